Context: an optimization exercise on an open-source flow, tuned for small area. The choices shown serve that exercise and are no tape-out recipe.
The RTL was checked by simulation tests, not by an equivalence proof against the original design.
Runs are listed by start time; runs that overlapped did not see each other's results, and the first one shown may already differ from the original design.
The series may have gaps, and a smaller design here may also do less where the tests do not look. No driver is modelled on the clock port, so clocking that relies on it looks cheaper here than on a real chip.

<file path="flow/design.v">
module mac_engine #(
    parameter integer K = 31,
    parameter [18*K-1:0] COEF = {18*K{1'b0}}
) (
    input  wire               clk,
    input  wire               rst,
    input  wire               shift,
    input  wire signed [15:0] x_re,
    input  wire signed [15:0] x_im,
    output wire signed [39:0] out_re,
    output wire signed [39:0] out_im
);
    reg signed [15:0] d_re [0:K-1];
    reg signed [15:0] d_im [0:K-1];
    reg signed [15:0] s_re [0:K-2];
    reg signed [15:0] s_im [0:K-2];
    reg signed [39:0] a_re [0:K-1];
    reg signed [39:0] a_im [0:K-1];
    genvar i;
    generate
        for (i = 0; i < K; i = i + 1) begin : tap
            wire signed [17:0] c = COEF[18*i +: 18];
            wire signed [33:0] p_re = c * d_re[i];
            wire signed [33:0] p_im = c * d_im[i];
            wire signed [39:0] acc_re;
            wire signed [39:0] acc_im;
            if (i == 0) begin : first
                assign acc_re = {{6{p_re[33]}}, p_re};
                assign acc_im = {{6{p_im[33]}}, p_im};
            end else begin : rest
                assign acc_re = a_re[i-1] + {{6{p_re[33]}}, p_re};
                assign acc_im = a_im[i-1] + {{6{p_im[33]}}, p_im};
            end
            always @(posedge clk) begin
                if (rst) begin
                    d_re[i] <= 16'sd0;
                    d_im[i] <= 16'sd0;
                    a_re[i] <= 40'sd0;
                    a_im[i] <= 40'sd0;
                end else if (shift) begin
                    if (i == 0) begin
                        d_re[i] <= x_re;
                        d_im[i] <= x_im;
                    end else begin
                        d_re[i] <= s_re[i-1];
                        d_im[i] <= s_im[i-1];
                    end
                    a_re[i] <= acc_re;
                    a_im[i] <= acc_im;
                end
            end
            if (i < K - 1) begin : skew
                always @(posedge clk) begin
                    if (rst) begin
                        s_re[i] <= 16'sd0;
                        s_im[i] <= 16'sd0;
                    end else if (shift) begin
                        s_re[i] <= d_re[i];
                        s_im[i] <= d_im[i];
                    end
                end
            end
        end
    endgenerate
    assign out_re = a_re[K-1];
    assign out_im = a_im[K-1];
endmodule
module rsat (
    input  wire signed [39:0] v,
    output wire signed [15:0] r
);
    wire signed [40:0] biased  = {v[39], v} + 41'sd65536 - {40'd0, v[39]};
    wire signed [23:0] rounded = biased[40:17];
    assign r = (rounded > 24'sd32767)  ? 16'sh7fff :
               (rounded < -24'sd32768) ? 16'sh8000 :
               rounded[15:0];
endmodule
module scalar_stage #(
    parameter [18*31-1:0] COEF = {18*31{1'b0}}
) (
    input  wire        clk,
    input  wire        rst,
    input  wire        vin,
    input  wire [31:0] u,       
    output wire        vout,
    output wire [31:0] y        
);
    localparam integer K = 31;
    localparam integer L = 32;
    wire step = vin & ~rst;
    wire signed [39:0] acc_re;
    wire signed [39:0] acc_im;
    mac_engine #(.K(K), .COEF(COEF)) eng (
        .clk   (clk),
        .rst   (rst),
        .shift (step),
        .x_re  (u[15:0]),
        .x_im  (u[31:16]),
        .out_re(acc_re),
        .out_im(acc_im)
    );
    wire [15:0] y_re;
    wire [15:0] y_im;
    rsat sat_re (.v(acc_re), .r(y_re));
    rsat sat_im (.v(acc_im), .r(y_im));
    assign y = {y_im, y_re};
    reg         skip;
    reg [L-1:0] vf;
    always @(posedge clk) begin
        if (rst) begin
            skip <= 1'b0;
            vf   <= {L{1'b0}};
        end else if (vin) begin
            skip <= ~skip;
            vf   <= {vf[L-2:0], ~skip};
        end
    end
    assign vout = step & vf[L-1];
endmodule
module hb_decim (
    input  wire        clk,
    input  wire        rst,       
    input  wire        vin,
    input  wire [31:0] x,         
    output wire        vout,
    output wire [31:0] y          
);
    localparam [18*31-1:0] HS = {
        -18'sd223,   18'sd0,  18'sd384,    18'sd0,  -18'sd881,   18'sd0,
         18'sd1844,  18'sd0, -18'sd3505,   18'sd0,   18'sd6425,  18'sd0,
        -18'sd12685, 18'sd0,  18'sd41302,  18'sd65536, 18'sd41302, 18'sd0,
        -18'sd12685, 18'sd0,  18'sd6425,   18'sd0,  -18'sd3505,  18'sd0,
         18'sd1844,  18'sd0, -18'sd881,    18'sd0,   18'sd384,   18'sd0,
        -18'sd223
    };
    scalar_stage #(.COEF(HS)) stage (
        .clk(clk), .rst(rst), .vin(vin), .u(x), .vout(vout), .y(y)
    );
endmodule
</file>
<file path="flow/constraint.sdc">
create_clock -name core_clock -period 20.0 [get_ports {clk}]
set_input_delay 4.0000 -clock core_clock [delete_from_list [all_inputs] [get_ports {clk}]]
set_output_delay 4.0000 -clock core_clock [all_outputs]
set_load 0.01 [all_outputs]
</file>
<file path="flow/config.mk">
export PLATFORM = sky130hd
export DESIGN_NAME = hb_decim
export DESIGN_NICKNAME = hb_decim
export VERILOG_FILES = /design/flow/design.v
export SDC_FILE = /design/flow/constraint.sdc
export NUM_CORES = 4
export LEC_CHECK = 0
export CAP_MARGIN = 20
export CORE_MARGIN = 2
export CORE_UTILIZATION = 40
export SLEW_MARGIN = 20
</file>
<file path="flow/run.sh">
#!/bin/bash
# synth_recipe.tcl (not shown) runs the flow's synth.tcl, then flattens the netlist and writes it again
# the make line also repeats each setting of config.mk as NAME=value (left out here)
make -C /OpenROAD-flow-scripts/flow DESIGN_CONFIG=/design/flow/config.mk WORK_HOME=/design/flow/orfs CLKGATE_MAP_FILE= SYNTH_SCRIPT=/design/flow/synth_recipe.tcl finish
</file>
==> summary.md, run 1 <==
| Metric | Value |
|---|---|
| #FFs+latches synth | about 4300 |
| CTS sink count | 4312 |
| Multi-input logic area | 204000 um^2 |
| Drt first pass iters | 6 |
| Fillers | 75000 |
| Initial core utilization | between 40% and 50% |
| Nets | 39300 |
| Die Width | 885 um |
| Synthesized instance count | 33700 |
| Worst R2R Setup Slack | ~11 ns |
| Final min period | 10.36 ns |
| Clock slew at reported path FFs | 0.07 ns |
| Die Y | 885 um |
| Met2 wire length | 318 mm |
| Reg area | roughly 86000 um^2 |
| Gr usage total | 17.0% |
| Max-slew violations | 0 |
| Die footprint | 783000 um^2 |
| Post-layout util | 43.7% |
| Avg WL per Cell | roughly 16 um |
| GP Congestion | 0.854 |
| Num rows | between 300 and 400 |
| Setup TNS | 0 ns |
| Layout cell share with drive strength beyond 1 | 3.45% |
| DP HPWL | 523 mm |
| Fmax | a little under 100 MHz |
| Layout area overhead | 8.74% |
| DR DRC count | 0 |
| Critical Path RT | 16.00 ns |
| EDFF count, synth | 0 |
| Post-CTS sizing | 0 |
| Mapped Nets | 39700 |
| Worst endpoint data arrival time | 6.36 ns |
| Post-synthesis sequential area ratio | 27.8% |
| Worst hold path type | reg2reg |
| Global route overflow | 0 |
| CTS buffer count | 469 |
| Unrepaired setup endpoints after global routing | no |
| Setup Fix Bufs, Post-CTS | 0 |
| Area leader, netlist | dfxtp_1 |
| Yosys warning count | 8 |
| Pin count of the biggest net entering global routing | 196 |
| Initial antenna violation count | 8 |
| Synth area leaders | dfxtp_1, ha_1, mux2i_1, fa_1, nor2_1 |
| CTS tree | done |
| Post-CTS Hold Buffers | 0 |
| Element type at the critical path end | output port |
| Least-Margin Pin Slew | 1.11 ns |
| Max_cap viols | 0 |
| Detail Route Antenna Nets | 0 |
| Synth Cell Area | 311000 um^2 |
| Routed via count | 220000 |
| First-pass GRT wire length | 1130 mm |
| Clk latency of the worst-skew pair | 1.07 ns |
| Final period util | 51.8% |
| DR WL met3 | 18.2 mm |
| Area share of the largest cell type after synthesis | 27.8% |
| Vias in the first global route | 217000 |
| IO buf count | 67 |
| Core area | between 700000 and 800000 um^2 |
| Clk root buf | clkbuf_16 |
| Ys flop type | dfxtp_1 |
| Detailed Route WL | 685 mm |
| Count of final hold-check violations | 0 |
| H-tree depth | 5 |
| Vias per inst | 5.01 |
| Final Skew | between 0.07 and 0.08 ns |
| Clock Path Buffers | 4 |
| Yosys cell types | 96 |
| Fraction of registers with async set/reset | 0% |
| Crit start category | input port |
| Setup CP Type | in2out |
| CP Max Fanout | 82 |
| Status | finished clean |
| Highest routed layer | met4 |
| Io pins | 68 |
| DRT met1 WL | 335 mm |
| 1st-iter DRT viols | 10700 |
| Mean Syn Cell Area | 9.21 um^2 |
| Setup Viol. Count Final | 0 |
| Slew HR | 26.1% |
## sequential cells by signal, summed over array words and instances (netlist names)
signal and cells:
stage.eng.s_im 475, stage.vf 32, stage.eng.d_re 491, stage.eng.d_im 491, stage.eng.a_re 1174, stage.eng.s_re 475, stage.eng.a_im 1174
## layout by cell type (no fill, tap or decap), drive strengths merged, types with 42 or more instances in the layout
cell type / synthesis / routed
o31ai: 100 / 100
ha: 4161 / 4161
nand3: 310 / 310
nor2: 4901 / 4901
a21boi: 83 / 83
inv: 4343 / 4375
clkdlybuf4s50: 0 / 65
nand2b: 204 / 204
xnor2: 1297 / 1297
or3: 117 / 117
bufinv: 0 / 42
nor2b: 240 / 240
nand2: 1021 / 1021
a31oi: 131 / 131
and3: 145 / 145
clkinv: 1 / 99
nor3: 333 / 333
o21a: 265 / 265
a21o: 743 / 743
and2: 83 / 83
xor2: 458 / 458
o21bai: 265 / 265
nand4: 85 / 85
a211oi: 225 / 225
buf: 281 / 174
a31o: 44 / 44
or2: 74 / 74
a21oi: 1481 / 1481
o21ai: 1055 / 1055
fa: 1740 / 1740
clkbuf: 787 / 659
dfxtp: 4312 / 4312
mux2i: 3639 / 3639
mux2: 51 / 51
o211ai: 61 / 61
## cells by family after synthesis
logic type	count (synthesis)	synth area share (%)
XOR/XNOR	1761	4.99
flip-flops	4312	27.8
AO/OA/AOI/OAI	4991	10.3
adder cells (fa/ha/maj)	5901	28.0
buffers and inverters	5412	6.55
multiplexers	3690	11.9
AND/OR/NAND/NOR	7666	10.5
## layout make-up
class	count	area share [%]
repair buffers	239	0.641
multi-input cells	24000	60.4
diodes	4	0.00296
flip-flops and latches	4312	25.6
inverters	4344	4.83
clock inverters	203	0.768
well taps	10200	3.79
clock buffers	659	4.00
## cell usage after synthesis (all sizes together), types with 204 or more instances
cell	number
buf	281
a211oi	225
a21oi	1481
nand3	310
xnor2	1297
nand2	1021
o21a	265
inv	4343
o21ai	1055
nor2	4901
clkbuf	787
a21o	743
ha	4161
nor2b	240
nor3	333
xor2	458
fa	1740
o21bai	265
dfxtp	4312
mux2i	3639
nand2b	204
## worst max-delay path: stages
cell,delay (ns)
buf_16,0.18
inv_4,0.35
and3_1,0.93
clkdlybuf4s50_1,0.72
## final timing paths
kind	start	end	depth (start not counted)
worst min-delay path	stage.eng.a_re[28][4]$_SDFFE_PP0P_	stage.eng.a_re[29][4]$_SDFFE_PP0P_	2
worst min register to register	stage.eng.a_re[28][4]$_SDFFE_PP0P_	stage.eng.a_re[29][4]$_SDFFE_PP0P_	2
worst max register to register	stage.eng.d_re[22][4]$_SDFFE_PP0P_	stage.eng.a_re[22][38]$_SDFFE_PP0P_	32
worst max-delay path	rst	vout	4
## routing by layer
metal | vias to the layer above | GRT usage (%)
li1 | 112000 | -
met1 | 105000 | 23.8
met2 | 2207 | 28.8
met3 | 769 | 1.52
met4 | 0 | 3.16
met5 | - | 0
## metrics by stage
stage | worst slack [ns] | cell area, um^2 | instances | hold slack [ns]
2_1_floorplan | 10.59 | 311000 | 33700 | 0.420
3_3_place_gp | 9.28 | 321000 | 43100 | 0.433
3_5_place_dp | 9.21 | 322000 | 43100 | 0.440
4_1_cts | 9.66 | 338000 | 44000 | 0.415
5_1_grt | 9.42 | 338000 | 44000 | 0.470
6_report | 9.64 | 338000 | 44000 | 0.426
Power of run 1 is not shown: the default activity estimate is doubtful for this run.
==> run 2, diff against run 1 <==
==> flow/design.v (replaced) <==
module mac_engine (
    input  wire [15:0]      tap0,   
    input  wire [16*15-1:0] taps,   
    input  wire [15:1]      tv,     
    input  wire [15:0]      ctr,    
    input  wire             cv,     
    output wire [15:0]      r
);
    wire [15:0] nt [0:15];
    assign nt[0] = ~tap0;
    assign nt[1] = ~(taps[0 +: 16] & {16{tv[1]}});
    assign nt[2] = ~(taps[16 +: 16] & {16{tv[2]}});
    assign nt[3] = ~(taps[32 +: 16] & {16{tv[3]}});
    assign nt[4] = ~(taps[48 +: 16] & {16{tv[4]}});
    assign nt[5] = ~(taps[64 +: 16] & {16{tv[5]}});
    assign nt[6] = ~(taps[80 +: 16] & {16{tv[6]}});
    assign nt[7] = ~(taps[96 +: 16] & {16{tv[7]}});
    assign nt[8] = ~(taps[112 +: 16] & {16{tv[8]}});
    assign nt[9] = ~(taps[128 +: 16] & {16{tv[9]}});
    assign nt[10] = ~(taps[144 +: 16] & {16{tv[10]}});
    assign nt[11] = ~(taps[160 +: 16] & {16{tv[11]}});
    assign nt[12] = ~(taps[176 +: 16] & {16{tv[12]}});
    assign nt[13] = ~(taps[192 +: 16] & {16{tv[13]}});
    assign nt[14] = ~(taps[208 +: 16] & {16{tv[14]}});
    assign nt[15] = ~(taps[224 +: 16] & {16{tv[15]}});
    wire [15:0] nz = ~(ctr & {16{cv}});
    wire s1, c2;
    xr s1_u (.a(nt[0][0]), .b(nt[15][0]), .y(s1));
    or2 c2_u (.a(nt[0][0]), .b(nt[15][0]), .y(c2));
    wire s3, c4;
    fa s3_u (.a(nt[0][1]), .b(nt[15][1]), .c(c2), .s(s3), .co(c4));
    wire s5, c6;
    fa s5_u (.a(nt[0][2]), .b(nt[15][2]), .c(c4), .s(s5), .co(c6));
    wire s7, c8;
    fa s7_u (.a(nt[0][3]), .b(nt[15][3]), .c(c6), .s(s7), .co(c8));
    wire s9, c10;
    fa s9_u (.a(nt[0][4]), .b(nt[15][4]), .c(c8), .s(s9), .co(c10));
    wire s11, c12;
    fa s11_u (.a(nt[0][5]), .b(nt[15][5]), .c(c10), .s(s11), .co(c12));
    wire s13, c14;
    fa s13_u (.a(nt[0][6]), .b(nt[15][6]), .c(c12), .s(s13), .co(c14));
    wire s15, c16;
    fa s15_u (.a(nt[0][7]), .b(nt[15][7]), .c(c14), .s(s15), .co(c16));
    wire s17, c18;
    fa s17_u (.a(nt[0][8]), .b(nt[15][8]), .c(c16), .s(s17), .co(c18));
    wire s19, c20;
    fa s19_u (.a(nt[0][9]), .b(nt[15][9]), .c(c18), .s(s19), .co(c20));
    wire s21, c22;
    fa s21_u (.a(nt[0][10]), .b(nt[15][10]), .c(c20), .s(s21), .co(c22));
    wire s23, c24;
    fa s23_u (.a(nt[0][11]), .b(nt[15][11]), .c(c22), .s(s23), .co(c24));
    wire s25, c26;
    fa s25_u (.a(nt[0][12]), .b(nt[15][12]), .c(c24), .s(s25), .co(c26));
    wire s27, c28;
    fa s27_u (.a(nt[0][13]), .b(nt[15][13]), .c(c26), .s(s27), .co(c28));
    wire s29, c30;
    fa s29_u (.a(nt[0][14]), .b(nt[15][14]), .c(c28), .s(s29), .co(c30));
    wire s31, c32;
    fa s31_u (.a(nt[0][15]), .b(nt[15][15]), .c(c30), .s(s31), .co(c32));
    wire s33, c34;
    fa s33_u (.a(nt[0][15]), .b(nt[15][15]), .c(c32), .s(s33), .co(c34));
    wire s35, c36;
    xr s35_u (.a(nt[1][0]), .b(nt[14][0]), .y(s35));
    or2 c36_u (.a(nt[1][0]), .b(nt[14][0]), .y(c36));
    wire s37, c38;
    fa s37_u (.a(nt[1][1]), .b(nt[14][1]), .c(c36), .s(s37), .co(c38));
    wire s39, c40;
    fa s39_u (.a(nt[1][2]), .b(nt[14][2]), .c(c38), .s(s39), .co(c40));
    wire s41, c42;
    fa s41_u (.a(nt[1][3]), .b(nt[14][3]), .c(c40), .s(s41), .co(c42));
    wire s43, c44;
    fa s43_u (.a(nt[1][4]), .b(nt[14][4]), .c(c42), .s(s43), .co(c44));
    wire s45, c46;
    fa s45_u (.a(nt[1][5]), .b(nt[14][5]), .c(c44), .s(s45), .co(c46));
    wire s47, c48;
    fa s47_u (.a(nt[1][6]), .b(nt[14][6]), .c(c46), .s(s47), .co(c48));
    wire s49, c50;
    fa s49_u (.a(nt[1][7]), .b(nt[14][7]), .c(c48), .s(s49), .co(c50));
    wire s51, c52;
    fa s51_u (.a(nt[1][8]), .b(nt[14][8]), .c(c50), .s(s51), .co(c52));
    wire s53, c54;
    fa s53_u (.a(nt[1][9]), .b(nt[14][9]), .c(c52), .s(s53), .co(c54));
    wire s55, c56;
    fa s55_u (.a(nt[1][10]), .b(nt[14][10]), .c(c54), .s(s55), .co(c56));
    wire s57, c58;
    fa s57_u (.a(nt[1][11]), .b(nt[14][11]), .c(c56), .s(s57), .co(c58));
    wire s59, c60;
    fa s59_u (.a(nt[1][12]), .b(nt[14][12]), .c(c58), .s(s59), .co(c60));
    wire s61, c62;
    fa s61_u (.a(nt[1][13]), .b(nt[14][13]), .c(c60), .s(s61), .co(c62));
    wire s63, c64;
    fa s63_u (.a(nt[1][14]), .b(nt[14][14]), .c(c62), .s(s63), .co(c64));
    wire s65, c66;
    fa s65_u (.a(nt[1][15]), .b(nt[14][15]), .c(c64), .s(s65), .co(c66));
    wire s67, c68;
    fa s67_u (.a(nt[1][15]), .b(nt[14][15]), .c(c66), .s(s67), .co(c68));
    wire s69, c70;
    xr s69_u (.a(nt[2][0]), .b(nt[13][0]), .y(s69));
    or2 c70_u (.a(nt[2][0]), .b(nt[13][0]), .y(c70));
    wire s71, c72;
    fa s71_u (.a(nt[2][1]), .b(nt[13][1]), .c(c70), .s(s71), .co(c72));
    wire s73, c74;
    fa s73_u (.a(nt[2][2]), .b(nt[13][2]), .c(c72), .s(s73), .co(c74));
    wire s75, c76;
    fa s75_u (.a(nt[2][3]), .b(nt[13][3]), .c(c74), .s(s75), .co(c76));
    wire s77, c78;
    fa s77_u (.a(nt[2][4]), .b(nt[13][4]), .c(c76), .s(s77), .co(c78));
    wire s79, c80;
    fa s79_u (.a(nt[2][5]), .b(nt[13][5]), .c(c78), .s(s79), .co(c80));
    wire s81, c82;
    fa s81_u (.a(nt[2][6]), .b(nt[13][6]), .c(c80), .s(s81), .co(c82));
    wire s83, c84;
    fa s83_u (.a(nt[2][7]), .b(nt[13][7]), .c(c82), .s(s83), .co(c84));
    wire s85, c86;
    fa s85_u (.a(nt[2][8]), .b(nt[13][8]), .c(c84), .s(s85), .co(c86));
    wire s87, c88;
    fa s87_u (.a(nt[2][9]), .b(nt[13][9]), .c(c86), .s(s87), .co(c88));
    wire s89, c90;
    fa s89_u (.a(nt[2][10]), .b(nt[13][10]), .c(c88), .s(s89), .co(c90));
    wire s91, c92;
    fa s91_u (.a(nt[2][11]), .b(nt[13][11]), .c(c90), .s(s91), .co(c92));
    wire s93, c94;
    fa s93_u (.a(nt[2][12]), .b(nt[13][12]), .c(c92), .s(s93), .co(c94));
    wire s95, c96;
    fa s95_u (.a(nt[2][13]), .b(nt[13][13]), .c(c94), .s(s95), .co(c96));
    wire s97, c98;
    fa s97_u (.a(nt[2][14]), .b(nt[13][14]), .c(c96), .s(s97), .co(c98));
    wire s99, c100;
    fa s99_u (.a(nt[2][15]), .b(nt[13][15]), .c(c98), .s(s99), .co(c100));
    wire s101, c102;
    fa s101_u (.a(nt[2][15]), .b(nt[13][15]), .c(c100), .s(s101), .co(c102));
    wire s103, c104;
    xr s103_u (.a(nt[3][0]), .b(nt[12][0]), .y(s103));
    or2 c104_u (.a(nt[3][0]), .b(nt[12][0]), .y(c104));
    wire s105, c106;
    fa s105_u (.a(nt[3][1]), .b(nt[12][1]), .c(c104), .s(s105), .co(c106));
    wire s107, c108;
    fa s107_u (.a(nt[3][2]), .b(nt[12][2]), .c(c106), .s(s107), .co(c108));
    wire s109, c110;
    fa s109_u (.a(nt[3][3]), .b(nt[12][3]), .c(c108), .s(s109), .co(c110));
    wire s111, c112;
    fa s111_u (.a(nt[3][4]), .b(nt[12][4]), .c(c110), .s(s111), .co(c112));
    wire s113, c114;
    fa s113_u (.a(nt[3][5]), .b(nt[12][5]), .c(c112), .s(s113), .co(c114));
    wire s115, c116;
    fa s115_u (.a(nt[3][6]), .b(nt[12][6]), .c(c114), .s(s115), .co(c116));
    wire s117, c118;
    fa s117_u (.a(nt[3][7]), .b(nt[12][7]), .c(c116), .s(s117), .co(c118));
    wire s119, c120;
    fa s119_u (.a(nt[3][8]), .b(nt[12][8]), .c(c118), .s(s119), .co(c120));
    wire s121, c122;
    fa s121_u (.a(nt[3][9]), .b(nt[12][9]), .c(c120), .s(s121), .co(c122));
    wire s123, c124;
    fa s123_u (.a(nt[3][10]), .b(nt[12][10]), .c(c122), .s(s123), .co(c124));
    wire s125, c126;
    fa s125_u (.a(nt[3][11]), .b(nt[12][11]), .c(c124), .s(s125), .co(c126));
    wire s127, c128;
    fa s127_u (.a(nt[3][12]), .b(nt[12][12]), .c(c126), .s(s127), .co(c128));
    wire s129, c130;
    fa s129_u (.a(nt[3][13]), .b(nt[12][13]), .c(c128), .s(s129), .co(c130));
    wire s131, c132;
    fa s131_u (.a(nt[3][14]), .b(nt[12][14]), .c(c130), .s(s131), .co(c132));
    wire s133, c134;
    fa s133_u (.a(nt[3][15]), .b(nt[12][15]), .c(c132), .s(s133), .co(c134));
    wire s135, c136;
    fa s135_u (.a(nt[3][15]), .b(nt[12][15]), .c(c134), .s(s135), .co(c136));
    wire s137, c138;
    xr s137_u (.a(nt[4][0]), .b(nt[11][0]), .y(s137));
    or2 c138_u (.a(nt[4][0]), .b(nt[11][0]), .y(c138));
    wire s139, c140;
    fa s139_u (.a(nt[4][1]), .b(nt[11][1]), .c(c138), .s(s139), .co(c140));
    wire s141, c142;
    fa s141_u (.a(nt[4][2]), .b(nt[11][2]), .c(c140), .s(s141), .co(c142));
    wire s143, c144;
    fa s143_u (.a(nt[4][3]), .b(nt[11][3]), .c(c142), .s(s143), .co(c144));
    wire s145, c146;
    fa s145_u (.a(nt[4][4]), .b(nt[11][4]), .c(c144), .s(s145), .co(c146));
    wire s147, c148;
    fa s147_u (.a(nt[4][5]), .b(nt[11][5]), .c(c146), .s(s147), .co(c148));
    wire s149, c150;
    fa s149_u (.a(nt[4][6]), .b(nt[11][6]), .c(c148), .s(s149), .co(c150));
    wire s151, c152;
    fa s151_u (.a(nt[4][7]), .b(nt[11][7]), .c(c150), .s(s151), .co(c152));
    wire s153, c154;
    fa s153_u (.a(nt[4][8]), .b(nt[11][8]), .c(c152), .s(s153), .co(c154));
    wire s155, c156;
    fa s155_u (.a(nt[4][9]), .b(nt[11][9]), .c(c154), .s(s155), .co(c156));
    wire s157, c158;
    fa s157_u (.a(nt[4][10]), .b(nt[11][10]), .c(c156), .s(s157), .co(c158));
    wire s159, c160;
    fa s159_u (.a(nt[4][11]), .b(nt[11][11]), .c(c158), .s(s159), .co(c160));
    wire s161, c162;
    fa s161_u (.a(nt[4][12]), .b(nt[11][12]), .c(c160), .s(s161), .co(c162));
    wire s163, c164;
    fa s163_u (.a(nt[4][13]), .b(nt[11][13]), .c(c162), .s(s163), .co(c164));
    wire s165, c166;
    fa s165_u (.a(nt[4][14]), .b(nt[11][14]), .c(c164), .s(s165), .co(c166));
    wire s167, c168;
    fa s167_u (.a(nt[4][15]), .b(nt[11][15]), .c(c166), .s(s167), .co(c168));
    wire s169, c170;
    fa s169_u (.a(nt[4][15]), .b(nt[11][15]), .c(c168), .s(s169), .co(c170));
    wire s171, c172;
    xr s171_u (.a(nt[5][0]), .b(nt[10][0]), .y(s171));
    or2 c172_u (.a(nt[5][0]), .b(nt[10][0]), .y(c172));
    wire s173, c174;
    fa s173_u (.a(nt[5][1]), .b(nt[10][1]), .c(c172), .s(s173), .co(c174));
    wire s175, c176;
    fa s175_u (.a(nt[5][2]), .b(nt[10][2]), .c(c174), .s(s175), .co(c176));
    wire s177, c178;
    fa s177_u (.a(nt[5][3]), .b(nt[10][3]), .c(c176), .s(s177), .co(c178));
    wire s179, c180;
    fa s179_u (.a(nt[5][4]), .b(nt[10][4]), .c(c178), .s(s179), .co(c180));
    wire s181, c182;
    fa s181_u (.a(nt[5][5]), .b(nt[10][5]), .c(c180), .s(s181), .co(c182));
    wire s183, c184;
    fa s183_u (.a(nt[5][6]), .b(nt[10][6]), .c(c182), .s(s183), .co(c184));
    wire s185, c186;
    fa s185_u (.a(nt[5][7]), .b(nt[10][7]), .c(c184), .s(s185), .co(c186));
    wire s187, c188;
    fa s187_u (.a(nt[5][8]), .b(nt[10][8]), .c(c186), .s(s187), .co(c188));
    wire s189, c190;
    fa s189_u (.a(nt[5][9]), .b(nt[10][9]), .c(c188), .s(s189), .co(c190));
    wire s191, c192;
    fa s191_u (.a(nt[5][10]), .b(nt[10][10]), .c(c190), .s(s191), .co(c192));
    wire s193, c194;
    fa s193_u (.a(nt[5][11]), .b(nt[10][11]), .c(c192), .s(s193), .co(c194));
    wire s195, c196;
    fa s195_u (.a(nt[5][12]), .b(nt[10][12]), .c(c194), .s(s195), .co(c196));
    wire s197, c198;
    fa s197_u (.a(nt[5][13]), .b(nt[10][13]), .c(c196), .s(s197), .co(c198));
    wire s199, c200;
    fa s199_u (.a(nt[5][14]), .b(nt[10][14]), .c(c198), .s(s199), .co(c200));
    wire s201, c202;
    fa s201_u (.a(nt[5][15]), .b(nt[10][15]), .c(c200), .s(s201), .co(c202));
    wire s203, c204;
    fa s203_u (.a(nt[5][15]), .b(nt[10][15]), .c(c202), .s(s203), .co(c204));
    wire s205, c206;
    xr s205_u (.a(nt[6][0]), .b(nt[9][0]), .y(s205));
    or2 c206_u (.a(nt[6][0]), .b(nt[9][0]), .y(c206));
    wire s207, c208;
    fa s207_u (.a(nt[6][1]), .b(nt[9][1]), .c(c206), .s(s207), .co(c208));
    wire s209, c210;
    fa s209_u (.a(nt[6][2]), .b(nt[9][2]), .c(c208), .s(s209), .co(c210));
    wire s211, c212;
    fa s211_u (.a(nt[6][3]), .b(nt[9][3]), .c(c210), .s(s211), .co(c212));
    wire s213, c214;
    fa s213_u (.a(nt[6][4]), .b(nt[9][4]), .c(c212), .s(s213), .co(c214));
    wire s215, c216;
    fa s215_u (.a(nt[6][5]), .b(nt[9][5]), .c(c214), .s(s215), .co(c216));
    wire s217, c218;
    fa s217_u (.a(nt[6][6]), .b(nt[9][6]), .c(c216), .s(s217), .co(c218));
    wire s219, c220;
    fa s219_u (.a(nt[6][7]), .b(nt[9][7]), .c(c218), .s(s219), .co(c220));
    wire s221, c222;
    fa s221_u (.a(nt[6][8]), .b(nt[9][8]), .c(c220), .s(s221), .co(c222));
    wire s223, c224;
    fa s223_u (.a(nt[6][9]), .b(nt[9][9]), .c(c222), .s(s223), .co(c224));
    wire s225, c226;
    fa s225_u (.a(nt[6][10]), .b(nt[9][10]), .c(c224), .s(s225), .co(c226));
    wire s227, c228;
    fa s227_u (.a(nt[6][11]), .b(nt[9][11]), .c(c226), .s(s227), .co(c228));
    wire s229, c230;
    fa s229_u (.a(nt[6][12]), .b(nt[9][12]), .c(c228), .s(s229), .co(c230));
    wire s231, c232;
    fa s231_u (.a(nt[6][13]), .b(nt[9][13]), .c(c230), .s(s231), .co(c232));
    wire s233, c234;
    fa s233_u (.a(nt[6][14]), .b(nt[9][14]), .c(c232), .s(s233), .co(c234));
    wire s235, c236;
    fa s235_u (.a(nt[6][15]), .b(nt[9][15]), .c(c234), .s(s235), .co(c236));
    wire s237, c238;
    fa s237_u (.a(nt[6][15]), .b(nt[9][15]), .c(c236), .s(s237), .co(c238));
    wire s239, c240;
    xr s239_u (.a(nt[7][0]), .b(nt[8][0]), .y(s239));
    or2 c240_u (.a(nt[7][0]), .b(nt[8][0]), .y(c240));
    wire s241, c242;
    fa s241_u (.a(nt[7][1]), .b(nt[8][1]), .c(c240), .s(s241), .co(c242));
    wire s243, c244;
    fa s243_u (.a(nt[7][2]), .b(nt[8][2]), .c(c242), .s(s243), .co(c244));
    wire s245, c246;
    fa s245_u (.a(nt[7][3]), .b(nt[8][3]), .c(c244), .s(s245), .co(c246));
    wire s247, c248;
    fa s247_u (.a(nt[7][4]), .b(nt[8][4]), .c(c246), .s(s247), .co(c248));
    wire s249, c250;
    fa s249_u (.a(nt[7][5]), .b(nt[8][5]), .c(c248), .s(s249), .co(c250));
    wire s251, c252;
    fa s251_u (.a(nt[7][6]), .b(nt[8][6]), .c(c250), .s(s251), .co(c252));
    wire s253, c254;
    fa s253_u (.a(nt[7][7]), .b(nt[8][7]), .c(c252), .s(s253), .co(c254));
    wire s255, c256;
    fa s255_u (.a(nt[7][8]), .b(nt[8][8]), .c(c254), .s(s255), .co(c256));
    wire s257, c258;
    fa s257_u (.a(nt[7][9]), .b(nt[8][9]), .c(c256), .s(s257), .co(c258));
    wire s259, c260;
    fa s259_u (.a(nt[7][10]), .b(nt[8][10]), .c(c258), .s(s259), .co(c260));
    wire s261, c262;
    fa s261_u (.a(nt[7][11]), .b(nt[8][11]), .c(c260), .s(s261), .co(c262));
    wire s263, c264;
    fa s263_u (.a(nt[7][12]), .b(nt[8][12]), .c(c262), .s(s263), .co(c264));
    wire s265, c266;
    fa s265_u (.a(nt[7][13]), .b(nt[8][13]), .c(c264), .s(s265), .co(c266));
    wire s267, c268;
    fa s267_u (.a(nt[7][14]), .b(nt[8][14]), .c(c266), .s(s267), .co(c268));
    wire s269, c270;
    fa s269_u (.a(nt[7][15]), .b(nt[8][15]), .c(c268), .s(s269), .co(c270));
    wire s271, c272;
    fa s271_u (.a(nt[7][15]), .b(nt[8][15]), .c(c270), .s(s271), .co(c272));
    wire s273, c274;
    fa s273_u (.a(s69), .b(s137), .c(s205), .s(s273), .co(c274));
    wire s275, c276;
    fa s275_u (.a(s1), .b(s171), .c(~s273), .s(s275), .co(c276));
    wire s277, c278;
    fa s277_u (.a(s71), .b(s139), .c(s207), .s(s277), .co(c278));
    wire s279, c280;
    fa s279_u (.a(s239), .b(c274), .c(s3), .s(s279), .co(c280));
    wire s281, c282;
    fa s281_u (.a(s173), .b(s279), .c(~c276), .s(s281), .co(c282));
    wire s283, c284;
    xn s283_u (.a(s103), .b(s205), .y(s283));
    or2 c284_u (.a(s103), .b(s205), .y(c284));
    wire s285, c286;
    fa s285_u (.a(s283), .b(s241), .c(s73), .s(s285), .co(c286));
    wire s287, c288;
    fa s287_u (.a(c280), .b(s5), .c(s175), .s(s287), .co(c288));
    wire s289, c290;
    fa s289_u (.a(s141), .b(s209), .c(c278), .s(s289), .co(c290));
    wire s291, c292;
    fa s291_u (.a(s285), .b(~s287), .c(s289), .s(s291), .co(c292));
    wire s293, c294;
    fa s293_u (.a(s171), .b(s239), .c(s105), .s(s293), .co(c294));
    wire s295, c296;
    fa s295_u (.a(c284), .b(~s207), .c(s243), .s(s295), .co(c296));
    wire s297, c298;
    fa s297_u (.a(c286), .b(s75), .c(s143), .s(s297), .co(c298));
    wire s299, c300;
    fa s299_u (.a(s293), .b(s7), .c(s177), .s(s299), .co(c300));
    wire s301, c302;
    fa s301_u (.a(s211), .b(c290), .c(s295), .s(s301), .co(c302));
    wire s303, c304;
    fa s303_u (.a(s297), .b(s301), .c(c292), .s(s303), .co(c304));
    wire s305, c306;
    fa s305_u (.a(c288), .b(s299), .c(~s303), .s(s305), .co(c306));
    wire s307, c308;
    xn s307_u (.a(s69), .b(s137), .y(s307));
    or2 c308_u (.a(s69), .b(s137), .y(c308));
    wire s309, c310;
    fa s309_u (.a(s307), .b(s173), .c(s241), .s(s309), .co(c310));
    wire s311, c312;
    fa s311_u (.a(s103), .b(s205), .c(c294), .s(s311), .co(c312));
    wire s313, c314;
    fa s313_u (.a(s309), .b(c296), .c(s245), .s(s313), .co(c314));
    wire s315, c316;
    fa s315_u (.a(s107), .b(s209), .c(s311), .s(s315), .co(c316));
    wire s317, c318;
    fa s317_u (.a(s77), .b(s145), .c(s213), .s(s317), .co(c318));
    wire s319, c320;
    fa s319_u (.a(s9), .b(s179), .c(c300), .s(s319), .co(c320));
    wire s321, c322;
    fa s321_u (.a(c298), .b(c302), .c(s313), .s(s321), .co(c322));
    wire s323, c324;
    fa s323_u (.a(s317), .b(s321), .c(c304), .s(s323), .co(c324));
    wire s325, c326;
    fa s325_u (.a(s315), .b(s319), .c(c306), .s(s325), .co(c326));
    wire s327, c328;
    fa s327_u (.a(s1), .b(s171), .c(c308), .s(s327), .co(c328));
    wire s329, c330;
    fa s329_u (.a(s239), .b(s71), .c(s139), .s(s329), .co(c330));
    wire s331, c332;
    fa s331_u (.a(s105), .b(s207), .c(s327), .s(s331), .co(c332));
    wire s333, c334;
    fa s333_u (.a(s175), .b(s243), .c(c310), .s(s333), .co(c334));
    wire s335, c336;
    fa s335_u (.a(s329), .b(c312), .c(s109), .s(s335), .co(c336));
    wire s337, c338;
    fa s337_u (.a(s331), .b(s333), .c(s247), .s(s337), .co(c338));
    wire s339, c340;
    fa s339_u (.a(s211), .b(c316), .c(s335), .s(s339), .co(c340));
    wire s341, c342;
    fa s341_u (.a(c314), .b(s79), .c(s147), .s(s341), .co(c342));
    wire s343, c344;
    fa s343_u (.a(s11), .b(s181), .c(c320), .s(s343), .co(c344));
    wire s345, c346;
    fa s345_u (.a(s215), .b(c318), .c(s337), .s(s345), .co(c346));
    wire s347, c348;
    fa s347_u (.a(c322), .b(s341), .c(s345), .s(s347), .co(c348));
    wire s349, c350;
    fa s349_u (.a(s339), .b(s343), .c(~c324), .s(s349), .co(c350));
    wire s351, c352;
    fa s351_u (.a(~s347), .b(c326), .c(s349), .s(s351), .co(c352));
    wire s353, c354;
    xn s353_u (.a(s103), .b(s137), .y(s353));
    or2 c354_u (.a(s103), .b(s137), .y(c354));
    wire s355, c356;
    fa s355_u (.a(s353), .b(s241), .c(c328), .s(s355), .co(c356));
    wire s357, c358;
    fa s357_u (.a(s3), .b(s173), .c(s73), .s(s357), .co(c358));
    wire s359, c360;
    fa s359_u (.a(s107), .b(s209), .c(c332), .s(s359), .co(c360));
    wire s361, c362;
    fa s361_u (.a(s355), .b(s177), .c(s245), .s(s361), .co(c362));
    wire s363, c364;
    fa s363_u (.a(s141), .b(c330), .c(s357), .s(s363), .co(c364));
    wire s365, c366;
    fa s365_u (.a(s111), .b(s213), .c(c336), .s(s365), .co(c366));
    wire s367, c368;
    fa s367_u (.a(c334), .b(s359), .c(s361), .s(s367), .co(c368));
    wire s369, c370;
    fa s369_u (.a(s363), .b(c340), .c(s365), .s(s369), .co(c370));
    wire s371, c372;
    fa s371_u (.a(s249), .b(c338), .c(s367), .s(s371), .co(c372));
    wire s373, c374;
    fa s373_u (.a(s81), .b(s149), .c(s217), .s(s373), .co(c374));
    wire s375, c376;
    fa s375_u (.a(s13), .b(s183), .c(c344), .s(s375), .co(c376));
    wire s377, c378;
    fa s377_u (.a(c342), .b(c346), .c(s371), .s(s377), .co(c378));
    wire s379, c380;
    fa s379_u (.a(s369), .b(s375), .c(c350), .s(s379), .co(c380));
    wire s381, c382;
    fa s381_u (.a(s373), .b(c348), .c(s377), .s(s381), .co(c382));
    wire s383, c384;
    fa s383_u (.a(s379), .b(c352), .c(~s381), .s(s383), .co(c384));
    wire s385, c386;
    fa s385_u (.a(s69), .b(s205), .c(c354), .s(s385), .co(c386));
    wire s387, c388;
    fa s387_u (.a(s35), .b(s239), .c(s105), .s(s387), .co(c388));
    wire s389, c390;
    fa s389_u (.a(s139), .b(s5), .c(s175), .s(s389), .co(c390));
    wire s391, c392;
    fa s391_u (.a(s385), .b(s243), .c(c356), .s(s391), .co(c392));
    wire s393, c394;
    fa s393_u (.a(s387), .b(c358), .c(s75), .s(s393), .co(c394));
    wire s395, c396;
    fa s395_u (.a(s109), .b(s211), .c(c360), .s(s395), .co(c396));
    wire s397, c398;
    fa s397_u (.a(s391), .b(s179), .c(s247), .s(s397), .co(c398));
    wire s399, c400;
    fa s399_u (.a(s143), .b(s389), .c(c364), .s(s399), .co(c400));
    wire s401, c402;
    fa s401_u (.a(s393), .b(s113), .c(s215), .s(s401), .co(c402));
    wire s403, c404;
    fa s403_u (.a(c362), .b(s395), .c(c368), .s(s403), .co(c404));
    wire s405, c406;
    fa s405_u (.a(c366), .b(~s397), .c(s399), .s(s405), .co(c406));
    wire s407, c408;
    fa s407_u (.a(s251), .b(c372), .c(s403), .s(s407), .co(c408));
    wire s409, c410;
    fa s409_u (.a(s401), .b(c370), .c(s405), .s(s409), .co(c410));
    wire s411, c412;
    fa s411_u (.a(s83), .b(s151), .c(s219), .s(s411), .co(c412));
    wire s413, c414;
    fa s413_u (.a(s15), .b(s185), .c(c376), .s(s413), .co(c414));
    wire s415, c416;
    fa s415_u (.a(c374), .b(c378), .c(s407), .s(s415), .co(c416));
    wire s417, c418;
    fa s417_u (.a(s409), .b(s413), .c(c380), .s(s417), .co(c418));
    wire s419, c420;
    fa s419_u (.a(s411), .b(c382), .c(s415), .s(s419), .co(c420));
    wire s421, c422;
    fa s421_u (.a(s417), .b(c384), .c(~s419), .s(s421), .co(c422));
    wire s423, c424;
    xn s423_u (.a(~s1), .b(~s103), .y(s423));
    or2 c424_u (.a(~s1), .b(~s103), .y(c424));
    wire s425, c426;
    fa s425_u (.a(s171), .b(s423), .c(s37), .s(s425), .co(c426));
    wire s427, c428;
    fa s427_u (.a(s71), .b(s207), .c(~s241), .s(s427), .co(c428));
    wire s429, c430;
    fa s429_u (.a(c388), .b(s107), .c(s141), .s(s429), .co(c430));
    wire s431, c432;
    fa s431_u (.a(c386), .b(s425), .c(s245), .s(s431), .co(c432));
    wire s433, c434;
    fa s433_u (.a(s427), .b(s7), .c(s177), .s(s433), .co(c434));
    wire s435, c436;
    fa s435_u (.a(c392), .b(s111), .c(s213), .s(s435), .co(c436));
    wire s437, c438;
    fa s437_u (.a(c390), .b(s429), .c(s77), .s(s437), .co(c438));
    wire s439, c440;
    fa s439_u (.a(s145), .b(c394), .c(s433), .s(s439), .co(c440));
    wire s441, c442;
    fa s441_u (.a(s431), .b(c396), .c(s181), .s(s441), .co(c442));
    wire s443, c444;
    fa s443_u (.a(s249), .b(c398), .c(s435), .s(s443), .co(c444));
    wire s445, c446;
    fa s445_u (.a(c400), .b(s437), .c(s439), .s(s445), .co(c446));
    wire s447, c448;
    fa s447_u (.a(s115), .b(s217), .c(c402), .s(s447), .co(c448));
    wire s449, c450;
    fa s449_u (.a(s441), .b(c404), .c(s443), .s(s449), .co(c450));
    wire s451, c452;
    fa s451_u (.a(c406), .b(s445), .c(s447), .s(s451), .co(c452));
    wire s453, c454;
    fa s453_u (.a(s253), .b(c408), .c(s449), .s(s453), .co(c454));
    wire s455, c456;
    fa s455_u (.a(s85), .b(s153), .c(s221), .s(s455), .co(c456));
    wire s457, c458;
    fa s457_u (.a(s17), .b(s187), .c(c410), .s(s457), .co(c458));
    wire s459, c460;
    fa s459_u (.a(c412), .b(c416), .c(s453), .s(s459), .co(c460));
    wire s461, c462;
    fa s461_u (.a(c414), .b(s451), .c(s457), .s(s461), .co(c462));
    wire s463, c464;
    fa s463_u (.a(s455), .b(c420), .c(s459), .s(s463), .co(c464));
    wire s465, c466;
    fa s465_u (.a(c418), .b(s461), .c(c422), .s(s465), .co(c466));
    wire s467, c468;
    fa s467_u (.a(s35), .b(s137), .c(s239), .s(s467), .co(c468));
    wire s469, c470;
    fa s469_u (.a(c424), .b(s3), .c(s105), .s(s469), .co(c470));
    wire s471, c472;
    fa s471_u (.a(s467), .b(c426), .c(s39), .s(s471), .co(c472));
    wire s473, c474;
    fa s473_u (.a(s205), .b(s173), .c(s73), .s(s473), .co(c474));
    wire s475, c476;
    fa s475_u (.a(s209), .b(~s243), .c(c428), .s(s475), .co(c476));
    wire s477, c478;
    fa s477_u (.a(s109), .b(s143), .c(c430), .s(s477), .co(c478));
    wire s479, c480;
    fa s479_u (.a(s469), .b(s471), .c(s247), .s(s479), .co(c480));
    wire s481, c482;
    fa s481_u (.a(s473), .b(s475), .c(s9), .s(s481), .co(c482));
    wire s483, c484;
    fa s483_u (.a(s179), .b(c434), .c(s477), .s(s483), .co(c484));
    wire s485, c486;
    fa s485_u (.a(c432), .b(s113), .c(s215), .s(s485), .co(c486));
    wire s487, c488;
    fa s487_u (.a(s79), .b(s147), .c(c438), .s(s487), .co(c488));
    wire s489, c490;
    fa s489_u (.a(s481), .b(c440), .c(s483), .s(s489), .co(c490));
    wire s491, c492;
    fa s491_u (.a(c436), .b(s479), .c(s183), .s(s491), .co(c492));
    wire s493, c494;
    fa s493_u (.a(s251), .b(c442), .c(c444), .s(s493), .co(c494));
    wire s495, c496;
    fa s495_u (.a(s487), .b(c446), .c(s489), .s(s495), .co(c496));
    wire s497, c498;
    fa s497_u (.a(s117), .b(s219), .c(c448), .s(s497), .co(c498));
    wire s499, c500;
    fa s499_u (.a(s485), .b(s491), .c(c450), .s(s499), .co(c500));
    wire s501, c502;
    fa s501_u (.a(s495), .b(c452), .c(s497), .s(s501), .co(c502));
    wire s503, c504;
    fa s503_u (.a(s493), .b(s255), .c(c454), .s(s503), .co(c504));
    wire s505, c506;
    fa s505_u (.a(s499), .b(s87), .c(s155), .s(s505), .co(c506));
    wire s507, c508;
    fa s507_u (.a(s19), .b(s189), .c(c458), .s(s507), .co(c508));
    wire s509, c510;
    fa s509_u (.a(s223), .b(c456), .c(s503), .s(s509), .co(c510));
    wire s511, c512;
    fa s511_u (.a(s501), .b(s507), .c(c462), .s(s511), .co(c512));
    wire s513, c514;
    fa s513_u (.a(c460), .b(s505), .c(s509), .s(s513), .co(c514));
    wire s515, c516;
    fa s515_u (.a(c464), .b(~s511), .c(s513), .s(s515), .co(c516));
    wire s517, c518;
    fa s517_u (.a(s69), .b(s37), .c(s139), .s(s517), .co(c518));
    wire s519, c520;
    fa s519_u (.a(c468), .b(s207), .c(~s241), .s(s519), .co(c520));
    wire s521, c522;
    fa s521_u (.a(s5), .b(s107), .c(c470), .s(s521), .co(c522));
    wire s523, c524;
    fa s523_u (.a(s175), .b(s517), .c(c474), .s(s523), .co(c524));
    wire s525, c526;
    fa s525_u (.a(s519), .b(s41), .c(s245), .s(s525), .co(c526));
    wire s527, c528;
    fa s527_u (.a(s75), .b(s211), .c(c476), .s(s527), .co(c528));
    wire s529, c530;
    fa s529_u (.a(s111), .b(s145), .c(c478), .s(s529), .co(c530));
    wire s531, c532;
    fa s531_u (.a(c472), .b(s521), .c(s525), .s(s531), .co(c532));
    wire s533, c534;
    fa s533_u (.a(s523), .b(s527), .c(s11), .s(s533), .co(c534));
    wire s535, c536;
    fa s535_u (.a(s181), .b(c482), .c(c484), .s(s535), .co(c536));
    wire s537, c538;
    fa s537_u (.a(s249), .b(c480), .c(s531), .s(s537), .co(c538));
    wire s539, c540;
    fa s539_u (.a(s529), .b(s81), .c(s149), .s(s539), .co(c540));
    wire s541, c542;
    fa s541_u (.a(s115), .b(s217), .c(c486), .s(s541), .co(c542));
    wire s543, c544;
    fa s543_u (.a(c488), .b(s533), .c(c490), .s(s543), .co(c544));
    wire s545, c546;
    fa s545_u (.a(s537), .b(s185), .c(s253), .s(s545), .co(c546));
    wire s547, c548;
    fa s547_u (.a(c492), .b(c494), .c(s541), .s(s547), .co(c548));
    wire s549, c550;
    fa s549_u (.a(s535), .b(s539), .c(c496), .s(s549), .co(c550));
    wire s551, c552;
    fa s551_u (.a(s543), .b(s119), .c(s221), .s(s551), .co(c552));
    wire s553, c554;
    fa s553_u (.a(s545), .b(c500), .c(s547), .s(s553), .co(c554));
    wire s555, c556;
    fa s555_u (.a(c498), .b(s549), .c(s551), .s(s555), .co(c556));
    wire s557, c558;
    fa s557_u (.a(s257), .b(c504), .c(s89), .s(s557), .co(c558));
    wire s559, c560;
    fa s559_u (.a(c502), .b(s21), .c(s191), .s(s559), .co(c560));
    wire s561, c562;
    fa s561_u (.a(s157), .b(s225), .c(s553), .s(s561), .co(c562));
    wire s563, c564;
    fa s563_u (.a(c506), .b(c510), .c(s557), .s(s563), .co(c564));
    wire s565, c566;
    fa s565_u (.a(c508), .b(s555), .c(s559), .s(s565), .co(c566));
    wire s567, c568;
    fa s567_u (.a(s561), .b(c514), .c(s563), .s(s567), .co(c568));
    wire s569, c570;
    fa s569_u (.a(c512), .b(s565), .c(~c516), .s(s569), .co(c570));
    wire s571, c572;
    fa s571_u (.a(s103), .b(~s171), .c(s71), .s(s571), .co(c572));
    wire s573, c574;
    fa s573_u (.a(s39), .b(s141), .c(s243), .s(s573), .co(c574));
    wire s575, c576;
    fa s575_u (.a(s209), .b(c520), .c(s571), .s(s575), .co(c576));
    wire s577, c578;
    fa s577_u (.a(s7), .b(s109), .c(c522), .s(s577), .co(c578));
    wire s579, c580;
    fa s579_u (.a(c518), .b(s177), .c(s573), .s(s579), .co(c580));
    wire s581, c582;
    fa s581_u (.a(s575), .b(s43), .c(s247), .s(s581), .co(c582));
    wire s583, c584;
    fa s583_u (.a(c524), .b(s77), .c(s213), .s(s583), .co(c584));
    wire s585, c586;
    fa s585_u (.a(c528), .b(s579), .c(s113), .s(s585), .co(c586));
    wire s587, c588;
    fa s587_u (.a(c526), .b(s577), .c(c532), .s(s587), .co(c588));
    wire s589, c590;
    fa s589_u (.a(s147), .b(c530), .c(s583), .s(s589), .co(c590));
    wire s591, c592;
    fa s591_u (.a(s13), .b(s183), .c(c534), .s(s591), .co(c592));
    wire s593, c594;
    fa s593_u (.a(s581), .b(s251), .c(c538), .s(s593), .co(c594));
    wire s595, c596;
    fa s595_u (.a(s585), .b(c536), .c(s589), .s(s595), .co(c596));
    wire s597, c598;
    fa s597_u (.a(s587), .b(s117), .c(s219), .s(s597), .co(c598));
    wire s599, c600;
    fa s599_u (.a(s83), .b(s151), .c(c540), .s(s599), .co(c600));
    wire s601, c602;
    fa s601_u (.a(s591), .b(c544), .c(s595), .s(s601), .co(c602));
    wire s603, c604;
    fa s603_u (.a(c542), .b(s593), .c(s187), .s(s603), .co(c604));
    wire s605, c606;
    fa s605_u (.a(s255), .b(c546), .c(s597), .s(s605), .co(c606));
    wire s607, c608;
    fa s607_u (.a(s599), .b(c550), .c(s121), .s(s607), .co(c608));
    wire s609, c610;
    fa s609_u (.a(s223), .b(s601), .c(c552), .s(s609), .co(c610));
    wire s611, c612;
    fa s611_u (.a(c548), .b(s603), .c(s605), .s(s611), .co(c612));
    wire s613, c614;
    fa s613_u (.a(s607), .b(c556), .c(s609), .s(s613), .co(c614));
    wire s615, c616;
    fa s615_u (.a(c554), .b(s259), .c(s611), .s(s615), .co(c616));
    wire s617, c618;
    fa s617_u (.a(s91), .b(s159), .c(s227), .s(s617), .co(c618));
    wire s619, c620;
    fa s619_u (.a(s23), .b(s193), .c(c560), .s(s619), .co(c620));
    wire s621, c622;
    fa s621_u (.a(c558), .b(c562), .c(s615), .s(s621), .co(c622));
    wire s623, c624;
    fa s623_u (.a(s613), .b(s619), .c(c566), .s(s623), .co(c624));
    wire s625, c626;
    fa s625_u (.a(c564), .b(s617), .c(s621), .s(s625), .co(c626));
    wire s627, c628;
    fa s627_u (.a(c568), .b(~s623), .c(s625), .s(s627), .co(c628));
    wire s629, c630;
    fa s629_u (.a(s137), .b(~s205), .c(s105), .s(s629), .co(c630));
    wire s631, c632;
    fa s631_u (.a(s173), .b(c572), .c(s73), .s(s631), .co(c632));
    wire s633, c634;
    fa s633_u (.a(s629), .b(s41), .c(s143), .s(s633), .co(c634));
    wire s635, c636;
    fa s635_u (.a(s211), .b(c576), .c(s631), .s(s635), .co(c636));
    wire s637, c638;
    fa s637_u (.a(s245), .b(c574), .c(s179), .s(s637), .co(c638));
    wire s639, c640;
    fa s639_u (.a(s9), .b(s111), .c(c578), .s(s639), .co(c640));
    wire s641, c642;
    fa s641_u (.a(s635), .b(s45), .c(s249), .s(s641), .co(c642));
    wire s643, c644;
    fa s643_u (.a(c580), .b(s633), .c(s79), .s(s643), .co(c644));
    wire s645, c646;
    fa s645_u (.a(s215), .b(c584), .c(s637), .s(s645), .co(c646));
    wire s647, c648;
    fa s647_u (.a(s115), .b(s149), .c(c586), .s(s647), .co(c648));
    wire s649, c650;
    fa s649_u (.a(c582), .b(s639), .c(c588), .s(s649), .co(c650));
    wire s651, c652;
    fa s651_u (.a(s643), .b(c590), .c(s645), .s(s651), .co(c652));
    wire s653, c654;
    fa s653_u (.a(s15), .b(s185), .c(c592), .s(s653), .co(c654));
    wire s655, c656;
    fa s655_u (.a(s641), .b(s253), .c(c594), .s(s655), .co(c656));
    wire s657, c658;
    fa s657_u (.a(s647), .b(c596), .c(s651), .s(s657), .co(c658));
    wire s659, c660;
    fa s659_u (.a(s649), .b(s119), .c(s221), .s(s659), .co(c660));
    wire s661, c662;
    fa s661_u (.a(s85), .b(s153), .c(c600), .s(s661), .co(c662));
    wire s663, c664;
    fa s663_u (.a(c598), .b(s655), .c(s189), .s(s663), .co(c664));
    wire s665, c666;
    fa s665_u (.a(s653), .b(c602), .c(s657), .s(s665), .co(c666));
    wire s667, c668;
    fa s667_u (.a(s257), .b(c604), .c(c606), .s(s667), .co(c668));
    wire s669, c670;
    fa s669_u (.a(s661), .b(s123), .c(s225), .s(s669), .co(c670));
    wire s671, c672;
    fa s671_u (.a(c608), .b(c610), .c(s665), .s(s671), .co(c672));
    wire s673, c674;
    fa s673_u (.a(s659), .b(s663), .c(c612), .s(s673), .co(c674));
    wire s675, c676;
    fa s675_u (.a(s669), .b(c614), .c(s671), .s(s675), .co(c676));
    wire s677, c678;
    fa s677_u (.a(s667), .b(s261), .c(c616), .s(s677), .co(c678));
    wire s679, c680;
    fa s679_u (.a(s673), .b(s93), .c(s161), .s(s679), .co(c680));
    wire s681, c682;
    fa s681_u (.a(s25), .b(s195), .c(c620), .s(s681), .co(c682));
    wire s683, c684;
    fa s683_u (.a(s229), .b(c618), .c(c622), .s(s683), .co(c684));
    wire s685, c686;
    fa s685_u (.a(s675), .b(s681), .c(c624), .s(s685), .co(c686));
    wire s687, c688;
    fa s687_u (.a(s677), .b(s679), .c(c626), .s(s687), .co(c688));
    wire s689, c690;
    fa s689_u (.a(s683), .b(c628), .c(s687), .s(s689), .co(c690));
    wire s691, c692;
    xn s691_u (.a(s171), .b(s239), .y(s691));
    or2 c692_u (.a(s171), .b(s239), .y(c692));
    wire s693, c694;
    fa s693_u (.a(s691), .b(s139), .c(~s207), .s(s693), .co(c694));
    wire s695, c696;
    fa s695_u (.a(c630), .b(s107), .c(~s175), .s(s695), .co(c696));
    wire s697, c698;
    fa s697_u (.a(s693), .b(s75), .c(c632), .s(s697), .co(c698));
    wire s699, c700;
    fa s699_u (.a(s695), .b(s43), .c(s145), .s(s699), .co(c700));
    wire s701, c702;
    fa s701_u (.a(s213), .b(c636), .c(s697), .s(s701), .co(c702));
    wire s703, c704;
    fa s703_u (.a(s247), .b(c634), .c(s181), .s(s703), .co(c704));
    wire s705, c706;
    fa s705_u (.a(s11), .b(s113), .c(c640), .s(s705), .co(c706));
    wire s707, c708;
    fa s707_u (.a(s701), .b(s47), .c(s251), .s(s707), .co(c708));
    wire s709, c710;
    fa s709_u (.a(c638), .b(s699), .c(s81), .s(s709), .co(c710));
    wire s711, c712;
    fa s711_u (.a(s217), .b(c644), .c(c646), .s(s711), .co(c712));
    wire s713, c714;
    fa s713_u (.a(s703), .b(s117), .c(s151), .s(s713), .co(c714));
    wire s715, c716;
    fa s715_u (.a(c642), .b(s705), .c(c650), .s(s715), .co(c716));
    wire s717, c718;
    fa s717_u (.a(c648), .b(s709), .c(s711), .s(s717), .co(c718));
    wire s719, c720;
    fa s719_u (.a(c652), .b(s17), .c(s187), .s(s719), .co(c720));
    wire s721, c722;
    fa s721_u (.a(s707), .b(s255), .c(c656), .s(s721), .co(c722));
    wire s723, c724;
    fa s723_u (.a(c654), .b(s713), .c(s717), .s(s723), .co(c724));
    wire s725, c726;
    fa s725_u (.a(s715), .b(s121), .c(s223), .s(s725), .co(c726));
    wire s727, c728;
    fa s727_u (.a(c658), .b(s87), .c(s155), .s(s727), .co(c728));
    wire s729, c730;
    fa s729_u (.a(c662), .b(s719), .c(s723), .s(s729), .co(c730));
    wire s731, c732;
    fa s731_u (.a(c660), .b(s721), .c(s191), .s(s731), .co(c732));
    wire s733, c734;
    fa s733_u (.a(s259), .b(c664), .c(s725), .s(s733), .co(c734));
    wire s735, c736;
    fa s735_u (.a(c666), .b(s727), .c(s125), .s(s735), .co(c736));
    wire s737, c738;
    fa s737_u (.a(s227), .b(c670), .c(s729), .s(s737), .co(c738));
    wire s739, c740;
    fa s739_u (.a(c668), .b(s731), .c(s733), .s(s739), .co(c740));
    wire s741, c742;
    fa s741_u (.a(c672), .b(s735), .c(s737), .s(s741), .co(c742));
    wire s743, c744;
    fa s743_u (.a(c674), .b(s263), .c(s739), .s(s743), .co(c744));
    wire s745, c746;
    fa s745_u (.a(c678), .b(s95), .c(s163), .s(s745), .co(c746));
    wire s747, c748;
    fa s747_u (.a(c676), .b(s27), .c(s197), .s(s747), .co(c748));
    wire s749, c750;
    fa s749_u (.a(s231), .b(c680), .c(~c682), .s(s749), .co(c750));
    wire s751, c752;
    fa s751_u (.a(s743), .b(c684), .c(s745), .s(s751), .co(c752));
    wire s753, c754;
    fa s753_u (.a(s741), .b(s747), .c(c686), .s(s753), .co(c754));
    wire s755, c756;
    fa s755_u (.a(s749), .b(c688), .c(s751), .s(s755), .co(c756));
    wire s757, c758;
    fa s757_u (.a(~s753), .b(c690), .c(s755), .s(s757), .co(c758));
    wire s759, c760;
    fa s759_u (.a(s205), .b(s173), .c(s241), .s(s759), .co(c760));
    wire s761, c762;
    xn s761_u (.a(c692), .b(s141), .y(s761));
    or2 c762_u (.a(c692), .b(s141), .y(c762));
    wire s763, c764;
    fa s763_u (.a(c694), .b(s761), .c(s177), .s(s763), .co(c764));
    wire s765, c766;
    fa s765_u (.a(s209), .b(s759), .c(s109), .s(s765), .co(c766));
    wire s767, c768;
    fa s767_u (.a(s77), .b(c698), .c(s763), .s(s767), .co(c768));
    wire s769, c770;
    fa s769_u (.a(c696), .b(s765), .c(s45), .s(s769), .co(c770));
    wire s771, c772;
    fa s771_u (.a(s147), .b(s249), .c(c700), .s(s771), .co(c772));
    wire s773, c774;
    fa s773_u (.a(s215), .b(c702), .c(s767), .s(s773), .co(c774));
    wire s775, c776;
    fa s775_u (.a(s13), .b(s115), .c(c706), .s(s775), .co(c776));
    wire s777, c778;
    fa s777_u (.a(s183), .b(c704), .c(s769), .s(s777), .co(c778));
    wire s779, c780;
    fa s779_u (.a(s773), .b(s49), .c(s253), .s(s779), .co(c780));
    wire s781, c782;
    fa s781_u (.a(s771), .b(s83), .c(s219), .s(s781), .co(c782));
    wire s783, c784;
    fa s783_u (.a(c710), .b(c712), .c(s777), .s(s783), .co(c784));
    wire s785, c786;
    fa s785_u (.a(s119), .b(s153), .c(c714), .s(s785), .co(c786));
    wire s787, c788;
    fa s787_u (.a(c708), .b(s775), .c(c716), .s(s787), .co(c788));
    wire s789, c790;
    fa s789_u (.a(s781), .b(c718), .c(s783), .s(s789), .co(c790));
    wire s791, c792;
    fa s791_u (.a(s19), .b(s189), .c(c720), .s(s791), .co(c792));
    wire s793, c794;
    fa s793_u (.a(s779), .b(s257), .c(c722), .s(s793), .co(c794));
    wire s795, c796;
    fa s795_u (.a(s785), .b(c724), .c(s789), .s(s795), .co(c796));
    wire s797, c798;
    fa s797_u (.a(s787), .b(s123), .c(s225), .s(s797), .co(c798));
    wire s799, c800;
    fa s799_u (.a(s89), .b(s157), .c(c728), .s(s799), .co(c800));
    wire s801, c802;
    fa s801_u (.a(c726), .b(s793), .c(s193), .s(s801), .co(c802));
    wire s803, c804;
    fa s803_u (.a(s791), .b(c730), .c(s795), .s(s803), .co(c804));
    wire s805, c806;
    fa s805_u (.a(s261), .b(c732), .c(c734), .s(s805), .co(c806));
    wire s807, c808;
    fa s807_u (.a(s799), .b(s127), .c(s229), .s(s807), .co(c808));
    wire s809, c810;
    fa s809_u (.a(c736), .b(c738), .c(s803), .s(s809), .co(c810));
    wire s811, c812;
    fa s811_u (.a(s797), .b(s801), .c(c740), .s(s811), .co(c812));
    wire s813, c814;
    fa s813_u (.a(s807), .b(c742), .c(s809), .s(s813), .co(c814));
    wire s815, c816;
    fa s815_u (.a(s805), .b(s265), .c(c744), .s(s815), .co(c816));
    wire s817, c818;
    fa s817_u (.a(s811), .b(s97), .c(s165), .s(s817), .co(c818));
    wire s819, c820;
    fa s819_u (.a(s29), .b(s199), .c(c748), .s(s819), .co(c820));
    wire s821, c822;
    fa s821_u (.a(s233), .b(c746), .c(c750), .s(s821), .co(c822));
    wire s823, c824;
    fa s823_u (.a(s815), .b(c752), .c(s817), .s(s823), .co(c824));
    wire s825, c826;
    fa s825_u (.a(s813), .b(s819), .c(c754), .s(s825), .co(c826));
    wire s827, c828;
    fa s827_u (.a(s821), .b(c756), .c(s823), .s(s827), .co(c828));
    wire s829, c830;
    fa s829_u (.a(~s825), .b(c758), .c(s827), .s(s829), .co(c830));
    wire s831, c832;
    fa s831_u (.a(s175), .b(s243), .c(c760), .s(s831), .co(c832));
    wire s833, c834;
    fa s833_u (.a(s239), .b(s207), .c(c762), .s(s833), .co(c834));
    wire s835, c836;
    fa s835_u (.a(s143), .b(s833), .c(s179), .s(s835), .co(c836));
    wire s837, c838;
    fa s837_u (.a(s211), .b(s831), .c(s111), .s(s837), .co(c838));
    wire s839, c840;
    fa s839_u (.a(c764), .b(s79), .c(c768), .s(s839), .co(c840));
    wire s841, c842;
    fa s841_u (.a(c766), .b(s837), .c(s47), .s(s841), .co(c842));
    wire s843, c844;
    fa s843_u (.a(s149), .b(s251), .c(c770), .s(s843), .co(c844));
    wire s845, c846;
    fa s845_u (.a(s835), .b(s217), .c(s839), .s(s845), .co(c846));
    wire s847, c848;
    fa s847_u (.a(c774), .b(s15), .c(s117), .s(s847), .co(c848));
    wire s849, c850;
    fa s849_u (.a(c772), .b(s185), .c(c778), .s(s849), .co(c850));
    wire s851, c852;
    fa s851_u (.a(c776), .b(s845), .c(s51), .s(s851), .co(c852));
    wire s853, c854;
    fa s853_u (.a(s841), .b(s843), .c(s85), .s(s853), .co(c854));
    wire s855, c856;
    fa s855_u (.a(s255), .b(c780), .c(s847), .s(s855), .co(c856));
    wire s857, c858;
    fa s857_u (.a(s221), .b(c782), .c(c784), .s(s857), .co(c858));
    wire s859, c860;
    fa s859_u (.a(s849), .b(s121), .c(s155), .s(s859), .co(c860));
    wire s861, c862;
    fa s861_u (.a(s851), .b(c788), .c(s855), .s(s861), .co(c862));
    wire s863, c864;
    fa s863_u (.a(c786), .b(s853), .c(c790), .s(s863), .co(c864));
    wire s865, c866;
    fa s865_u (.a(s857), .b(s21), .c(s191), .s(s865), .co(c866));
    wire s867, c868;
    fa s867_u (.a(s259), .b(c794), .c(s861), .s(s867), .co(c868));
    wire s869, c870;
    fa s869_u (.a(c792), .b(s859), .c(c796), .s(s869), .co(c870));
    wire s871, c872;
    fa s871_u (.a(s863), .b(s91), .c(s159), .s(s871), .co(c872));
    wire s873, c874;
    fa s873_u (.a(s125), .b(s227), .c(c798), .s(s873), .co(c874));
    wire s875, c876;
    fa s875_u (.a(s195), .b(s263), .c(c802), .s(s875), .co(c876));
    wire s877, c878;
    fa s877_u (.a(c800), .b(s865), .c(c804), .s(s877), .co(c878));
    wire s879, c880;
    fa s879_u (.a(s867), .b(c806), .c(s873), .s(s879), .co(c880));
    wire s881, c882;
    fa s881_u (.a(s869), .b(s871), .c(s129), .s(s881), .co(c882));
    wire s883, c884;
    fa s883_u (.a(s231), .b(c808), .c(c810), .s(s883), .co(c884));
    wire s885, c886;
    fa s885_u (.a(s875), .b(c812), .c(s879), .s(s885), .co(c886));
    wire s887, c888;
    fa s887_u (.a(s877), .b(s881), .c(s883), .s(s887), .co(c888));
    wire s889, c890;
    fa s889_u (.a(s267), .b(c816), .c(s99), .s(s889), .co(c890));
    wire s891, c892;
    fa s891_u (.a(c814), .b(s31), .c(s201), .s(s891), .co(c892));
    wire s893, c894;
    fa s893_u (.a(s167), .b(s235), .c(s885), .s(s893), .co(c894));
    wire s895, c896;
    fa s895_u (.a(c818), .b(~c820), .c(c822), .s(s895), .co(c896));
    wire s897, c898;
    fa s897_u (.a(s889), .b(s893), .c(c824), .s(s897), .co(c898));
    wire s899, c900;
    fa s899_u (.a(s887), .b(s891), .c(c826), .s(s899), .co(c900));
    wire s901, c902;
    fa s901_u (.a(s895), .b(s897), .c(c828), .s(s901), .co(c902));
    wire s903, c904;
    fa s903_u (.a(~s899), .b(c830), .c(s901), .s(s903), .co(c904));
    wire s905, c906;
    fa s905_u (.a(nz[0]), .b(s241), .c(~s209), .s(s905), .co(c906));
    wire s907, c908;
    fa s907_u (.a(s177), .b(s245), .c(c832), .s(s907), .co(c908));
    wire s909, c910;
    fa s909_u (.a(s905), .b(s213), .c(s907), .s(s909), .co(c910));
    wire s911, c912;
    fa s911_u (.a(c834), .b(s145), .c(s181), .s(s911), .co(c912));
    wire s913, c914;
    fa s913_u (.a(s113), .b(c838), .c(s909), .s(s913), .co(c914));
    wire s915, c916;
    fa s915_u (.a(c836), .b(s81), .c(c840), .s(s915), .co(c916));
    wire s917, c918;
    fa s917_u (.a(s913), .b(s49), .c(s151), .s(s917), .co(c918));
    wire s919, c920;
    fa s919_u (.a(s253), .b(c842), .c(c844), .s(s919), .co(c920));
    wire s921, c922;
    fa s921_u (.a(s911), .b(s219), .c(c846), .s(s921), .co(c922));
    wire s923, c924;
    fa s923_u (.a(s915), .b(s17), .c(s119), .s(s923), .co(c924));
    wire s925, c926;
    fa s925_u (.a(s187), .b(c850), .c(s917), .s(s925), .co(c926));
    wire s927, c928;
    fa s927_u (.a(c848), .b(s921), .c(s53), .s(s927), .co(c928));
    wire s929, c930;
    fa s929_u (.a(s919), .b(s87), .c(s223), .s(s929), .co(c930));
    wire s931, c932;
    fa s931_u (.a(s257), .b(c852), .c(c856), .s(s931), .co(c932));
    wire s933, c934;
    fa s933_u (.a(c854), .b(c858), .c(s925), .s(s933), .co(c934));
    wire s935, c936;
    fa s935_u (.a(s123), .b(s157), .c(c860), .s(s935), .co(c936));
    wire s937, c938;
    fa s937_u (.a(s923), .b(s927), .c(c862), .s(s937), .co(c938));
    wire s939, c940;
    fa s939_u (.a(s929), .b(c864), .c(s933), .s(s939), .co(c940));
    wire s941, c942;
    fa s941_u (.a(s23), .b(s193), .c(c866), .s(s941), .co(c942));
    wire s943, c944;
    fa s943_u (.a(s931), .b(s261), .c(c868), .s(s943), .co(c944));
    wire s945, c946;
    fa s945_u (.a(s937), .b(s127), .c(s229), .s(s945), .co(c946));
    wire s947, c948;
    fa s947_u (.a(s935), .b(c870), .c(s93), .s(s947), .co(c948));
    wire s949, c950;
    fa s949_u (.a(s161), .b(s939), .c(c872), .s(s949), .co(c950));
    wire s951, c952;
    fa s951_u (.a(c874), .b(s197), .c(s265), .s(s951), .co(c952));
    wire s953, c954;
    fa s953_u (.a(s941), .b(c878), .c(s947), .s(s953), .co(c954));
    wire s955, c956;
    fa s955_u (.a(s943), .b(c876), .c(s945), .s(s955), .co(c956));
    wire s957, c958;
    fa s957_u (.a(s949), .b(s131), .c(s233), .s(s957), .co(c958));
    wire s959, c960;
    fa s959_u (.a(c882), .b(c884), .c(s953), .s(s959), .co(c960));
    wire s961, c962;
    fa s961_u (.a(c880), .b(s951), .c(s955), .s(s961), .co(c962));
    wire s963, c964;
    fa s963_u (.a(s957), .b(c888), .c(s959), .s(s963), .co(c964));
    wire s965, c966;
    fa s965_u (.a(c886), .b(s269), .c(s961), .s(s965), .co(c966));
    wire s967, c968;
    fa s967_u (.a(s33), .b(s203), .c(c890), .s(s967), .co(c968));
    wire s969, c970;
    fa s969_u (.a(s101), .b(s169), .c(s237), .s(s969), .co(c970));
    wire s971, c972;
    fa s971_u (.a(c894), .b(c896), .c(s965), .s(s971), .co(c972));
    wire s973, c974;
    fa s973_u (.a(c892), .b(s963), .c(s969), .s(s973), .co(c974));
    wire s975, c976;
    fa s975_u (.a(s967), .b(c898), .c(s971), .s(s975), .co(c976));
    wire s977, c978;
    fa s977_u (.a(c900), .b(s973), .c(~c902), .s(s977), .co(c978));
    wire s979, c980;
    fa s979_u (.a(s975), .b(c904), .c(~s977), .s(s979), .co(c980));
    wire s981, c982;
    xn s981_u (.a(~nz[1]), .b(~s243), .y(s981));
    or2 c982_u (.a(~nz[1]), .b(~s243), .y(c982));
    wire s983, c984;
    fa s983_u (.a(s981), .b(s211), .c(~c906), .s(s983), .co(c984));
    wire s985, c986;
    fa s985_u (.a(s179), .b(s247), .c(c908), .s(s985), .co(c986));
    wire s987, c988;
    fa s987_u (.a(s215), .b(c910), .c(s985), .s(s987), .co(c988));
    wire s989, c990;
    fa s989_u (.a(s983), .b(s147), .c(s183), .s(s989), .co(c990));
    wire s991, c992;
    fa s991_u (.a(s115), .b(c914), .c(s987), .s(s991), .co(c992));
    wire s993, c994;
    fa s993_u (.a(c912), .b(s83), .c(c916), .s(s993), .co(c994));
    wire s995, c996;
    fa s995_u (.a(s51), .b(s153), .c(s255), .s(s995), .co(c996));
    wire s997, c998;
    fa s997_u (.a(s991), .b(c918), .c(c920), .s(s997), .co(c998));
    wire s999, c1000;
    fa s999_u (.a(s989), .b(s221), .c(c922), .s(s999), .co(c1000));
    wire s1001, c1002;
    fa s1001_u (.a(s993), .b(s19), .c(s121), .s(s1001), .co(c1002));
    wire s1003, c1004;
    fa s1003_u (.a(s189), .b(c926), .c(s995), .s(s1003), .co(c1004));
    wire s1005, c1006;
    fa s1005_u (.a(c924), .b(s999), .c(s55), .s(s1005), .co(c1006));
    wire s1007, c1008;
    fa s1007_u (.a(s997), .b(s89), .c(s225), .s(s1007), .co(c1008));
    wire s1009, c1010;
    fa s1009_u (.a(s259), .b(c928), .c(s1001), .s(s1009), .co(c1010));
    wire s1011, c1012;
    fa s1011_u (.a(c930), .b(c934), .c(s1003), .s(s1011), .co(c1012));
    wire s1013, c1014;
    fa s1013_u (.a(s125), .b(s159), .c(c936), .s(s1013), .co(c1014));
    wire s1015, c1016;
    fa s1015_u (.a(c932), .b(s1005), .c(s1009), .s(s1015), .co(c1016));
    wire s1017, c1018;
    fa s1017_u (.a(s1007), .b(c940), .c(s25), .s(s1017), .co(c1018));
    wire s1019, c1020;
    fa s1019_u (.a(s195), .b(s1011), .c(c942), .s(s1019), .co(c1020));
    wire s1021, c1022;
    fa s1021_u (.a(c938), .b(s263), .c(s1015), .s(s1021), .co(c1022));
    wire s1023, c1024;
    fa s1023_u (.a(c944), .b(s129), .c(s231), .s(s1023), .co(c1024));
    wire s1025, c1026;
    fa s1025_u (.a(s1013), .b(s95), .c(s163), .s(s1025), .co(c1026));
    wire s1027, c1028;
    fa s1027_u (.a(c948), .b(c950), .c(s1017), .s(s1027), .co(c1028));
    wire s1029, c1030;
    fa s1029_u (.a(c946), .b(s199), .c(s267), .s(s1029), .co(c1030));
    wire s1031, c1032;
    fa s1031_u (.a(s1021), .b(c952), .c(s1023), .s(s1031), .co(c1032));
    wire s1033, c1034;
    fa s1033_u (.a(s1019), .b(c954), .c(s1025), .s(s1033), .co(c1034));
    wire s1035, c1036;
    fa s1035_u (.a(s1027), .b(s133), .c(s235), .s(s1035), .co(c1036));
    wire s1037, c1038;
    fa s1037_u (.a(c956), .b(s1029), .c(s1031), .s(s1037), .co(c1038));
    wire s1039, c1040;
    fa s1039_u (.a(c958), .b(c960), .c(s1033), .s(s1039), .co(c1040));
    wire s1041, c1042;
    fa s1041_u (.a(s271), .b(s1035), .c(c964), .s(s1041), .co(c1042));
    wire s1043, c1044;
    fa s1043_u (.a(c962), .b(s1037), .c(c966), .s(s1043), .co(c1044));
    wire s1045, c1046;
    fa s1045_u (.a(s1039), .b(~c968), .c(c970), .s(s1045), .co(c1046));
    wire s1047, c1048;
    fa s1047_u (.a(s1041), .b(c974), .c(s1045), .s(s1047), .co(c1048));
    wire s1049, c1050;
    fa s1049_u (.a(c972), .b(s1043), .c(c976), .s(s1049), .co(c1050));
    wire s1051, c1052;
    fa s1051_u (.a(s1047), .b(c978), .c(~s1049), .s(s1051), .co(c1052));
    wire s1053, c1054;
    fa s1053_u (.a(nz[2]), .b(~c982), .c(s245), .s(s1053), .co(c1054));
    wire s1055, c1056;
    fa s1055_u (.a(s1053), .b(s181), .c(s249), .s(s1055), .co(c1056));
    wire s1057, c1058;
    fa s1057_u (.a(s213), .b(c984), .c(~c986), .s(s1057), .co(c1058));
    wire s1059, c1060;
    fa s1059_u (.a(s217), .b(s1055), .c(c988), .s(s1059), .co(c1060));
    wire s1061, c1062;
    fa s1061_u (.a(s149), .b(s1057), .c(s185), .s(s1061), .co(c1062));
    wire s1063, c1064;
    fa s1063_u (.a(s117), .b(c992), .c(s1059), .s(s1063), .co(c1064));
    wire s1065, c1066;
    fa s1065_u (.a(c990), .b(s85), .c(c994), .s(s1065), .co(c1066));
    wire s1067, c1068;
    fa s1067_u (.a(s53), .b(s155), .c(s257), .s(s1067), .co(c1068));
    wire s1069, c1070;
    fa s1069_u (.a(c996), .b(c998), .c(s1063), .s(s1069), .co(c1070));
    wire s1071, c1072;
    fa s1071_u (.a(s1061), .b(s223), .c(c1000), .s(s1071), .co(c1072));
    wire s1073, c1074;
    fa s1073_u (.a(s1065), .b(s21), .c(s123), .s(s1073), .co(c1074));
    wire s1075, c1076;
    fa s1075_u (.a(s191), .b(s1067), .c(c1004), .s(s1075), .co(c1076));
    wire s1077, c1078;
    fa s1077_u (.a(c1002), .b(s1071), .c(s57), .s(s1077), .co(c1078));
    wire s1079, c1080;
    fa s1079_u (.a(s1069), .b(s91), .c(s227), .s(s1079), .co(c1080));
    wire s1081, c1082;
    fa s1081_u (.a(s261), .b(c1006), .c(c1010), .s(s1081), .co(c1082));
    wire s1083, c1084;
    fa s1083_u (.a(c1008), .b(s1075), .c(c1012), .s(s1083), .co(c1084));
    wire s1085, c1086;
    fa s1085_u (.a(s127), .b(s161), .c(c1014), .s(s1085), .co(c1086));
    wire s1087, c1088;
    fa s1087_u (.a(s1073), .b(s1077), .c(c1016), .s(s1087), .co(c1088));
    wire s1089, c1090;
    fa s1089_u (.a(s1079), .b(s27), .c(s197), .s(s1089), .co(c1090));
    wire s1091, c1092;
    fa s1091_u (.a(c1018), .b(c1020), .c(s1083), .s(s1091), .co(c1092));
    wire s1093, c1094;
    fa s1093_u (.a(s1081), .b(s265), .c(c1022), .s(s1093), .co(c1094));
    wire s1095, c1096;
    fa s1095_u (.a(s1087), .b(s131), .c(s233), .s(s1095), .co(c1096));
    wire s1097, c1098;
    fa s1097_u (.a(s1085), .b(s97), .c(s165), .s(s1097), .co(c1098));
    wire s1099, c1100;
    fa s1099_u (.a(c1026), .b(c1028), .c(s1089), .s(s1099), .co(c1100));
    wire s1101, c1102;
    fa s1101_u (.a(c1024), .b(s201), .c(s269), .s(s1101), .co(c1102));
    wire s1103, c1104;
    fa s1103_u (.a(s1093), .b(c1030), .c(c1032), .s(s1103), .co(c1104));
    wire s1105, c1106;
    fa s1105_u (.a(s1091), .b(c1034), .c(s1097), .s(s1105), .co(c1106));
    wire s1107, c1108;
    fa s1107_u (.a(s1095), .b(s135), .c(s237), .s(s1107), .co(c1108));
    wire s1109, c1110;
    fa s1109_u (.a(s1101), .b(c1038), .c(s1103), .s(s1109), .co(c1110));
    wire s1111, c1112;
    fa s1111_u (.a(s1099), .b(c1036), .c(c1040), .s(s1111), .co(c1112));
    wire s1113, c1114;
    fa s1113_u (.a(s1105), .b(c1042), .c(s1111), .s(s1113), .co(c1114));
    wire s1115, c1116;
    fa s1115_u (.a(s1107), .b(c1044), .c(s1109), .s(s1115), .co(c1116));
    wire s1117, c1118;
    fa s1117_u (.a(c1046), .b(s1113), .c(c1048), .s(s1117), .co(c1118));
    wire s1119, c1120;
    fa s1119_u (.a(s1115), .b(c1050), .c(~s1117), .s(s1119), .co(c1120));
    wire s1121, c1122;
    fa s1121_u (.a(nz[3]), .b(s247), .c(c1054), .s(s1121), .co(c1122));
    wire s1123, c1124;
    fa s1123_u (.a(s1121), .b(s183), .c(s251), .s(s1123), .co(c1124));
    wire s1125, c1126;
    fa s1125_u (.a(s215), .b(c1058), .c(s151), .s(s1125), .co(c1126));
    wire s1127, c1128;
    fa s1127_u (.a(c1056), .b(s219), .c(s1123), .s(s1127), .co(c1128));
    wire s1129, c1130;
    fa s1129_u (.a(s187), .b(c1062), .c(s1125), .s(s1129), .co(c1130));
    wire s1131, c1132;
    fa s1131_u (.a(c1060), .b(s119), .c(s1127), .s(s1131), .co(c1132));
    wire s1133, c1134;
    fa s1133_u (.a(s87), .b(c1066), .c(s1129), .s(s1133), .co(c1134));
    wire s1135, c1136;
    fa s1135_u (.a(c1064), .b(s1131), .c(s55), .s(s1135), .co(c1136));
    wire s1137, c1138;
    fa s1137_u (.a(s157), .b(s259), .c(c1068), .s(s1137), .co(c1138));
    wire s1139, c1140;
    fa s1139_u (.a(s225), .b(c1072), .c(s1133), .s(s1139), .co(c1140));
    wire s1141, c1142;
    fa s1141_u (.a(s23), .b(s125), .c(c1074), .s(s1141), .co(c1142));
    wire s1143, c1144;
    fa s1143_u (.a(c1070), .b(s193), .c(s1135), .s(s1143), .co(c1144));
    wire s1145, c1146;
    fa s1145_u (.a(s1139), .b(s59), .c(s263), .s(s1145), .co(c1146));
    wire s1147, c1148;
    fa s1147_u (.a(s1137), .b(c1076), .c(s93), .s(s1147), .co(c1148));
    wire s1149, c1150;
    fa s1149_u (.a(c1078), .b(c1082), .c(s1141), .s(s1149), .co(c1150));
    wire s1151, c1152;
    fa s1151_u (.a(s229), .b(c1080), .c(s1143), .s(s1151), .co(c1152));
    wire s1153, c1154;
    fa s1153_u (.a(c1084), .b(s129), .c(s163), .s(s1153), .co(c1154));
    wire s1155, c1156;
    fa s1155_u (.a(c1086), .b(s1147), .c(s1151), .s(s1155), .co(c1156));
    wire s1157, c1158;
    fa s1157_u (.a(s1145), .b(c1088), .c(s1149), .s(s1157), .co(c1158));
    wire s1159, c1160;
    fa s1159_u (.a(s29), .b(s199), .c(c1090), .s(s1159), .co(c1160));
    wire s1161, c1162;
    fa s1161_u (.a(c1092), .b(s1153), .c(s1155), .s(s1161), .co(c1162));
    wire s1163, c1164;
    fa s1163_u (.a(s267), .b(c1094), .c(s133), .s(s1163), .co(c1164));
    wire s1165, c1166;
    fa s1165_u (.a(s235), .b(s1157), .c(c1096), .s(s1165), .co(c1166));
    wire s1167, c1168;
    fa s1167_u (.a(s99), .b(s167), .c(c1098), .s(s1167), .co(c1168));
    wire s1169, c1170;
    fa s1169_u (.a(c1100), .b(s1159), .c(s203), .s(s1169), .co(c1170));
    wire s1171, c1172;
    fa s1171_u (.a(c1102), .b(s1163), .c(c1104), .s(s1171), .co(c1172));
    wire s1173, c1174;
    fa s1173_u (.a(s271), .b(s1161), .c(s1167), .s(s1173), .co(c1174));
    wire s1175, c1176;
    fa s1175_u (.a(c1106), .b(s1169), .c(s1173), .s(s1175), .co(c1176));
    wire s1177, c1178;
    fa s1177_u (.a(s1165), .b(c1108), .c(s1171), .s(s1177), .co(c1178));
    wire s1179, c1180;
    fa s1179_u (.a(c1112), .b(s1175), .c(c1114), .s(s1179), .co(c1180));
    wire s1181, c1182;
    fa s1181_u (.a(c1110), .b(s1177), .c(c1116), .s(s1181), .co(c1182));
    wire s1183, c1184;
    fa s1183_u (.a(s1179), .b(~s1181), .c(c1118), .s(s1183), .co(c1184));
    wire s1185, c1186;
    fa s1185_u (.a(nz[4]), .b(s249), .c(c1122), .s(s1185), .co(c1186));
    wire s1187, c1188;
    fa s1187_u (.a(s1185), .b(s185), .c(s253), .s(s1187), .co(c1188));
    wire s1189, c1190;
    fa s1189_u (.a(s217), .b(s153), .c(c1126), .s(s1189), .co(c1190));
    wire s1191, c1192;
    fa s1191_u (.a(c1124), .b(s221), .c(c1128), .s(s1191), .co(c1192));
    wire s1193, c1194;
    fa s1193_u (.a(s189), .b(c1130), .c(s1189), .s(s1193), .co(c1194));
    wire s1195, c1196;
    fa s1195_u (.a(s1187), .b(s121), .c(c1132), .s(s1195), .co(c1196));
    wire s1197, c1198;
    fa s1197_u (.a(s89), .b(c1134), .c(s1193), .s(s1197), .co(c1198));
    wire s1199, c1200;
    fa s1199_u (.a(s1191), .b(s1195), .c(s57), .s(s1199), .co(c1200));
    wire s1201, c1202;
    fa s1201_u (.a(s159), .b(s261), .c(c1136), .s(s1201), .co(c1202));
    wire s1203, c1204;
    fa s1203_u (.a(s227), .b(c1140), .c(s1197), .s(s1203), .co(c1204));
    wire s1205, c1206;
    fa s1205_u (.a(s25), .b(s127), .c(c1142), .s(s1205), .co(c1206));
    wire s1207, c1208;
    fa s1207_u (.a(c1138), .b(s195), .c(c1144), .s(s1207), .co(c1208));
    wire s1209, c1210;
    fa s1209_u (.a(s1199), .b(s1201), .c(s95), .s(s1209), .co(c1210));
    wire s1211, c1212;
    fa s1211_u (.a(s61), .b(s265), .c(s1203), .s(s1211), .co(c1212));
    wire s1213, c1214;
    fa s1213_u (.a(s231), .b(c1148), .c(c1152), .s(s1213), .co(c1214));
    wire s1215, c1216;
    fa s1215_u (.a(c1146), .b(s1205), .c(c1150), .s(s1215), .co(c1216));
    wire s1217, c1218;
    fa s1217_u (.a(s1207), .b(s131), .c(s165), .s(s1217), .co(c1218));
    wire s1219, c1220;
    fa s1219_u (.a(c1154), .b(s1209), .c(c1156), .s(s1219), .co(c1220));
    wire s1221, c1222;
    fa s1221_u (.a(s1211), .b(c1158), .c(s1215), .s(s1221), .co(c1222));
    wire s1223, c1224;
    fa s1223_u (.a(s1213), .b(s31), .c(s201), .s(s1223), .co(c1224));
    wire s1225, c1226;
    fa s1225_u (.a(c1160), .b(s1217), .c(c1162), .s(s1225), .co(c1226));
    wire s1227, c1228;
    fa s1227_u (.a(s269), .b(s101), .c(s169), .s(s1227), .co(c1228));
    wire s1229, c1230;
    fa s1229_u (.a(s1219), .b(s135), .c(s237), .s(s1229), .co(c1230));
    wire s1231, c1232;
    fa s1231_u (.a(c1164), .b(c1166), .c(s1221), .s(s1231), .co(c1232));
    wire s1233, c1234;
    fa s1233_u (.a(c1168), .b(s1223), .c(c1170), .s(s1233), .co(c1234));
    wire s1235, c1236;
    fa s1235_u (.a(s1225), .b(c1174), .c(s1229), .s(s1235), .co(c1236));
    wire s1237, c1238;
    fa s1237_u (.a(c1172), .b(s1227), .c(s1231), .s(s1237), .co(c1238));
    wire s1239, c1240;
    fa s1239_u (.a(s1233), .b(c1176), .c(s1235), .s(s1239), .co(c1240));
    wire s1241, c1242;
    fa s1241_u (.a(c1178), .b(s1237), .c(c1182), .s(s1241), .co(c1242));
    wire s1243, c1244;
    fa s1243_u (.a(c1180), .b(s1239), .c(c1184), .s(s1243), .co(c1244));
    wire s1245, c1246;
    fa s1245_u (.a(nz[5]), .b(s251), .c(c1186), .s(s1245), .co(c1246));
    wire s1247, c1248;
    fa s1247_u (.a(s1245), .b(s187), .c(s255), .s(s1247), .co(c1248));
    wire s1249, c1250;
    fa s1249_u (.a(s219), .b(s155), .c(c1190), .s(s1249), .co(c1250));
    wire s1251, c1252;
    fa s1251_u (.a(c1188), .b(s223), .c(c1192), .s(s1251), .co(c1252));
    wire s1253, c1254;
    fa s1253_u (.a(s191), .b(s1249), .c(c1194), .s(s1253), .co(c1254));
    wire s1255, c1256;
    fa s1255_u (.a(s1247), .b(s123), .c(c1196), .s(s1255), .co(c1256));
    wire s1257, c1258;
    fa s1257_u (.a(s91), .b(c1198), .c(s1253), .s(s1257), .co(c1258));
    wire s1259, c1260;
    fa s1259_u (.a(s1251), .b(s1255), .c(s59), .s(s1259), .co(c1260));
    wire s1261, c1262;
    fa s1261_u (.a(s161), .b(s263), .c(c1200), .s(s1261), .co(c1262));
    wire s1263, c1264;
    fa s1263_u (.a(s229), .b(c1204), .c(s27), .s(s1263), .co(c1264));
    wire s1265, c1266;
    fa s1265_u (.a(s129), .b(s1257), .c(c1206), .s(s1265), .co(c1266));
    wire s1267, c1268;
    fa s1267_u (.a(c1202), .b(s197), .c(c1208), .s(s1267), .co(c1268));
    wire s1269, c1270;
    fa s1269_u (.a(s1259), .b(s1261), .c(s97), .s(s1269), .co(c1270));
    wire s1271, c1272;
    fa s1271_u (.a(s63), .b(s267), .c(c1212), .s(s1271), .co(c1272));
    wire s1273, c1274;
    fa s1273_u (.a(s233), .b(c1210), .c(c1214), .s(s1273), .co(c1274));
    wire s1275, c1276;
    fa s1275_u (.a(s1263), .b(s1265), .c(c1216), .s(s1275), .co(c1276));
    wire s1277, c1278;
    fa s1277_u (.a(s1267), .b(s133), .c(s167), .s(s1277), .co(c1278));
    wire s1279, c1280;
    fa s1279_u (.a(c1218), .b(s1269), .c(c1220), .s(s1279), .co(c1280));
    wire s1281, c1282;
    fa s1281_u (.a(s1271), .b(s1275), .c(c1222), .s(s1281), .co(c1282));
    wire s1283, c1284;
    fa s1283_u (.a(s1273), .b(s271), .c(c1224), .s(s1283), .co(c1284));
    wire s1285, c1286;
    fa s1285_u (.a(s1277), .b(c1226), .c(s1279), .s(s1285), .co(c1286));
    wire s1287, c1288;
    fa s1287_u (.a(s33), .b(s203), .c(c1228), .s(s1287), .co(c1288));
    wire s1289, c1290;
    fa s1289_u (.a(c1230), .b(s1283), .c(c1234), .s(s1289), .co(c1290));
    wire s1291, c1292;
    fa s1291_u (.a(c1232), .b(s1281), .c(s1287), .s(s1291), .co(c1292));
    wire s1293, c1294;
    fa s1293_u (.a(s1285), .b(c1236), .c(s1289), .s(s1293), .co(c1294));
    wire s1295, c1296;
    fa s1295_u (.a(c1238), .b(s1291), .c(~c1240), .s(s1295), .co(c1296));
    wire s1297, c1298;
    fa s1297_u (.a(~s1293), .b(c1242), .c(s1295), .s(s1297), .co(c1298));
    wire s1299, c1300;
    fa s1299_u (.a(nz[6]), .b(s253), .c(c1246), .s(s1299), .co(c1300));
    wire s1301, c1302;
    fa s1301_u (.a(s1299), .b(s189), .c(s257), .s(s1301), .co(c1302));
    wire s1303, c1304;
    xn s1303_u (.a(s221), .b(~c1248), .y(s1303));
    or2 c1304_u (.a(s221), .b(~c1248), .y(c1304));
    wire s1305, c1306;
    fa s1305_u (.a(s1303), .b(s157), .c(c1250), .s(s1305), .co(c1306));
    wire s1307, c1308;
    fa s1307_u (.a(s225), .b(s1301), .c(c1252), .s(s1307), .co(c1308));
    wire s1309, c1310;
    fa s1309_u (.a(s193), .b(s1305), .c(c1254), .s(s1309), .co(c1310));
    wire s1311, c1312;
    fa s1311_u (.a(s125), .b(c1256), .c(s1307), .s(s1311), .co(c1312));
    wire s1313, c1314;
    fa s1313_u (.a(s93), .b(c1258), .c(s1309), .s(s1313), .co(c1314));
    wire s1315, c1316;
    fa s1315_u (.a(s61), .b(s163), .c(s265), .s(s1315), .co(c1316));
    wire s1317, c1318;
    fa s1317_u (.a(c1260), .b(s1311), .c(c1262), .s(s1317), .co(c1318));
    wire s1319, c1320;
    fa s1319_u (.a(s231), .b(s29), .c(s131), .s(s1319), .co(c1320));
    wire s1321, c1322;
    fa s1321_u (.a(c1264), .b(c1266), .c(s1313), .s(s1321), .co(c1322));
    wire s1323, c1324;
    fa s1323_u (.a(s199), .b(c1268), .c(s1315), .s(s1323), .co(c1324));
    wire s1325, c1326;
    fa s1325_u (.a(s1317), .b(s99), .c(s235), .s(s1325), .co(c1326));
    wire s1327, c1328;
    fa s1327_u (.a(s65), .b(s269), .c(c1272), .s(s1327), .co(c1328));
    wire s1329, c1330;
    fa s1329_u (.a(s1319), .b(c1276), .c(s1321), .s(s1329), .co(c1330));
    wire s1331, c1332;
    fa s1331_u (.a(c1270), .b(c1274), .c(s1323), .s(s1331), .co(c1332));
    wire s1333, c1334;
    fa s1333_u (.a(s135), .b(s169), .c(s1327), .s(s1333), .co(c1334));
    wire s1335, c1336;
    fa s1335_u (.a(c1278), .b(s1325), .c(c1280), .s(s1335), .co(c1336));
    wire s1337, c1338;
    fa s1337_u (.a(c1282), .b(s1329), .c(s1333), .s(s1337), .co(c1338));
    wire s1339, c1340;
    fa s1339_u (.a(s1331), .b(c1284), .c(s1335), .s(s1339), .co(c1340));
    wire s1341, c1342;
    fa s1341_u (.a(c1286), .b(c1290), .c(s1339), .s(s1341), .co(c1342));
    wire s1343, c1344;
    fa s1343_u (.a(c1288), .b(s1337), .c(c1292), .s(s1343), .co(c1344));
    wire s1345, c1346;
    fa s1345_u (.a(c1294), .b(s1341), .c(~s1343), .s(s1345), .co(c1346));
    wire s1347, c1348;
    fa s1347_u (.a(c1296), .b(~s1345), .c(c1298), .s(s1347), .co(c1348));
    wire s1349, c1350;
    fa s1349_u (.a(nz[7]), .b(s255), .c(c1300), .s(s1349), .co(c1350));
    wire s1351, c1352;
    xn s1351_u (.a(s223), .b(c1304), .y(s1351));
    or2 c1352_u (.a(s223), .b(c1304), .y(c1352));
    wire s1353, c1354;
    fa s1353_u (.a(s1349), .b(s191), .c(s259), .s(s1353), .co(c1354));
    wire s1355, c1356;
    fa s1355_u (.a(s1351), .b(s159), .c(c1306), .s(s1355), .co(c1356));
    wire s1357, c1358;
    fa s1357_u (.a(c1302), .b(s227), .c(s1353), .s(s1357), .co(c1358));
    wire s1359, c1360;
    fa s1359_u (.a(s195), .b(s1355), .c(c1310), .s(s1359), .co(c1360));
    wire s1361, c1362;
    fa s1361_u (.a(c1308), .b(s127), .c(s1357), .s(s1361), .co(c1362));
    wire s1363, c1364;
    fa s1363_u (.a(s95), .b(s1359), .c(c1314), .s(s1363), .co(c1364));
    wire s1365, c1366;
    fa s1365_u (.a(c1312), .b(s1361), .c(s63), .s(s1365), .co(c1366));
    wire s1367, c1368;
    fa s1367_u (.a(s165), .b(s267), .c(c1316), .s(s1367), .co(c1368));
    wire s1369, c1370;
    fa s1369_u (.a(s233), .b(s31), .c(s133), .s(s1369), .co(c1370));
    wire s1371, c1372;
    fa s1371_u (.a(c1320), .b(s1363), .c(c1322), .s(s1371), .co(c1372));
    wire s1373, c1374;
    fa s1373_u (.a(c1318), .b(s201), .c(s1365), .s(s1373), .co(c1374));
    wire s1375, c1376;
    fa s1375_u (.a(c1324), .b(s1367), .c(s67), .s(s1375), .co(c1376));
    wire s1377, c1378;
    fa s1377_u (.a(s101), .b(s237), .c(c1328), .s(s1377), .co(c1378));
    wire s1379, c1380;
    fa s1379_u (.a(s271), .b(c1326), .c(s1373), .s(s1379), .co(c1380));
    wire s1381, c1382;
    fa s1381_u (.a(s1369), .b(c1330), .c(s1371), .s(s1381), .co(c1382));
    wire s1383, c1384;
    fa s1383_u (.a(c1332), .b(s1375), .c(c1336), .s(s1383), .co(c1384));
    wire s1385, c1386;
    fa s1385_u (.a(c1334), .b(s1377), .c(s1381), .s(s1385), .co(c1386));
    wire s1387, c1388;
    fa s1387_u (.a(s1379), .b(c1340), .c(s1383), .s(s1387), .co(c1388));
    wire s1389, c1390;
    fa s1389_u (.a(c1338), .b(s1385), .c(c1344), .s(s1389), .co(c1390));
    wire s1391, c1392;
    fa s1391_u (.a(c1342), .b(s1387), .c(c1346), .s(s1391), .co(c1392));
    wire s1393, c1394;
    fa s1393_u (.a(s1389), .b(~s1391), .c(c1348), .s(s1393), .co(c1394));
    wire s1395, c1396;
    fa s1395_u (.a(nz[8]), .b(s257), .c(c1350), .s(s1395), .co(c1396));
    wire s1397, c1398;
    xn s1397_u (.a(s225), .b(c1352), .y(s1397));
    or2 c1398_u (.a(s225), .b(c1352), .y(c1398));
    wire s1399, c1400;
    fa s1399_u (.a(s1395), .b(s193), .c(s261), .s(s1399), .co(c1400));
    wire s1401, c1402;
    fa s1401_u (.a(s1397), .b(s161), .c(c1356), .s(s1401), .co(c1402));
    wire s1403, c1404;
    fa s1403_u (.a(c1354), .b(s229), .c(s1399), .s(s1403), .co(c1404));
    wire s1405, c1406;
    fa s1405_u (.a(s197), .b(s1401), .c(c1360), .s(s1405), .co(c1406));
    wire s1407, c1408;
    fa s1407_u (.a(c1358), .b(s129), .c(s1403), .s(s1407), .co(c1408));
    wire s1409, c1410;
    fa s1409_u (.a(s97), .b(s1405), .c(c1364), .s(s1409), .co(c1410));
    wire s1411, c1412;
    fa s1411_u (.a(c1362), .b(s1407), .c(s65), .s(s1411), .co(c1412));
    wire s1413, c1414;
    fa s1413_u (.a(s167), .b(s269), .c(c1366), .s(s1413), .co(c1414));
    wire s1415, c1416;
    fa s1415_u (.a(c1368), .b(s33), .c(s135), .s(s1415), .co(c1416));
    wire s1417, c1418;
    fa s1417_u (.a(s235), .b(s203), .c(c1370), .s(s1417), .co(c1418));
    wire s1419, c1420;
    fa s1419_u (.a(s1411), .b(c1374), .c(s1413), .s(s1419), .co(c1420));
    wire s1421, c1422;
    fa s1421_u (.a(s1409), .b(c1372), .c(c1378), .s(s1421), .co(c1422));
    wire s1423, c1424;
    fa s1423_u (.a(c1376), .b(s1415), .c(c1380), .s(s1423), .co(c1424));
    wire s1425, c1426;
    fa s1425_u (.a(s1417), .b(c1382), .c(s1421), .s(s1425), .co(c1426));
    wire s1427, c1428;
    fa s1427_u (.a(s1419), .b(c1384), .c(s1423), .s(s1427), .co(c1428));
    wire s1429, c1430;
    fa s1429_u (.a(c1386), .b(s1425), .c(~c1388), .s(s1429), .co(c1430));
    wire s1431, c1432;
    fa s1431_u (.a(~s1427), .b(c1390), .c(s1429), .s(s1431), .co(c1432));
    wire s1433, c1434;
    fa s1433_u (.a(~c1392), .b(s1431), .c(c1394), .s(s1433), .co(c1434));
    wire s1435, c1436;
    fa s1435_u (.a(nz[9]), .b(s259), .c(c1396), .s(s1435), .co(c1436));
    wire s1437, c1438;
    fa s1437_u (.a(s1435), .b(s195), .c(s263), .s(s1437), .co(c1438));
    wire s1439, c1440;
    fa s1439_u (.a(s227), .b(c1398), .c(~c1400), .s(s1439), .co(c1440));
    wire s1441, c1442;
    fa s1441_u (.a(s231), .b(c1404), .c(s1437), .s(s1441), .co(c1442));
    wire s1443, c1444;
    fa s1443_u (.a(s163), .b(c1402), .c(s1439), .s(s1443), .co(c1444));
    wire s1445, c1446;
    fa s1445_u (.a(s199), .b(c1406), .c(s1443), .s(s1445), .co(c1446));
    wire s1447, c1448;
    fa s1447_u (.a(s131), .b(c1408), .c(s1441), .s(s1447), .co(c1448));
    wire s1449, c1450;
    fa s1449_u (.a(s99), .b(c1410), .c(s1445), .s(s1449), .co(c1450));
    wire s1451, c1452;
    fa s1451_u (.a(s67), .b(s169), .c(s271), .s(s1451), .co(c1452));
    wire s1453, c1454;
    fa s1453_u (.a(s237), .b(c1412), .c(s1447), .s(s1453), .co(c1454));
    wire s1455, c1456;
    fa s1455_u (.a(c1414), .b(c1416), .c(c1420), .s(s1455), .co(c1456));
    wire s1457, c1458;
    fa s1457_u (.a(c1418), .b(s1449), .c(s1451), .s(s1457), .co(c1458));
    wire s1459, c1460;
    fa s1459_u (.a(s1453), .b(c1424), .c(s1455), .s(s1459), .co(c1460));
    wire s1461, c1462;
    fa s1461_u (.a(c1422), .b(s1457), .c(c1426), .s(s1461), .co(c1462));
    wire s1463, c1464;
    fa s1463_u (.a(c1428), .b(s1459), .c(~s1461), .s(s1463), .co(c1464));
    wire s1465, c1466;
    fa s1465_u (.a(c1430), .b(~s1463), .c(c1432), .s(s1465), .co(c1466));
    wire s1467, c1468;
    fa s1467_u (.a(nz[10]), .b(s261), .c(c1436), .s(s1467), .co(c1468));
    wire s1469, c1470;
    fa s1469_u (.a(s1467), .b(s197), .c(s265), .s(s1469), .co(c1470));
    wire s1471, c1472;
    xn s1471_u (.a(s229), .b(c1440), .y(s1471));
    or2 c1472_u (.a(s229), .b(c1440), .y(c1472));
    wire s1473, c1474;
    fa s1473_u (.a(c1438), .b(s233), .c(s1469), .s(s1473), .co(c1474));
    wire s1475, c1476;
    fa s1475_u (.a(s1471), .b(s165), .c(c1444), .s(s1475), .co(c1476));
    wire s1477, c1478;
    fa s1477_u (.a(c1442), .b(s133), .c(s1473), .s(s1477), .co(c1478));
    wire s1479, c1480;
    fa s1479_u (.a(s201), .b(c1446), .c(s1475), .s(s1479), .co(c1480));
    wire s1481, c1482;
    fa s1481_u (.a(c1448), .b(s101), .c(s1477), .s(s1481), .co(c1482));
    wire s1483, c1484;
    fa s1483_u (.a(c1450), .b(c1452), .c(s1479), .s(s1483), .co(c1484));
    wire s1485, c1486;
    fa s1485_u (.a(c1454), .b(s1481), .c(c1456), .s(s1485), .co(c1486));
    wire s1487, c1488;
    fa s1487_u (.a(c1458), .b(s1483), .c(c1462), .s(s1487), .co(c1488));
    wire s1489, c1490;
    fa s1489_u (.a(c1460), .b(s1485), .c(c1464), .s(s1489), .co(c1490));
    wire s1491, c1492;
    fa s1491_u (.a(s1487), .b(~s1489), .c(c1466), .s(s1491), .co(c1492));
    wire s1493, c1494;
    fa s1493_u (.a(nz[11]), .b(s263), .c(c1468), .s(s1493), .co(c1494));
    wire s1495, c1496;
    xn s1495_u (.a(s231), .b(c1472), .y(s1495));
    or2 c1496_u (.a(s231), .b(c1472), .y(c1496));
    wire s1497, c1498;
    fa s1497_u (.a(s1493), .b(s199), .c(s267), .s(s1497), .co(c1498));
    wire s1499, c1500;
    fa s1499_u (.a(c1470), .b(s235), .c(c1474), .s(s1499), .co(c1500));
    wire s1501, c1502;
    fa s1501_u (.a(s1495), .b(s167), .c(c1476), .s(s1501), .co(c1502));
    wire s1503, c1504;
    fa s1503_u (.a(s1497), .b(s203), .c(c1478), .s(s1503), .co(c1504));
    wire s1505, c1506;
    fa s1505_u (.a(s135), .b(s1501), .c(c1480), .s(s1505), .co(c1506));
    wire s1507, c1508;
    fa s1507_u (.a(s1499), .b(c1482), .c(s1503), .s(s1507), .co(c1508));
    wire s1509, c1510;
    fa s1509_u (.a(s1505), .b(c1484), .c(~s1507), .s(s1509), .co(c1510));
    wire s1511, c1512;
    fa s1511_u (.a(~c1486), .b(s1509), .c(c1488), .s(s1511), .co(c1512));
    wire s1513, c1514;
    fa s1513_u (.a(s1511), .b(~c1490), .c(c1492), .s(s1513), .co(c1514));
    wire s1515, c1516;
    fa s1515_u (.a(nz[12]), .b(s265), .c(c1494), .s(s1515), .co(c1516));
    wire s1517, c1518;
    xn s1517_u (.a(s233), .b(c1496), .y(s1517));
    or2 c1518_u (.a(s233), .b(c1496), .y(c1518));
    wire s1519, c1520;
    fa s1519_u (.a(s1515), .b(s201), .c(s269), .s(s1519), .co(c1520));
    wire s1521, c1522;
    fa s1521_u (.a(c1498), .b(s169), .c(c1500), .s(s1521), .co(c1522));
    wire s1523, c1524;
    fa s1523_u (.a(s1517), .b(s237), .c(c1502), .s(s1523), .co(c1524));
    wire s1525, c1526;
    fa s1525_u (.a(s1519), .b(c1504), .c(s1521), .s(s1525), .co(c1526));
    wire s1527, c1528;
    fa s1527_u (.a(s1523), .b(c1506), .c(~c1508), .s(s1527), .co(c1528));
    wire s1529, c1530;
    fa s1529_u (.a(~s1525), .b(s1527), .c(c1510), .s(s1529), .co(c1530));
    wire s1531, c1532;
    fa s1531_u (.a(s1529), .b(c1512), .c(c1514), .s(s1531), .co(c1532));
    wire s1533, c1534;
    fa s1533_u (.a(nz[13]), .b(s267), .c(c1516), .s(s1533), .co(c1534));
    wire s1535, c1536;
    xn s1535_u (.a(s235), .b(c1518), .y(s1535));
    or2 c1536_u (.a(s235), .b(c1518), .y(c1536));
    wire s1537, c1538;
    fa s1537_u (.a(s1535), .b(s203), .c(s271), .s(s1537), .co(c1538));
    wire s1539, c1540;
    fa s1539_u (.a(s1533), .b(c1520), .c(c1522), .s(s1539), .co(c1540));
    wire s1541, c1542;
    fa s1541_u (.a(s1537), .b(c1524), .c(~s1539), .s(s1541), .co(c1542));
    wire s1543, c1544;
    fa s1543_u (.a(~c1526), .b(s1541), .c(c1528), .s(s1543), .co(c1544));
    wire s1545, c1546;
    fa s1545_u (.a(c1530), .b(s1543), .c(c1532), .s(s1545), .co(c1546));
    wire s1547, c1548;
    fa s1547_u (.a(nz[14]), .b(s269), .c(c1534), .s(s1547), .co(c1548));
    wire s1549, c1550;
    fa s1549_u (.a(~c1536), .b(s237), .c(s1547), .s(s1549), .co(c1550));
    wire s1551, c1552;
    fa s1551_u (.a(~c1538), .b(s1549), .c(c1540), .s(s1551), .co(c1552));
    wire s1553, c1554;
    fa s1553_u (.a(~s1551), .b(c1542), .c(c1544), .s(s1553), .co(c1554));
    wire s1555, c1556;
    fa s1555_u (.a(nz[15]), .b(s271), .c(~c1548), .s(s1555), .co(c1556));
    wire s1557, c1558;
    fa s1557_u (.a(c1550), .b(~s1555), .c(c1552), .s(s1557), .co(c1558));
    wire s1559, c1560;
    ha s1559_u (.a(s277), .b(~s281), .s(s1559), .co(c1560));
    wire s1561, c1562;
    fa s1561_u (.a(~c282), .b(c1560), .c(s291), .s(s1561), .co(c1562));
    wire s1563, c1564;
    ha s1563_u (.a(~s305), .b(c1562), .s(s1563), .co(c1564));
    wire s1565, c1566;
    fa s1565_u (.a(s323), .b(c1564), .c(~s325), .s(s1565), .co(c1566));
    wire s1567, c1568;
    ha s1567_u (.a(~s351), .b(c1566), .s(s1567), .co(c1568));
    wire s1569, c1570;
    ha s1569_u (.a(~s383), .b(c1568), .s(s1569), .co(c1570));
    wire s1571, c1572;
    ha s1571_u (.a(~s421), .b(c1570), .s(s1571), .co(c1572));
    wire s1573, c1574;
    fa s1573_u (.a(s463), .b(c1572), .c(~s465), .s(s1573), .co(c1574));
    wire s1575, c1576;
    fa s1575_u (.a(~c466), .b(s515), .c(c1574), .s(s1575), .co(c1576));
    wire s1577, c1578;
    fa s1577_u (.a(s567), .b(~s569), .c(c1576), .s(s1577), .co(c1578));
    wire s1579, c1580;
    fa s1579_u (.a(~c570), .b(s627), .c(c1578), .s(s1579), .co(c1580));
    wire s1581, c1582;
    fa s1581_u (.a(~s685), .b(s689), .c(c1580), .s(s1581), .co(c1582));
    wire s1583, c1584;
    ha s1583_u (.a(s757), .b(c1582), .s(s1583), .co(c1584));
    wire s1585, c1586;
    ha s1585_u (.a(s829), .b(c1584), .s(s1585), .co(c1586));
    wire s1587, c1588;
    ha s1587_u (.a(s903), .b(c1586), .s(s1587), .co(c1588));
    wire s1589, c1590;
    ha s1589_u (.a(s979), .b(c1588), .s(s1589), .co(c1590));
    wire ones1591;
    assign ones1591 = &{s275, s1559, s1561, s1563, s1565, s1567, s1569, s1571, s1573, s1575, s1577, s1579, s1581, s1583, s1585, s1587, s1589};
    wire s1592, c1593;
    ha s1592_u (.a(c980), .b(~s1051), .s(s1592), .co(c1593));
    wire s1594, c1595;
    fa s1594_u (.a(~c1052), .b(s1119), .c(c1593), .s(s1594), .co(c1595));
    wire s1596, c1597;
    fa s1596_u (.a(~s1183), .b(c1120), .c(c1595), .s(s1596), .co(c1597));
    wire s1598, c1599;
    fa s1598_u (.a(s1241), .b(~s1243), .c(c1597), .s(s1598), .co(c1599));
    wire s1600, c1601;
    fa s1600_u (.a(s1297), .b(~c1244), .c(c1599), .s(s1600), .co(c1601));
    wire s1602, c1603;
    ha s1602_u (.a(s1347), .b(c1601), .s(s1602), .co(c1603));
    wire s1604, c1605;
    ha s1604_u (.a(s1393), .b(c1603), .s(s1604), .co(c1605));
    wire s1606, c1607;
    ha s1606_u (.a(s1433), .b(c1605), .s(s1606), .co(c1607));
    wire s1608, c1609;
    xn s1608_u (.a(c980), .b(~s1051), .y(s1608));
    or2 c1609_u (.a(c980), .b(~s1051), .y(c1609));
    wire s1610, c1611;
    fa s1610_u (.a(~c1052), .b(s1119), .c(c1609), .s(s1610), .co(c1611));
    wire s1612, c1613;
    fa s1612_u (.a(~s1183), .b(c1120), .c(c1611), .s(s1612), .co(c1613));
    wire s1614, c1615;
    fa s1614_u (.a(s1241), .b(~s1243), .c(c1613), .s(s1614), .co(c1615));
    wire s1616, c1617;
    fa s1616_u (.a(s1297), .b(~c1244), .c(c1615), .s(s1616), .co(c1617));
    wire s1618, c1619;
    ha s1618_u (.a(s1347), .b(c1617), .s(s1618), .co(c1619));
    wire s1620, c1621;
    ha s1620_u (.a(s1393), .b(c1619), .s(s1620), .co(c1621));
    wire s1622, c1623;
    ha s1622_u (.a(s1433), .b(c1621), .s(s1622), .co(c1623));
    wire s1624, c1625;
    ha s1624_u (.a(c1434), .b(s1465), .s(s1624), .co(c1625));
    wire s1626, c1627;
    ha s1626_u (.a(s1491), .b(c1625), .s(s1626), .co(c1627));
    wire s1628, c1629;
    ha s1628_u (.a(s1513), .b(c1627), .s(s1628), .co(c1629));
    wire s1630, c1631;
    ha s1630_u (.a(s1531), .b(c1629), .s(s1630), .co(c1631));
    wire s1632, c1633;
    ha s1632_u (.a(s1545), .b(c1631), .s(s1632), .co(c1633));
    wire s1634, c1635;
    fa s1634_u (.a(s1553), .b(c1546), .c(c1633), .s(s1634), .co(c1635));
    wire s1636, c1637;
    fa s1636_u (.a(~s1557), .b(c1554), .c(c1635), .s(s1636), .co(c1637));
    wire s1638, c1639;
    fa s1638_u (.a(c1556), .b(~c1558), .c(c1637), .s(s1638), .co(c1639));
    wire s1640, c1641;
    xn s1640_u (.a(s1465), .b(c1434), .y(s1640));
    or2 c1641_u (.a(s1465), .b(c1434), .y(c1641));
    wire s1642, c1643;
    ha s1642_u (.a(s1491), .b(c1641), .s(s1642), .co(c1643));
    wire s1644, c1645;
    ha s1644_u (.a(s1513), .b(c1643), .s(s1644), .co(c1645));
    wire s1646, c1647;
    ha s1646_u (.a(s1531), .b(c1645), .s(s1646), .co(c1647));
    wire s1648, c1649;
    ha s1648_u (.a(s1545), .b(c1647), .s(s1648), .co(c1649));
    wire s1650, c1651;
    fa s1650_u (.a(s1553), .b(c1546), .c(c1649), .s(s1650), .co(c1651));
    wire s1652, c1653;
    fa s1652_u (.a(~s1557), .b(c1554), .c(c1651), .s(s1652), .co(c1653));
    wire s1654, c1655;
    fa s1654_u (.a(c1556), .b(~c1558), .c(c1653), .s(s1654), .co(c1655));
    wire u0c1656;
    assign u0c1656 = c1607 ? ~c1655 : ~c1639;
    wire sel1657;
    assign sel1657 = c1590 | (ones1591 & ~u0c1656);
    wire rr1658;
    assign rr1658 = sel1657 ? s1608 : s1592;
    wire rr1659;
    assign rr1659 = sel1657 ? s1610 : s1594;
    wire rr1660;
    assign rr1660 = sel1657 ? s1612 : s1596;
    wire rr1661;
    assign rr1661 = sel1657 ? s1614 : s1598;
    wire rr1662;
    assign rr1662 = sel1657 ? s1616 : s1600;
    wire rr1663;
    assign rr1663 = sel1657 ? s1618 : s1602;
    wire rr1664;
    assign rr1664 = sel1657 ? s1620 : s1604;
    wire rr1665;
    assign rr1665 = sel1657 ? s1622 : s1606;
    wire cs1666;
    assign cs1666 = sel1657 ? c1623 : c1607;
    wire rr1667;
    assign rr1667 = cs1666 ? s1640 : s1624;
    wire rr1668;
    assign rr1668 = cs1666 ? s1642 : s1626;
    wire rr1669;
    assign rr1669 = cs1666 ? s1644 : s1628;
    wire rr1670;
    assign rr1670 = cs1666 ? s1646 : s1630;
    wire rr1671;
    assign rr1671 = cs1666 ? s1648 : s1632;
    wire rr1672;
    assign rr1672 = cs1666 ? s1650 : s1634;
    wire rr1673;
    assign rr1673 = cs1666 ? s1652 : s1636;
    wire rr1674;
    assign rr1674 = cs1666 ? s1654 : s1638;
    wire rr1675;
    assign rr1675 = cs1666 ? ~c1655 : ~c1639;
    rsat sat (.rr({rr1675, rr1674, rr1673, rr1672, rr1671, rr1670, rr1669, rr1668, rr1667, rr1665, rr1664, rr1663, rr1662, rr1661, rr1660, rr1659, rr1658}), .r(r));
endmodule
module fa (
    input  wire a, b, c,
    output wire s, co
);
    assign s  = a ^ b ^ c;
    assign co = (a & b) | (c & (a ^ b));
endmodule
module ha (
    input  wire a, b,
    output wire s, co
);
    assign s  = a ^ b;
    assign co = a & b;
endmodule
module xr (
    input  wire a, b,
    output wire y
);
    assign y = a ^ b;
endmodule
module xn (
    input  wire a, b,
    output wire y
);
    assign y = ~(a ^ b);
endmodule
module or2 (
    input  wire a, b,
    output wire y
);
    assign y = a | b;
endmodule
module rsat (
    input  wire [16:0] rr,
    output wire [15:0] r
);
    assign r = (rr[16] != rr[15]) ? {rr[16], {15{~rr[16]}}} : rr[15:0];
endmodule
module scalar_stage (
    input  wire [4:0]       g,
    input  wire [15:0]      tap0,
    input  wire [16*15-1:0] taps,
    input  wire [15:0]      ctr,
    output wire [15:0]      r
);
    wire [15:1] tv;
    genvar j;
    generate
        for (j = 1; j < 16; j = j + 1) begin : v
            assign tv[j] = (g > j);
        end
    endgenerate
    mac_engine eng (
        .tap0(tap0), .taps(taps), .tv(tv), .ctr(ctr), .cv(g > 5'd8), .r(r)
    );
endmodule
module hb_decim (
    input  wire        clk,
    input  wire        rst,       
    input  wire        vin,
    input  wire [31:0] x,         
    output wire        vout,
    output wire [31:0] y          
);
    wire step = vin & ~rst;
    reg        par;             
    reg  [4:0] g;               
    always @(posedge clk) begin
        if (rst) begin
            par <= 1'b0;
            g   <= 5'd0;
        end else if (vin) begin
            par <= ~par;
            if (!par && !g[4])
                g <= g + 5'd1;
        end
    end
    reg [15:0] xi;
    reg [15:0] a0;
    reg [15:0] e [0:29];
    reg [15:0] q [0:15];
    reg [15:0] f [0:30];
    wire [16*15-1:0] taps;
    genvar j;
    generate
        for (j = 1; j < 16; j = j + 1) begin : tp
            assign taps[16*(j-1) +: 16] = e[2*j-1];
        end
    endgenerate
    wire [15:0] r;
    scalar_stage stage (.g(g), .tap0(a0), .taps(taps), .ctr(q[15]), .r(r));
    integer i;
    always @(posedge clk) begin
        if (step) begin
            xi   <= x[31:16];
            a0   <= par ? xi : x[15:0];
            e[0] <= a0;
            for (i = 1; i < 30; i = i + 1) e[i] <= e[i-1];
            q[0] <= par ? x[15:0] : xi;
            for (i = 1; i < 16; i = i + 1) q[i] <= q[i-1];
            f[0] <= r;
            for (i = 1; i < 31; i = i + 1) f[i] <= f[i-1];
        end
    end
    assign y    = {f[29], f[30]};
    assign vout = step & ~par & g[4];
endmodule
--- a/flow/config.mk
+++ b/flow/config.mk
@@ -9,3 +9,4 @@
 export CORE_MARGIN = 2
 export CORE_UTILIZATION = 40
 export SLEW_MARGIN = 20
+export SYNTH_HIERARCHICAL = 1
==> run 2 against run 1 <==
Net effect: first-iteration DRC count fell by 82%; worst hold slack worse by 0.030 ns; worst setup slack worse by 7.4 ns; non-clock buffer count decreased by 146; count of clock-buffer cells in the layout shrank 504; critical path depth is 39 higher; synthesized cell count is 92% lower; largest cell class is now sequential cells.
==> summary.md, run 2 <==
| Metric | Value |
|---|---|
| Fraction of registers with async set/reset | 0% |
| Post-synthesis sequential area ratio | 66.4% |
| Status | finished clean |
| Place WS | 2.13 ns |
| Yosys warning count | 14 |
| Final period util | around nine tenths |
| #FFs+latches synth | 1270 |
| DP HPWL | a little over 80 mm |
| Post-CTS Hold Buffers | 0 |
| Setup CP Type | reg2reg |
| Global route overflow | 0 |
| Detailed Route WL | 108 mm |
| Setup Viol. Count Final | 0 |
| Worst hold path type | reg2reg |
| Final min period | 17.79 ns |
| Ys flop type | edfxtp_1 |
| Max_cap viols | 0 |
| First-pass GRT wire length | 164 mm |
| Layout area overhead | 12.7% |
| IO buf count | 67 |
| CTS tree | done |
| Num rows | 138 |
| Fmax | 56.2 MHz |
| Largest registers | f x496, e x480, q x256 |
| Core area | approximately 140000 um^2 |
| Synthesized instance count | ~2700 |
| Mean Syn Cell Area | 21.2 um^2 |
| Clock slew at reported path FFs | 0.06 ns |
| DR DRC count | 0 |
| Slowest CP cell | fa_1 |
| Io pins | between 60 and 70 |
| Max FFs per register | about 500 |
| Crit-path max cell delay | between 0.9 and 1 ns |
| Die Width | 383 um |
| EDFF count, synth | 1264 |
| Most frequent cells in the layout | edfxtp_1, fa_1, nand2_1, clkbuf_16, inv_1 |
| Detail Route Antenna Nets | 0 |
| Element type at the critical path end | flop |
| CP Max Fanout | 16 |
| CP dominant cell by count | fa_1 |
| CTS sink count | 1270 |
| Fin cells | 4862 |
| Setup TNS | 0 ns |
| GP Congestion | 0.844 |
| # diodes | 0 |
| Clk root buf | clkbuf_16 |
| Post-synth top cells | edfxtp_1, fa_1, nand2_1 |
| Vias per inst | 4.81 |
| 1st-iter DRT viols | 1967 |
| Worst endpoint data arrival time | 18.27 ns |
| Synth area leaders | edfxtp_1, fa_1, nand2_1, mux2_2, inv_1 |
| Pin count of the biggest net entering global routing | 200 |
| Biggest register | f |
| Yosys cell types | 44 |
| Avg WL per Cell | approximately 22 um |
| Count leader, synth | edfxtp_1 |
| Synth Cell Area | 57300 um^2 |
| Final Skew | 0.0269 ns |
| Vias in the first global route | ~26000 |
| Post-layout util | 45.5% |
| Die footprint | 146000 um^2 |
| Drt first pass iters | 5 |
| Fin worst setup slack | between 2 and 2.5 ns |
| Mapped Nets | between 3000 and 4000 |
| Layout cell share with drive strength beyond 1 | 8.88% |
| Die Y | 383 um |
| Reg area | 38100 um^2 |
| Area leader, netlist | edfxtp_1 |
| Routed via count | 23400 |
| Unrepaired setup endpoints after global routing | no |
| Gr usage total | 15.5% |
| Slew HR | 26.2% |
| H-tree depth | 4 |
| Post-CTS sizing | 0 |
| Max-slew violations | 0 |
| CTS buffer count | 130 |
| Initial core utilization | between 40% and 50% |
| Nets | 3720 |
| Placed Instances | about 4600 |
| Least-Margin Pin Slew | 1.10 ns |
| Critical Path RT | 20.48 ns |
| Most common library cell in the layout ignoring fill and taps | edfxtp_1 |
| Setup Fix Bufs, Post-CTS | 0 |
| Fillers | 12000 |
| Multi-input logic area | roughly 19000 um^2 |
| Clock Path Buffers | 3 |
| Initial antenna violation count | 0 |
| Clk latency of the worst-skew pair | 0.74 ns |
| Crit start category | flop |
| Area share of the largest cell type after synthesis | between 60% and 70% |
| Count of final hold-check violations | 0 |
[run 2: worst paths after layout]
path | from | end | slack, ns | depth (start not counted)
hold reg to reg | f[6][14]$_DFFE_PP_ | f[7][14]$_DFFE_PP_ | 0.40 | 0
hold / removal | f[6][14]$_DFFE_PP_ | f[7][14]$_DFFE_PP_ | 0.40 | 0
setup reg to reg | g[1]$_SDFFE_PP0P_ | f[0][8]$_DFFE_PP_ | 2.21 | 43
setup / recovery | g[1]$_SDFFE_PP0P_ | f[0][8]$_DFFE_PP_ | 2.21 | 43
[run 2: routing by layer]
layer,part of all wire (%),GRT usage [%]
met2,48,24.6
met5,0,0
met4,2.1,4.17
met3,5.7,3.51
met1,44,21.5
[run 2: logic make-up (layout without fill, tap and decap cells)]
| logic type | Yosys count | in the layout | share of synthesized area, % |
|---|---|---|---|
| XOR/XNOR | 27 | 27 | 0.412 |
| buffers and inverters | 147 | 416 | 1.04 |
| AO/OA/AOI/OAI | 53 | 53 | 0.659 |
| multiplexers | 61 | 61 | 1.17 |
| flip-flops | 1270 | 1270 | 66.4 |
| AND/OR/NAND/NOR | 339 | 339 | 2.54 |
| adder cells (fa/ha/maj) | 806 | 806 | 27.8 |
[run 2: worst max-delay path, delay by kind of cell, from the launching register on]
kind,cells,cell delay (ns)
AND/OR/NAND/NOR,5,1.22
flip-flops,1,0.55
multiplexers,2,0.63
AO/OA/AOI/OAI,3,1.75
adder cells (fa/ha/maj),33,13.35
[run 2: through the flow]
stage,hold WS [ns],area (um^2)
global route,0.407,64600
global placement,0.400,60400
CTS,0.393,64500
floorplan,0.400,57400
detailed placement,0.405,60400
finish,0.395,64600
[run 2: cell type report]
type                       instances  area share [%]
timing repair buffer              93            1.47
clock inverter                    70            1.17
sequential                      1270            58.9
clock buffer                     155            5.21
multi-input combinational       1286            29.0
inverter                          98           0.569
tap                             1890            3.66
[run 2: modules after synthesis, one instance, submodules excluded]
module,times used,flip-flops and latches
xn,16,0
ha,25,0
hb_decim,1,1270
or2,24,0
rsat,1,0
fa,778,0
mac_engine,1,0
scalar_stage,1,0
xr,8,0
Power of run 2 is not shown: the default activity estimate is doubtful for this run.
--- run 3: outline of the changes from run 2 ---
flow/design.v: 1855 -> 1559 lines; modules unchanged: 8
  mac_engine: edited, 1748 -> 1452 lines, shown in part
==> module mac_engine, changes in run 3, first 35 of 2083 lines <==
@@ -305,1444 +305,1148 @@
     wire s271, c272;
     fa s271_u (.a(nt[7][15]), .b(nt[8][15]), .c(c270), .s(s271), .co(c272));
     wire s273, c274;
-    fa s273_u (.a(s69), .b(s137), .c(s205), .s(s273), .co(c274));
+    ha s273_u (.a(~s209), .b(~s103), .s(s273), .co(c274));
     wire s275, c276;
-    fa s275_u (.a(s1), .b(s171), .c(~s273), .s(s275), .co(c276));
+    fa s275_u (.a(s105), .b(c274), .c(~s211), .s(s275), .co(c276));
     wire s277, c278;
-    fa s277_u (.a(s71), .b(s139), .c(s207), .s(s277), .co(c278));
+    fa s277_u (.a(s107), .b(~s213), .c(c276), .s(s277), .co(c278));
     wire s279, c280;
-    fa s279_u (.a(s239), .b(c274), .c(s3), .s(s279), .co(c280));
+    fa s279_u (.a(s109), .b(~s215), .c(c278), .s(s279), .co(c280));
     wire s281, c282;
-    fa s281_u (.a(s173), .b(s279), .c(~c276), .s(s281), .co(c282));
+    fa s281_u (.a(s111), .b(~s217), .c(c280), .s(s281), .co(c282));
     wire s283, c284;
-    xn s283_u (.a(s103), .b(s205), .y(s283));
-    or2 c284_u (.a(s103), .b(s205), .y(c284));
+    fa s283_u (.a(s113), .b(~s219), .c(c282), .s(s283), .co(c284));
     wire s285, c286;
-    fa s285_u (.a(s283), .b(s241), .c(s73), .s(s285), .co(c286));
+    fa s285_u (.a(s115), .b(~s221), .c(c284), .s(s285), .co(c286));
     wire s287, c288;
-    fa s287_u (.a(c280), .b(s5), .c(s175), .s(s287), .co(c288));
+    fa s287_u (.a(s117), .b(~s223), .c(c286), .s(s287), .co(c288));
     wire s289, c290;
-    fa s289_u (.a(s141), .b(s209), .c(c278), .s(s289), .co(c290));
+    fa s289_u (.a(s119), .b(~s225), .c(c288), .s(s289), .co(c290));
     wire s291, c292;
-    fa s291_u (.a(s285), .b(~s287), .c(s289), .s(s291), .co(c292));
+    fa s291_u (.a(s121), .b(~s227), .c(c290), .s(s291), .co(c292));
     wire s293, c294;
--- a/flow/config.mk
+++ b/flow/config.mk
@@ -7,6 +7,8 @@
 export LEC_CHECK = 0
 export CAP_MARGIN = 20
 export CORE_MARGIN = 2
-export CORE_UTILIZATION = 40
+export CORE_UTILIZATION = 60
+export CTS_BUF_LIST = sky130_fd_sc_hd__clkbuf_8
+export CTS_CLUSTER_SIZE = 20
 export SLEW_MARGIN = 20
 export SYNTH_HIERARCHICAL = 1
==> run 3 against run 2 <==
Net effect: count of clock-buffer cells in the layout rose by 30; critical path depth rose by 8; first-iteration DRC count rose by 3.7%; synthesized cell count fell by 3.4%; via count fell by 2.1%; worst setup slack got worse by 0.11 ns; wire length fell by 0.91%; synthesized area fell by 5.1%; clock skew rose by 0.022 ns; global-route usage rose by 8.7 points.
==> summary.md, run 3 <==
| Metric | Value |
|---|---|
| Setup Viol. Count Final | 0 |
| Vias per inst | roughly 5.5 |
| Reg2reg path depth | 51 |
| Clock Path Buffers | 3 |
| Initial antenna violation count | 2 |
| Largest registers | f x496, e x480, q x256 |
| Ys flop type | edfxtp_1 |
| Routed via count | between 20000 and 25000 |
| Hold EP | f[25][3]$_DFFE_PP_ |
| Drt first pass iters | 5 |
| Yosys warning count | 14 |
| Pin count of the biggest net entering global routing | a little over 200 |
| Post-synth top cells | edfxtp_1, fa_1, nand2_1 |
| Slew HR | 23.9% |
| Mean Syn Cell Area | 20.8 um^2 |
| Worst R2R Setup Slack | between 2 and 2.5 ns |
| Fraction of registers with async set/reset | 0% |
| Slowest CP cell | ha_1 |
| Final Skew | 0.0492 ns |
| Post-CTS sizing | 0 |
| Max_cap viols | 0 |
| Global route overflow | 0 |
| Hold path startpoint | f[24][3]$_DFFE_PP_ |
| Num rows | 110 |
| Mapped Nets | 3298 |
| EDFF count, synth | 1264 |
| Core area | 90000 um^2 |
| Area leader, netlist | edfxtp_1 |
| Clk root buf | clkbuf_8 |
| IO buf count | 67 |
| Setup CP Type | reg2reg |
| Layout cell share with drive strength beyond 1 | 10.2% |
| Worst r2r src | g[1]$_SDFFE_PP0P_ |
| Biggest register | f |
| Element type at the critical path end | flop |
| Die footprint | 93100 um^2 |
| Most frequent cells in the layout | edfxtp_1, fa_1, nand2_1, inv_1, clkbuf_8 |
| Max FFs per register | 496 |
| Detailed Route WL | 107 mm |
| 1st-iter DRT viols | 2039 |
| Yosys cell types | 49 |
| Most common library cell in the layout ignoring fill and taps | edfxtp_1 |
| H-tree depth | 4 |
| Setup Fix Bufs, Post-CTS | 0 |
| Unrepaired setup endpoints after global routing | no |
| Post-synthesis sequential area ratio | around 70% |
| CTS sink count | 1270 |
| #FFs+latches synth | approximately 1300 |
| Status | finished clean |
| Area share of the largest cell type after synthesis | a little over two thirds |
| CTS tree | done |
| Detail Route Antenna Nets | 0 |
| Die Y | 305 um |
| Initial core utilization | around three fifths |
| DP HPWL | 80.3 mm |
| Clk latency of the worst-skew pair | 0.87 ns |
| Crit start category | flop |
| Die Width | approximately 310 um |
| Worst flop-to-flop path endpoint | f[0][7]$_DFFE_PP_ |
| Gr usage total | 24.1% |
| First-pass GRT wire length | approximately 160 mm |
| Least-Margin Pin Slew | 1.14 ns |
| Synth Cell Area | between 50000 and 60000 um^2 |
| Hold Crit Depth | 0 |
| Max-slew violations | 0 |
| Count of final hold-check violations | 0 |
| CTS buffer count | about 180 |
| CP Max Fanout | 16 |
| DR DRC count | 0 |
| Nets | 3526 |
| GP Congestion | between 0.8 and 0.9 |
| Final min period | 17.90 ns |
| Final period util | roughly nine tenths |
| Worst hold path type | reg2reg |
| Design Area, Final | 59900 um^2 |
| Vias in the first global route | 24700 |
| Crit-path max cell delay | approximately 0.68 ns |
| Worst endpoint data arrival time | approximately 18 ns |
| Layout area overhead | 10.1% |
| CP dominant cell by count | fa_1 |
| Synthesized instance count | 2611 |
| Critical Path RT | 20.57 ns |
| Area after DPL | 56500 um^2 |
| Avg WL per Cell | 25.8 um |
| Count leader, synth | edfxtp_1 |
| Clock slew at reported path FFs | 0.06 ns |
| Synth area leaders | edfxtp_1, fa_1, nand2_1, inv_1, ha_1 |
| Io pins | 68 |
| Fmax | 55.9 MHz |
| Post-CTS Hold Buffers | 0 |
==> run 3: Yosys stat by module (local to each module, per instance) <==
module,cell area (um^2),cells,copies in the design
scalar_stage,138,26,1
xn,8.76,1,20
fa,20.0,1,609
rsat,201,23,1
ha,12.5,1,40
or2,6.26,1,26
xr,8.76,1,8
hb_decim,38600,1325,1
mac_engine,2380,534,1
==> run 3: routing by layer <==
layer | global-route usage [%] | vias to the layer above | part of all wire [%]
met5 | 0 | - | 0
met4 | 5.88 | 0 | 1.6
met3 | 3.90 | 119 | 5.2
met2 | 36.5 | 649 | 46
met1 | 37.8 | 12400 | 47
li1 | - | 9756 | -
==> run 3: area by class of cell <==
class / instances / area [um^2]
Timing Repair Buffer: 88 / 901
Multi-Input combinational cell: 1136 / 15600
Clock buffer: 185 / 2550
Tap cell: 1176 / 1470
Clock inverter: 143 / 786
Antenna cell: 1 / 2.50
Fill cell: 5717 / 30100
Sequential cell: 1270 / 38100
Inverter: 159 / 597
==> run 3: critical path, delay by kind of cell (launching register included) <==
kind / cells / cell delay [ns]
adder cells (fa/ha/maj): 33 / 13.38
XOR/XNOR: 1 / 0.09
AND/OR/NAND/NOR: 5 / 1.73
flip-flops: 1 / 0.54
buffers and inverters: 7 / 0.53
multiplexers: 2 / 0.69
AO/OA/AOI/OAI: 3 / 0.62
==> run 3: how the worst max path moves through the flow <==
stage                      start            endpoint  slack (ns)  cells past startpoint
2_1_floorplan                vin                vout       -7.74                      2
3_3_place_gp   g[2]$_SDFFE_PP0P_   f[0][0]$_DFFE_PP_        2.43                     51
3_5_place_dp   g[1]$_SDFFE_PP0P_  f[0][13]$_DFFE_PP_        2.11                     51
4_1_cts        g[1]$_SDFFE_PP0P_   f[0][7]$_DFFE_PP_        2.10                     51
5_1_grt        g[1]$_SDFFE_PP0P_   f[0][7]$_DFFE_PP_        1.30                     51
6_report       g[1]$_SDFFE_PP0P_   f[0][7]$_DFFE_PP_        2.10                     51
==> run 3: logic make-up (layout without fill, tap and decap cells) <==
family                     Yosys count  after routing  synth area share [%]
other                                0              1                     0
and+or+nand+nor                    350            350                  2.83
DFF                               1270           1270                  70.0
xor gates and xnor gates            31             31                 0.499
AOI/OAI and AO/OA                   42             42                 0.607
buffers and inverters              205            575                  1.48
muxes                               61             61                  1.25
adders and majority gates          652            652                  23.4
==> run 3: metrics by stage <==
step           cells  setup TNS, ns  setup WS, ns  util [%]  hold slack (ns)
2_1_floorplan   2611       -4163.39         -7.74         -            0.400
3_3_place_gp    3826              0          2.43      62.8            0.400
3_5_place_dp    3827              0          2.11      62.8            0.405
4_1_cts         4155              0          2.10      66.5            0.379
5_1_grt         4158              0          1.30      66.6            0.392
6_report        4158              0          2.10      66.6            0.392
Power of run 3 is not shown: the default activity estimate is doubtful for this run.
==> run 4: too many edits to list; what changed since run 3 <==
flow/design.v: 1559 -> 1566 lines; modules unchanged: 5
  mac_engine: edited, 1452 -> 1457 lines, shown in part
  rsat: edited, 6 -> 8 lines
  scalar_stage: edited, 18 -> 18 lines
  hb_decim: edited, 51 -> 51 lines
==> module mac_engine, changes in run 4, first 34 of 1263 lines <==
@@ -28,37 +28,37 @@
     xr s1_u (.a(nt[0][0]), .b(nt[15][0]), .y(s1));
     or2 c2_u (.a(nt[0][0]), .b(nt[15][0]), .y(c2));
     wire s3, c4;
-    fa s3_u (.a(nt[0][1]), .b(nt[15][1]), .c(c2), .s(s3), .co(c4));
+    fa s3_u (.a(nt[15][1]), .b(c2), .c(nt[0][1]), .s(s3), .co(c4));
     wire s5, c6;
-    fa s5_u (.a(nt[0][2]), .b(nt[15][2]), .c(c4), .s(s5), .co(c6));
+    fa s5_u (.a(nt[15][2]), .b(nt[0][2]), .c(c4), .s(s5), .co(c6));
     wire s7, c8;
-    fa s7_u (.a(nt[0][3]), .b(nt[15][3]), .c(c6), .s(s7), .co(c8));
+    fa s7_u (.a(nt[15][3]), .b(nt[0][3]), .c(c6), .s(s7), .co(c8));
     wire s9, c10;
-    fa s9_u (.a(nt[0][4]), .b(nt[15][4]), .c(c8), .s(s9), .co(c10));
+    fa s9_u (.a(nt[15][4]), .b(nt[0][4]), .c(c8), .s(s9), .co(c10));
     wire s11, c12;
-    fa s11_u (.a(nt[0][5]), .b(nt[15][5]), .c(c10), .s(s11), .co(c12));
+    fa s11_u (.a(nt[15][5]), .b(nt[0][5]), .c(c10), .s(s11), .co(c12));
     wire s13, c14;
-    fa s13_u (.a(nt[0][6]), .b(nt[15][6]), .c(c12), .s(s13), .co(c14));
+    fa s13_u (.a(nt[15][6]), .b(nt[0][6]), .c(c12), .s(s13), .co(c14));
     wire s15, c16;
-    fa s15_u (.a(nt[0][7]), .b(nt[15][7]), .c(c14), .s(s15), .co(c16));
+    fa s15_u (.a(nt[15][7]), .b(nt[0][7]), .c(c14), .s(s15), .co(c16));
     wire s17, c18;
-    fa s17_u (.a(nt[0][8]), .b(nt[15][8]), .c(c16), .s(s17), .co(c18));
+    fa s17_u (.a(nt[15][8]), .b(nt[0][8]), .c(c16), .s(s17), .co(c18));
     wire s19, c20;
-    fa s19_u (.a(nt[0][9]), .b(nt[15][9]), .c(c18), .s(s19), .co(c20));
+    fa s19_u (.a(nt[15][9]), .b(nt[0][9]), .c(c18), .s(s19), .co(c20));
     wire s21, c22;
-    fa s21_u (.a(nt[0][10]), .b(nt[15][10]), .c(c20), .s(s21), .co(c22));
+    fa s21_u (.a(nt[15][10]), .b(nt[0][10]), .c(c20), .s(s21), .co(c22));
     wire s23, c24;
==> module rsat as of run 4 <==
module rsat (
    input  wire [15:0] rr,
    input  wire        ovf,
    input  wire        sgn,
    output wire [15:0] r
);
    assign r = ovf ? {sgn, {15{~sgn}}} : rr;
endmodule
==> module scalar_stage as of run 4 <==
module scalar_stage (
    input  wire [4:0]       h,
    input  wire [15:0]      tap0,
    input  wire [16*15-1:0] taps,
    input  wire [15:0]      ctr,
    output wire [15:0]      r
);
    wire [15:1] tv;
    genvar j;
    generate
        for (j = 1; j < 16; j = j + 1) begin : v
            assign tv[j] = (h >= j);
        end
    endgenerate
    mac_engine eng (
        .tap0(tap0), .taps(taps), .tv(tv), .ctr(ctr), .cv(h[4] | h[3]), .r(r)
    );
endmodule
==> module hb_decim as of run 4 <==
module hb_decim (
    input  wire        clk,
    input  wire        rst,       
    input  wire        vin,
    input  wire [31:0] x,         
    output wire        vout,
    output wire [31:0] y          
);
    wire step = vin & ~rst;
    reg        par;             
    reg  [4:0] h;               
    always @(posedge clk) begin
        if (rst) begin
            par <= 1'b0;
            h   <= 5'd0;
        end else if (vin) begin
            par <= ~par;
            if (par && !h[4])
                h <= h + 5'd1;
        end
    end
    reg [15:0] xi;
    reg [15:0] e [0:29];
    reg [15:0] q [0:14];
    reg [15:0] f [0:31];
    wire [15:0] a0  = par ? xi : x[15:0];
    wire [15:0] qin = par ? x[15:0] : xi;
    wire [16*15-1:0] taps;
    genvar j;
    generate
        for (j = 1; j < 16; j = j + 1) begin : tp
            assign taps[16*(j-1) +: 16] = e[2*j-1];
        end
    endgenerate
    wire [15:0] r;
    scalar_stage stage (.h(h), .tap0(a0), .taps(taps), .ctr(q[14]), .r(r));
    integer i;
    always @(posedge clk) begin
        if (step) begin
            xi   <= x[31:16];
            e[0] <= a0;
            for (i = 1; i < 30; i = i + 1) e[i] <= e[i-1];
            q[0] <= qin;
            for (i = 1; i < 15; i = i + 1) q[i] <= q[i-1];
            f[0] <= r;
            for (i = 1; i < 32; i = i + 1) f[i] <= f[i-1];
        end
    end
    assign y    = {f[30], f[31]};
    assign vout = step & ~par & h[4];
endmodule
==> run 4 against run 3 <==
Net effect: still clean on timing, DRC and antenna; critical path depth fell by 1; wire length shrank 3.3%; synthesized area fell by 0.68%; non-clock buffer count rose by 8; maximum frequency fell by 2.7%; global-route usage down 0.58 points; final area down 0.34%; core utilization rose by 0.081 points; cell count grew 1.3%; via count grew 0.63%; sequential share of layout area fell by 0.59 points; sequential cell count fell by 16; highest routed layer unchanged.
==> summary.md, run 4 <==
| Metric | Value |
|---|---|
| Status | finished clean |
| Worst path bufs/invs | 7 |
| Initial antenna violation count | 2 |
| Post-CTS sizing | 0 |
| Max FFs per register | between 500 and 600 |
| CTS tree | done |
| Slew HR | 28.5% |
| Total number of cells along the worst setup path | 50 |
| CP dominant cell by count | fa_1 |
| Clock slew at reported path FFs | 0.06 ns |
| GP Congestion | ~0.91 |
| DR DRC count | 0 |
| Biggest register | f |
| Least-Margin Pin Slew | 1.07 ns |
| Synth Cell Area | 54100 um^2 |
| Post-CTS Hold Buffers | 0 |
| Count leader, synth | edfxtp_1 |
| Io pins | 68 |
| Post-synth top cells | edfxtp_1, fa_1, nand2_1 |
| Mean Syn Cell Area | slightly above 20 um^2 |
| Detail Route Antenna Nets | 0 |
| Post-synthesis adder-cell area fraction | 23.5% |
| Multi-input logic area | 15600 um^2 |
| Setup Fix Bufs, Post-CTS | 0 |
| Hold EP | f[9][8]$_DFFE_PP_ |
| Ys flop type | edfxtp_1 |
| Crit-path max cell delay | 0.75 ns |
| Clk root buf | clkbuf_8 |
| Count of final hold-check violations | 0 |
| Hold path startpoint | f[8][8]$_DFFE_PP_ |
| Largest registers | f x512, e x480, q x240 |
| Synth area leaders | edfxtp_1, fa_1, nand2_1, inv_1, ha_1 |
| Area share of the largest cell type after synthesis | 69.3% |
| Fmax | roughly 54 MHz |
| Setup Viol. Count Final | 0 |
| Reg2reg path depth | 50 |
| Worst flop-to-flop path endpoint | f[0][15]$_DFFE_PP_ |
| Fraction of registers with async set/reset | 0% |
| Fillers | between 5000 and 6000 |
| Post-synthesis compound-gate area fraction | 0.616% |
| Vias per inst | 5.47 |
| Final min period | 18.39 ns |
| Post-synthesis sequential area ratio | 69.5% |
| Num rows | 110 |
| Top delay family on crit path | adder cells |
| CTS sink count | 1254 |
| Hold Crit Depth | 0 |
| #FFs+latches synth | 1254 |
| Worst hold path type | reg2reg |
| Avg WL per Cell | 24.6 um |
| Yosys warning count | 14 |
| Slowest CP cell | fa_1 |
| 1st-iter DRT viols | just under 2000 |
| Unrepaired setup endpoints after global routing | no |
| EDFF count, synth | between 1000 and 1500 |
| Element type at the critical path end | flop |
| Area leader, netlist | edfxtp_1 |
| Core area | approximately 90000 um^2 |
| Setup CP Type | reg2reg |
| Layout cell share with drive strength beyond 1 | 10.4% |
| Yosys cell types | 49 |
| Largest family of logic cells by synthesized area | adder cells |
| Worst R2R Setup Slack | 1.61 ns |
| Initial core utilization | 60.3% |
| Die Y | ~300 um |
| Worst endpoint data arrival time | 18.99 ns |
| Reg area | 37600 um^2 |
| CP Max Fanout | 17 |
| Mapped Nets | 3329 |
| Xor and xnor area share after synthesis | less than 1% |
| Worst r2r src | h[4]$_SDFFE_PP0P_ |
| Crit start category | flop |
| Detailed Route WL | 104 mm |
| CTS buffer count | 189 |
| Routed via count | 23000 |
| Critical Path RT | about 21 ns |
| Drt first pass iters | 5 |
| H-tree depth | 4 |
| Gr usage total | about a quarter |
| Placed Instances | 3868 |
| Layout area overhead | 10.5% |
| Clk latency of the worst-skew pair | 0.87 ns |
| Pin count of the biggest net entering global routing | 195 |
| Final Skew | 0.0605 ns |
| Max_cap viols | 0 |
| Die Width | 304 um |
| Die footprint | 92500 um^2 |
| IO buf count | 67 |
| Nets | 3569 |
| Simple-Gate Fraction of Synth Area | under 10% |
| Most frequent cells in the layout | edfxtp_1, fa_1, nand2_1, inv_1, clkbuf_8 |
| DP HPWL | 75.5 mm |
| Global route overflow | 0 |
| Synthesized instance count | around 2600 |
| Fin cells | approximately 4200 |
| Final period util | 92.0% |
| Post-synthesis mux area share | under 10% |
| Clock Path Buffers | 3 |
| Vias in the first global route | 25300 |
| Most common library cell in the layout ignoring fill and taps | edfxtp_1 |
| First-pass GRT wire length | between 150 and 200 mm |
| Max-slew violations | 0 |
[run 4: cell types whose count changed after synthesis, moves of 3 or more]
cell      delta
o21ai_0     +19
a22oi_1      -8
inv_1       +28
buf_6        +3
mux2i_1      +5
mux2_2       -5
o21ai_1      +4
nand2_1      +9
a31oi_1      +7
edfxtp_1    -16
a21o_1      -15
[run 4: logic make-up (layout without fill, tap and decap cells)]
kind of cell	after synthesis	after routing
mux	59	59
fa+ha+maj	650	650
flops	1254	1254
other cells	0	2
buf+inv	236	624
xor+xnor	33	33
simple gates	359	359
compound gates	53	53
[run 4: metal layers]
metal  up-vias  share of wire (%)  track usage, %
li1       9834                  -               -
met4         0                2.1            6.85
met5         -                  0               0
met1     12400                 45            35.5
met3       143                5.4            4.67
met2       665                 47            35.9
[run 4: final cells by class]
class | count | area share, %
Inverter | 189 | 1.19
Timing Repair Buffer | 96 | 1.55
Tap cell | 1176 | 2.46
Multi-Input combinational cell | 1154 | 26.1
Antenna cell | 2 | 0.00838
Clock inverter | 146 | 1.35
Clock buffer | 193 | 4.45
Sequential cell | 1254 | 62.9
[run 4: worst register-to-register path: cells and delay by family (launching register included)]
kind / cells / cell delay [ns]
AO/OA/AOI/OAI: 2 / 0.61
multiplexers: 3 / 1.08
flip-flops: 1 / 0.57
AND/OR/NAND/NOR: 4 / 1.16
adder cells (fa/ha/maj): 33 / 13.87
buffers and inverters: 7 / 0.71
XOR/XNOR: 1 / 0.11
[run 4: modules after synthesis (local to each module, per instance), excerpt]
module / cell area (um^2) / copies in the design
scalar_stage: 136 / 1
xn: 8.76 / 20
rsat: 168 / 1
fa: 20.0 / 609
mac_engine: 2530 / 1
hb_decim: 38100 / 1
xr: 8.76 / 8
[run 4: per-stage QoR]
step / TNS (ns) / hold WS, ns / setup WS, ns / util (%) / instance area (um^2)
floorplan: -3813.06 / 0.400 / -7.49 / - / 54100
global placement: 0 / 0.400 / 1.14 / 62.8 / 56200
detailed placement: 0 / 0.405 / 1.01 / 62.8 / 56200
CTS: 0 / 0.384 / 1.72 / 66.6 / 59700
global route: 0 / 0.390 / 1.04 / 66.7 / 59700
finish: 0 / 0.390 / 1.61 / 66.7 / 59700
[run 4: worst max-delay path by stage]
stage / startpoint / to / slack (ns)
floorplan: vin / vout / -7.49
global placement: x[0] / f[0][15]$_DFFE_PP_ / 1.14
detailed placement: x[0] / f[0][15]$_DFFE_PP_ / 1.01
CTS: h[4]$_SDFFE_PP0P_ / f[0][15]$_DFFE_PP_ / 1.72
global route: h[4]$_SDFFE_PP0P_ / f[0][15]$_DFFE_PP_ / 1.04
finish: h[4]$_SDFFE_PP0P_ / f[0][15]$_DFFE_PP_ / 1.61
Power of run 4 is not shown: the default activity estimate is doubtful for this run.
==> run 5, diff against run 4 <==
--- a/flow/design.v
+++ b/flow/design.v
@@ -28,37 +28,37 @@
     xr s1_u (.a(nt[0][0]), .b(nt[15][0]), .y(s1));
     or2 c2_u (.a(nt[0][0]), .b(nt[15][0]), .y(c2));
     wire s3, c4;
-    fa s3_u (.a(nt[15][1]), .b(c2), .c(nt[0][1]), .s(s3), .co(c4));
+    fa s3_u (.a(nt[0][1]), .b(nt[15][1]), .c(c2), .s(s3), .co(c4));
     wire s5, c6;
-    fa s5_u (.a(nt[15][2]), .b(nt[0][2]), .c(c4), .s(s5), .co(c6));
+    fa s5_u (.a(nt[0][2]), .b(nt[15][2]), .c(c4), .s(s5), .co(c6));
     wire s7, c8;
-    fa s7_u (.a(nt[15][3]), .b(nt[0][3]), .c(c6), .s(s7), .co(c8));
+    fa s7_u (.a(nt[0][3]), .b(nt[15][3]), .c(c6), .s(s7), .co(c8));
     wire s9, c10;
-    fa s9_u (.a(nt[15][4]), .b(nt[0][4]), .c(c8), .s(s9), .co(c10));
+    fa s9_u (.a(nt[0][4]), .b(nt[15][4]), .c(c8), .s(s9), .co(c10));
     wire s11, c12;
-    fa s11_u (.a(nt[15][5]), .b(nt[0][5]), .c(c10), .s(s11), .co(c12));
+    fa s11_u (.a(nt[0][5]), .b(nt[15][5]), .c(c10), .s(s11), .co(c12));
     wire s13, c14;
-    fa s13_u (.a(nt[15][6]), .b(nt[0][6]), .c(c12), .s(s13), .co(c14));
+    fa s13_u (.a(nt[0][6]), .b(nt[15][6]), .c(c12), .s(s13), .co(c14));
     wire s15, c16;
-    fa s15_u (.a(nt[15][7]), .b(nt[0][7]), .c(c14), .s(s15), .co(c16));
+    fa s15_u (.a(nt[0][7]), .b(nt[15][7]), .c(c14), .s(s15), .co(c16));
     wire s17, c18;
-    fa s17_u (.a(nt[15][8]), .b(nt[0][8]), .c(c16), .s(s17), .co(c18));
+    fa s17_u (.a(nt[0][8]), .b(nt[15][8]), .c(c16), .s(s17), .co(c18));
     wire s19, c20;
-    fa s19_u (.a(nt[15][9]), .b(nt[0][9]), .c(c18), .s(s19), .co(c20));
+    fa s19_u (.a(nt[0][9]), .b(nt[15][9]), .c(c18), .s(s19), .co(c20));
     wire s21, c22;
-    fa s21_u (.a(nt[15][10]), .b(nt[0][10]), .c(c20), .s(s21), .co(c22));
+    fa s21_u (.a(nt[0][10]), .b(nt[15][10]), .c(c20), .s(s21), .co(c22));
     wire s23, c24;
-    fa s23_u (.a(nt[15][11]), .b(nt[0][11]), .c(c22), .s(s23), .co(c24));
+    fa s23_u (.a(nt[0][11]), .b(nt[15][11]), .c(c22), .s(s23), .co(c24));
     wire s25, c26;
-    fa s25_u (.a(nt[15][12]), .b(nt[0][12]), .c(c24), .s(s25), .co(c26));
+    fa s25_u (.a(nt[0][12]), .b(nt[15][12]), .c(c24), .s(s25), .co(c26));
     wire s27, c28;
-    fa s27_u (.a(nt[15][13]), .b(nt[0][13]), .c(c26), .s(s27), .co(c28));
+    fa s27_u (.a(nt[0][13]), .b(nt[15][13]), .c(c26), .s(s27), .co(c28));
     wire s29, c30;
-    fa s29_u (.a(nt[15][14]), .b(nt[0][14]), .c(c28), .s(s29), .co(c30));
+    fa s29_u (.a(nt[0][14]), .b(nt[15][14]), .c(c28), .s(s29), .co(c30));
     wire s31, c32;
-    fa s31_u (.a(nt[15][15]), .b(nt[0][15]), .c(c30), .s(s31), .co(c32));
+    fa s31_u (.a(nt[0][15]), .b(nt[15][15]), .c(c30), .s(s31), .co(c32));
     wire s33, c34;
-    fa s33_u (.a(nt[15][15]), .b(nt[0][15]), .c(c32), .s(s33), .co(c34));
+    fa s33_u (.a(nt[0][15]), .b(nt[15][15]), .c(c32), .s(s33), .co(c34));
     wire s35, c36;
     xr s35_u (.a(nt[1][0]), .b(nt[14][0]), .y(s35));
     or2 c36_u (.a(nt[1][0]), .b(nt[14][0]), .y(c36));
@@ -549,30 +549,30 @@
     wire s515, c516;
     fa s515_u (.a(s71), .b(s139), .c(s207), .s(s515), .co(c516));
     wire s517, c518;
-    fa s517_u (.a(s239), .b(c512), .c(s173), .s(s517), .co(c518));
+    fa s517_u (.a(s239), .b(c512), .c(s3), .s(s517), .co(c518));
     wire s519, c520;
-    fa s519_u (.a(~s517), .b(c514), .c(s515), .s(s519), .co(c520));
+    fa s519_u (.a(s173), .b(s517), .c(~c514), .s(s519), .co(c520));
     wire s521, c522;
     fa s521_u (.a(s205), .b(s241), .c(s73), .s(s521), .co(c522));
     wire s523, c524;
-    fa s523_u (.a(c518), .b(~s141), .c(s175), .s(s523), .co(c524));
+    fa s523_u (.a(c518), .b(s5), .c(s175), .s(s523), .co(c524));
     wire s525, c526;
-    fa s525_u (.a(c516), .b(s521), .c(c520), .s(s525), .co(c526));
+    fa s525_u (.a(s141), .b(c516), .c(s521), .s(s525), .co(c526));
     wire s527, c528;
-    fa s527_u (.a(s273), .b(s523), .c(~s525), .s(s527), .co(c528));
+    fa s527_u (.a(s273), .b(s523), .c(c520), .s(s527), .co(c528));
     wire s529, c530;
     xn s529_u (.a(~s409), .b(~s207), .y(s529));
     or2 c530_u (.a(~s409), .b(~s207), .y(c530));
     wire s531, c532;
     fa s531_u (.a(s529), .b(s243), .c(c522), .s(s531), .co(c532));
     wire s533, c534;
-    fa s533_u (.a(s75), .b(s143), .c(~s177), .s(s533), .co(c534));
+    fa s533_u (.a(s7), .b(s177), .c(c524), .s(s533), .co(c534));
     wire s535, c536;
-    fa s535_u (.a(s531), .b(s533), .c(c526), .s(s535), .co(c536));
+    fa s535_u (.a(s75), .b(s143), .c(c526), .s(s535), .co(c536));
     wire s537, c538;
-    fa s537_u (.a(c524), .b(s275), .c(c528), .s(s537), .co(c538));
+    fa s537_u (.a(s275), .b(s533), .c(c528), .s(s537), .co(c538));
     wire s539, c540;
-    fa s539_u (.a(~s535), .b(s537), .c(s7), .s(s539), .co(c540));
+    fa s539_u (.a(s531), .b(s535), .c(~s537), .s(s539), .co(c540));
     wire s541, c542;
     fa s541_u (.a(s137), .b(s69), .c(~s205), .s(s541), .co(c542));
     wire s543, c544;
@@ -582,13 +582,13 @@
     wire s547, c548;
     fa s547_u (.a(c532), .b(s77), .c(s145), .s(s547), .co(c548));
     wire s549, c550;
-    fa s549_u (.a(c534), .b(s545), .c(s547), .s(s549), .co(c550));
+    fa s549_u (.a(s9), .b(s179), .c(c534), .s(s549), .co(c550));
     wire s551, c552;
-    fa s551_u (.a(s179), .b(~c536), .c(s277), .s(s551), .co(c552));
+    fa s551_u (.a(s545), .b(c536), .c(s547), .s(s551), .co(c552));
     wire s553, c554;
-    fa s553_u (.a(~s549), .b(c538), .c(s551), .s(s553), .co(c554));
+    fa s553_u (.a(s549), .b(c538), .c(s277), .s(s553), .co(c554));
     wire s555, c556;
-    fa s555_u (.a(s553), .b(s9), .c(c540), .s(s555), .co(c556));
+    fa s555_u (.a(s551), .b(~s553), .c(c540), .s(s555), .co(c556));
     wire s557, c558;
     xn s557_u (.a(s1), .b(c542), .y(s557));
     or2 c558_u (.a(s1), .b(c542), .y(c558));
@@ -599,65 +599,65 @@
     wire s563, c564;
     fa s563_u (.a(s275), .b(c546), .c(s79), .s(s563), .co(c564));
     wire s565, c566;
-    fa s565_u (.a(s139), .b(s443), .c(s181), .s(s565), .co(c566));
+    fa s565_u (.a(s139), .b(s443), .c(s11), .s(s565), .co(c566));
     wire s567, c568;
     fa s567_u (.a(s147), .b(c548), .c(s561), .s(s567), .co(c568));
     wire s569, c570;
-    fa s569_u (.a(s563), .b(c550), .c(s567), .s(s569), .co(c570));
+    fa s569_u (.a(s181), .b(c550), .c(s565), .s(s569), .co(c570));
     wire s571, c572;
-    fa s571_u (.a(s565), .b(s279), .c(c552), .s(s571), .co(c572));
+    fa s571_u (.a(s563), .b(c552), .c(s567), .s(s571), .co(c572));
     wire s573, c574;
-    fa s573_u (.a(~s569), .b(s571), .c(c554), .s(s573), .co(c574));
+    fa s573_u (.a(s279), .b(c554), .c(s569), .s(s573), .co(c574));
     wire s575, c576;
-    fa s575_u (.a(s573), .b(s11), .c(c556), .s(s575), .co(c576));
+    fa s575_u (.a(s571), .b(c556), .c(~s573), .s(s575), .co(c576));
     wire s577, c578;
-    xn s577_u (.a(c558), .b(~s141), .y(s577));
-    or2 c578_u (.a(c558), .b(~s141), .y(c578));
+    xn s577_u (.a(~s3), .b(c558), .y(s577));
+    or2 c578_u (.a(~s3), .b(c558), .y(c578));
     wire s579, c580;
-    fa s579_u (.a(~s273), .b(c560), .c(s577), .s(s579), .co(c580));
+    fa s579_u (.a(s141), .b(~s577), .c(s273), .s(s579), .co(c580));
     wire s581, c582;
-    fa s581_u (.a(s341), .b(s579), .c(s249), .s(s581), .co(c582));
+    fa s581_u (.a(c560), .b(~s579), .c(s341), .s(s581), .co(c582));
     wire s583, c584;
-    fa s583_u (.a(c562), .b(s277), .c(s445), .s(s583), .co(c584));
+    fa s583_u (.a(s249), .b(c562), .c(s277), .s(s583), .co(c584));
     wire s585, c586;
-    fa s585_u (.a(s81), .b(s149), .c(c564), .s(s585), .co(c586));
+    fa s585_u (.a(s581), .b(s445), .c(s81), .s(s585), .co(c586));
     wire s587, c588;
-    fa s587_u (.a(c568), .b(s581), .c(s583), .s(s587), .co(c588));
+    fa s587_u (.a(s13), .b(s183), .c(c566), .s(s587), .co(c588));
     wire s589, c590;
-    fa s589_u (.a(s183), .b(c566), .c(s281), .s(s589), .co(c590));
+    fa s589_u (.a(s149), .b(c564), .c(c568), .s(s589), .co(c590));
     wire s591, c592;
-    fa s591_u (.a(s585), .b(c570), .c(s587), .s(s591), .co(c592));
+    fa s591_u (.a(s583), .b(s585), .c(s589), .s(s591), .co(c592));
     wire s593, c594;
-    fa s593_u (.a(c572), .b(s589), .c(c574), .s(s593), .co(c594));
+    fa s593_u (.a(c570), .b(s587), .c(s281), .s(s593), .co(c594));
     wire s595, c596;
-    fa s595_u (.a(~s591), .b(s3), .c(s593), .s(s595), .co(c596));
+    fa s595_u (.a(c572), .b(~c574), .c(s591), .s(s595), .co(c596));
     wire s597, c598;
-    fa s597_u (.a(s595), .b(s13), .c(c576), .s(s597), .co(c598));
+    fa s597_u (.a(~s593), .b(c576), .c(s595), .s(s597), .co(c598));
     wire s599, c600;
     xn s599_u (.a(s69), .b(~s375), .y(s599));
     or2 c600_u (.a(s69), .b(~s375), .y(c600));
     wire s601, c602;
-    fa s601_u (.a(s599), .b(c578), .c(~s143), .s(s601), .co(c602));
+    fa s601_u (.a(s599), .b(~s5), .c(c578), .s(s601), .co(c602));
     wire s603, c604;
-    fa s603_u (.a(c580), .b(s601), .c(s251), .s(s603), .co(c604));
+    fa s603_u (.a(s143), .b(~s601), .c(c580), .s(s603), .co(c604));
     wire s605, c606;
-    fa s605_u (.a(c582), .b(s279), .c(c584), .s(s605), .co(c606));
+    fa s605_u (.a(s477), .b(s603), .c(s343), .s(s605), .co(c606));
     wire s607, c608;
-    fa s607_u (.a(s447), .b(s83), .c(s151), .s(s607), .co(c608));
+    fa s607_u (.a(c582), .b(s251), .c(s279), .s(s607), .co(c608));
     wire s609, c610;
-    fa s609_u (.a(s477), .b(s343), .c(s185), .s(s609), .co(c610));
+    fa s609_u (.a(c584), .b(s447), .c(s83), .s(s609), .co(c610));
     wire s611, c612;
-    fa s611_u (.a(c586), .b(s603), .c(c588), .s(s611), .co(c612));
+    fa s611_u (.a(s605), .b(s15), .c(s185), .s(s611), .co(c612));
     wire s613, c614;
-    fa s613_u (.a(s609), .b(s283), .c(c590), .s(s613), .co(c614));
+    fa s613_u (.a(s151), .b(c586), .c(c590), .s(s613), .co(c614));
     wire s615, c616;
-    fa s615_u (.a(s605), .b(s607), .c(c592), .s(s615), .co(c616));
+    fa s615_u (.a(s607), .b(s609), .c(c592), .s(s615), .co(c616));
     wire s617, c618;
-    fa s617_u (.a(~s611), .b(s613), .c(c594), .s(s617), .co(c618));
+    fa s617_u (.a(c588), .b(s611), .c(s283), .s(s617), .co(c618));
     wire s619, c620;
-    fa s619_u (.a(s5), .b(s617), .c(c596), .s(s619), .co(c620));
+    fa s619_u (.a(s613), .b(s615), .c(c596), .s(s619), .co(c620));
     wire s621, c622;
-    fa s621_u (.a(s619), .b(s15), .c(c598), .s(s621), .co(c622));
+    fa s621_u (.a(c594), .b(s617), .c(~c598), .s(s621), .co(c622));
     wire s623, c624;
     xn s623_u (.a(~s1), .b(~s103), .y(s623));
     or2 c624_u (.a(~s1), .b(~s103), .y(c624));
@@ -666,566 +666,566 @@
     wire s627, c628;
     fa s627_u (.a(s377), .b(s625), .c(c602), .s(s627), .co(c628));
     wire s629, c630;
-    fa s629_u (.a(s145), .b(s345), .c(s479), .s(s629), .co(c630));
+    fa s629_u (.a(s7), .b(s145), .c(c604), .s(s629), .co(c630));
     wire s631, c632;
-    fa s631_u (.a(s627), .b(s253), .c(c604), .s(s631), .co(c632));
+    fa s631_u (.a(s629), .b(c606), .c(s345), .s(s631), .co(c632));
     wire s633, c634;
-    fa s633_u (.a(s281), .b(c606), .c(s449), .s(s633), .co(c634));
+    fa s633_u (.a(s627), .b(s253), .c(c608), .s(s633), .co(c634));
     wire s635, c636;
-    fa s635_u (.a(s85), .b(s153), .c(c608), .s(s635), .co(c636));
+    fa s635_u (.a(s281), .b(s449), .c(s85), .s(s635), .co(c636));
     wire s637, c638;
-    fa s637_u (.a(s187), .b(c610), .c(s629), .s(s637), .co(c638));
+    fa s637_u (.a(s479), .b(s17), .c(s187), .s(s637), .co(c638));
     wire s639, c640;
-    fa s639_u (.a(s631), .b(c612), .c(s633), .s(s639), .co(c640));
+    fa s639_u (.a(s153), .b(c610), .c(c614), .s(s639), .co(c640));
     wire s641, c642;
-    fa s641_u (.a(s637), .b(s285), .c(c614), .s(s641), .co(c642));
+    fa s641_u (.a(s631), .b(c612), .c(s637), .s(s641), .co(c642));
     wire s643, c644;
-    fa s643_u (.a(s635), .b(c616), .c(s639), .s(s643), .co(c644));
+    fa s643_u (.a(s633), .b(s635), .c(c616), .s(s643), .co(c644));
     wire s645, c646;
-    fa s645_u (.a(s641), .b(c618), .c(s7), .s(s645), .co(c646));
+    fa s645_u (.a(~s639), .b(c618), .c(s285), .s(s645), .co(c646));
     wire s647, c648;
-    fa s647_u (.a(~s643), .b(c620), .c(s645), .s(s647), .co(c648));
+    fa s647_u (.a(~s641), .b(s643), .c(c620), .s(s647), .co(c648));
     wire s649, c650;
-    fa s649_u (.a(s647), .b(s17), .c(c622), .s(s649), .co(c650));
+    fa s649_u (.a(s645), .b(c622), .c(~s647), .s(s649), .co(c650));
     wire s651, c652;
     xn s651_u (.a(s375), .b(c624), .y(s651));
     or2 c652_u (.a(s375), .b(c624), .y(c652));
     wire s653, c654;
-    fa s653_u (.a(~s205), .b(s105), .c(s651), .s(s653), .co(c654));
+    fa s653_u (.a(s3), .b(s105), .c(s651), .s(s653), .co(c654));
     wire s655, c656;
     fa s655_u (.a(s653), .b(c626), .c(s379), .s(s655), .co(c656));
     wire s657, c658;
-    fa s657_u (.a(s341), .b(s655), .c(c628), .s(s657), .co(c658));
+    fa s657_u (.a(s341), .b(c628), .c(s655), .s(s657), .co(c658));
     wire s659, c660;
-    fa s659_u (.a(s147), .b(s347), .c(c630), .s(s659), .co(c660));
+    fa s659_u (.a(s205), .b(s9), .c(s147), .s(s659), .co(c660));
     wire s661, c662;
-    fa s661_u (.a(s657), .b(s255), .c(c632), .s(s661), .co(c662));
+    fa s661_u (.a(~s657), .b(c630), .c(s659), .s(s661), .co(c662));
     wire s663, c664;
-    fa s663_u (.a(s283), .b(s451), .c(c634), .s(s663), .co(c664));
+    fa s663_u (.a(s661), .b(c632), .c(s347), .s(s663), .co(c664));
     wire s665, c666;
-    fa s665_u (.a(s87), .b(s155), .c(c636), .s(s665), .co(c666));
+    fa s665_u (.a(s255), .b(s283), .c(c634), .s(s665), .co(c666));
     wire s667, c668;
-    fa s667_u (.a(s481), .b(s189), .c(c638), .s(s667), .co(c668));
+    fa s667_u (.a(s451), .b(s87), .c(s155), .s(s667), .co(c668));
     wire s669, c670;
-    fa s669_u (.a(s661), .b(c640), .c(s663), .s(s669), .co(c670));
+    fa s669_u (.a(s481), .b(s19), .c(s189), .s(s669), .co(c670));
     wire s671, c672;
-    fa s671_u (.a(s659), .b(s667), .c(s287), .s(s671), .co(c672));
+    fa s671_u (.a(c636), .b(c640), .c(s665), .s(s671), .co(c672));
     wire s673, c674;
-    fa s673_u (.a(s3), .b(s665), .c(c644), .s(s673), .co(c674));
+    fa s673_u (.a(c638), .b(s663), .c(s669), .s(s673), .co(c674));
     wire s675, c676;
-    fa s675_u (.a(c642), .b(~s669), .c(s671), .s(s675), .co(c676));
+    fa s675_u (.a(c642), .b(s287), .c(c646), .s(s675), .co(c676));
     wire s677, c678;
-    fa s677_u (.a(s675), .b(s9), .c(c646), .s(s677), .co(c678));
+    fa s677_u (.a(s667), .b(c644), .c(s671), .s(s677), .co(c678));
     wire s679, c680;
-    fa s679_u (.a(~s673), .b(c648), .c(s677), .s(s679), .co(c680));
+    fa s679_u (.a(s673), .b(~c648), .c(s675), .s(s679), .co(c680));
     wire s681, c682;
-    fa s681_u (.a(s679), .b(s19), .c(c650), .s(s681), .co(c682));
+    fa s681_u (.a(~s677), .b(c650), .c(s679), .s(s681), .co(c682));
     wire s683, c684;
     xn s683_u (.a(s207), .b(c652), .y(s683));
     or2 c684_u (.a(s207), .b(c652), .y(c684));
     wire s685, c686;
-    fa s685_u (.a(s107), .b(s683), .c(c654), .s(s685), .co(c686));
+    fa s685_u (.a(s5), .b(s107), .c(s683), .s(s685), .co(c686));
     wire s687, c688;
-    fa s687_u (.a(s69), .b(s377), .c(~s685), .s(s687), .co(c688));
+    fa s687_u (.a(s69), .b(~c654), .c(s377), .s(s687), .co(c688));
     wire s689, c690;
-    fa s689_u (.a(s381), .b(c656), .c(~s687), .s(s689), .co(c690));
+    fa s689_u (.a(s685), .b(s381), .c(c656), .s(s689), .co(c690));
     wire s691, c692;
-    fa s691_u (.a(s343), .b(s149), .c(~c658), .s(s691), .co(c692));
+    fa s691_u (.a(s687), .b(s11), .c(s343), .s(s691), .co(c692));
     wire s693, c694;
-    fa s693_u (.a(s691), .b(s349), .c(c660), .s(s693), .co(c694));
+    fa s693_u (.a(c658), .b(s689), .c(~s149), .s(s693), .co(c694));
     wire s695, c696;
-    fa s695_u (.a(s689), .b(s257), .c(c662), .s(s695), .co(c696));
+    fa s695_u (.a(c660), .b(s691), .c(c662), .s(s695), .co(c696));
     wire s697, c698;
-    fa s697_u (.a(s285), .b(s453), .c(c664), .s(s697), .co(c698));
+    fa s697_u (.a(s695), .b(s349), .c(c664), .s(s697), .co(c698));
     wire s699, c700;
-    fa s699_u (.a(s89), .b(s157), .c(c666), .s(s699), .co(c700));
+    fa s699_u (.a(s693), .b(s257), .c(s285), .s(s699), .co(c700));
     wire s701, c702;
-    fa s701_u (.a(s483), .b(s191), .c(c668), .s(s701), .co(c702));
+    fa s701_u (.a(c666), .b(s453), .c(s89), .s(s701), .co(c702));
     wire s703, c704;
-    fa s703_u (.a(s695), .b(c670), .c(s697), .s(s703), .co(c704));
+    fa s703_u (.a(s483), .b(s21), .c(s191), .s(s703), .co(c704));
     wire s705, c706;
-    fa s705_u (.a(s693), .b(s701), .c(c672), .s(s705), .co(c706));
+    fa s705_u (.a(s157), .b(c668), .c(s699), .s(s705), .co(c706));
     wire s707, c708;
-    fa s707_u (.a(s5), .b(s699), .c(c674), .s(s707), .co(c708));
+    fa s707_u (.a(c670), .b(s697), .c(c674), .s(s707), .co(c708));
     wire s709, c710;
-    fa s709_u (.a(s289), .b(c676), .c(s705), .s(s709), .co(c710));
+    fa s709_u (.a(s703), .b(s289), .c(c676), .s(s709), .co(c710));
     wire s711, c712;
-    fa s711_u (.a(s709), .b(s11), .c(c678), .s(s711), .co(c712));
+    fa s711_u (.a(c672), .b(s701), .c(s705), .s(s711), .co(c712));
     wire s713, c714;
-    fa s713_u (.a(s703), .b(s707), .c(~c680), .s(s713), .co(c714));
+    fa s713_u (.a(s707), .b(s709), .c(c680), .s(s713), .co(c714));
     wire s715, c716;
-    fa s715_u (.a(s711), .b(s21), .c(c682), .s(s715), .co(c716));
+    fa s715_u (.a(c678), .b(s711), .c(~s713), .s(s715), .co(c716));
     wire s717, c718;
     xn s717_u (.a(~s307), .b(c684), .y(s717));
     or2 c718_u (.a(~s307), .b(c684), .y(c718));
     wire s719, c720;
-    fa s719_u (.a(s717), .b(s109), .c(c686), .s(s719), .co(c720));
+    fa s719_u (.a(s717), .b(s7), .c(s109), .s(s719), .co(c720));
     wire s721, c722;
     fa s721_u (.a(s273), .b(s379), .c(c688), .s(s721), .co(c722));
     wire s723, c724;
-    fa s723_u (.a(s719), .b(s383), .c(c690), .s(s723), .co(c724));
+    fa s723_u (.a(c686), .b(s719), .c(s383), .s(s723), .co(c724));
     wire s725, c726;
-    fa s725_u (.a(s721), .b(s345), .c(s151), .s(s725), .co(c726));
+    fa s725_u (.a(s721), .b(s13), .c(c692), .s(s725), .co(c726));
     wire s727, c728;
-    fa s727_u (.a(~s723), .b(c692), .c(s725), .s(s727), .co(c728));
+    fa s727_u (.a(c690), .b(s723), .c(c694), .s(s727), .co(c728));
     wire s729, c730;
-    fa s729_u (.a(s727), .b(s351), .c(c694), .s(s729), .co(c730));
+    fa s729_u (.a(s345), .b(s151), .c(s725), .s(s729), .co(c730));
     wire s731, c732;
-    fa s731_u (.a(s259), .b(c696), .c(s287), .s(s731), .co(c732));
+    fa s731_u (.a(c696), .b(s729), .c(s351), .s(s731), .co(c732));
     wire s733, c734;
-    fa s733_u (.a(s455), .b(c698), .c(s91), .s(s733), .co(c734));
+    fa s733_u (.a(s727), .b(s259), .c(s287), .s(s733), .co(c734));
     wire s735, c736;
-    fa s735_u (.a(s485), .b(s193), .c(c702), .s(s735), .co(c736));
+    fa s735_u (.a(c700), .b(s455), .c(s91), .s(s735), .co(c736));
     wire s737, c738;
-    fa s737_u (.a(s159), .b(c700), .c(s731), .s(s737), .co(c738));
+    fa s737_u (.a(c698), .b(s485), .c(s23), .s(s737), .co(c738));
     wire s739, c740;
-    fa s739_u (.a(c704), .b(s733), .c(s7), .s(s739), .co(c740));
+    fa s739_u (.a(s193), .b(s731), .c(c704), .s(s739), .co(c740));
     wire s741, c742;
-    fa s741_u (.a(s729), .b(s735), .c(s291), .s(s741), .co(c742));
+    fa s741_u (.a(s159), .b(c702), .c(s733), .s(s741), .co(c742));
     wire s743, c744;
     fa s743_u (.a(s737), .b(c708), .c(s739), .s(s743), .co(c744));
     wire s745, c746;
-    fa s745_u (.a(c706), .b(s741), .c(c710), .s(s745), .co(c746));
+    fa s745_u (.a(c706), .b(s735), .c(s741), .s(s745), .co(c746));
     wire s747, c748;
-    fa s747_u (.a(s745), .b(s13), .c(c712), .s(s747), .co(c748));
+    fa s747_u (.a(s291), .b(c710), .c(s743), .s(s747), .co(c748));
     wire s749, c750;
-    fa s749_u (.a(s743), .b(~s747), .c(c714), .s(s749), .co(c750));
+    fa s749_u (.a(c712), .b(~c714), .c(s745), .s(s749), .co(c750));
     wire s751, c752;
-    fa s751_u (.a(~s749), .b(s23), .c(c716), .s(s751), .co(c752));
+    fa s751_u (.a(~s747), .b(c716), .c(s749), .s(s751), .co(c752));
     wire s753, c754;
-    fa s753_u (.a(c718), .b(s111), .c(c720), .s(s753), .co(c754));
+    fa s753_u (.a(c718), .b(s9), .c(s111), .s(s753), .co(c754));
     wire s755, c756;
-    fa s755_u (.a(s341), .b(s381), .c(s477), .s(s755), .co(c756));
+    fa s755_u (.a(s341), .b(s381), .c(c722), .s(s755), .co(c756));
     wire s757, c758;
-    fa s757_u (.a(s753), .b(s385), .c(c724), .s(s757), .co(c758));
+    fa s757_u (.a(c720), .b(~s477), .c(s753), .s(s757), .co(c758));
     wire s759, c760;
-    fa s759_u (.a(c722), .b(s755), .c(s347), .s(s759), .co(c760));
+    fa s759_u (.a(s385), .b(c724), .c(s757), .s(s759), .co(c760));
     wire s761, c762;
-    fa s761_u (.a(s153), .b(c726), .c(s759), .s(s761), .co(c762));
+    fa s761_u (.a(s755), .b(s15), .c(c726), .s(s761), .co(c762));
     wire s763, c764;
-    fa s763_u (.a(c728), .b(s761), .c(s353), .s(s763), .co(c764));
+    fa s763_u (.a(s347), .b(s153), .c(c730), .s(s763), .co(c764));
     wire s765, c766;
-    fa s765_u (.a(s757), .b(s261), .c(c732), .s(s765), .co(c766));
+    fa s765_u (.a(s759), .b(c728), .c(~s761), .s(s765), .co(c766));
     wire s767, c768;
-    fa s767_u (.a(s289), .b(s457), .c(s93), .s(s767), .co(c768));
+    fa s767_u (.a(s763), .b(s353), .c(c732), .s(s767), .co(c768));
     wire s769, c770;
-    fa s769_u (.a(c730), .b(s487), .c(s195), .s(s769), .co(c770));
+    fa s769_u (.a(s765), .b(s261), .c(c734), .s(s769), .co(c770));
     wire s771, c772;
-    fa s771_u (.a(s161), .b(c734), .c(c738), .s(s771), .co(c772));
+    fa s771_u (.a(s289), .b(s457), .c(s93), .s(s771), .co(c772));
     wire s773, c774;
-    fa s773_u (.a(s763), .b(c736), .c(s769), .s(s773), .co(c774));
+    fa s773_u (.a(s487), .b(s25), .c(s195), .s(s773), .co(c774));
     wire s775, c776;
-    fa s775_u (.a(s765), .b(s767), .c(s9), .s(s775), .co(c776));
+    fa s775_u (.a(c738), .b(c740), .c(s767), .s(s775), .co(c776));
     wire s777, c778;
-    fa s777_u (.a(~c740), .b(c742), .c(s293), .s(s777), .co(c778));
+    fa s777_u (.a(s161), .b(c736), .c(c742), .s(s777), .co(c778));
     wire s779, c780;
-    fa s779_u (.a(s771), .b(s775), .c(c744), .s(s779), .co(c780));
+    fa s779_u (.a(s773), .b(c744), .c(s775), .s(s779), .co(c780));
     wire s781, c782;
-    fa s781_u (.a(s773), .b(c746), .c(s777), .s(s781), .co(c782));
+    fa s781_u (.a(s769), .b(s771), .c(c746), .s(s781), .co(c782));
     wire s783, c784;
-    fa s783_u (.a(s781), .b(s15), .c(c748), .s(s783), .co(c784));
+    fa s783_u (.a(s293), .b(c748), .c(s779), .s(s783), .co(c784));
     wire s785, c786;
-    fa s785_u (.a(s779), .b(~s783), .c(c750), .s(s785), .co(c786));
+    fa s785_u (.a(s777), .b(s781), .c(c750), .s(s785), .co(c786));
     wire s787, c788;
-    fa s787_u (.a(~s785), .b(s25), .c(c752), .s(s787), .co(c788));
+    fa s787_u (.a(~s783), .b(s785), .c(c752), .s(s787), .co(c788));
     wire s789, c790;
-    xn s789_u (.a(s409), .b(s113), .y(s789));
-    or2 c790_u (.a(s409), .b(s113), .y(c790));
+    xn s789_u (.a(s409), .b(s11), .y(s789));
+    or2 c790_u (.a(s409), .b(s11), .y(c790));
     wire s791, c792;
-    fa s791_u (.a(c754), .b(s343), .c(s789), .s(s791), .co(c792));
+    fa s791_u (.a(s113), .b(c754), .c(s343), .s(s791), .co(c792));
     wire s793, c794;
-    fa s793_u (.a(s383), .b(c756), .c(s479), .s(s793), .co(c794));
+    fa s793_u (.a(s383), .b(c756), .c(~s789), .s(s793), .co(c794));
     wire s795, c796;
-    fa s795_u (.a(s791), .b(s387), .c(c758), .s(s795), .co(c796));
+    fa s795_u (.a(c758), .b(s791), .c(s387), .s(s795), .co(c796));
     wire s797, c798;
-    fa s797_u (.a(s793), .b(s349), .c(c760), .s(s797), .co(c798));
+    fa s797_u (.a(s479), .b(s793), .c(s17), .s(s797), .co(c798));
     wire s799, c800;
-    fa s799_u (.a(s155), .b(c762), .c(s797), .s(s799), .co(c800));
+    fa s799_u (.a(c762), .b(s349), .c(s155), .s(s799), .co(c800));
     wire s801, c802;
-    fa s801_u (.a(s799), .b(s355), .c(c764), .s(s801), .co(c802));
+    fa s801_u (.a(c760), .b(s795), .c(~s797), .s(s801), .co(c802));
     wire s803, c804;
-    fa s803_u (.a(s795), .b(s263), .c(s291), .s(s803), .co(c804));
+    fa s803_u (.a(c764), .b(~c766), .c(s799), .s(s803), .co(c804));
     wire s805, c806;
-    fa s805_u (.a(c766), .b(s459), .c(s95), .s(s805), .co(c806));
+    fa s805_u (.a(s803), .b(s355), .c(c768), .s(s805), .co(c806));
     wire s807, c808;
-    fa s807_u (.a(s489), .b(s197), .c(c770), .s(s807), .co(c808));
+    fa s807_u (.a(s801), .b(s263), .c(s291), .s(s807), .co(c808));
     wire s809, c810;
-    fa s809_u (.a(s163), .b(c768), .c(c772), .s(s809), .co(c810));
+    fa s809_u (.a(c770), .b(s459), .c(s95), .s(s809), .co(c810));
     wire s811, c812;
-    fa s811_u (.a(s803), .b(s805), .c(s11), .s(s811), .co(c812));
+    fa s811_u (.a(s489), .b(s27), .c(s197), .s(s811), .co(c812));
     wire s813, c814;
-    fa s813_u (.a(s801), .b(c774), .c(s807), .s(s813), .co(c814));
+    fa s813_u (.a(c774), .b(s805), .c(c776), .s(s813), .co(c814));
     wire s815, c816;
-    fa s815_u (.a(~c776), .b(s295), .c(c778), .s(s815), .co(c816));
+    fa s815_u (.a(s163), .b(c772), .c(c778), .s(s815), .co(c816));
     wire s817, c818;
-    fa s817_u (.a(s809), .b(s811), .c(c780), .s(s817), .co(c818));
+    fa s817_u (.a(s811), .b(c780), .c(s295), .s(s817), .co(c818));
     wire s819, c820;
-    fa s819_u (.a(s813), .b(s815), .c(c782), .s(s819), .co(c820));
+    fa s819_u (.a(s807), .b(s809), .c(c782), .s(s819), .co(c820));
     wire s821, c822;
-    fa s821_u (.a(s17), .b(s819), .c(c784), .s(s821), .co(c822));
+    fa s821_u (.a(s813), .b(c784), .c(s817), .s(s821), .co(c822));
     wire s823, c824;
-    fa s823_u (.a(s817), .b(~s821), .c(c786), .s(s823), .co(c824));
+    fa s823_u (.a(s815), .b(s819), .c(c786), .s(s823), .co(c824));
     wire s825, c826;
-    fa s825_u (.a(~s823), .b(s27), .c(c788), .s(s825), .co(c826));
+    fa s825_u (.a(~s821), .b(s823), .c(c788), .s(s825), .co(c826));
     wire s827, c828;
-    fa s827_u (.a(s205), .b(s411), .c(s385), .s(s827), .co(c828));
+    fa s827_u (.a(c790), .b(s13), .c(s115), .s(s827), .co(c828));
     wire s829, c830;
-    fa s829_u (.a(c790), .b(s115), .c(c792), .s(s829), .co(c830));
+    fa s829_u (.a(s205), .b(s411), .c(s385), .s(s829), .co(c830));
     wire s831, c832;
-    fa s831_u (.a(s827), .b(c794), .c(s481), .s(s831), .co(c832));
+    fa s831_u (.a(c792), .b(s345), .c(s827), .s(s831), .co(c832));
     wire s833, c834;
-    fa s833_u (.a(s345), .b(s829), .c(s389), .s(s833), .co(c834));
+    fa s833_u (.a(c794), .b(s829), .c(s481), .s(s833), .co(c834));
     wire s835, c836;
-    fa s835_u (.a(s831), .b(s351), .c(c798), .s(s835), .co(c836));
+    fa s835_u (.a(s389), .b(c796), .c(s831), .s(s835), .co(c836));
     wire s837, c838;
-    fa s837_u (.a(c796), .b(s833), .c(~s157), .s(s837), .co(c838));
+    fa s837_u (.a(s19), .b(c798), .c(s833), .s(s837), .co(c838));
     wire s839, c840;
-    fa s839_u (.a(c800), .b(s835), .c(~s837), .s(s839), .co(c840));
+    fa s839_u (.a(s351), .b(s157), .c(c800), .s(s839), .co(c840));
     wire s841, c842;
-    fa s841_u (.a(s357), .b(s839), .c(c802), .s(s841), .co(c842));
+    fa s841_u (.a(s835), .b(c802), .c(~s837), .s(s841), .co(c842));
     wire s843, c844;
-    fa s843_u (.a(s265), .b(c804), .c(s293), .s(s843), .co(c844));
+    fa s843_u (.a(c804), .b(s839), .c(~s841), .s(s843), .co(c844));
     wire s845, c846;
-    fa s845_u (.a(s461), .b(s97), .c(s165), .s(s845), .co(c846));
+    fa s845_u (.a(s357), .b(c806), .c(s491), .s(s845), .co(c846));
     wire s847, c848;
-    fa s847_u (.a(s491), .b(s199), .c(c808), .s(s847), .co(c848));
+    fa s847_u (.a(s265), .b(c808), .c(s293), .s(s847), .co(c848));
     wire s849, c850;
-    fa s849_u (.a(c806), .b(c810), .c(s843), .s(s849), .co(c850));
+    fa s849_u (.a(s461), .b(s97), .c(s165), .s(s849), .co(c850));
     wire s851, c852;
-    fa s851_u (.a(s13), .b(c812), .c(s845), .s(s851), .co(c852));
+    fa s851_u (.a(s843), .b(s29), .c(s199), .s(s851), .co(c852));
     wire s853, c854;
-    fa s853_u (.a(s841), .b(c814), .c(s847), .s(s853), .co(c854));
+    fa s853_u (.a(c812), .b(c814), .c(s845), .s(s853), .co(c854));
     wire s855, c856;
-    fa s855_u (.a(s849), .b(c818), .c(s851), .s(s855), .co(c856));
+    fa s855_u (.a(c810), .b(c816), .c(s847), .s(s855), .co(c856));
     wire s857, c858;
-    fa s857_u (.a(s297), .b(c816), .c(s853), .s(s857), .co(c858));
+    fa s857_u (.a(s851), .b(s297), .c(c818), .s(s857), .co(c858));
     wire s859, c860;
-    fa s859_u (.a(c820), .b(s857), .c(s19), .s(s859), .co(c860));
+    fa s859_u (.a(s849), .b(c820), .c(s855), .s(s859), .co(c860));
     wire s861, c862;
-    fa s861_u (.a(~s855), .b(c822), .c(s859), .s(s861), .co(c862));
+    fa s861_u (.a(s853), .b(c822), .c(s857), .s(s861), .co(c862));
     wire s863, c864;
-    fa s863_u (.a(s861), .b(s29), .c(c826), .s(s863), .co(c864));
+    fa s863_u (.a(s859), .b(c824), .c(c826), .s(s863), .co(c864));
     wire s865, c866;
-    fa s865_u (.a(s207), .b(s443), .c(s117), .s(s865), .co(c866));
+    fa s865_u (.a(s207), .b(s443), .c(s15), .s(s865), .co(c866));
     wire s867, c868;
-    fa s867_u (.a(c830), .b(s347), .c(s865), .s(s867), .co(c868));
+    fa s867_u (.a(s117), .b(c828), .c(s347), .s(s867), .co(c868));
     wire s869, c870;
-    fa s869_u (.a(s387), .b(c828), .c(s483), .s(s869), .co(c870));
+    fa s869_u (.a(s387), .b(c830), .c(s483), .s(s869), .co(c870));
     wire s871, c872;
-    fa s871_u (.a(s391), .b(c834), .c(s867), .s(s871), .co(c872));
+    fa s871_u (.a(s865), .b(c832), .c(s867), .s(s871), .co(c872));
     wire s873, c874;
-    fa s873_u (.a(c832), .b(s869), .c(s353), .s(s873), .co(c874));
+    fa s873_u (.a(c834), .b(s21), .c(c838), .s(s873), .co(c874));
     wire s875, c876;
-    fa s875_u (.a(~s871), .b(c836), .c(s159), .s(s875), .co(c876));
+    fa s875_u (.a(s391), .b(c836), .c(s871), .s(s875), .co(c876));
     wire s877, c878;
-    fa s877_u (.a(s873), .b(s875), .c(c840), .s(s877), .co(c878));
+    fa s877_u (.a(s869), .b(s353), .c(s159), .s(s877), .co(c878));
     wire s879, c880;
-    fa s879_u (.a(s359), .b(s877), .c(c842), .s(s879), .co(c880));
+    fa s879_u (.a(c840), .b(s873), .c(s877), .s(s879), .co(c880));
     wire s881, c882;
-    fa s881_u (.a(c838), .b(s267), .c(s295), .s(s881), .co(c882));
+    fa s881_u (.a(c844), .b(s879), .c(s359), .s(s881), .co(c882));
     wire s883, c884;
-    fa s883_u (.a(c844), .b(s463), .c(s99), .s(s883), .co(c884));
+    fa s883_u (.a(s875), .b(c842), .c(s267), .s(s883), .co(c884));
     wire s885, c886;
-    fa s885_u (.a(s493), .b(s201), .c(c848), .s(s885), .co(c886));
+    fa s885_u (.a(s295), .b(c848), .c(s463), .s(s885), .co(c886));
     wire s887, c888;
-    fa s887_u (.a(s167), .b(c846), .c(s881), .s(s887), .co(c888));
+    fa s887_u (.a(s493), .b(c846), .c(s31), .s(s887), .co(c888));
     wire s889, c890;
-    fa s889_u (.a(c850), .b(s883), .c(s15), .s(s889), .co(c890));
+    fa s889_u (.a(s99), .b(s167), .c(c850), .s(s889), .co(c890));
     wire s891, c892;
-    fa s891_u (.a(s879), .b(s885), .c(c854), .s(s891), .co(c892));
+    fa s891_u (.a(s201), .b(s881), .c(c852), .s(s891), .co(c892));
     wire s893, c894;
-    fa s893_u (.a(c852), .b(s887), .c(s889), .s(s893), .co(c894));
+    fa s893_u (.a(s883), .b(c856), .c(s885), .s(s893), .co(c894));
     wire s895, c896;
-    fa s895_u (.a(s299), .b(s891), .c(c858), .s(s895), .co(c896));
+    fa s895_u (.a(c854), .b(s887), .c(s891), .s(s895), .co(c896));
     wire s897, c898;
-    fa s897_u (.a(s895), .b(c860), .c(s21), .s(s897), .co(c898));
+    fa s897_u (.a(s889), .b(c860), .c(s893), .s(s897), .co(c898));
     wire s899, c900;
-    fa s899_u (.a(c856), .b(s893), .c(~c862), .s(s899), .co(c900));
+    fa s899_u (.a(s299), .b(c858), .c(s895), .s(s899), .co(c900));
     wire s901, c902;
-    fa s901_u (.a(s897), .b(s31), .c(c864), .s(s901), .co(c902));
+    fa s901_u (.a(c862), .b(~s897), .c(s899), .s(s901), .co(c902));
     wire s903, c904;
     fa s903_u (.a(nz[0]), .b(~s209), .c(s445), .s(s903), .co(c904));
     wire s905, c906;
-    fa s905_u (.a(s119), .b(c866), .c(s349), .s(s905), .co(c906));
+    fa s905_u (.a(s17), .b(s119), .c(c866), .s(s905), .co(c906));
     wire s907, c908;
-    fa s907_u (.a(s903), .b(s389), .c(s485), .s(s907), .co(c908));
+    fa s907_u (.a(s349), .b(c868), .c(s905), .s(s907), .co(c908));
     wire s909, c910;
-    fa s909_u (.a(c868), .b(s905), .c(s393), .s(s909), .co(c910));
+    fa s909_u (.a(s903), .b(s389), .c(s485), .s(s909), .co(c910));
     wire s911, c912;
-    fa s911_u (.a(c870), .b(s907), .c(s355), .s(s911), .co(c912));
+    fa s911_u (.a(c872), .b(s393), .c(s907), .s(s911), .co(c912));
     wire s913, c914;
-    fa s913_u (.a(c874), .b(s161), .c(c876), .s(s913), .co(c914));
+    fa s913_u (.a(c870), .b(s23), .c(s909), .s(s913), .co(c914));
     wire s915, c916;
-    fa s915_u (.a(s911), .b(s913), .c(c878), .s(s915), .co(c916));
+    fa s915_u (.a(c874), .b(s355), .c(s161), .s(s915), .co(c916));
     wire s917, c918;
-    fa s917_u (.a(s361), .b(s915), .c(c880), .s(s917), .co(c918));
+    fa s917_u (.a(c876), .b(s911), .c(~c878), .s(s917), .co(c918));
     wire s919, c920;
-    fa s919_u (.a(c872), .b(s909), .c(s269), .s(s919), .co(c920));
+    fa s919_u (.a(s913), .b(c880), .c(s915), .s(s919), .co(c920));
     wire s921, c922;
-    fa s921_u (.a(c882), .b(s297), .c(s465), .s(s921), .co(c922));
+    fa s921_u (.a(s919), .b(c882), .c(s361), .s(s921), .co(c922));
     wire s923, c924;
-    fa s923_u (.a(s495), .b(s101), .c(s169), .s(s923), .co(c924));
+    fa s923_u (.a(s917), .b(s269), .c(c884), .s(s923), .co(c924));
     wire s925, c926;
-    fa s925_u (.a(s203), .b(c884), .c(s919), .s(s925), .co(c926));
+    fa s925_u (.a(s297), .b(s465), .c(c886), .s(s925), .co(c926));
     wire s927, c928;
-    fa s927_u (.a(c888), .b(s921), .c(s17), .s(s927), .co(c928));
+    fa s927_u (.a(s495), .b(s101), .c(s169), .s(s927), .co(c928));
     wire s929, c930;
-    fa s929_u (.a(c886), .b(s917), .c(s923), .s(s929), .co(c930));
+    fa s929_u (.a(s33), .b(s203), .c(c890), .s(s929), .co(c930));
     wire s931, c932;
-    fa s931_u (.a(c890), .b(s925), .c(~c892), .s(s931), .co(c932));
+    fa s931_u (.a(c888), .b(c892), .c(s921), .s(s931), .co(c932));
     wire s933, c934;
-    fa s933_u (.a(s927), .b(c894), .c(s931), .s(s933), .co(c934));
+    fa s933_u (.a(s923), .b(c894), .c(s925), .s(s933), .co(c934));
     wire s935, c936;
-    fa s935_u (.a(s301), .b(s929), .c(c896), .s(s935), .co(c936));
+    fa s935_u (.a(s927), .b(c896), .c(s301), .s(s935), .co(c936));
     wire s937, c938;
-    fa s937_u (.a(s935), .b(s23), .c(c898), .s(s937), .co(c938));
+    fa s937_u (.a(s929), .b(c898), .c(s933), .s(s937), .co(c938));
     wire s939, c940;
-    fa s939_u (.a(s933), .b(c900), .c(~s937), .s(s939), .co(c940));
+    fa s939_u (.a(s931), .b(c900), .c(s935), .s(s939), .co(c940));
     wire s941, c942;
-    fa s941_u (.a(s939), .b(s33), .c(~c902), .s(s941), .co(c942));
+    fa s941_u (.a(~s937), .b(c902), .c(s939), .s(s941), .co(c942));
     wire s943, c944;
     fa s943_u (.a(nz[1]), .b(c904), .c(s447), .s(s943), .co(c944));
     wire s945, c946;
-    fa s945_u (.a(s211), .b(s121), .c(c906), .s(s945), .co(c946));
+    fa s945_u (.a(s211), .b(s19), .c(s121), .s(s945), .co(c946));
     wire s947, c948;
-    fa s947_u (.a(s943), .b(s391), .c(~s351), .s(s947), .co(c948));
+    fa s947_u (.a(s943), .b(~c906), .c(s391), .s(s947), .co(c948));
     wire s949, c950;
-    fa s949_u (.a(c908), .b(s487), .c(s947), .s(s949), .co(c950));
+    fa s949_u (.a(s351), .b(s945), .c(c908), .s(s949), .co(c950));
     wire s951, c952;
-    fa s951_u (.a(s945), .b(c910), .c(s395), .s(s951), .co(c952));
+    fa s951_u (.a(s947), .b(c910), .c(s487), .s(s951), .co(c952));
     wire s953, c954;
-    fa s953_u (.a(s949), .b(c912), .c(s357), .s(s953), .co(c954));
+    fa s953_u (.a(s395), .b(c912), .c(s949), .s(s953), .co(c954));
     wire s955, c956;
-    fa s955_u (.a(~s951), .b(s163), .c(c914), .s(s955), .co(c956));
+    fa s955_u (.a(s25), .b(c914), .c(s951), .s(s955), .co(c956));
     wire s957, c958;
-    fa s957_u (.a(s953), .b(s955), .c(c916), .s(s957), .co(c958));
+    fa s957_u (.a(s357), .b(s163), .c(c916), .s(s957), .co(c958));
     wire s959, c960;
-    fa s959_u (.a(s363), .b(s957), .c(c918), .s(s959), .co(c960));
+    fa s959_u (.a(s955), .b(c920), .c(s957), .s(s959), .co(c960));
     wire s961, c962;
-    fa s961_u (.a(c920), .b(s299), .c(c922), .s(s961), .co(c962));
+    fa s961_u (.a(s959), .b(s363), .c(c922), .s(s961), .co(c962));
     wire s963, c964;
-    fa s963_u (.a(s497), .b(s271), .c(c924), .s(s963), .co(c964));
+    fa s963_u (.a(s953), .b(c918), .c(c924), .s(s963), .co(c964));
     wire s965, c966;
-    fa s965_u (.a(s467), .b(c926), .c(s961), .s(s965), .co(c966));
+    fa s965_u (.a(s299), .b(s467), .c(c926), .s(s965), .co(c966));
     wire s967, c968;
-    fa s967_u (.a(s959), .b(s303), .c(s963), .s(s967), .co(c968));
+    fa s967_u (.a(s497), .b(s271), .c(c928), .s(s967), .co(c968));
     wire s969, c970;
-    fa s969_u (.a(s19), .b(c928), .c(c932), .s(s969), .co(c970));
+    fa s969_u (.a(s961), .b(c932), .c(s303), .s(s969), .co(c970));
     wire s971, c972;
-    fa s971_u (.a(s965), .b(c934), .c(s969), .s(s971), .co(c972));
+    fa s971_u (.a(c930), .b(s963), .c(c934), .s(s971), .co(c972));
     wire s973, c974;
-    fa s973_u (.a(c930), .b(s967), .c(c936), .s(s973), .co(c974));
+    fa s973_u (.a(s967), .b(c936), .c(s969), .s(s973), .co(c974));
     wire s975, c976;
-    fa s975_u (.a(s973), .b(s25), .c(c938), .s(s975), .co(c976));
+    fa s975_u (.a(s965), .b(s971), .c(c938), .s(s975), .co(c976));
     wire s977, c978;
-    fa s977_u (.a(s971), .b(~s975), .c(c940), .s(s977), .co(c978));
+    fa s977_u (.a(c940), .b(s973), .c(c942), .s(s977), .co(c978));
     wire s979, c980;
     xn s979_u (.a(~nz[2]), .b(s213), .y(s979));
     or2 c980_u (.a(~nz[2]), .b(s213), .y(c980));
     wire s981, c982;
     fa s981_u (.a(~s979), .b(c944), .c(s449), .s(s981), .co(c982));
     wire s983, c984;
-    fa s983_u (.a(s123), .b(s353), .c(c946), .s(s983), .co(c984));
+    fa s983_u (.a(s21), .b(s123), .c(c946), .s(s983), .co(c984));
     wire s985, c986;
     fa s985_u (.a(s981), .b(s393), .c(c948), .s(s985), .co(c986));
     wire s987, c988;
-    fa s987_u (.a(s489), .b(c950), .c(s985), .s(s987), .co(c988));
+    fa s987_u (.a(s353), .b(s983), .c(c950), .s(s987), .co(c988));
     wire s989, c990;
-    fa s989_u (.a(s983), .b(s397), .c(c952), .s(s989), .co(c990));
+    fa s989_u (.a(s985), .b(s489), .c(c952), .s(s989), .co(c990));
     wire s991, c992;
-    fa s991_u (.a(s987), .b(s359), .c(c954), .s(s991), .co(c992));
+    fa s991_u (.a(s397), .b(c954), .c(s987), .s(s991), .co(c992));
     wire s993, c994;
-    fa s993_u (.a(~s989), .b(s165), .c(c956), .s(s993), .co(c994));
+    fa s993_u (.a(s27), .b(s989), .c(c956), .s(s993), .co(c994));
     wire s995, c996;
-    fa s995_u (.a(s991), .b(s993), .c(c958), .s(s995), .co(c996));
+    fa s995_u (.a(s359), .b(s165), .c(c958), .s(s995), .co(c996));
     wire s997, c998;
-    fa s997_u (.a(s365), .b(s995), .c(c960), .s(s997), .co(c998));
+    fa s997_u (.a(s993), .b(c960), .c(s995), .s(s997), .co(c998));
     wire s999, c1000;
-    fa s999_u (.a(s301), .b(s469), .c(c962), .s(s999), .co(c1000));
+    fa s999_u (.a(s365), .b(s997), .c(c962), .s(s999), .co(c1000));
     wire s1001, c1002;
-    fa s1001_u (.a(s499), .b(c964), .c(s997), .s(s1001), .co(c1002));
+    fa s1001_u (.a(s991), .b(c964), .c(s301), .s(s1001), .co(c1002));
     wire s1003, c1004;
-    fa s1003_u (.a(c966), .b(s999), .c(s21), .s(s1003), .co(c1004));
+    fa s1003_u (.a(s499), .b(c968), .c(s999), .s(s1003), .co(c1004));
     wire s1005, c1006;
-    fa s1005_u (.a(s305), .b(c968), .c(s1001), .s(s1005), .co(c1006));
+    fa s1005_u (.a(s469), .b(c966), .c(s1001), .s(s1005), .co(c1006));
     wire s1007, c1008;
-    fa s1007_u (.a(c970), .b(s1003), .c(c972), .s(s1007), .co(c1008));
+    fa s1007_u (.a(s305), .b(c970), .c(s1003), .s(s1007), .co(c1008));
     wire s1009, c1010;
-    fa s1009_u (.a(s1005), .b(c974), .c(s27), .s(s1009), .co(c1010));
+    fa s1009_u (.a(c972), .b(s1005), .c(c976), .s(s1009), .co(c1010));
     wire s1011, c1012;
-    fa s1011_u (.a(~s1007), .b(c976), .c(s1009), .s(s1011), .co(c1012));
+    fa s1011_u (.a(c974), .b(s1007), .c(c978), .s(s1011), .co(c1012));
     wire s1013, c1014;
     xn s1013_u (.a(c980), .b(s215), .y(s1013));
     or2 c1014_u (.a(c980), .b(s215), .y(c1014));
     wire s1015, c1016;
     fa s1015_u (.a(nz[3]), .b(s451), .c(c982), .s(s1015), .co(c1016));
     wire s1017, c1018;
-    fa s1017_u (.a(s1013), .b(s125), .c(s355), .s(s1017), .co(c1018));
+    fa s1017_u (.a(s1013), .b(s23), .c(s125), .s(s1017), .co(c1018));
     wire s1019, c1020;
     fa s1019_u (.a(s1015), .b(s395), .c(c986), .s(s1019), .co(c1020));
     wire s1021, c1022;
-    fa s1021_u (.a(s491), .b(s1019), .c(c988), .s(s1021), .co(c1022));
+    fa s1021_u (.a(c984), .b(s355), .c(s1017), .s(s1021), .co(c1022));
     wire s1023, c1024;
-    fa s1023_u (.a(c984), .b(s1017), .c(s399), .s(s1023), .co(c1024));
+    fa s1023_u (.a(s1019), .b(s491), .c(c990), .s(s1023), .co(c1024));
     wire s1025, c1026;
-    fa s1025_u (.a(s1021), .b(s361), .c(c992), .s(s1025), .co(c1026));
+    fa s1025_u (.a(c988), .b(s399), .c(s1021), .s(s1025), .co(c1026));
     wire s1027, c1028;
-    fa s1027_u (.a(c990), .b(s1023), .c(~s167), .s(s1027), .co(c1028));
+    fa s1027_u (.a(s29), .b(s1023), .c(c994), .s(s1027), .co(c1028));
     wire s1029, c1030;
-    fa s1029_u (.a(c994), .b(s1025), .c(c996), .s(s1029), .co(c1030));
+    fa s1029_u (.a(s361), .b(s167), .c(c996), .s(s1029), .co(c1030));
     wire s1031, c1032;
-    fa s1031_u (.a(s367), .b(s1029), .c(c998), .s(s1031), .co(c1032));
+    fa s1031_u (.a(s1027), .b(s1029), .c(c998), .s(s1031), .co(c1032));
     wire s1033, c1034;
-    fa s1033_u (.a(s1027), .b(s303), .c(~s501), .s(s1033), .co(c1034));
+    fa s1033_u (.a(s367), .b(s1031), .c(c1000), .s(s1033), .co(c1034));
     wire s1035, c1036;
-    fa s1035_u (.a(c306), .b(c1002), .c(s1031), .s(s1035), .co(c1036));
+    fa s1035_u (.a(c992), .b(s1025), .c(s303), .s(s1035), .co(c1036));
     wire s1037, c1038;
-    fa s1037_u (.a(c1000), .b(s471), .c(s1033), .s(s1037), .co(c1038));
+    fa s1037_u (.a(c1002), .b(s471), .c(s1035), .s(s1037), .co(c1038));
     wire s1039, c1040;
-    fa s1039_u (.a(s23), .b(c1004), .c(s1037), .s(s1039), .co(c1040));
+    fa s1039_u (.a(s501), .b(c306), .c(c1004), .s(s1039), .co(c1040));
     wire s1041, c1042;
-    fa s1041_u (.a(c1006), .b(s1035), .c(~s1039), .s(s1041), .co(c1042));
+    fa s1041_u (.a(s1033), .b(s1039), .c(c1008), .s(s1041), .co(c1042));
     wire s1043, c1044;
-    fa s1043_u (.a(s1041), .b(s29), .c(c1010), .s(s1043), .co(c1044));
+    fa s1043_u (.a(c1006), .b(s1037), .c(c1010), .s(s1043), .co(c1044));
     wire s1045, c1046;
-    fa s1045_u (.a(~c1008), .b(c1012), .c(s1043), .s(s1045), .co(c1046));
+    fa s1045_u (.a(s1041), .b(~s1043), .c(c1012), .s(s1045), .co(c1046));
     wire s1047, c1048;
     xn s1047_u (.a(c1014), .b(s217), .y(s1047));
     or2 c1048_u (.a(c1014), .b(s217), .y(c1048));
     wire s1049, c1050;
     fa s1049_u (.a(nz[4]), .b(s453), .c(c1016), .s(s1049), .co(c1050));
     wire s1051, c1052;
-    fa s1051_u (.a(s1047), .b(s127), .c(c1018), .s(s1051), .co(c1052));
+    fa s1051_u (.a(s1047), .b(s25), .c(s127), .s(s1051), .co(c1052));
     wire s1053, c1054;
     fa s1053_u (.a(s1049), .b(s397), .c(c1020), .s(s1053), .co(c1054));
     wire s1055, c1056;
-    fa s1055_u (.a(s493), .b(s1053), .c(c1022), .s(s1055), .co(c1056));
+    fa s1055_u (.a(c1018), .b(s357), .c(c1022), .s(s1055), .co(c1056));
     wire s1057, c1058;
-    fa s1057_u (.a(s357), .b(s1051), .c(s401), .s(s1057), .co(c1058));
+    fa s1057_u (.a(s1053), .b(s493), .c(c1024), .s(s1057), .co(c1058));
     wire s1059, c1060;
-    fa s1059_u (.a(s1055), .b(s363), .c(c1026), .s(s1059), .co(c1060));
+    fa s1059_u (.a(s1051), .b(s401), .c(c1026), .s(s1059), .co(c1060));
     wire s1061, c1062;
-    fa s1061_u (.a(c1024), .b(s1057), .c(s169), .s(s1061), .co(c1062));
+    fa s1061_u (.a(s31), .b(s1057), .c(c1028), .s(s1061), .co(c1062));
     wire s1063, c1064;
-    fa s1063_u (.a(c1028), .b(~s1059), .c(s1061), .s(s1063), .co(c1064));
+    fa s1063_u (.a(s1055), .b(s1059), .c(s169), .s(s1063), .co(c1064));
     wire s1065, c1066;
-    fa s1065_u (.a(c1030), .b(s369), .c(s503), .s(s1065), .co(c1066));
+    fa s1065_u (.a(s363), .b(c1030), .c(s1061), .s(s1065), .co(c1066));
     wire s1067, c1068;
-    fa s1067_u (.a(s305), .b(s1063), .c(c1034), .s(s1067), .co(c1068));
+    fa s1067_u (.a(~s1063), .b(c1032), .c(s1065), .s(s1067), .co(c1068));
     wire s1069, c1070;
-    fa s1069_u (.a(c1032), .b(c1036), .c(s1065), .s(s1069), .co(c1070));
+    fa s1069_u (.a(c1034), .b(s369), .c(s503), .s(s1069), .co(c1070));
     wire s1071, c1072;
-    fa s1071_u (.a(s473), .b(c1038), .c(s1067), .s(s1071), .co(c1072));
+    fa s1071_u (.a(s305), .b(c1036), .c(s473), .s(s1071), .co(c1072));
     wire s1073, c1074;
-    fa s1073_u (.a(s25), .b(c1040), .c(s1071), .s(s1073), .co(c1074));
+    fa s1073_u (.a(s1067), .b(c1040), .c(s1069), .s(s1073), .co(c1074));
     wire s1075, c1076;
-    fa s1075_u (.a(s1069), .b(c1042), .c(~s1073), .s(s1075), .co(c1076));
+    fa s1075_u (.a(c1038), .b(s1071), .c(~c1042), .s(s1075), .co(c1076));
     wire s1077, c1078;
-    fa s1077_u (.a(s31), .b(c1044), .c(s1075), .s(s1077), .co(c1078));
+    fa s1077_u (.a(~s1073), .b(c1044), .c(s1075), .s(s1077), .co(c1078));
     wire s1079, c1080;
     xn s1079_u (.a(c1048), .b(s219), .y(s1079));
     or2 c1080_u (.a(c1048), .b(s219), .y(c1080));
     wire s1081, c1082;
     fa s1081_u (.a(nz[5]), .b(s455), .c(c1050), .s(s1081), .co(c1082));
     wire s1083, c1084;
-    fa s1083_u (.a(s1079), .b(s129), .c(s359), .s(s1083), .co(c1084));
+    fa s1083_u (.a(s1079), .b(s27), .c(s129), .s(s1083), .co(c1084));
     wire s1085, c1086;
     fa s1085_u (.a(s1081), .b(s399), .c(c1054), .s(s1085), .co(c1086));
     wire s1087, c1088;
-    fa s1087_u (.a(s495), .b(s1085), .c(c1056), .s(s1087), .co(c1088));
+    fa s1087_u (.a(c1052), .b(s359), .c(c1056), .s(s1087), .co(c1088));
     wire s1089, c1090;
-    fa s1089_u (.a(c1052), .b(s1083), .c(c1058), .s(s1089), .co(c1090));
+    fa s1089_u (.a(s1085), .b(s495), .c(c1058), .s(s1089), .co(c1090));
     wire s1091, c1092;
-    fa s1091_u (.a(s1087), .b(s365), .c(c1060), .s(s1091), .co(c1092));
+    fa s1091_u (.a(s1083), .b(s403), .c(c1060), .s(s1091), .co(c1092));
     wire s1093, c1094;
-    fa s1093_u (.a(s403), .b(s1089), .c(c1062), .s(s1093), .co(c1094));
+    fa s1093_u (.a(s1089), .b(c1062), .c(s365), .s(s1093), .co(c1094));
     wire s1095, c1096;
-    fa s1095_u (.a(s1093), .b(c1064), .c(c306), .s(s1095), .co(c1096));
+    fa s1095_u (.a(s1087), .b(s33), .c(s1091), .s(s1095), .co(c1096));
     wire s1097, c1098;
-    fa s1097_u (.a(s1091), .b(s371), .c(s505), .s(s1097), .co(c1098));
+    fa s1097_u (.a(c1064), .b(s1095), .c(c306), .s(s1097), .co(c1098));
     wire s1099, c1100;
-    fa s1099_u (.a(s1095), .b(~c1066), .c(c1068), .s(s1099), .co(c1100));
+    fa s1099_u (.a(c1066), .b(s1093), .c(c1068), .s(s1099), .co(c1100));
     wire s1101, c1102;
-    fa s1101_u (.a(s475), .b(s1097), .c(c1070), .s(s1101), .co(c1102));
+    fa s1101_u (.a(s371), .b(s505), .c(c1070), .s(s1101), .co(c1102));
     wire s1103, c1104;
-    fa s1103_u (.a(c1072), .b(s1099), .c(s27), .s(s1103), .co(c1104));
+    fa s1103_u (.a(s1099), .b(s475), .c(c1074), .s(s1103), .co(c1104));
     wire s1105, c1106;
-    fa s1105_u (.a(~s1101), .b(c1074), .c(s1103), .s(s1105), .co(c1106));
+    fa s1105_u (.a(s1097), .b(c1072), .c(~s1101), .s(s1105), .co(c1106));
     wire s1107, c1108;
-    fa s1107_u (.a(~c1076), .b(s1105), .c(s33), .s(s1107), .co(c1108));
+    fa s1107_u (.a(~s1103), .b(c1076), .c(s1105), .s(s1107), .co(c1108));
     wire s1109, c1110;
     fa s1109_u (.a(~nz[6]), .b(c1080), .c(s221), .s(s1109), .co(c1110));
     wire s1111, c1112;
     fa s1111_u (.a(~s1109), .b(s457), .c(c1082), .s(s1111), .co(c1112));
     wire s1113, c1114;
-    fa s1113_u (.a(s131), .b(c1084), .c(s361), .s(s1113), .co(c1114));
+    fa s1113_u (.a(s29), .b(s131), .c(c1084), .s(s1113), .co(c1114));
     wire s1115, c1116;
     fa s1115_u (.a(s1111), .b(s401), .c(c1086), .s(s1115), .co(c1116));
     wire s1117, c1118;
-    fa s1117_u (.a(s497), .b(s1115), .c(c1088), .s(s1117), .co(c1118));
+    fa s1117_u (.a(s361), .b(c1088), .c(s1113), .s(s1117), .co(c1118));
     wire s1119, c1120;
-    fa s1119_u (.a(s1113), .b(s405), .c(c1090), .s(s1119), .co(c1120));
+    fa s1119_u (.a(s1115), .b(s497), .c(c1090), .s(s1119), .co(c1120));
     wire s1121, c1122;
-    fa s1121_u (.a(s1117), .b(s367), .c(c1092), .s(s1121), .co(c1122));
+    fa s1121_u (.a(s405), .b(c1092), .c(s1117), .s(s1121), .co(c1122));
     wire s1123, c1124;
-    fa s1123_u (.a(s1119), .b(c1094), .c(c1096), .s(s1123), .co(c1124));
+    fa s1123_u (.a(s1119), .b(s367), .c(c1094), .s(s1123), .co(c1124));
     wire s1125, c1126;
-    fa s1125_u (.a(s1121), .b(c476), .c(s507), .s(s1125), .co(c1126));
+    fa s1125_u (.a(c1096), .b(s1121), .c(c1098), .s(s1125), .co(c1126));
     wire s1127, c1128;
-    fa s1127_u (.a(s1123), .b(s373), .c(c1100), .s(s1127), .co(c1128));
+    fa s1127_u (.a(s1123), .b(c1100), .c(c476), .s(s1127), .co(c1128));
     wire s1129, c1130;
-    fa s1129_u (.a(c1098), .b(s1125), .c(c1102), .s(s1129), .co(c1130));
+    fa s1129_u (.a(s507), .b(c1102), .c(s1127), .s(s1129), .co(c1130));
     wire s1131, c1132;
-    fa s1131_u (.a(s1127), .b(s29), .c(c1104), .s(s1131), .co(c1132));
+    fa s1131_u (.a(s1125), .b(s373), .c(c1106), .s(s1131), .co(c1132));
     wire s1133, c1134;
-    fa s1133_u (.a(~s1129), .b(c1106), .c(s1131), .s(s1133), .co(c1134));
+    fa s1133_u (.a(c1104), .b(s1129), .c(~s1131), .s(s1133), .co(c1134));
     wire s1135, c1136;
     fa s1135_u (.a(~nz[7]), .b(s223), .c(c1110), .s(s1135), .co(c1136));
     wire s1137, c1138;
     fa s1137_u (.a(~s1135), .b(s459), .c(c1112), .s(s1137), .co(c1138));
     wire s1139, c1140;
-    fa s1139_u (.a(s133), .b(s363), .c(c1114), .s(s1139), .co(c1140));
+    fa s1139_u (.a(s31), .b(s133), .c(c1114), .s(s1139), .co(c1140));
     wire s1141, c1142;
     fa s1141_u (.a(s1137), .b(s403), .c(c1116), .s(s1141), .co(c1142));
     wire s1143, c1144;
-    fa s1143_u (.a(s499), .b(s1141), .c(c1118), .s(s1143), .co(c1144));
+    fa s1143_u (.a(s363), .b(s1139), .c(c1118), .s(s1143), .co(c1144));
     wire s1145, c1146;
-    fa s1145_u (.a(s1139), .b(c1120), .c(~s407), .s(s1145), .co(c1146));
+    fa s1145_u (.a(s1141), .b(s499), .c(c1120), .s(s1145), .co(c1146));
     wire s1147, c1148;
-    fa s1147_u (.a(s1143), .b(c1122), .c(s369), .s(s1147), .co(c1148));
+    fa s1147_u (.a(~s407), .b(s1143), .c(c1122), .s(s1147), .co(c1148));
     wire s1149, c1150;
-    fa s1149_u (.a(s1145), .b(c1124), .c(c374), .s(s1149), .co(c1150));
+    fa s1149_u (.a(s1145), .b(c1124), .c(s369), .s(s1149), .co(c1150));
     wire s1151, c1152;
-    fa s1151_u (.a(s1147), .b(s509), .c(c1126), .s(s1151), .co(c1152));
+    fa s1151_u (.a(s1147), .b(c1126), .c(c374), .s(s1151), .co(c1152));
     wire s1153, c1154;
-    fa s1153_u (.a(s1149), .b(c1128), .c(~s1151), .s(s1153), .co(c1154));
+    fa s1153_u (.a(s1149), .b(c1128), .c(s509), .s(s1153), .co(c1154));
     wire s1155, c1156;
-    fa s1155_u (.a(s31), .b(c1132), .c(s1153), .s(s1155), .co(c1156));
+    fa s1155_u (.a(~s1151), .b(c1130), .c(s1153), .s(s1155), .co(c1156));
     wire s1157, c1158;
-    fa s1157_u (.a(~c1130), .b(c1134), .c(s1155), .s(s1157), .co(c1158));
+    fa s1157_u (.a(~c1132), .b(s1155), .c(c1134), .s(s1157), .co(c1158));
     wire s1159, c1160;
     xn s1159_u (.a(s225), .b(c1136), .y(s1159));
     or2 c1160_u (.a(s225), .b(c1136), .y(c1160));
     wire s1161, c1162;
     fa s1161_u (.a(nz[8]), .b(s461), .c(c1138), .s(s1161), .co(c1162));
     wire s1163, c1164;
-    fa s1163_u (.a(s1161), .b(s135), .c(s405), .s(s1163), .co(c1164));
+    fa s1163_u (.a(s1161), .b(s33), .c(s135), .s(s1163), .co(c1164));
     wire s1165, c1166;
-    fa s1165_u (.a(s1159), .b(s365), .c(c1140), .s(s1165), .co(c1166));
+    fa s1165_u (.a(s1159), .b(c1140), .c(s365), .s(s1165), .co(c1166));
     wire s1167, c1168;
-    fa s1167_u (.a(c1142), .b(c408), .c(s1163), .s(s1167), .co(c1168));
+    fa s1167_u (.a(s405), .b(c1142), .c(c408), .s(s1167), .co(c1168));
     wire s1169, c1170;
-    fa s1169_u (.a(s501), .b(c1144), .c(s1167), .s(s1169), .co(c1170));
+    fa s1169_u (.a(s1163), .b(s501), .c(c1146), .s(s1169), .co(c1170));
     wire s1171, c1172;
-    fa s1171_u (.a(s371), .b(c1148), .c(s1169), .s(s1171), .co(c1172));
+    fa s1171_u (.a(c1144), .b(s1165), .c(c1148), .s(s1171), .co(c1172));
     wire s1173, c1174;
-    fa s1173_u (.a(s1165), .b(c1146), .c(c1150), .s(s1173), .co(c1174));
+    fa s1173_u (.a(s1167), .b(s1169), .c(s371), .s(s1173), .co(c1174));
     wire s1175, c1176;
-    fa s1175_u (.a(s1171), .b(c510), .c(c1152), .s(s1175), .co(c1176));
+    fa s1175_u (.a(c1150), .b(s1173), .c(c510), .s(s1175), .co(c1176));
     wire s1177, c1178;
-    fa s1177_u (.a(s1173), .b(~s1175), .c(c1154), .s(s1177), .co(c1178));
+    fa s1177_u (.a(s1171), .b(c1152), .c(~c1154), .s(s1177), .co(c1178));
     wire s1179, c1180;
-    fa s1179_u (.a(~s33), .b(c1156), .c(s1177), .s(s1179), .co(c1180));
+    fa s1179_u (.a(s1175), .b(c1156), .c(~s1177), .s(s1179), .co(c1180));
     wire s1181, c1182;
     fa s1181_u (.a(~nz[9]), .b(c1160), .c(s227), .s(s1181), .co(c1182));
     wire s1183, c1184;
@@ -1237,11 +1237,11 @@
     wire s1189, c1190;
     fa s1189_u (.a(s503), .b(c1170), .c(s1187), .s(s1189), .co(c1190));
     wire s1191, c1192;
-    fa s1191_u (.a(s1185), .b(s373), .c(~c1172), .s(s1191), .co(c1192));
+    fa s1191_u (.a(s1185), .b(c1172), .c(s373), .s(s1191), .co(c1192));
     wire s1193, c1194;
-    fa s1193_u (.a(~s1189), .b(s1191), .c(c1174), .s(s1193), .co(c1194));
+    fa s1193_u (.a(s1189), .b(c1174), .c(c1176), .s(s1193), .co(c1194));
     wire s1195, c1196;
-    fa s1195_u (.a(~c1176), .b(s1193), .c(c1178), .s(s1195), .co(c1196));
+    fa s1195_u (.a(s1191), .b(~s1193), .c(c1178), .s(s1195), .co(c1196));
     wire s1197, c1198;
     fa s1197_u (.a(~nz[10]), .b(s229), .c(c1182), .s(s1197), .co(c1198));
     wire s1199, c1200;
@@ -1251,11 +1251,11 @@
     wire s1203, c1204;
     fa s1203_u (.a(s1199), .b(c1188), .c(s505), .s(s1203), .co(c1204));
     wire s1205, c1206;
-    fa s1205_u (.a(s1201), .b(c374), .c(~c1190), .s(s1205), .co(c1206));
+    fa s1205_u (.a(s1201), .b(~c1190), .c(c374), .s(s1205), .co(c1206));
     wire s1207, c1208;
     fa s1207_u (.a(~s1203), .b(c1192), .c(s1205), .s(s1207), .co(c1208));
     wire s1209, c1210;
-    fa s1209_u (.a(s1207), .b(c1194), .c(c1196), .s(s1209), .co(c1210));
+    fa s1209_u (.a(s1207), .b(~c1194), .c(c1196), .s(s1209), .co(c1210));
     wire s1211, c1212;
     xn s1211_u (.a(s231), .b(c1198), .y(s1211));
     or2 c1212_u (.a(s231), .b(c1198), .y(c1212));
@@ -1266,9 +1266,9 @@
     wire s1217, c1218;
     fa s1217_u (.a(s1213), .b(s507), .c(c1204), .s(s1217), .co(c1218));
     wire s1219, c1220;
-    fa s1219_u (.a(s1215), .b(c1206), .c(~s1217), .s(s1219), .co(c1220));
+    fa s1219_u (.a(s1215), .b(c1206), .c(c1208), .s(s1219), .co(c1220));
     wire s1221, c1222;
-    fa s1221_u (.a(c1208), .b(s1219), .c(c1210), .s(s1221), .co(c1222));
+    fa s1221_u (.a(~s1217), .b(s1219), .c(c1210), .s(s1221), .co(c1222));
     wire s1223, c1224;
     fa s1223_u (.a(~nz[12]), .b(c1212), .c(s233), .s(s1223), .co(c1224));
     wire s1225, c1226;
@@ -1278,7 +1278,7 @@
     wire s1229, c1230;
     fa s1229_u (.a(s509), .b(c1218), .c(s1227), .s(s1229), .co(c1230));
     wire s1231, c1232;
-    fa s1231_u (.a(c1220), .b(~s1229), .c(c1222), .s(s1231), .co(c1232));
+    fa s1231_u (.a(~s1229), .b(c1220), .c(c1222), .s(s1231), .co(c1232));
     wire s1233, c1234;
     xn s1233_u (.a(s235), .b(c1224), .y(s1233));
     or2 c1234_u (.a(s235), .b(c1224), .y(c1234));
@@ -1303,74 +1303,74 @@
     wire s1253, c1254;
     fa s1253_u (.a(c476), .b(c1250), .c(~c1252), .s(s1253), .co(c1254));
     wire s1255, c1256;
-    ha s1255_u (.a(~s3), .b(s519), .s(s1255), .co(c1256));
+    ha s1255_u (.a(s515), .b(~s519), .s(s1255), .co(c1256));
     wire s1257, c1258;
-    fa s1257_u (.a(s527), .b(~c1256), .c(s5), .s(s1257), .co(c1258));
+    fa s1257_u (.a(s525), .b(c1256), .c(~s527), .s(s1257), .co(c1258));
     wire s1259, c1260;
-    ha s1259_u (.a(~s539), .b(~c1258), .s(s1259), .co(c1260));
+    ha s1259_u (.a(s539), .b(c1258), .s(s1259), .co(c1260));
     wire s1261, c1262;
-    ha s1261_u (.a(~s555), .b(c1260), .s(s1261), .co(c1262));
+    ha s1261_u (.a(s555), .b(c1260), .s(s1261), .co(c1262));
     wire s1263, c1264;
-    ha s1263_u (.a(~s575), .b(c1262), .s(s1263), .co(c1264));
+    ha s1263_u (.a(s575), .b(c1262), .s(s1263), .co(c1264));
     wire s1265, c1266;
-    ha s1265_u (.a(~s597), .b(c1264), .s(s1265), .co(c1266));
+    ha s1265_u (.a(s597), .b(c1264), .s(s1265), .co(c1266));
     wire s1267, c1268;
-    fa s1267_u (.a(s615), .b(c1266), .c(~s621), .s(s1267), .co(c1268));
+    fa s1267_u (.a(s619), .b(c1266), .c(~s621), .s(s1267), .co(c1268));
     wire s1269, c1270;
     ha s1269_u (.a(~s649), .b(c1268), .s(s1269), .co(c1270));
     wire s1271, c1272;
     ha s1271_u (.a(~s681), .b(c1270), .s(s1271), .co(c1272));
     wire s1273, c1274;
-    fa s1273_u (.a(s713), .b(c1272), .c(~s715), .s(s1273), .co(c1274));
+    fa s1273_u (.a(~c682), .b(c1272), .c(s715), .s(s1273), .co(c1274));
     wire s1275, c1276;
-    ha s1275_u (.a(~s751), .b(c1274), .s(s1275), .co(c1276));
+    ha s1275_u (.a(s751), .b(c1274), .s(s1275), .co(c1276));
     wire s1277, c1278;
-    ha s1277_u (.a(~s787), .b(c1276), .s(s1277), .co(c1278));
+    ha s1277_u (.a(s787), .b(c1276), .s(s1277), .co(c1278));
     wire s1279, c1280;
-    ha s1279_u (.a(~s825), .b(c1278), .s(s1279), .co(c1280));
+    ha s1279_u (.a(s825), .b(c1278), .s(s1279), .co(c1280));
     wire s1281, c1282;
-    fa s1281_u (.a(c824), .b(c1280), .c(~s863), .s(s1281), .co(c1282));
+    fa s1281_u (.a(~s861), .b(c1280), .c(s863), .s(s1281), .co(c1282));
     wire s1283, c1284;
-    fa s1283_u (.a(s899), .b(~s901), .c(c1282), .s(s1283), .co(c1284));
+    fa s1283_u (.a(c864), .b(~s901), .c(c1282), .s(s1283), .co(c1284));
     wire s1285, c1286;
-    ha s1285_u (.a(s941), .b(c1284), .s(s1285), .co(c1286));
+    ha s1285_u (.a(~s941), .b(c1284), .s(s1285), .co(c1286));
     wire ones1287;
-    assign ones1287 = &{s513, s1255, ~s1257, s1259, s1261, s1263, s1265, s1267, s1269, s1271, s1273, s1275, s1277, s1279, s1281, s1283, s1285};
+    assign ones1287 = &{s513, s1255, s1257, s1259, s1261, s1263, s1265, s1267, s1269, s1271, s1273, s1275, s1277, s1279, s1281, s1283, s1285};
     wire s1288, c1289;
-    ha s1288_u (.a(c942), .b(s977), .s(s1288), .co(c1289));
+    ha s1288_u (.a(s975), .b(~s977), .s(s1288), .co(c1289));
     wire s1290, c1291;
-    fa s1290_u (.a(c978), .b(~s1011), .c(c1289), .s(s1290), .co(c1291));
+    fa s1290_u (.a(s1009), .b(c1289), .c(~s1011), .s(s1290), .co(c1291));
     wire s1292, c1293;
     ha s1292_u (.a(~s1045), .b(c1291), .s(s1292), .co(c1293));
     wire s1294, c1295;
-    fa s1294_u (.a(c1046), .b(s1077), .c(~c1293), .s(s1294), .co(c1295));
+    fa s1294_u (.a(~c1046), .b(s1077), .c(c1293), .s(s1294), .co(c1295));
     wire s1296, c1297;
-    fa s1296_u (.a(c1078), .b(~s1107), .c(c1295), .s(s1296), .co(c1297));
+    fa s1296_u (.a(c1078), .b(s1107), .c(c1295), .s(s1296), .co(c1297));
     wire s1298, c1299;
-    fa s1298_u (.a(s1133), .b(c1108), .c(~c1297), .s(s1298), .co(c1299));
+    fa s1298_u (.a(c1108), .b(~s1133), .c(c1297), .s(s1298), .co(c1299));
     wire s1300, c1301;
-    ha s1300_u (.a(s1157), .b(c1299), .s(s1300), .co(c1301));
+    ha s1300_u (.a(~s1157), .b(c1299), .s(s1300), .co(c1301));
     wire s1302, c1303;
-    fa s1302_u (.a(c1158), .b(s1179), .c(c1301), .s(s1302), .co(c1303));
+    fa s1302_u (.a(s1179), .b(c1158), .c(~c1301), .s(s1302), .co(c1303));
     wire s1304, c1305;
-    xn s1304_u (.a(s977), .b(c942), .y(s1304));
-    or2 c1305_u (.a(s977), .b(c942), .y(c1305));
+    xn s1304_u (.a(s975), .b(~s977), .y(s1304));
+    or2 c1305_u (.a(s975), .b(~s977), .y(c1305));
     wire s1306, c1307;
-    fa s1306_u (.a(c978), .b(~s1011), .c(c1305), .s(s1306), .co(c1307));
+    fa s1306_u (.a(s1009), .b(c1305), .c(~s1011), .s(s1306), .co(c1307));
     wire s1308, c1309;
     ha s1308_u (.a(~s1045), .b(c1307), .s(s1308), .co(c1309));
     wire s1310, c1311;
-    fa s1310_u (.a(c1046), .b(s1077), .c(~c1309), .s(s1310), .co(c1311));
+    fa s1310_u (.a(~c1046), .b(s1077), .c(c1309), .s(s1310), .co(c1311));
     wire s1312, c1313;
-    fa s1312_u (.a(c1078), .b(~s1107), .c(c1311), .s(s1312), .co(c1313));
+    fa s1312_u (.a(c1078), .b(s1107), .c(c1311), .s(s1312), .co(c1313));
     wire s1314, c1315;
-    fa s1314_u (.a(s1133), .b(c1108), .c(~c1313), .s(s1314), .co(c1315));
+    fa s1314_u (.a(c1108), .b(~s1133), .c(c1313), .s(s1314), .co(c1315));
     wire s1316, c1317;
-    ha s1316_u (.a(s1157), .b(c1315), .s(s1316), .co(c1317));
+    ha s1316_u (.a(~s1157), .b(c1315), .s(s1316), .co(c1317));
     wire s1318, c1319;
-    fa s1318_u (.a(c1158), .b(s1179), .c(c1317), .s(s1318), .co(c1319));
+    fa s1318_u (.a(s1179), .b(c1158), .c(~c1317), .s(s1318), .co(c1319));
     wire s1320, c1321;
-    ha s1320_u (.a(c1180), .b(s1195), .s(s1320), .co(c1321));
+    ha s1320_u (.a(~c1180), .b(s1195), .s(s1320), .co(c1321));
     wire s1322, c1323;
     ha s1322_u (.a(s1209), .b(c1321), .s(s1322), .co(c1323));
     wire s1324, c1325;
@@ -1389,8 +1389,8 @@
     xn s1336_u (.a(c1254), .b(c1335), .y(s1336));
     or2 c1337_u (.a(c1254), .b(c1335), .y(c1337));
     wire s1338, c1339;
-    xn s1338_u (.a(s1195), .b(c1180), .y(s1338));
-    or2 c1339_u (.a(s1195), .b(c1180), .y(c1339));
+    xn s1338_u (.a(~c1180), .b(s1195), .y(s1338));
+    or2 c1339_u (.a(~c1180), .b(s1195), .y(c1339));
     wire s1340, c1341;
     ha s1340_u (.a(s1209), .b(c1339), .s(s1340), .co(c1341));
     wire s1342, c1343;
@@ -1409,7 +1409,7 @@
     xn s1354_u (.a(c1254), .b(c1353), .y(s1354));
     or2 c1355_u (.a(c1254), .b(c1353), .y(c1355));
     wire u0c1356;
-    assign u0c1356 = c1303 ? s1354 : s1336;
+    assign u0c1356 = ~c1303 ? s1354 : s1336;
     wire sel1357;
     assign sel1357 = c1286 | (ones1287 & ~u0c1356);
     wire ov1358;
@@ -1423,17 +1423,17 @@
     wire rr1362;
     assign rr1362 = sel1357 ? s1308 : s1292;
     wire rr1363;
-    assign rr1363 = sel1357 ? ~s1310 : ~s1294;
+    assign rr1363 = sel1357 ? s1310 : s1294;
     wire rr1364;
-    assign rr1364 = sel1357 ? ~s1312 : ~s1296;
+    assign rr1364 = sel1357 ? s1312 : s1296;
     wire rr1365;
     assign rr1365 = sel1357 ? s1314 : s1298;
     wire rr1366;
     assign rr1366 = sel1357 ? s1316 : s1300;
     wire rr1367;
-    assign rr1367 = sel1357 ? s1318 : s1302;
+    assign rr1367 = sel1357 ? ~s1318 : ~s1302;
     wire cs1368;
-    assign cs1368 = sel1357 ? c1319 : c1303;
+    assign cs1368 = sel1357 ? ~c1319 : ~c1303;
     wire rr1369;
     assign rr1369 = cs1368 ? s1338 : s1320;
     wire rr1370;
@@ -1496,7 +1496,7 @@
     assign r = ovf ? {sgn, {15{~sgn}}} : rr;
 endmodule
 module scalar_stage (
-    input  wire [4:0]       h,
+    input  wire [4:0]       g,
     input  wire [15:0]      tap0,
     input  wire [16*15-1:0] taps,
     input  wire [15:0]      ctr,
@@ -1506,11 +1506,11 @@
     genvar j;
     generate
         for (j = 1; j < 16; j = j + 1) begin : v
-            assign tv[j] = (h >= j);
+            assign tv[j] = (g > j);
         end
     endgenerate
     mac_engine eng (
-        .tap0(tap0), .taps(taps), .tv(tv), .ctr(ctr), .cv(h[4] | h[3]), .r(r)
+        .tap0(tap0), .taps(taps), .tv(tv), .ctr(ctr), .cv(g > 5'd8), .r(r)
     );
 endmodule
 module hb_decim (
@@ -1523,23 +1523,22 @@
 );
     wire step = vin & ~rst;
     reg        par;             
-    reg  [4:0] h;               
+    reg  [4:0] g;               
     always @(posedge clk) begin
         if (rst) begin
             par <= 1'b0;
-            h   <= 5'd0;
+            g   <= 5'd0;
         end else if (vin) begin
             par <= ~par;
-            if (par && !h[4])
-                h <= h + 5'd1;
+            if (!par && !g[4])
+                g <= g + 5'd1;
         end
     end
     reg [15:0] xi;
+    reg [15:0] a0;
     reg [15:0] e [0:29];
-    reg [15:0] q [0:14];
-    reg [15:0] f [0:31];
-    wire [15:0] a0  = par ? xi : x[15:0];
-    wire [15:0] qin = par ? x[15:0] : xi;
+    reg [15:0] q [0:15];
+    reg [15:0] f [0:30];
     wire [16*15-1:0] taps;
     genvar j;
     generate
@@ -1548,19 +1547,20 @@
         end
     endgenerate
     wire [15:0] r;
-    scalar_stage stage (.h(h), .tap0(a0), .taps(taps), .ctr(q[14]), .r(r));
+    scalar_stage stage (.g(g), .tap0(a0), .taps(taps), .ctr(q[15]), .r(r));
     integer i;
     always @(posedge clk) begin
         if (step) begin
             xi   <= x[31:16];
+            a0   <= par ? xi : x[15:0];
             e[0] <= a0;
             for (i = 1; i < 30; i = i + 1) e[i] <= e[i-1];
-            q[0] <= qin;
-            for (i = 1; i < 15; i = i + 1) q[i] <= q[i-1];
+            q[0] <= par ? x[15:0] : xi;
+            for (i = 1; i < 16; i = i + 1) q[i] <= q[i-1];
             f[0] <= r;
-            for (i = 1; i < 32; i = i + 1) f[i] <= f[i-1];
+            for (i = 1; i < 31; i = i + 1) f[i] <= f[i-1];
         end
     end
-    assign y    = {f[30], f[31]};
-    assign vout = step & ~par & h[4];
+    assign y    = {f[29], f[30]};
+    assign vout = step & ~par & g[4];
 endmodule
--- a/flow/config.mk
+++ b/flow/config.mk
@@ -7,8 +7,9 @@
 export LEC_CHECK = 0
 export CAP_MARGIN = 20
 export CORE_MARGIN = 2
-export CORE_UTILIZATION = 60
-export CTS_BUF_LIST = sky130_fd_sc_hd__clkbuf_8
-export CTS_CLUSTER_SIZE = 20
+export CORE_UTILIZATION = 55
+export CTS_BUF_LIST = sky130_fd_sc_hd__clkbuf_16
+export CTS_CLUSTER_DIAMETER = 100
+export CTS_CLUSTER_SIZE = 30
 export SLEW_MARGIN = 20
 export SYNTH_HIERARCHICAL = 1
==> run 5 against run 4 <==
Net effect: still clean on timing, DRC and antenna; critical endpoint unchanged; global-route usage shrank 1.7 points; critical path type unchanged; register-to-register slack better by 0.91 ns; maximum frequency rose by 5.2%; cell count is 4.3% lower; wire length rose by 2.8%; first-iteration DRC count is 11% higher.
==> summary.md, run 5 <==
| Metric | Value |
|---|---|
| Status | finished clean |
| #FFs+latches synth | around 1300 |
| Crit start category | flop |
| Placed Instances | 3959 |
| CTS buffer count | between 50 and 60 |
| Largest registers | f x496, e x480, q x256 |
| Ys flop type | edfxtp_1 |
| Clock Path Buffers | 3 |
| Layout cell share with drive strength beyond 1 | approximately 5% |
| Post-layout util | between 50% and 60% |
| Slew HR | 26.4% |
| First-pass GRT wire length | 158 mm |
| Die Width | 319 um |
| Clk latency of the worst-skew pair | 0.69 ns |
| CP dominant cell by count | fa_1 |
| GP Congestion | 0.871 |
| Post-CTS Hold Buffers | 0 |
| DR DRC count | 0 |
| Detail Route Antenna Nets | 0 |
| GR Layer Usage met1 | 35.2% |
| Fin worst setup slack | 2.51 ns |
| Yosys cell types | 48 |
| Post-CTS sizing | 0 |
| Critical Path RT | a little over 20 ns |
| Busiest grt layer | met1 |
| Num rows | 115 |
| Avg WL per Cell | 26.5 um |
| Vias per inst | 5.44 |
| Slowest CP cell | or4_1 |
| Hold path startpoint | e[10][13]$_DFFE_PP_ |
| Setup Viol. Count Final | 0 |
| Area leader, netlist | edfxtp_1 |
| Max FFs per register | between 400 and 500 |
| 1st-iter DRT viols | around 2200 |
| Grt met2 use | about a third |
| Fraction of registers with async set/reset | 0% |
| Die footprint | 102000 um^2 |
| Max-slew violations | 0 |
| Grt met3 use | 2.38% |
| Count of final hold-check violations | 0 |
| Mapped Nets | 3319 |
| Final period util | between 80% and 90% |
| Final Skew | ~0.033 ns |
| Initial antenna violation count | 0 |
| Drt first pass iters | 5 |
| Worst r2r src | g[1]$_SDFFE_PP0P_ |
| Core area | 98300 um^2 |
| Global route overflow | 0 |
| Worst R2R Setup Slack | ~2.5 ns |
| Setup TNS | 0 ns |
| Max_cap viols | 0 |
| Final min period | between 15 and 20 ns |
| Pin count of the biggest net entering global routing | approximately 200 |
| Fin cells | 4030 |
| Place WS | 2.56 ns |
| H-tree depth | 2 |
| CTS sink count | 1270 |
| CP Max Fanout | 17 |
| Gr usage total | approximately 22% |
| Unrepaired setup endpoints after global routing | no |
| Area share of the largest cell type after synthesis | 69.7% |
| Post-synth top cells | edfxtp_1, fa_1, nand2_1 |
| Post-synthesis sequential area ratio | 69.9% |
| CTS tree | done |
| Detailed Route WL | 107 mm |
| Worst hold path type | reg2reg |
| Synthesized instance count | between 2000 and 3000 |
| Mean Syn Cell Area | 20.7 um^2 |
| Initial core utilization | between 50% and 60% |
| Setup Fix Bufs, Post-CTS | 0 |
| Yosys warning count | 14 |
| Io pins | 68 |
| Most common library cell in the layout ignoring fill and taps | edfxtp_1 |
| Vias in the first global route | 23400 |
| Setup CP Type | reg2reg |
| # diodes | 0 |
| Least-Margin Pin Slew | 1.10 ns |
| Clock slew at reported path FFs | 0.11 ns |
| Count leader, synth | edfxtp_1 |
| Worst endpoint data arrival time | 17.91 ns |
| Layout area overhead | 6.88% |
| Crit. Startpoint | g[1]$_SDFFE_PP0P_ |
| Crit-path max cell delay | 0.72 ns |
| Nets | 3410 |
| Die Y | 319 um |
| Synth Cell Area | around 54000 um^2 |
| Synth area leaders | edfxtp_1, fa_1, nand2_1, inv_1, mux2_2 |
| DP HPWL | between 80 and 90 mm |
| Element type at the critical path end | flop |
| Most frequent cells in the layout | edfxtp_1, fa_1, nand2_1, inv_1, clkdlybuf4s50_1 |
| Fmax | 57.2 MHz |
| Clk root buf | clkbuf_16 |
| EDFF count, synth | 1264 |
| Routed via count | 21900 |
| IO buf count | 67 |
| Biggest register | f |
run 5: cell types whose count changed in the layout (fill, tap and decap cells not counted), moves of 8 or more:
| cell | previous run | this run |
|---|---|---|
| clkbuf_8 | 193 | 0 |
| inv_1 | 249 | 182 |
| clkbuf_16 | 0 | 51 |
| clkinv_1 | 50 | 1 |
| clkinv_2 | 19 | 1 |
| edfxtp_1 | 1248 | 1264 |
| buf_4 | 25 | 12 |
| nand2_1 | 268 | 260 |
run 5: Yosys stat by module (local to each module, per instance):
| module | flip-flops and latches | times used | cells inside | area, um^2 |
|---|---|---|---|---|
| mac_engine | 0 | 1 | 546 | 2440 |
| rsat | 0 | 1 | 34 | 168 |
| xn | 0 | 20 | 1 | 8.76 |
| hb_decim | 1270 | 1 | 1325 | 38600 |
| xr | 0 | 8 | 1 | 8.76 |
| scalar_stage | 0 | 1 | 26 | 138 |
| or2 | 0 | 26 | 1 | 6.26 |
| fa | 0 | 609 | 1 | 20.0 |
| ha | 0 | 40 | 1 | 12.5 |
run 5: stage by stage:
step | area [um^2] | hold slack [ns]
floorplan | 54500 | 0.400
global placement | 56700 | 0.400
detailed placement | 56700 | 0.405
CTS | 58200 | 0.408
global route | 58200 | 0.422
finish | 58200 | 0.410
run 5: area by class of cell:
cell class	instances	area, um^2
Inverter	173	649
Fill cell	7034	40100
Clock inverter	20	203
Multi-Input combinational cell	1146	15600
Clock buffer	51	1280
Timing Repair Buffer	83	832
Tap cell	1287	1610
Sequential cell	1270	38100
run 5: final timing paths:
| check | endpoint | cells past startpoint |
|---|---|---|
| hold / removal | e[11][13]$_DFFE_PP_ | 0 |
| setup reg to reg | f[0][15]$_DFFE_PP_ | 49 |
| hold reg to reg | e[11][13]$_DFFE_PP_ | 0 |
| setup / recovery | f[0][15]$_DFFE_PP_ | 49 |
run 5: layer usage:
| metal | vias to the layer above | part of all wire [%] |
|---|---|---|
| met5 | - | 0 |
| met4 | 0 | 1.4 |
| met3 | 89 | 4.3 |
| met2 | 514 | 46 |
| met1 | 11900 | 48 |
| li1 | 9403 | - |
run 5: critical path, delay by kind of cell, from the launching register on:
kind	cells	cell delay [ns]
AOI/OAI and AO/OA	2	0.37
DFF	1	0.59
xor gates and xnor gates	1	0.11
adders and majority gates	32	12.70
and+or+nand+nor	4	1.74
muxes	3	1.01
buffers and inverters	7	0.68
run 5: cell families (layout without fill, tap and decap cells):
group	Yosys count	in the layout	share of synthesized area, %
DFF	1270	1270	69.9
adders and majority gates	650	650	23.3
and+or+nand+nor	352	352	2.81
buffers and inverters	218	327	1.54
muxes	66	66	1.33
AOI/OAI and AO/OA	45	45	0.535
xor gates and xnor gates	33	33	0.531
Power of run 5 is not shown: the default activity estimate is doubtful for this run.
==> run 6, diff against run 5 <==
==> flow/design.v: back to that of run 4 <==
==> run 6 against run 5 <==
Net effect: highest routed layer unchanged; maximum frequency down 5.5%; core utilization up 0.41 points; register-to-register slack worse by 1.0 ns; still clean; clock skew down 0.0020 ns; synthesized cell count up 0.38%; count of clock-buffer cells in the layout down 1; via count up 0.28%; synthesized area down 0.74%; wire length down 3.7%; sequential share of layout area down 0.42 points; sequential cell count down 16.
==> summary.md, run 6 <==
| Metric | Value |
|---|---|
| Nets | 3428 |
| CTS buffer count | 50 |
| Clock Path Buffers | 3 |
| Synth area leaders | edfxtp_1, fa_1, nand2_1, inv_1, ha_1 |
| Setup Fix Bufs, Post-CTS | 0 |
| Clock slew at reported path FFs | 0.11 ns |
| Max-slew violations | 0 |
| Slew HR | 26.1% |
| Worst flop-to-flop path endpoint | f[0][15]$_DFFE_PP_ |
| Crit start category | flop |
| Setup CP Type | reg2reg |
| IO buf count | 67 |
| Clk latency of the worst-skew pair | 0.67 ns |
| Routed via count | 22000 |
| Core area | 97000 um^2 |
| Yosys warning count | 14 |
| Critical Path RT | 20.42 ns |
| Final min period | 18.50 ns |
| Crit. Startpoint | h[4]$_SDFFE_PP0P_ |
| Fillers | around 7000 |
| DP HPWL | roughly 77 mm |
| Io pins | 68 |
| Area share of the largest cell type after synthesis | 69.3% |
| Fmax | ~54 MHz |
| Mapped Nets | 3329 |
| Post-CTS Hold Buffers | 0 |
| GP Congestion | 0.891 |
| Status | finished clean |
| Max FFs per register | a little over 500 |
| Post-synthesis sequential area ratio | between 60% and 70% |
| Initial antenna violation count | 0 |
| Layout cell share with drive strength beyond 1 | 5.19% |
| Most common library cell in the layout ignoring fill and taps | edfxtp_1 |
| Slowest CP cell | fa_1 |
| Global route overflow | 0 |
| Gr usage total | 21.1% |
| Count of final hold-check violations | 0 |
| Multi-input logic area | between 15000 and 20000 um^2 |
| Worst endpoint data arrival time | between 15 and 20 ns |
| EDFF count, synth | 1248 |
| H-tree depth | 2 |
| Setup Viol. Count Final | 0 |
| Largest registers | f x512, e x480, q x240 |
| Hold Crit Depth | 0 |
| 1st-iter DRT viols | 2323 |
| Area after DPL | 56400 um^2 |
| Clk root buf | clkbuf_16 |
| Vias in the first global route | 23600 |
| Unrepaired setup endpoints after global routing | no |
| Worst r2r src | h[4]$_SDFFE_PP0P_ |
| #FFs+latches synth | 1254 |
| Synth Cell Area | roughly 54000 um^2 |
| DR DRC count | 0 |
| Worst hold path type | reg2reg |
| Final Skew | a little over 0.03 ns |
| Area leader, netlist | edfxtp_1 |
| Die Y | 318 um |
| Num rows | 114 |
| Layout area overhead | 7.00% |
| CP dominant cell by count | fa_1 |
| Worst R2R Setup Slack | 1.50 ns |
| Initial core utilization | a little under three fifths |
| Die Width | 318 um |
| Hold EP | e[5][15]$_DFFE_PP_ |
| Ys flop type | edfxtp_1 |
| Mean Syn Cell Area | 20.4 um^2 |
| Most frequent cells in the layout | edfxtp_1, fa_1, nand2_1, inv_1, clkdlybuf4s50_1 |
| CP Max Fanout | 17 |
| Hold path startpoint | e[4][15]$_DFFE_PP_ |
| Least-Margin Pin Slew | 1.11 ns |
| Count leader, synth | edfxtp_1 |
| Max_cap viols | 0 |
| Synthesized instance count | 2644 |
| Final period util | 92.5% |
| CTS sink count | 1254 |
| Design Area, Final | 57800 um^2 |
| Fraction of registers with async set/reset | 0% |
| Die footprint | 101000 um^2 |
| Reg2reg path depth | 50 |
| CTS tree | done |
| Detailed Route WL | between 100 and 150 mm |
| Detail Route Antenna Nets | 0 |
| Avg WL per Cell | 25.5 um |
| Post-synth top cells | edfxtp_1, fa_1, nand2_1 |
| Yosys cell types | 49 |
| Biggest register | f |
| Reg area | 37600 um^2 |
| Post-CTS sizing | 0 |
| First-pass GRT wire length | 154 mm |
| Pin count of the biggest net entering global routing | 200 |
| Drt first pass iters | 5 |
| Element type at the critical path end | flop |
| Vias per inst | 5.44 |
| Crit-path max cell delay | 0.81 ns |
-- run 6: cell type report --
type | instances | area share [%]
Tap cell | 1276 | 2.76
Sequential cell | 1254 | 65.0
Inverter | 189 | 1.23
Clock inverter | 16 | 0.290
Clock buffer | 50 | 2.16
Multi-Input combinational cell | 1154 | 26.9
Antenna cell | 2 | 0.00865
Timing Repair Buffer | 94 | 1.65
-- run 6: per-module statistics from Yosys (local to each module, per instance) --
module        cell area [um^2]  flip-flops and latches  cells
hb_decim                 38100                    1254   1310
mac_engine                2530                       0    570
rsat                       168                       0     34
scalar_stage               136                       0     27
fa                        20.0                       0      1
ha                        12.5                       0      1
xn                        8.76                       0      1
xr                        8.76                       0      1
or2                       6.26                       0      1
-- run 6: stage by stage --
step	setup WS [ns]	cells	TNS [ns]	hold slack (ns)	util (%)
floorplan	-7.49	2644	-3813.06	0.400	-
global placement	1.14	3965	0	0.400	58.1
detailed placement	0.921	3965	0	0.405	58.1
CTS	1.58	4031	0	0.395	59.6
global route	0.933	4033	0	0.403	59.6
finish	1.50	4035	0	0.393	59.6
-- run 6: how the worst max path moves through the flow --
stage,cells past startpoint,endpoint
detailed placement,48,f[0][15]$_DFFE_PP_
floorplan,2,vout
global placement,48,f[0][15]$_DFFE_PP_
global route,51,f[0][15]$_DFFE_PP_
CTS,51,f[0][15]$_DFFE_PP_
finish,50,f[0][15]$_DFFE_PP_
-- run 6: per-layer routing --
metal / up-vias / share of wire (%) / track usage (%)
met5: - / 0 / 0
met4: 0 / 1.6 / 3.76
met3: 83 / 4.1 / 2.61
met2: 432 / 46 / 32.2
met1: 12000 / 48 / 33.6
li1: 9425 / - / -
-- run 6: cells by family after synthesis --
family                     synth area share (%)
buffers and inverters                      1.72
muxes                                      1.20
AOI/OAI and AO/OA                         0.616
adders and majority gates                  23.5
and+or+nand+nor                            2.89
xor gates and xnor gates                  0.535
DFF                                        69.5
-- run 6: worst max-delay path: cells and delay by family, from the launching register on --
kind                       cells  cell delay [ns]
AOI/OAI and AO/OA              2             0.59
and+or+nand+nor                4             1.16
adders and majority gates     33            13.98
DFF                            1             0.59
muxes                          3             1.08
buffers and inverters          7             0.74
xor gates and xnor gates       1             0.12
Power of run 6 is not shown: the default activity estimate is doubtful for this run.
==> run 7, diff against run 6 <==
==> flow/flow/run.sh (new file) <==
#!/bin/bash
# The standard layout (standard.sh: the ORFS flow, standard synthesis),
# with two ORFS variables set: the clock tree is built from clkbuf_16 leaf
# clusters of up to 30 sinks within 100 um and without dummy loads, and the
# port buffers use the smallest buffer cell.
set -e
export CTS_ARGS="-sink_clustering_enable -repair_clock_nets -dont_use_dummy_load -sink_clustering_size 30 -sink_clustering_max_diameter 100 -buf_list sky130_fd_sc_hd__clkbuf_16"
export BUFFER_PORTS_ARGS="-buffer_cell sky130_fd_sc_hd__buf_1"
bash standard.sh > standard.log 2>&1
==> flow/standard.sh (new file) <==
#!/bin/bash
# synth_recipe.tcl (not shown) runs the flow's synth.tcl, then flattens the netlist and writes it again
# the make line also repeats each setting of config.mk as NAME=value (left out here)
make -C /OpenROAD-flow-scripts/flow DESIGN_CONFIG=/design/flow/config.mk WORK_HOME=/design/flow/orfs CLKGATE_MAP_FILE= SYNTH_SCRIPT=/design/flow/synth_recipe.tcl "${@:-finish}"
--- a/flow/config.mk
+++ b/flow/config.mk
@@ -8,8 +8,5 @@
 export CAP_MARGIN = 20
 export CORE_MARGIN = 2
 export CORE_UTILIZATION = 55
-export CTS_BUF_LIST = sky130_fd_sc_hd__clkbuf_16
-export CTS_CLUSTER_DIAMETER = 100
-export CTS_CLUSTER_SIZE = 30
 export SLEW_MARGIN = 20
 export SYNTH_HIERARCHICAL = 1
removed: flow/run.sh
==> run 7 against run 6 <==
Net effect: still clean; worst hold slack improved by 0.0023 ns; clock skew increased by 0.029 ns; synthesized cell count did not move; die area did not move; synthesized area is the same; sequential cell count is the same; register-to-register slack gained 0.12 ns; wire length up 0.76%; sequential share of layout area is 0.74 points higher.
==> summary.md, run 7 <==
| Metric | Value |
|---|---|
| Clock slew at reported path FFs | 0.11 ns |
| Crit. Startpoint | h[4]$_SDFFE_PP0P_ |
| CP Max Fanout | 17 |
| Layout cell share with drive strength beyond 1 | about 5.0% |
| Post-synth top cells | edfxtp_1, fa_1, nand2_1 |
| Post-CTS Hold Buffers | 0 |
| CTS tree | done |
| Slowest CP cell | fa_1 |
| Final period util | 91.9% |
| Core area | 97000 um^2 |
| Final min period | 18.38 ns |
| Clk root buf | clkbuf_16 |
| Nets | between 3000 and 4000 |
| Post-synthesis sequential area ratio | 69.5% |
| Final Skew | just under 0.06 ns |
| EDFF count, synth | 1248 |
| Vias per inst | 5.45 |
| Post-synthesis adder-cell area fraction | 23.5% |
| Worst endpoint data arrival time | 18.75 ns |
| Crit start category | flop |
| IO buf count | 67 |
| 1st-iter DRT viols | 2311 |
| Avg WL per Cell | 25.7 um |
| Most common library cell in the layout ignoring fill and taps | edfxtp_1 |
| Yosys warning count | 14 |
| GP Congestion | 0.880 |
| Setup Viol. Count Final | 0 |
| Vias in the first global route | around 24000 |
| # diodes | 0 |
| Yosys cell types | 49 |
| Detail Route Antenna Nets | 0 |
| Die footprint | roughly 100000 um^2 |
| Reg2reg path depth | 51 |
| Synth Cell Area | 54100 um^2 |
| Io pins | 68 |
| Count of final hold-check violations | 0 |
| Slew HR | 30.5% |
| Routed via count | ~22000 |
| Pin count of the biggest net entering global routing | 93 |
| Post-synthesis compound-gate area fraction | 0.616% |
| Clk latency of the worst-skew pair | 0.67 ns |
| H-tree depth | 2 |
| Most frequent cells in the layout | edfxtp_1, fa_1, nand2_1, inv_1, buf_1 |
| Worst flop-to-flop path endpoint | f[0][15]$_DFFE_PP_ |
| Unrepaired setup endpoints after global routing | no |
| DP HPWL | 78.1 mm |
| Fmax | 54.4 MHz |
| Fillers | about 7000 |
| CTS sink count | 1254 |
| Fraction of registers with async set/reset | 0% |
| Ys flop type | edfxtp_1 |
| Max-slew violations | 0 |
| Layout area overhead | 5.80% |
| Clock Path Buffers | 3 |
| Status | finished clean |
| Initial core utilization | 55.7% |
| Mean Syn Cell Area | 20.4 um^2 |
| Crit-path max cell delay | 0.76 ns |
| Least-Margin Pin Slew | 1.04 ns |
| Initial antenna violation count | 1 |
| Largest family of logic cells by synthesized area | adder cells |
| Global route overflow | 0 |
| Post-synthesis mux area share | 1.20% |
| Setup CP Type | reg2reg |
| Worst R2R Setup Slack | 1.62 ns |
| Critical Path RT | 20.37 ns |
| Area leader, netlist | edfxtp_1 |
| Die Width | 318 um |
| Simple-Gate Fraction of Synth Area | 2.89% |
| Die Y | roughly 320 um |
| Worst r2r src | h[4]$_SDFFE_PP0P_ |
| Post-CTS sizing | 0 |
| #FFs+latches synth | 1254 |
| Count leader, synth | edfxtp_1 |
| Element type at the critical path end | flop |
| DR DRC count | 0 |
| Place WS | 1.27 ns |
| Drt first pass iters | 5 |
| Critical Path End | f[0][15]$_DFFE_PP_ |
| Max_cap viols | 0 |
| Detailed Route WL | a little over 100 mm |
| Largest registers | f x512, e x480, q x240 |
| Max FFs per register | 512 |
| CP dominant cell by count | fa_1 |
| Mapped Nets | around 3300 |
| Biggest register | f |
| Xor and xnor area share after synthesis | 0.535% |
| Area share of the largest cell type after synthesis | 69.3% |
| Synth area leaders | edfxtp_1, fa_1, nand2_1, inv_1, ha_1 |
| Num rows | 114 |
| CTS buffer count | 48 |
| First-pass GRT wire length | 154 mm |
| Fin worst setup slack | between 1.5 and 2 ns |
| Setup Fix Bufs, Post-CTS | 0 |
| Synthesized instance count | 2644 |
| Setup TNS | 0 ns |
| Gr usage total | 21.2% |
| Hold Slack | 0.396 ns |
| Worst hold path type | reg2reg |
-- run 7: cell counts after synthesis --
Identical to the previous run, type by type.
-- run 7: modules after synthesis, one instance, submodules excluded, excerpt --
| module | cells | area (um^2) | flops+latches |
|---|---|---|---|
| hb_decim | 1310 | 38100 | 1254 |
| mac_engine | 570 | 2530 | 0 |
| rsat | 34 | 168 | 0 |
| scalar_stage | 27 | 136 | 0 |
| fa | 1 | 20.0 | 0 |
| xn | 1 | 8.76 | 0 |
| xr | 1 | 8.76 | 0 |
| or2 | 1 | 6.26 | 0 |
-- run 7: final cells by class --
cell class	count	area, um^2	share of cell area [%]
multi-input cells	1154	15600	27.2
flip-flops and latches	1254	37600	65.7
clock buffers	48	1200	2.10
repair buffers	98	524	0.917
well taps	1276	1600	2.79
inverters	189	709	1.24
-- run 7: cells by family after synthesis --
group	after synthesis
compound gates	53
xor+xnor	33
fa+ha+maj	650
buf+inv	236
flops	1254
mux	59
simple gates	359
-- run 7: how the worst min path moves through the flow --
stage / endpoint / cells after the start / startpoint
final: q[7][6]$_DFFE_PP_ / 0 / q[6][6]$_DFFE_PP_
after CTS: q[7][6]$_DFFE_PP_ / 0 / q[6][6]$_DFFE_PP_
after detailed placement: e[11][7]$_DFFE_PP_ / 0 / e[10][7]$_DFFE_PP_
after floorplan: e[11][0]$_DFFE_PP_ / 0 / e[10][0]$_DFFE_PP_
after global placement: q[7][15]$_DFFE_PP_ / 0 / q[6][15]$_DFFE_PP_
after global routing: q[11][1]$_DFFE_PP_ / 0 / q[10][1]$_DFFE_PP_
-- run 7: worst max-delay path, delay by kind of cell, from the launching register on --
kind                       cells  cell delay [ns]
and+or+nand+nor                5             1.15
xor gates and xnor gates       1             0.12
buffers and inverters          8             1.05
DFF                            1             0.58
adders and majority gates     33            13.89
muxes                          3             1.07
AOI/OAI and AO/OA              1             0.20
-- run 7: per-stage QoR --
stage / std cells / utilization, % / instance area, um^2
final: 4019 / 59.0 / 57200
after global routing: 4019 / 59.0 / 57200
after CTS: 4017 / 58.9 / 57100
after detailed placement: 3969 / 57.7 / 55900
after floorplan: 2644 / - / 54100
after global placement: 3969 / 57.7 / 55900
-- run 7: per-layer routing --
| metal | vias up | routed length [um] | part of all wire [%] | global-route usage [%] |
|---|---|---|---|---|
| met2 | 475 | 46700 | 45 | 32.1 |
| met5 | - | 0 | 0 | 0 |
| li1 | 9404 | - | - | - |
| met4 | 0 | 2320 | 2.2 | 4.97 |
| met3 | 99 | 5010 | 4.8 | 3.37 |
| met1 | 11900 | 49400 | 48 | 33.1 |
Power of run 7 is not shown: the default activity estimate is doubtful for this run.
==> run 8, diff against run 7 <==
==> flow/flow/run.sh (replaced) <==
#!/bin/bash
# The standard layout (standard.sh: the ORFS flow, standard synthesis),
# with two ORFS variables set: the clock tree is built from clkbuf_16 leaf
# clusters of up to 33 sinks within 80 um and without dummy loads, and the
# port buffers use the smallest buffer cell.
set -e
export CTS_ARGS="-sink_clustering_enable -repair_clock_nets -dont_use_dummy_load -sink_clustering_size 33 -sink_clustering_max_diameter 80 -buf_list sky130_fd_sc_hd__clkbuf_16"
export BUFFER_PORTS_ARGS="-buffer_cell sky130_fd_sc_hd__buf_1"
bash standard.sh > standard.log 2>&1
--- a/flow/config.mk
+++ b/flow/config.mk
@@ -7,6 +7,6 @@
 export LEC_CHECK = 0
 export CAP_MARGIN = 20
 export CORE_MARGIN = 2
-export CORE_UTILIZATION = 55
+export CORE_UTILIZATION = 65
 export SLEW_MARGIN = 20
 export SYNTH_HIERARCHICAL = 1
==> run 8 against run 7 <==
Net effect: final area is 0.58% lower; first-iteration DRC count is 9.0% lower; critical path depth is 1 lower; count of clock-buffer cells in the layout is 1 lower; maximum frequency is 1.1% higher; via count is 0.22% higher; sequential share of layout area is 0.39 points higher; sequential cell count stayed put; worst hold slack worse by 0.056 ns; register-to-register slack better by 0.19 ns; worst setup slack better by 0.19 ns; critical path type unchanged; highest routed layer unchanged.
==> summary.md, run 8 <==
| Metric | Value |
|---|---|
| Status | finished clean |
| Xor and xnor area share after synthesis | less than 1% |
| Hold EP | e[11][2]$_DFFE_PP_ |
| DP HPWL | 73.2 mm |
| Unrepaired setup endpoints after global routing | no |
| IO buf count | 67 |
| EDFF count, synth | ~1200 |
| CTS tree | done |
| Fillers | 5103 |
| Routed via count | 21900 |
| Final period util | 91.0% |
| Drt first pass iters | 6 |
| Clk latency of the worst-skew pair | 0.62 ns |
| Worst R2R Setup Slack | between 1.5 and 2 ns |
| Least-Margin Pin Slew | 1.21 ns |
| Initial antenna violation count | 0 |
| Layout cell share with drive strength beyond 1 | about 4.7% |
| Reg2reg path depth | 50 |
| Mean Syn Cell Area | 20.4 um^2 |
| Simple-Gate Fraction of Synth Area | ~2.9% |
| Hold path startpoint | e[10][2]$_DFFE_PP_ |
| Post-synthesis compound-gate area fraction | 0.616% |
| Slew HR | 19.6% |
| Yosys warning count | 14 |
| Count of final hold-check violations | 0 |
| Gr usage total | a little under a quarter |
| Hold Crit Depth | 0 |
| CP dominant cell by count | fa_1 |
| H-tree depth | 2 |
| Initial core utilization | 65.7% |
| Setup Viol. Count Final | 0 |
| Core area | approximately 82000 um^2 |
| Worst endpoint data arrival time | ~19 ns |
| Design Area, Final | between 50000 and 60000 um^2 |
| Biggest register | f |
| Worst r2r src | h[4]$_SDFFE_PP0P_ |
| GP Congestion | approximately 0.92 |
| Area share of the largest cell type after synthesis | between 60 and 70% |
| Hold Slack | around 0.34 ns |
| Synth area leaders | edfxtp_1, fa_1, nand2_1, inv_1, ha_1 |
| Fin worst setup slack | 1.81 ns |
| Synth Cell Area | 54100 um^2 |
| Critical Path RT | between 20 and 25 ns |
| Reg area | 37600 um^2 |
| First-pass GRT wire length | about 140 mm |
| Nets | 3423 |
| Placed Instances | 3759 |
| Slowest CP cell | fa_1 |
| Io pins | roughly 70 |
| Crit. Startpoint | h[4]$_SDFFE_PP0P_ |
| Mapped Nets | 3329 |
| Largest registers | f x512, e x480, q x240 |
| # diodes | 0 |
| Fin cells | 3806 |
| Clk root buf | clkbuf_16 |
| CTS buffer count | 47 |
| 1st-iter DRT viols | about 2100 |
| Post-CTS Hold Buffers | 0 |
| Post-synthesis mux area share | 1.20% |
| Setup Fix Bufs, Post-CTS | 0 |
| Synthesized instance count | ~2600 |
| Detail Route Antenna Nets | 0 |
| Count leader, synth | edfxtp_1 |
| Final Skew | between 0.07 and 0.08 ns |
| Post-synth top cells | edfxtp_1, fa_1, nand2_1 |
| #FFs+latches synth | 1254 |
| DR DRC count | 0 |
| Num rows | 105 |
| Layout area overhead | 5.18% |
| Place WS | 1.40 ns |
| CTS sink count | 1254 |
| Element type at the critical path end | flop |
| Pin count of the biggest net entering global routing | 214 |
| Yosys cell types | 49 |
| Post-synthesis adder-cell area fraction | 23.5% |
| Detailed Route WL | 97.2 mm |
| Final min period | ~18 ns |
| Die Y | 292 um |
| Crit start category | flop |
| Fraction of registers with async set/reset | 0% |
| Area after DPL | 55700 um^2 |
| Fmax | 55.0 MHz |
| Die Width | 292 um |
| Max_cap viols | 0 |
| Die footprint | roughly 85000 um^2 |
| Post-synthesis sequential area ratio | 69.5% |
| Avg WL per Cell | 25.5 um |
| Area leader, netlist | edfxtp_1 |
| Vias in the first global route | between 20000 and 25000 |
| Max FFs per register | 512 |
| Max-slew violations | 0 |
| Largest family of logic cells by synthesized area | adder cells |
| Clock Path Buffers | 3 |
| Most frequent cells in the layout | edfxtp_1, fa_1, nand2_1, inv_1, buf_1 |
| Most common library cell in the layout ignoring fill and taps | edfxtp_1 |
| Worst hold path type | reg2reg |
| Setup CP Type | reg2reg |
| Crit-path max cell delay | ~0.85 ns |
| Multi-input logic area | 15600 um^2 |
| Ys flop type | edfxtp_1 |
| Global route overflow | 0 |
| Post-CTS sizing | 0 |
| CP Max Fanout | 17 |
| Vias per inst | 5.76 |
| Clock slew at reported path FFs | 0.11 ns |
| Worst flop-to-flop path endpoint | f[0][15]$_DFFE_PP_ |
==> run 8: logic make-up after synthesis <==
family                     after synthesis
AOI/OAI and AO/OA                       53
xor gates and xnor gates                33
adders and majority gates              650
buffers and inverters                  236
DFF                                   1254
muxes                                   59
and+or+nand+nor                        359
==> run 8: worst max path at each step <==
stage | endpoint | cells past startpoint | slack (ns)
after CTS | f[0][3]$_DFFE_PP_ | 51 | 1.81
after floorplan | vout | 2 | -7.49
after detailed placement | f[0][15]$_DFFE_PP_ | 48 | 1.40
final | f[0][15]$_DFFE_PP_ | 50 | 1.81
after global routing | f[0][3]$_DFFE_PP_ | 51 | 1.04
after global placement | f[0][15]$_DFFE_PP_ | 48 | 1.57
==> run 8: final cells by class <==
class / count / share of cell area [%]
inverter: 189 / 1.25
tap: 1070 / 2.35
sequential: 1254 / 66.1
timing repair buffer: 92 / 0.845
clock buffer: 47 / 2.07
multi-input combinational: 1154 / 27.4
==> run 8: per-layer routing <==
metal  GRT usage, %  vias to the layer above  share of wire [%]
met3           3.95                      101                6.1
met5              0                        -                  0
li1               -                     9398                  -
met2           36.9                      558                 47
met4           4.99                        0                2.1
met1           36.4                    11900                 45
==> run 8: metrics by stage <==
stage,util [%],TNS (ns)
3_5_place_dp,67.7,0
6_report,69.1,0
2_1_floorplan,-,-3813.06
4_1_cts,69.1,0
5_1_grt,69.1,0
3_3_place_gp,67.7,0
==> run 8: worst max-delay path, delay by kind of cell (launching register included) <==
family / cells / cell delay [ns]
simple gates: 4 / 1.14
compound gates: 2 / 0.66
mux: 3 / 1.06
xor+xnor: 1 / 0.12
buf+inv: 7 / 0.73
flops: 1 / 0.57
fa+ha+maj: 33 / 13.65
==> run 8: modules after synthesis (local to each module, per instance) <==
module,times used,cells inside
mac_engine,1,570
or2,26,1
fa,609,1
rsat,1,34
xn,20,1
scalar_stage,1,27
ha,40,1
hb_decim,1,1310
xr,8,1
Power of run 8 is not shown: the default activity estimate is doubtful for this run.

[static timing again, ports no longer ideal]
In the flow no input, the clock included, has a driving cell. The finished layouts below were timed again as built, in two steps.
Step 1 sets driving cells, clkbuf_16 on the clock port and buf_2 on the other inputs (assumed; they add their load-dependent delay and slew).
Step 2 also shifts input and output timing later by t, the mid clock arrival at the registers, as if the neighbouring blocks saw the same clock.
Three values: no drivers, after step 1, after step 2; two values: the first two.
| run | t, ns | setup slack, ns | worst register clock-pin slew, ns | worst slew at a driven data input, ns | cell pins on the clock port's net |
|---|---|---|---|---|---|
| run 1 | 1.161 | 9.643 / 9.581 / 9.210 | 0.07 / 0.07 | 0.08 | 1 |
| run 2 | 0.803 | 2.211 / 2.211 / 2.211 | 0.06 / 0.06 | 0.04 | 1 |
| run 3 | 0.905 | 2.100 / 2.100 / 2.100 | 0.07 / 0.07 | 0.06 | 1 |
| run 4 | 0.899 | 1.607 / 1.607 / 0.998 | 0.08 / 0.08 | 0.04 | 1 |
| run 5 | 0.738 | 2.515 / 2.515 / 2.515 | 0.11 / 0.11 | 0.05 | 1 |
| run 6 | 0.739 | 1.496 / 1.496 / 0.876 | 0.11 / 0.11 | 0.04 | 1 |
| run 7 | 0.703 | 1.615 / 1.615 / 1.294 | 0.11 / 0.11 | 0.03 | 1 |
| run 8 | 0.654 | 1.808 / 1.808 / 1.490 | 0.12 / 0.12 | 0.04 | 1 |
After both steps every run listed still meets setup and hold. For run 6, which loses most, drivers alone change the setup slack by 0.000 ns; drivers and shift together by -0.620 ns.
